This is an optimization exercise on Yosys and OpenROAD, whose aim is small area, a short achievable clock period and few clock cycles, not a production implementation. The RTL was checked by simulation tests, not by an equivalence proof against the original design. The runs stand in the order in which they began. Some may have run side by side, so a run need not build on the results above it, and the first need not be the original design. The series may have gaps, and a smaller design here may also do less where the tests do not look. Power and IR drop assume default switching activity.

[flow/config.mk]
export PLATFORM = sky130hd
export DESIGN_NAME = dither_core
export DESIGN_NICKNAME = dither_core
export VERILOG_FILES = /design/flow/design.v
export SDC_FILE = /design/flow/constraint.sdc
export NUM_CORES = 4
export LEC_CHECK = 0
export CAP_MARGIN = 20
export CORE_MARGIN = 2
export CORE_UTILIZATION = 40
export SLEW_MARGIN = 20
[flow/constraint.sdc]
create_clock -name core_clock -period 30.0 [get_ports {clk}]
set_input_delay 6.0000 -clock core_clock [delete_from_list [all_inputs] [get_ports {clk}]]
set_output_delay 6.0000 -clock core_clock [all_outputs]
set_load 0.01 [all_outputs]
[flow/design.v]
module dc_truncate (
    input  wire [7:0] r,
    input  wire [7:0] g,
    input  wire [7:0] b,
    output wire [7:0] idx
);
    function [2:0] lvl;
        input [7:0] c;
        begin
            if (c <= 8'd25)       lvl = 3'd0;
            else if (c <= 8'd76)  lvl = 3'd1;
            else if (c <= 8'd127) lvl = 3'd2;
            else if (c <= 8'd178) lvl = 3'd3;
            else if (c <= 8'd229) lvl = 3'd4;
            else                  lvl = 3'd5;
        end
    endfunction
    function [7:0] gray_val;
        input [4:0] k;
        begin
            case (k)
                5'd0:  gray_val = 8'd0;
                5'd1:  gray_val = 8'd11;
                5'd2:  gray_val = 8'd21;
                5'd3:  gray_val = 8'd32;
                5'd4:  gray_val = 8'd43;
                5'd5:  gray_val = 8'd53;
                5'd6:  gray_val = 8'd64;
                5'd7:  gray_val = 8'd74;
                5'd8:  gray_val = 8'd85;
                5'd9:  gray_val = 8'd96;
                5'd10: gray_val = 8'd106;
                5'd11: gray_val = 8'd117;
                5'd12: gray_val = 8'd128;
                5'd13: gray_val = 8'd138;
                5'd14: gray_val = 8'd149;
                5'd15: gray_val = 8'd159;
                5'd16: gray_val = 8'd170;
                5'd17: gray_val = 8'd181;
                5'd18: gray_val = 8'd191;
                5'd19: gray_val = 8'd202;
                5'd20: gray_val = 8'd213;
                5'd21: gray_val = 8'd223;
                5'd22: gray_val = 8'd234;
                default: gray_val = 8'd244;
            endcase
        end
    endfunction
    function [17:0] dist2;
        input [7:0] r1, g1, b1, r2, g2, b2;
        reg [15:0] dr, dg, db;
        begin
            dr = {8'd0, (r1 > r2) ? (r1 - r2) : (r2 - r1)};
            dg = {8'd0, (g1 > g2) ? (g1 - g2) : (g2 - g1)};
            db = {8'd0, (b1 > b2) ? (b1 - b2) : (b2 - b1)};
            dist2 = {2'b00, dr * dr} + {2'b00, dg * dg} + {2'b00, db * db};
        end
    endfunction
    wire [23:0] luma_sum = 24'd13933 * r + 24'd46871 * g + 24'd4732 * b;
    wire [7:0]  luma     = luma_sum[23:16];
    wire [11:0] gk_full = ({4'b0000, luma} * 12'd8 + 12'd42) / 12'd85;
    wire [4:0]  gk      = (gk_full > 12'd23) ? 5'd23 : gk_full[4:0];
    wire [7:0]  gv      = gray_val(gk);
    wire [7:0]  gidx    = 8'd232 + {3'b000, gk};
    wire [2:0] rr = lvl(r);
    wire [2:0] gr = lvl(g);
    wire [2:0] br = lvl(b);
    wire [7:0] cidx = 8'd16 + 8'd36 * rr + 8'd6 * gr + {5'b00000, br};
    wire [7:0] cr = 8'd51 * rr;
    wire [7:0] cg = 8'd51 * gr;
    wire [7:0] cb = 8'd51 * br;
    wire [17:0] dc = dist2(r, g, b, cr, cg, cb);
    wire [17:0] dg = dist2(r, g, b, gv, gv, gv);
    assign idx = (dg < dc) ? gidx : cidx;
endmodule
module dither_core (
    input  wire        clk,
    input  wire        rst,           
    input  wire        start,         
    input  wire [1:0]  op,            
    input  wire [15:0] width,
    input  wire [15:0] height,
    input  wire [15:0] stride,
    input  wire [15:0] src_base,
    input  wire [15:0] dbuf_base,
    input  wire [7:0]  qstep,
    input  wire        dout,
    output reg         busy,
    output reg         done,          
    output reg  [2:0]  err_code,      
    output reg         mem_req,
    output reg         mem_we,
    output reg  [15:0] mem_addr,
    output reg  [7:0]  mem_wdata,
    input  wire [7:0]  mem_rdata
);
    localparam OP_LOADGRAY = 2'd0;
    localparam OP_MAP256   = 2'd1;
    localparam OP_DITHER   = 2'd2;
    localparam E_NONE    = 3'd0;
    localparam E_ILLEGAL = 3'd1;
    localparam E_PRECOND = 3'd3;
    localparam E_BUS     = 3'd6;
    localparam E_CONFIG  = 3'd7;
    localparam S_IDLE   = 5'd0;
    localparam S_CHECK  = 5'd1;
    localparam S_FINISH = 5'd2;
    localparam S_L_RD   = 5'd3;
    localparam S_L_WR   = 5'd4;
    localparam S_M_RD0  = 5'd5;
    localparam S_M_RD1  = 5'd6;
    localparam S_M_RD2  = 5'd7;
    localparam S_M_CAP  = 5'd8;
    localparam S_M_CALC = 5'd9;
    localparam S_M_WR   = 5'd10;
    localparam S_D_RD   = 5'd11;
    localparam S_D_CALC = 5'd12;
    localparam S_D_WR   = 5'd13;
    localparam S_D_NSEL = 5'd14;
    localparam S_D_NRD  = 5'd15;
    localparam S_D_NWR  = 5'd16;
    localparam S_NEXT   = 5'd17;
    localparam S_L_WAIT = 5'd18;
    localparam S_D_WAIT = 5'd19;
    reg [4:0]  state;
    reg [1:0]  c_op;
    reg [15:0] c_w, c_h, c_stride, c_src, c_dbuf;
    reg [7:0]  c_n;
    reg        c_dout;
    reg [15:0] row, col;
    reg [15:0] src_row;      
    reg [15:0] dbuf_row;     
    reg [15:0] src_pix;      
    reg [7:0]  cr, cg, cb;
    reg [7:0]  pix_out;
    reg signed [8:0] err;
    reg [1:0]  nb;           
    wire [1:0]  ch       = (c_op == OP_MAP256) ? 2'd3 : 2'd1;
    wire [32:0] wh       = c_w * c_h;
    wire [32:0] dbr_end  = {17'd0, c_dbuf} + wh;
    wire [15:0] hm1      = c_h - 16'd1;
    wire [32:0] src_end  = {17'd0, c_src} + hm1 * c_stride + c_w * ch;
    wire        wh_zero  = (c_w == 16'd0) || (c_h == 16'd0);
    wire        overlap  = ({17'd0, c_src} < dbr_end) && ({17'd0, c_dbuf} < src_end);
    wire        dbr_bus  = dbr_end > 33'h10000;
    wire        src_bus  = src_end > 33'h10000;
    reg  [2:0]  chk_err;
    always @(*) begin
        chk_err = E_NONE;
        case (c_op)
            OP_LOADGRAY, OP_MAP256: begin
                if (wh_zero || overlap)      chk_err = E_CONFIG;
                else if (src_bus || dbr_bus) chk_err = E_BUS;
            end
            OP_DITHER: begin
                if (c_n == 8'd0)             chk_err = E_PRECOND;
                else if (wh_zero)            chk_err = E_CONFIG;
                else if (dbr_bus)            chk_err = E_BUS;
            end
            default:                         chk_err = E_ILLEGAL;
        endcase
    end
    wire [7:0] trunc_idx;
    dc_truncate u_trunc (.r(cr), .g(cg), .b(cb), .idx(trunc_idx));
    wire [7:0]  old   = mem_rdata;
    wire [7:0]  q0    = old / c_n;
    wire [7:0]  rem   = old % c_n;
    wire [7:0]  q     = q0 + (({1'b0, rem, 1'b0} >= {2'b00, c_n}) ? 8'd1 : 8'd0);
    wire [15:0] deq   = q * c_n;
    wire signed [16:0] err_full = $signed({9'd0, old}) - $signed({1'b0, deq});
    wire [7:0]  dq_out = (deq > 16'd255) ? 8'd255 : deq[7:0];
    reg  [3:0]  weight;
    always @(*) begin
        case (nb)
            2'd0:    weight = 4'd7;
            2'd1:    weight = 4'd3;
            2'd2:    weight = 4'd5;
            default: weight = 4'd1;
        endcase
    end
    wire signed [13:0] prod     = err * $signed({1'b0, weight});
    wire        [13:0] prod_mag = prod[13] ? -prod : prod;
    wire        [9:0]  t_mag    = prod_mag[13:4];
    wire signed [10:0] term     = prod[13] ? -$signed({1'b0, t_mag}) : $signed({1'b0, t_mag});
    wire signed [11:0] nsum     = $signed({4'd0, mem_rdata}) + term;
    wire [7:0]  nsat = nsum[11] ? 8'd0 : ((nsum > 12'sd255) ? 8'd255 : nsum[7:0]);
    wire last_col = (col + 16'd1 == c_w);
    wire last_row = (row + 16'd1 == c_h);
    reg  nb_ok;
    always @(*) begin
        case (nb)
            2'd0:    nb_ok = !last_col;
            2'd1:    nb_ok = !last_row && (col != 16'd0);
            2'd2:    nb_ok = !last_row;
            default: nb_ok = !last_row && !last_col;
        endcase
    end
    wire [15:0] pix_addr = dbuf_row + col;
    reg  [15:0] nb_addr;
    always @(*) begin
        case (nb)
            2'd0:    nb_addr = pix_addr + 16'd1;
            2'd1:    nb_addr = pix_addr + c_w - 16'd1;
            2'd2:    nb_addr = pix_addr + c_w;
            default: nb_addr = pix_addr + c_w + 16'd1;
        endcase
    end
    always @(posedge clk) begin
        if (rst) begin
            state     <= S_IDLE;
            busy      <= 1'b0;
            done      <= 1'b0;
            err_code  <= E_NONE;
            mem_req   <= 1'b0;
            mem_we    <= 1'b0;
            mem_addr  <= 16'd0;
            mem_wdata <= 8'd0;
            c_op      <= 2'd0;
            c_w       <= 16'd0;
            c_h       <= 16'd0;
            c_stride  <= 16'd0;
            c_src     <= 16'd0;
            c_dbuf    <= 16'd0;
            c_n       <= 8'd0;
            c_dout    <= 1'b0;
            row       <= 16'd0;
            col       <= 16'd0;
            src_row   <= 16'd0;
            dbuf_row  <= 16'd0;
            src_pix   <= 16'd0;
            cr        <= 8'd0;
            cg        <= 8'd0;
            cb        <= 8'd0;
            pix_out   <= 8'd0;
            err       <= 9'sd0;
            nb        <= 2'd0;
        end else begin
            done    <= 1'b0;
            mem_req <= 1'b0;
            mem_we  <= 1'b0;
            case (state)
                S_IDLE: begin
                    if (start) begin
                        c_op     <= op;
                        c_w      <= width;
                        c_h      <= height;
                        c_stride <= stride;
                        c_src    <= src_base;
                        c_dbuf   <= dbuf_base;
                        c_n      <= qstep;
                        c_dout   <= dout;
                        busy     <= 1'b1;
                        state    <= S_CHECK;
                    end
                end
                S_CHECK: begin
                    row      <= 16'd0;
                    col      <= 16'd0;
                    src_row  <= c_src;
                    dbuf_row <= c_dbuf;
                    src_pix  <= c_src;
                    if (chk_err != E_NONE) begin
                        err_code <= chk_err;
                        state    <= S_FINISH;
                    end else begin
                        err_code <= E_NONE;
                        case (c_op)
                            OP_LOADGRAY: state <= S_L_RD;
                            OP_MAP256:   state <= S_M_RD0;
                            default:     state <= S_D_RD;
                        endcase
                    end
                end
                S_L_RD: begin
                    mem_req  <= 1'b1;
                    mem_addr <= src_pix;
                    state    <= S_L_WAIT;
                end
                S_L_WAIT: begin
                    state    <= S_L_WR;
                end
                S_L_WR: begin
                    mem_req   <= 1'b1;
                    mem_we    <= 1'b1;
                    mem_addr  <= pix_addr;
                    mem_wdata <= mem_rdata;
                    state     <= S_NEXT;
                end
                S_M_RD0: begin
                    mem_req  <= 1'b1;
                    mem_addr <= src_pix;
                    state    <= S_M_RD1;
                end
                S_M_RD1: begin
                    mem_req  <= 1'b1;
                    mem_addr <= src_pix + 16'd1;
                    state    <= S_M_RD2;
                end
                S_M_RD2: begin
                    cr       <= mem_rdata;
                    mem_req  <= 1'b1;
                    mem_addr <= src_pix + 16'd2;
                    state    <= S_M_CAP;
                end
                S_M_CAP: begin
                    cg    <= mem_rdata;
                    state <= S_M_CALC;
                end
                S_M_CALC: begin
                    cb    <= mem_rdata;
                    state <= S_M_WR;
                end
                S_M_WR: begin
                    mem_req   <= 1'b1;
                    mem_we    <= 1'b1;
                    mem_addr  <= pix_addr;
                    mem_wdata <= trunc_idx;
                    state     <= S_NEXT;
                end
                S_D_RD: begin
                    mem_req  <= 1'b1;
                    mem_addr <= pix_addr;
                    state    <= S_D_WAIT;
                end
                S_D_WAIT: begin
                    state    <= S_D_CALC;
                end
                S_D_CALC: begin
                    err     <= err_full[8:0];
                    pix_out <= c_dout ? dq_out : q;
                    state   <= S_D_WR;
                end
                S_D_WR: begin
                    mem_req   <= 1'b1;
                    mem_we    <= 1'b1;
                    mem_addr  <= pix_addr;
                    mem_wdata <= pix_out;
                    nb        <= 2'd0;
                    state     <= S_D_NSEL;
                end
                S_D_NSEL: begin
                    if (nb_ok) begin
                        mem_req  <= 1'b1;
                        mem_addr <= nb_addr;
                        state    <= S_D_NRD;
                    end else if (nb == 2'd3) begin
                        state    <= S_NEXT;
                    end else begin
                        nb       <= nb + 2'd1;
                    end
                end
                S_D_NRD: begin
                    state <= S_D_NWR;
                end
                S_D_NWR: begin
                    mem_req   <= 1'b1;
                    mem_we    <= 1'b1;
                    mem_addr  <= nb_addr;
                    mem_wdata <= nsat;
                    if (nb == 2'd3) begin
                        state <= S_NEXT;
                    end else begin
                        nb    <= nb + 2'd1;
                        state <= S_D_NSEL;
                    end
                end
                S_NEXT: begin
                    if (last_col) begin
                        col <= 16'd0;
                        if (last_row) begin
                            state <= S_FINISH;
                        end else begin
                            row      <= row + 16'd1;
                            src_row  <= src_row + c_stride;
                            src_pix  <= src_row + c_stride;
                            dbuf_row <= dbuf_row + c_w;
                            case (c_op)
                                OP_LOADGRAY: state <= S_L_RD;
                                OP_MAP256:   state <= S_M_RD0;
                                default:     state <= S_D_RD;
                            endcase
                        end
                    end else begin
                        col     <= col + 16'd1;
                        src_pix <= src_pix + {14'd0, ch};
                        case (c_op)
                            OP_LOADGRAY: state <= S_L_RD;
                            OP_MAP256:   state <= S_M_RD0;
                            default:     state <= S_D_RD;
                        endcase
                    end
                end
                S_FINISH: begin
                    busy  <= 1'b0;
                    done  <= 1'b1;
                    state <= S_IDLE;
                end
                default: state <= S_IDLE;
            endcase
        end
    end
endmodule
[flow/run.sh]
#!/bin/bash
# synth_recipe.tcl (not shown) runs the flow's synth.tcl, then flattens the netlist and writes it again
# the make line also repeats each setting of config.mk as NAME=value (left out here)
make -C /OpenROAD-flow-scripts/flow DESIGN_CONFIG=/design/flow/config.mk WORK_HOME=/design/flow/orfs CLKGATE_MAP_FILE= SYNTH_SCRIPT=/design/flow/synth_recipe.tcl finish
==> out/metrics.cfg, run 1 <==
[status]
status=no timing/DRC/antenna violations

[timing]
finalSetupViolations=0
min_period_over_period_pct=94.38
finalSetupTns_ps=0
tightestPinTransition_ps=1124
period_minus_slack_ps=28310
finalClockSkew_ps=24.73
setup_ws_ps=1687
rsz0062_at_grt=false
maxSlewHeadroom_pct=24.81
finalHoldViolCount=0
fmax_mhz=35.32
drv_slew=0

[global_routing]
first_global_vias=56670
grt_overflow=0
track_usage_pct=22.95
grt_max_degree=92
grt_antenna_before_repair=6
grt_pass1_wl_mm=309.4

[detailed_routing]
dr.first_iter.drc_count=2950
drtPass1Iterations=6
via_count=54020
finalWirelength_mm=189.7
wl_per_cell_um=18.51
via_per_inst=5.270
postRouteAntennaNets=0
route.detailed.drc=0

[clocking]
cts_buffers=35
cts_root_buffer=clkbuf_16
cts_tree=built
hold_buffers=0
htreeDepth=2
clock-sinks=250
cts.path.max_buffers=3
clkLatencyLatePin_ps=580
path_clk_slew_ps=60

[synthesis]
syn_area_um2=65740
synth_comb_area_leader=adder cells
ys_top_cells_by_area=fa_1, ha_1, inv_1
yosys_warnings=2
seq_area_frac_synth_pct=7.613
synth_top_area_share_pct=26.55
synth.ff_latch_count=250
syn_inst=8027
synth_commonest_cells=inv_1, ha_1, fa_1, nand2_1, a21oi_1
post-synth-top-area-cell=fa_1
synthAdderAreaFrac_pct=45.53
synthXorXnorAreaFrac_pct=5.957
yosysUniqueCellTypes=103
synth_ff_type=dfxtp_1
synth-simple-area-share_pct=15.68
synth_compound_area_share_pct=13.74
syn_avg_cell_area_um2=8.190
muxShareOfSynthArea_pct=1.475
synth.most_common_cell=inv_1
synth-edff-count=0
async_flop_share_pct=0

[floorplanning]
coreArea_um2=163000
die_y_um=409.4
dieArea_um2=167600
die_w_um=409.4
ios=133
rows=148
start_util_pct=40.34

[place]
numPortBuffers=132
place_area_um2=69650
dp_cells=10180
hpwl_mm=154.9
place_congestion=0.9658
dp_slack_ps=697.6

[final_layout]
fill_cells=16280
finalNonFillerCells=10250
drive_above_1_share_pct=3.914
layout.nets=10020
area_growth_pct=8.069
fin_area_um2=71050

[setup_path]
critPathSlowestCell=fa_1
critical_path_required_ps=30450
end_kind=flop
critPathTopFamily=adder cells
path_class=flop to flop
cp_max_fo=10
slowest_delay_ps=550
critPathLaunchType=flop
crit_arrival_ps=28760
crit_buf_inv=19

[hold_path]
hp-class=flop to flop

[run]
maxCapViolations=0

-- flip-flops by register name (all words and copies together) (netlist names), 3 cells and up --
register / count
err_code: 3
mem_wdata: 8
c_h: 16
cb: 8
c_n: 8
c_dbuf: 16
state: 5
src_pix: 16
c_src: 16
cr: 8
err: 9
mem_addr: 16
col: 16
c_stride: 16
c_w: 16
cg: 8
pix_out: 8
dbuf_row: 16
src_row: 16
row: 16
-- through the flow --
stage	util, %	hold WS, ps
global placement	42.74	442.8
detailed placement	42.74	445.3
global route	43.60	479.8
finish	43.60	452.1
CTS	43.44	452.1
floorplan	-	431.6
-- worst min-delay path, cell delays in order, from the launching register on --
cell and delay, ps:
dfxtp_1 310, nand2_1 50, a21oi_1 50
-- timing repair --
| action | in CTS | in global routing |
|---|---|---|
| setup endpoints to repair | 0 | 8 |
| gates resized for setup | 0 | 34 |
| setup buffers | 0 | 11 |
-- area by class of cell --
cell class | count | area, um^2 | area share, %
Inverter | 1473 | 5529 | 7.782
Timing Repair Buffer | 244 | 2178 | 3.066
Antenna cell | 1 | 2.502 | 0.003522
Multi-Input combinational cell | 6047 | 54460 | 76.66
Sequential cell | 250 | 5012 | 7.055
Clock inverter | 16 | 171.4 | 0.2413
Clock buffer | 44 | 969.7 | 1.365
Tap cell | 2175 | 2721 | 3.830
-- worst paths after layout --
path         cells past startpoint  slack (ps)           end  startpoint
min                              2         450    pix_out[6]  pix_out[6]
max reg2reg                    124        1690  mem_wdata[4]       cr[2]
min reg2reg                      2         450    pix_out[6]  pix_out[6]
max                            124        1690  mem_wdata[4]       cr[2]
-- cells by family (layout without fill, tap and decap cells) --
group           count (synthesis)  count (layout)
buf+inv                      1748            1777
other cells                     2              21
fa+ha+maj                    1869            1869
flops                         250             250
compound gates               1413            1413
simple gates                 2208            2208
xor+xnor                      445             445
mux                            92              92
-- routing by layer --
| metal | vias to the layer above | share of wire (%) | global-route usage [%] |
|---|---|---|---|
| met2 | 1039 | 50 | 40.74 |
| li1 | 25950 | - | - |
| met3 | 230 | 4.5 | 2.918 |
| met4 | 2 | 2.9 | 6.263 |
| met5 | - | 0.0063 | 0 |
| met1 | 26800 | 43 | 29.11 |
-- cell usage in the layout, fill, tap and decap left out, drive strengths merged, types with 41 or more instances in the layout --
cell type and count:
a211oi 47, a21o 119, a21oi 534, and2 228, and3 41, buf 113
clkbuf 44, clkdlybuf4s50 131, dfxtp 250, fa 872, ha 997, inv 1475
mux2i 72, nand2 873, nand2b 87, nand3 97, nand4 47, nor2 478
nor2b 96, nor3 110, o21a 48, o21ai 225, o21bai 135, or2 47
xnor2 334, xor2 111
Testbench counts, summed over its fixed seeds: cycles 279,202.
Power of run 1 is not shown: the default activity estimate is doubtful for this run.
==> run 2: changes to the inputs <==
==> flow/design.v (replaced) <==
module dc_luma (
    input  wire [7:0] r,
    input  wire [7:0] g,
    input  wire [7:0] b,
    output reg  [4:0] k
);
    wire [8:0]         dr9 = {1'b0, r} - {1'b0, g};
    wire [8:0]         db9 = {1'b0, b} - {1'b0, g};
    wire signed [7:0]  dr  = dr9[7:0];
    wire signed [7:0]  db  = db9[7:0];
    wire signed [22:0] t   = $signed(23'sd13933) * dr + $signed(23'sd4732) * db;
    wire [7:0]         l   = g + {t[22], t[22:16]};
    always @(*) begin
        case (l)
            8'd0: k = 5'd0;
            8'd1: k = 5'd0;
            8'd2: k = 5'd0;
            8'd3: k = 5'd0;
            8'd4: k = 5'd0;
            8'd5: k = 5'd0;
            8'd6: k = 5'd1;
            8'd7: k = 5'd1;
            8'd8: k = 5'd1;
            8'd9: k = 5'd1;
            8'd10: k = 5'd1;
            8'd11: k = 5'd1;
            8'd12: k = 5'd1;
            8'd13: k = 5'd1;
            8'd14: k = 5'd1;
            8'd15: k = 5'd1;
            8'd16: k = 5'd2;
            8'd17: k = 5'd2;
            8'd18: k = 5'd2;
            8'd19: k = 5'd2;
            8'd20: k = 5'd2;
            8'd21: k = 5'd2;
            8'd22: k = 5'd2;
            8'd23: k = 5'd2;
            8'd24: k = 5'd2;
            8'd25: k = 5'd2;
            8'd26: k = 5'd2;
            8'd27: k = 5'd3;
            8'd28: k = 5'd3;
            8'd29: k = 5'd3;
            8'd30: k = 5'd3;
            8'd31: k = 5'd3;
            8'd32: k = 5'd3;
            8'd33: k = 5'd3;
            8'd34: k = 5'd3;
            8'd35: k = 5'd3;
            8'd36: k = 5'd3;
            8'd37: k = 5'd3;
            8'd38: k = 5'd4;
            8'd39: k = 5'd4;
            8'd40: k = 5'd4;
            8'd41: k = 5'd4;
            8'd42: k = 5'd4;
            8'd43: k = 5'd4;
            8'd44: k = 5'd4;
            8'd45: k = 5'd4;
            8'd46: k = 5'd4;
            8'd47: k = 5'd4;
            8'd48: k = 5'd5;
            8'd49: k = 5'd5;
            8'd50: k = 5'd5;
            8'd51: k = 5'd5;
            8'd52: k = 5'd5;
            8'd53: k = 5'd5;
            8'd54: k = 5'd5;
            8'd55: k = 5'd5;
            8'd56: k = 5'd5;
            8'd57: k = 5'd5;
            8'd58: k = 5'd5;
            8'd59: k = 5'd6;
            8'd60: k = 5'd6;
            8'd61: k = 5'd6;
            8'd62: k = 5'd6;
            8'd63: k = 5'd6;
            8'd64: k = 5'd6;
            8'd65: k = 5'd6;
            8'd66: k = 5'd6;
            8'd67: k = 5'd6;
            8'd68: k = 5'd6;
            8'd69: k = 5'd6;
            8'd70: k = 5'd7;
            8'd71: k = 5'd7;
            8'd72: k = 5'd7;
            8'd73: k = 5'd7;
            8'd74: k = 5'd7;
            8'd75: k = 5'd7;
            8'd76: k = 5'd7;
            8'd77: k = 5'd7;
            8'd78: k = 5'd7;
            8'd79: k = 5'd7;
            8'd80: k = 5'd8;
            8'd81: k = 5'd8;
            8'd82: k = 5'd8;
            8'd83: k = 5'd8;
            8'd84: k = 5'd8;
            8'd85: k = 5'd8;
            8'd86: k = 5'd8;
            8'd87: k = 5'd8;
            8'd88: k = 5'd8;
            8'd89: k = 5'd8;
            8'd90: k = 5'd8;
            8'd91: k = 5'd9;
            8'd92: k = 5'd9;
            8'd93: k = 5'd9;
            8'd94: k = 5'd9;
            8'd95: k = 5'd9;
            8'd96: k = 5'd9;
            8'd97: k = 5'd9;
            8'd98: k = 5'd9;
            8'd99: k = 5'd9;
            8'd100: k = 5'd9;
            8'd101: k = 5'd10;
            8'd102: k = 5'd10;
            8'd103: k = 5'd10;
            8'd104: k = 5'd10;
            8'd105: k = 5'd10;
            8'd106: k = 5'd10;
            8'd107: k = 5'd10;
            8'd108: k = 5'd10;
            8'd109: k = 5'd10;
            8'd110: k = 5'd10;
            8'd111: k = 5'd10;
            8'd112: k = 5'd11;
            8'd113: k = 5'd11;
            8'd114: k = 5'd11;
            8'd115: k = 5'd11;
            8'd116: k = 5'd11;
            8'd117: k = 5'd11;
            8'd118: k = 5'd11;
            8'd119: k = 5'd11;
            8'd120: k = 5'd11;
            8'd121: k = 5'd11;
            8'd122: k = 5'd11;
            8'd123: k = 5'd12;
            8'd124: k = 5'd12;
            8'd125: k = 5'd12;
            8'd126: k = 5'd12;
            8'd127: k = 5'd12;
            8'd128: k = 5'd12;
            8'd129: k = 5'd12;
            8'd130: k = 5'd12;
            8'd131: k = 5'd12;
            8'd132: k = 5'd12;
            8'd133: k = 5'd13;
            8'd134: k = 5'd13;
            8'd135: k = 5'd13;
            8'd136: k = 5'd13;
            8'd137: k = 5'd13;
            8'd138: k = 5'd13;
            8'd139: k = 5'd13;
            8'd140: k = 5'd13;
            8'd141: k = 5'd13;
            8'd142: k = 5'd13;
            8'd143: k = 5'd13;
            8'd144: k = 5'd14;
            8'd145: k = 5'd14;
            8'd146: k = 5'd14;
            8'd147: k = 5'd14;
            8'd148: k = 5'd14;
            8'd149: k = 5'd14;
            8'd150: k = 5'd14;
            8'd151: k = 5'd14;
            8'd152: k = 5'd14;
            8'd153: k = 5'd14;
            8'd154: k = 5'd14;
            8'd155: k = 5'd15;
            8'd156: k = 5'd15;
            8'd157: k = 5'd15;
            8'd158: k = 5'd15;
            8'd159: k = 5'd15;
            8'd160: k = 5'd15;
            8'd161: k = 5'd15;
            8'd162: k = 5'd15;
            8'd163: k = 5'd15;
            8'd164: k = 5'd15;
            8'd165: k = 5'd16;
            8'd166: k = 5'd16;
            8'd167: k = 5'd16;
            8'd168: k = 5'd16;
            8'd169: k = 5'd16;
            8'd170: k = 5'd16;
            8'd171: k = 5'd16;
            8'd172: k = 5'd16;
            8'd173: k = 5'd16;
            8'd174: k = 5'd16;
            8'd175: k = 5'd16;
            8'd176: k = 5'd17;
            8'd177: k = 5'd17;
            8'd178: k = 5'd17;
            8'd179: k = 5'd17;
            8'd180: k = 5'd17;
            8'd181: k = 5'd17;
            8'd182: k = 5'd17;
            8'd183: k = 5'd17;
            8'd184: k = 5'd17;
            8'd185: k = 5'd17;
            8'd186: k = 5'd18;
            8'd187: k = 5'd18;
            8'd188: k = 5'd18;
            8'd189: k = 5'd18;
            8'd190: k = 5'd18;
            8'd191: k = 5'd18;
            8'd192: k = 5'd18;
            8'd193: k = 5'd18;
            8'd194: k = 5'd18;
            8'd195: k = 5'd18;
            8'd196: k = 5'd18;
            8'd197: k = 5'd19;
            8'd198: k = 5'd19;
            8'd199: k = 5'd19;
            8'd200: k = 5'd19;
            8'd201: k = 5'd19;
            8'd202: k = 5'd19;
            8'd203: k = 5'd19;
            8'd204: k = 5'd19;
            8'd205: k = 5'd19;
            8'd206: k = 5'd19;
            8'd207: k = 5'd19;
            8'd208: k = 5'd20;
            8'd209: k = 5'd20;
            8'd210: k = 5'd20;
            8'd211: k = 5'd20;
            8'd212: k = 5'd20;
            8'd213: k = 5'd20;
            8'd214: k = 5'd20;
            8'd215: k = 5'd20;
            8'd216: k = 5'd20;
            8'd217: k = 5'd20;
            8'd218: k = 5'd21;
            8'd219: k = 5'd21;
            8'd220: k = 5'd21;
            8'd221: k = 5'd21;
            8'd222: k = 5'd21;
            8'd223: k = 5'd21;
            8'd224: k = 5'd21;
            8'd225: k = 5'd21;
            8'd226: k = 5'd21;
            8'd227: k = 5'd21;
            8'd228: k = 5'd21;
            8'd229: k = 5'd22;
            8'd230: k = 5'd22;
            8'd231: k = 5'd22;
            8'd232: k = 5'd22;
            8'd233: k = 5'd22;
            8'd234: k = 5'd22;
            8'd235: k = 5'd22;
            8'd236: k = 5'd22;
            8'd237: k = 5'd22;
            8'd238: k = 5'd22;
            8'd239: k = 5'd22;
            8'd240: k = 5'd23;
            8'd241: k = 5'd23;
            8'd242: k = 5'd23;
            8'd243: k = 5'd23;
            8'd244: k = 5'd23;
            8'd245: k = 5'd23;
            8'd246: k = 5'd23;
            8'd247: k = 5'd23;
            8'd248: k = 5'd23;
            8'd249: k = 5'd23;
            8'd250: k = 5'd23;
            8'd251: k = 5'd23;
            8'd252: k = 5'd23;
            8'd253: k = 5'd23;
            8'd254: k = 5'd23;
            8'd255: k = 5'd23;
            default: k = 5'd23;
        endcase
    end
endmodule
module dc_truncate (
    input  wire [7:0] r,
    input  wire [7:0] g,
    input  wire [7:0] b,
    input  wire [4:0] k,
    output wire [7:0] idx
);
    reg [7:0] gv;
    always @(*) begin
        case (k)
            5'd0: gv = 8'd0;
            5'd1: gv = 8'd11;
            5'd2: gv = 8'd21;
            5'd3: gv = 8'd32;
            5'd4: gv = 8'd43;
            5'd5: gv = 8'd53;
            5'd6: gv = 8'd64;
            5'd7: gv = 8'd74;
            5'd8: gv = 8'd85;
            5'd9: gv = 8'd96;
            5'd10: gv = 8'd106;
            5'd11: gv = 8'd117;
            5'd12: gv = 8'd128;
            5'd13: gv = 8'd138;
            5'd14: gv = 8'd149;
            5'd15: gv = 8'd159;
            5'd16: gv = 8'd170;
            5'd17: gv = 8'd181;
            5'd18: gv = 8'd191;
            5'd19: gv = 8'd202;
            5'd20: gv = 8'd213;
            5'd21: gv = 8'd223;
            5'd22: gv = 8'd234;
            5'd23: gv = 8'd244;
            default: gv = 8'd244;
        endcase
    end
    function [7:0] cube;       
        input [7:0] c;
        reg [7:0] base;
        reg [2:0] l;
        reg [7:0] d;
        begin
            if (c <= 8'd25)       begin l = 3'd0; base = 8'd0;   end
            else if (c <= 8'd76)  begin l = 3'd1; base = 8'd51;  end
            else if (c <= 8'd127) begin l = 3'd2; base = 8'd102; end
            else if (c <= 8'd178) begin l = 3'd3; base = 8'd153; end
            else if (c <= 8'd229) begin l = 3'd4; base = 8'd204; end
            else                  begin l = 3'd5; base = 8'd255; end
            d = (c >= base) ? (c - base) : (base - c);
            cube = {l, d[4:0]};
        end
    endfunction
    function [9:0] sq5;
        input [4:0] x;
        sq5 = x * x;
    endfunction
    function [11:0] sq6;
        input [5:0] x;
        sq6 = x * x;
    endfunction
    function [6:0] gdist;
        input [7:0] c;
        input [7:0] v;
        reg [7:0] d;
        begin
            d = (c >= v) ? (c - v) : (v - c);
            gdist = {(d > 8'd43), d[5:0]};
        end
    endfunction
    wire [7:0] cr = cube(r);
    wire [7:0] cg = cube(g);
    wire [7:0] cb = cube(b);
    wire [10:0] dc = {1'b0, sq5(cr[4:0])} + {1'b0, sq5(cg[4:0])} + {1'b0, sq5(cb[4:0])};
    wire [6:0] ar = gdist(r, gv);
    wire [6:0] ag = gdist(g, gv);
    wire [6:0] ab = gdist(b, gv);
    wire near = !ar[6] && !ag[6] && !ab[6];
    wire [12:0] dg = {1'b0, sq6(ar[5:0])} + {1'b0, sq6(ag[5:0])} + {1'b0, sq6(ab[5:0])};
    wire [7:0] cidx = 8'd16 + {cr[7:5], 5'd0} + {3'd0, cr[7:5], 2'd0} + {3'd0, cg[7:5], 2'd0} + {4'd0, cg[7:5], 1'b0} + {5'd0, cb[7:5]};
    assign idx = (near && (dg < {2'b00, dc})) ? (8'd232 + {3'd0, k}) : cidx;
endmodule
module dither_core (
    input  wire        clk,
    input  wire        rst,           
    input  wire        start,         
    input  wire [1:0]  op,            
    input  wire [15:0] width,
    input  wire [15:0] height,
    input  wire [15:0] stride,
    input  wire [15:0] src_base,
    input  wire [15:0] dbuf_base,
    input  wire [7:0]  qstep,
    input  wire        dout,
    output reg         busy,
    output reg         done,          
    output reg  [2:0]  err_code,      
    output reg         mem_req,
    output reg         mem_we,
    output reg  [15:0] mem_addr,
    output reg  [7:0]  mem_wdata,
    input  wire [7:0]  mem_rdata
);
    localparam S_IDLE = 3'd0;
    localparam S_LOOP = 3'd1;
    localparam S_XTRA = 3'd2;
    localparam S_EVAL = 3'd3;
    localparam S_LG   = 3'd4;
    localparam S_MAP  = 3'd5;
    localparam S_DTH  = 3'd6;
    reg [2:0]  state;
    reg [1:0]  ph;            
    reg [1:0]  opr;
    reg [15:0] wr;            
    reg [15:0] st;            
    reg [7:0]  nq;            
    reg        dq;            
    reg [15:0] hc;            
    reg [15:0] cc;            
    reg [15:0] pa, pb;        
    reg        pa16, pb16, ov1, ov2;
    reg        first, drain;
    reg [1:0]  cl;            
    reg        pw, pw2;       
    reg        nf;            
    reg [7:0]  curv;          
    reg [7:0]  ob;            
    reg [7:0]  b1, b2;        
    reg [7:0]  rq;            
    reg [7:0]  qq;            
    reg signed [8:0] e;       
    wire is_map = (opr == 2'd1);
    wire is_dth = (opr == 2'd2);
    wire fast   = |wr[15:2];
    wire lastrow = (hc == 16'd1);
    wire row_full = (cc == wr);
    reg         pa_bsel;      
    reg  [16:0] pa_op;
    reg  [16:0] pb_op;
    wire [16:0] pa_base = pa_bsel ? {1'b0, pb} : {pa16, pa};
    wire [17:0] pa_sum  = {1'b0, pa_base} + {1'b0, pa_op};
    wire [17:0] pb_sum  = {1'b0, pb16, pb} + {1'b0, pb_op};
    wire [4:0] luma_k;
    wire [7:0] trunc_idx;
    dc_luma     u_luma  (.r(curv), .g(ob), .b(rq), .k(luma_k));
    dc_truncate u_trunc (.r(curv), .g(ob), .b(rq), .k(qq[4:0]), .idx(trunc_idx));
    function [7:0] sat8;
        input signed [10:0] s;
        begin
            if (s[10])               sat8 = 8'd0;
            else if (s > 11'sd255)   sat8 = 8'd255;
            else                     sat8 = s[7:0];
        end
    endfunction
    function signed [6:0] term;
        input signed [8:0] x;
        input [2:0] w;
        reg signed [12:0] p;
        reg signed [12:0] pr;
        begin
            p    = x * $signed({1'b0, w});
            pr   = p + (p[12] ? 13'sd15 : 13'sd0);
            term = pr[10:4];
        end
    endfunction
    wire a1  = cl[1] & ~pw;
    wire rb0 = fast & nf & (cl == 2'd1);
    wire rb1 = fast & nf & (cl == 2'd2);
    wire m7  = a1;
    wire m1  = a1;
    wire m5  = (cl[1] & ~pw2) | rb0;
    wire m3  = ((cl == 2'd3) & ~pw2) | rb0;
    wire wb  = ((cl == 2'd3) & ~lastrow) | rb0 | rb1;
    wire signed [6:0] t7 = m7 ? term(e, 3'd7) : 7'sd0;
    wire signed [6:0] t5 = m5 ? term(e, 3'd5) : 7'sd0;
    wire signed [6:0] t3 = m3 ? term(e, 3'd3) : 7'sd0;
    wire signed [6:0] t1 = m1 ? term(e, 3'd1) : 7'sd0;
    wire [7:0] old  = sat8($signed({3'b000, curv}) + t7);
    wire [7:0] nb2w = sat8($signed({3'b000, b2}) + t3);
    wire [7:0] nb2  = sat8($signed({3'b000, b1}) + t5);
    wire [7:0] nb1  = sat8($signed({3'b000, ob}) + t1);
    reg  [7:0] dv_rin;
    reg  [2:0] dv_bits;
    reg  [7:0] dv_r;
    reg  [2:0] dv_q;
    reg  [8:0] dv_t;
    integer    i;
    always @(*) begin
        dv_r = dv_rin;
        for (i = 2; i >= 0; i = i - 1) begin
            dv_t = {dv_r, dv_bits[i]};
            if (dv_t >= {1'b0, nq}) begin
                dv_q[i] = 1'b1;
                dv_t    = dv_t - {1'b0, nq};
            end else begin
                dv_q[i] = 1'b0;
            end
            dv_r = dv_t[7:0];
        end
    end
    always @(*) begin
        case (ph)
            2'd0:    begin dv_rin = 8'd0; dv_bits = {1'b0, old[7:6]}; end
            2'd1:    begin dv_rin = rq;   dv_bits = curv[5:3];        end
            default: begin dv_rin = rq;   dv_bits = curv[2:0];        end
        endcase
    end
    wire        up     = ({rq, 1'b0} >= {1'b0, nq});
    wire [8:0]  rmn    = {1'b0, rq} - {1'b0, nq};
    wire [8:0]  err_n  = up ? rmn : {1'b0, rq};
    wire [7:0]  q_n    = qq + {7'd0, up};
    wire [9:0]  qn     = {2'b00, curv} - {err_n[8], err_n};
    wire [7:0]  out_n  = dq ? ((qn > 10'd255) ? 8'd255 : qn[7:0]) : q_n;
    wire [15:0] src_s  = {b1, b2};
    wire [15:0] dbuf_s = mem_addr;
    wire e1_big = ov1 | (pa16 & |pa);
    wire e2_big = ov2 | (pb16 & |pb);
    wire src_lt = ov1 | ({pa16, pa} > {1'b0, src_s});
    wire dbf_lt = ov2 | ({pb16, pb} > {1'b0, dbuf_s});
    reg [2:0] chk;
    always @(*) begin
        if (opr == 2'd3)                                       chk = 3'd1;
        else if (is_dth && nq == 8'd0)                         chk = 3'd3;
        else if (wr == 16'd0 || hc == 16'd0 ||
                 (!is_dth && src_lt && dbf_lt))                chk = 3'd7;
        else if (e1_big || (!is_dth && e2_big))                chk = 3'd6;
        else                                                   chk = 3'd0;
    end
    wire more_pix = !(row_full && lastrow);
    always @(*) begin
        pa_bsel = 1'b0;
        pa_op   = 17'h1ffff;                     
        pb_op   = 17'h1ffff;                     
        case (state)
            S_LOOP: begin
                pa_op = {1'b0, wr};
                pb_op = first ? (is_map ? {wr, 1'b0} : {1'b0, wr}) : {1'b0, st};
            end
            S_XTRA: pb_op = {1'b0, wr};
            S_EVAL: if (is_dth) begin
                pa_bsel = 1'b1;
                pa_op   = 17'h1fffe;             
                pb_op   = {1'b0, wr};            
            end
            S_LG:  pb_op = row_full ? {1'b1, st} : 17'h1ffff;
            S_MAP: pb_op = (ph == 2'd3 && row_full) ? {1'b1, st} : 17'h1ffff;
            S_DTH: begin
                case (ph)
                    2'd0: pb_op = (cl == 2'd0) ? 17'd1 : 17'd4;
                    2'd1: pa_op = 17'd2;
                    2'd2: pb_op = 17'h1fffd;     
                    default: pa_op = (pw2 & ~lastrow) ? 17'h1fffc : 17'h1ffff;
                endcase
            end
            default: ;
        endcase
    end
    always @(posedge clk) begin
        if (rst) begin
            state   <= S_IDLE;
            busy    <= 1'b0;
            done    <= 1'b0;
            mem_req <= 1'b0;
        end else begin
            done    <= 1'b0;
            case (state)
                S_IDLE: begin
                    mem_req <= 1'b0;
                    if (start) begin
                        opr      <= op;
                        wr       <= width;
                        st       <= stride;
                        nq       <= qstep;
                        dq       <= dout;
                        hc       <= height;
                        cc       <= height;
                        pa       <= dbuf_base;
                        pa16     <= 1'b0;
                        ov1      <= 1'b0;
                        pb       <= (op == 2'd2) ? dbuf_base : src_base;
                        pb16     <= 1'b0;
                        ov2      <= 1'b0;
                        mem_addr <= dbuf_base;
                        {b1, b2} <= src_base;
                        first    <= 1'b1;
                        busy     <= 1'b1;
                        state    <= S_LOOP;
                    end
                end
                S_LOOP: begin
                    if (cc != 16'd0) begin
                        {pa16, pa} <= pa_sum[16:0];
                        ov1        <= ov1 | pa_sum[17];
                        if (!is_dth) begin
                            {pb16, pb} <= pb_sum[16:0];
                            ov2        <= ov2 | pb_sum[17];
                        end
                        if (cc == 16'd1)
                            st <= st - (is_map ? {wr[14:0], 1'b0} : wr);
                    end
                    first <= 1'b0;
                    cc    <= cc - 16'd1;
                    if (cc == 16'd0 || cc == 16'd1)
                        state <= is_map ? S_XTRA : S_EVAL;
                end
                S_XTRA: begin
                    {pb16, pb} <= pb_sum[16:0];
                    ov2        <= ov2 | pb_sum[17];
                    st         <= st - wr;
                    state      <= S_EVAL;
                end
                S_EVAL: begin
                    if (chk != 3'd0) begin
                        err_code <= chk;
                        busy     <= 1'b0;
                        done     <= 1'b1;
                        state    <= S_IDLE;
                    end else begin
                        err_code <= 3'd0;
                        st       <= ~st;
                        first    <= 1'b1;
                        drain    <= 1'b0;
                        mem_req  <= 1'b1;
                        mem_we   <= 1'b0;
                        mem_addr <= pb_sum[15:0];
                        pb       <= pb_sum[15:0];
                        if (is_dth) begin
                            pa    <= pa_sum[15:0];
                            cc    <= 16'd0;
                            cl    <= 2'd0;
                            pw    <= 1'b0;
                            pw2   <= 1'b0;
                            nf    <= 1'b0;
                            ph    <= 2'd1;
                            state <= S_DTH;
                        end else begin
                            cc    <= 16'd1;
                            ph    <= 2'd0;
                            state <= (opr == 2'd0) ? S_LG : S_MAP;
                        end
                    end
                end
                S_LG: begin
                    if (ph == 2'd0) begin
                        ph <= 2'd1;
                        if (!first) begin
                            mem_req  <= 1'b1;
                            mem_we   <= 1'b1;
                            mem_addr <= pa_sum[15:0];
                            pa       <= pa_sum[15:0];
                        end else begin
                            mem_req  <= 1'b0;
                        end
                    end else begin
                        if (drain) begin
                            mem_req <= 1'b0;
                            busy    <= 1'b0;
                            done    <= 1'b1;
                            state   <= S_IDLE;
                        end else begin
                            mem_wdata <= mem_rdata;
                            if (more_pix) begin
                                ph       <= 2'd0;
                                first    <= 1'b0;
                                mem_req  <= 1'b1;
                                mem_we   <= 1'b0;
                                mem_addr <= pb_sum[15:0];
                                pb       <= pb_sum[15:0];
                                cc       <= row_full ? 16'd1 : cc + 16'd1;
                                if (row_full) hc <= hc - 16'd1;
                            end else begin
                                drain    <= 1'b1;
                                mem_req  <= 1'b1;
                                mem_we   <= 1'b1;
                                mem_addr <= pa_sum[15:0];
                                pa       <= pa_sum[15:0];
                            end
                        end
                    end
                end
                S_MAP: begin
                    case (ph)
                        2'd0: begin
                            qq[4:0] <= luma_k;
                            ph      <= 2'd1;
                            if (!drain) begin
                                mem_req  <= 1'b1;
                                mem_we   <= 1'b0;
                                mem_addr <= pb_sum[15:0];
                                pb       <= pb_sum[15:0];
                            end
                        end
                        2'd1: begin
                            mem_wdata <= trunc_idx;
                            rq        <= mem_rdata;
                            if (!drain) begin
                                ph       <= 2'd2;
                                mem_req  <= 1'b1;
                                mem_we   <= 1'b0;
                                mem_addr <= pb_sum[15:0];
                                pb       <= pb_sum[15:0];
                            end else begin
                                ph       <= 2'd3;
                                mem_req  <= 1'b1;
                                mem_we   <= 1'b1;
                                mem_addr <= pa_sum[15:0];
                                pa       <= pa_sum[15:0];
                            end
                        end
                        2'd2: begin
                            ob <= mem_rdata;
                            ph <= 2'd3;
                            if (!first) begin
                                mem_req  <= 1'b1;
                                mem_we   <= 1'b1;
                                mem_addr <= pa_sum[15:0];
                                pa       <= pa_sum[15:0];
                            end else begin
                                mem_req  <= 1'b0;
                            end
                        end
                        default: begin
                            curv  <= mem_rdata;
                            first <= 1'b0;
                            ph    <= 2'd0;
                            if (drain) begin
                                mem_req <= 1'b0;
                                busy    <= 1'b0;
                                done    <= 1'b1;
                                state   <= S_IDLE;
                            end else if (more_pix) begin
                                mem_req  <= 1'b1;
                                mem_we   <= 1'b0;
                                mem_addr <= pb_sum[15:0];
                                pb       <= pb_sum[15:0];
                                cc       <= row_full ? 16'd1 : cc + 16'd1;
                                if (row_full) hc <= hc - 16'd1;
                            end else begin
                                drain   <= 1'b1;
                                mem_req <= 1'b0;
                            end
                        end
                    endcase
                end
                S_DTH: begin
                    case (ph)
                        2'd0: begin
                            curv      <= old;
                            rq        <= dv_r;
                            qq        <= {qq[4:0], dv_q};
                            mem_wdata <= nb2w;
                            b2        <= nb2;
                            b1        <= nb1;
                            if (lastrow && pw && !pw2) begin
                                mem_req <= 1'b0;
                                busy    <= 1'b0;
                                done    <= 1'b1;
                                state   <= S_IDLE;
                            end else begin
                                ph       <= 2'd1;
                                mem_req  <= 1'b1;
                                mem_we   <= 1'b0;
                                mem_addr <= pb_sum[15:0];
                                pb       <= pb_sum[15:0];
                            end
                        end
                        2'd1: begin
                            rq       <= dv_r;
                            qq       <= {qq[4:0], dv_q};
                            ph       <= 2'd2;
                            mem_req  <= 1'b1;
                            mem_we   <= 1'b0;
                            mem_addr <= pa_sum[15:0];
                            pa       <= pa_sum[15:0];
                        end
                        2'd2: begin
                            rq       <= dv_r;
                            qq       <= {qq[4:0], dv_q};
                            ob       <= mem_rdata;
                            ph       <= 2'd3;
                            mem_req  <= wb;
                            mem_we   <= 1'b1;
                            mem_addr <= pb_sum[15:0];
                            pb       <= pb_sum[15:0];
                        end
                        default: begin
                            curv      <= mem_rdata;
                            e         <= err_n;
                            mem_wdata <= out_n;
                            ph        <= 2'd0;
                            mem_req   <= (cl != 2'd0) & ~pw;
                            mem_we    <= 1'b1;
                            mem_addr  <= pa_sum[15:0];
                            pa        <= pa_sum[15:0];
                            if (fast && row_full && !pw && !lastrow) begin
                                cl <= 2'd1;
                                cc <= 16'd1;
                                hc <= hc - 16'd1;
                                nf <= 1'b1;
                            end else if (pw2 && !lastrow) begin
                                cl  <= 2'd0;
                                cc  <= 16'd0;
                                pw  <= 1'b0;
                                pw2 <= 1'b0;
                                hc  <= hc - 16'd1;
                                nf  <= 1'b1;
                            end else begin
                                if (cl != 2'd3) cl <= cl + 2'd1;
                                cc <= cc + 16'd1;
                                if (row_full) pw <= 1'b1;
                                if (pw)       pw2 <= 1'b1;
                            end
                        end
                    endcase
                end
                default: state <= S_IDLE;
            endcase
        end
    end
endmodule
==> run 2 against run 1 <==
  * Still clean on timing, DRC and antenna
  * Non-clock buffer count is 60 lower
  * Routed wire length is 39% lower
  * Synthesized cell count is 48% lower
  * Synthesized area is 46% lower
  * Register-to-register slack better by 15000 ps
  * Critical path type unchanged
  * Critical endpoint is now u_trunc.gv[5]
==> out/metrics.cfg, run 2 <==
[status]
status=no timing/DRC/antenna violations

[global_routing]
grt_antenna_before_repair=4  ; -2
first_global_vias=30340  ; -46%
grt_overflow=0  ; unchanged
track_usage_pct=24.97  ; +2.0 points
grt_pass1_wl_mm=177.0  ; -43%
grt_max_degree=62  ; -33%

[floorplanning]
coreArea_um2=87970  ; -46%
die_y_um=301.3  ; -26%
die_w_um=301.3  ; -26%
ios=133  ; unchanged
start_util_pct=40.18  ; -0.16 points
dieArea_um2=90760  ; -46%
rows=109  ; -26%

[place]
numPortBuffers=132  ; unchanged
place_area_um2=38020  ; -45%
hpwl_mm=91.48  ; -41%
place_congestion=0.9866  ; +2.2%
dp_slack_ps=16470  ; +15780 ps

[synthesis]
syn_inst=4134  ; -48%
syn_area_um2=35350  ; -46%
syn_avg_cell_area_um2=8.550  ; +4.4%
yosys_warnings=3  ; +1
synth.ff_latch_count=217  ; -13%
synth_commonest_cells=ha_1, inv_1, nor2_1
synth-edff-count=205  ; +205
synth.most_common_cell=ha_1
seq_area_frac_synth_pct=18.10  ; +10 points
synth_top_area_share_pct=19.15  ; -7.4 points
synth_ff_type=edfxtp_1
post-synth-top-area-cell=ha_1
ys_top_cells_by_area=ha_1, edfxtp_1, fa_1
yosysUniqueCellTypes=100  ; -2.9%
async_flop_share_pct=0  ; unchanged

[power]
power_leakage_nw=17.64
ir_drop_uv=39.74
powerDensity_nw_per_um2=29.48

[setup_path]
startpoint=ob[1]
crit_arrival_ps=14000  ; -14760 ps
slowest_delay_ps=880  ; +330 ps
critPathTopFamily=adder cells
cpMostUsedCell=fa_1
critPathLaunchType=flop
critPathSlowestCell=o31ai_2
worstReg2RegStart=ob[1]
cp_max_fo=13  ; +3
end_kind=flop
path_class=flop to flop
crit_buf_inv=6  ; -13
critical_path_required_ps=30520  ; +70 ps

[clocking]
cts_buffers=27  ; -23%
htreeDepth=1  ; -1
cts_tree=built
path_clk_slew_ps=70  ; about the same
hold_buffers=0  ; unchanged
clock-sinks=217  ; -13%
cts_resized=0  ; unchanged
cts.path.max_buffers=3  ; unchanged
cts_root_buffer=clkbuf_16
clkLatencyLatePin_ps=580  ; about the same
cts_setup_buffers=0  ; unchanged

[timing]
fmax_mhz=74.16  ; +110%
maxSlewHeadroom_pct=27.46  ; +2.7 points
rsz0062_at_grt=false
drv_slew=0  ; unchanged
finalSetupViolations=0  ; unchanged
finalClockSkew_ps=18.89  ; -5.837 ps
finalHoldViolCount=0  ; unchanged
min_period_over_period_pct=44.95  ; -49 points
setup_ws_ps=16510  ; +14830 ps
finalSetupTns_ps=0  ; unchanged
period_minus_slack_ps=13490  ; -14830 ps
tightestPinTransition_ps=1084  ; -39.97 ps

[detailed_routing]
via_per_inst=5.699  ; +8.1%
drtPass1Iterations=7  ; +1
route.detailed.drc=0  ; unchanged
postRouteAntennaNets=0  ; unchanged
via_count=30770  ; -43%
dr.first_iter.drc_count=2611  ; -11%
wl_per_cell_um=21.29  ; +15%
finalWirelength_mm=114.9  ; -39%

[final_layout]
final_common_cell=ha_1
area_growth_pct=10.16
final_cell_mix=ha_1, inv_1, nor2_1, nand2_1, a21oi_1
drive_above_1_share_pct=4.798  ; +0.88 points
fin_area_um2=38940  ; -45%
layout.nets=5056  ; -50%

[run]
maxCapViolations=0  ; unchanged

[hold_path]
min-delay-start=busy
hp-class=flop to flop

[run 2: changes by cell type after synthesis, sizes merged, moves of 102 or more]
| cell | before | now |
|---|---|---|
| dfxtp | 250 | 12 |
| inv | 1472 | 483 |
| nor2 | 478 | 344 |
| ha | 997 | 541 |
| a21oi | 534 | 289 |
| xnor2 | 334 | 183 |
| and2 | 228 | 20 |
| o21bai | 135 | 33 |
| nand2 | 873 | 312 |
| edfxtp | 0 | 205 |
| clkbuf | 250 | 113 |
| fa | 872 | 203 |
[run 2: path summary, 6_finish.rpt]
kind	to	slack, ps	cells past startpoint
setup / recovery	u_trunc.gv[5]	16510	50
hold / removal	busy	590	2
setup reg to reg	u_trunc.gv[5]	16510	50
hold reg to reg	busy	590	2
[run 2: logic make-up after synthesis]
kind of cell    after synthesis  synth area share, %
simple gates               1090                14.46
compound gates             1058                19.47
fa+ha+maj                   744                30.65
buf+inv                     623                6.701
xor+xnor                    270                6.754
flops                       217                18.10
mux                         132                3.869
[run 2: cell type report]
| type | instances | area, um^2 |
|---|---|---|
| clock buffers | 30 | 686.9 |
| diodes | 3 | 7.507 |
| flip-flops and latches | 217 | 6396 |
| well taps | 1165 | 1458 |
| repair buffers | 184 | 1712 |
| clock inverters | 20 | 195.2 |
| inverters | 486 | 1824 |
| fillers | 8815 | 49030 |
| multi-input cells | 3294 | 26660 |
[run 2: worst reg2reg max path, delay by kind of cell (launching register included)]
kind | cells | cell delay [ps]
adder cells (fa/ha/maj) | 13 | 5480
XOR/XNOR | 5 | 1210
AO/OA/AOI/OAI | 17 | 3650
multiplexers | 1 | 190
flip-flops | 1 | 680
AND/OR/NAND/NOR | 8 | 1570
buffers and inverters | 6 | 660
[run 2: through the flow]
stage	power, mW	hold WS [ps]	std cells	util, %
final	1.148	586.5	5399	44.26
after global routing	1.199	631.7	5397	44.26
after CTS	1.143	592.3	5394	44.22
after detailed placement	0.7995	584.2	5344	43.22
after global placement	0.7966	577.9	5343	43.21
after floorplan	0.6656	514.5	4134	-
[run 2: per-layer routing]
layer | track usage (%) | part of all wire (%)
met1 | 32.67 | 42
met4 | 10.15 | 4.7
met3 | 2.327 | 6.2
met5 | 0 | 0.0078
met2 | 42.25 | 47
[run 2: power by group]
| part | switching (mW) | internal [mW] |
|---|---|---|
| Clock | 0.146 | 0.198 |
| Sequential | 0.0355 | 0.361 |
| Combinational | 0.243 | 0.164 |
| Total | 0.424 | 0.723 |
Testbench counts for the RTL of run 2, summed over its fixed seeds: cycles 106,152.
==> run 3: changes to the inputs <==
==> flow/design.v (replaced) <==
module dc_luma_a (
    input  wire [7:0] r,
    input  wire [7:0] g,
    input  wire [7:0] b,
    output wire [6:0] t7            
);
    wire [8:0]         dr9 = {1'b0, r} - {1'b0, g};
    wire [8:0]         db9 = {1'b0, b} - {1'b0, g};
    wire signed [22:0] dr  = {{15{dr9[7]}}, dr9[7:0]};
    wire signed [22:0] db  = {{15{db9[7]}}, db9[7:0]};
    wire signed [22:0] t = (dr <<< 14) - (dr <<< 11) + ((db - dr) <<< 9) + ((dr + db) <<< 7)
                         - (dr <<< 4) - ((dr + db) <<< 2) + dr + (db <<< 12);
    assign t7 = t[22:16];
endmodule
module dc_luma_b (
    input  wire [7:0] g,
    input  wire [6:0] t7,
    output reg  [7:0] gv
);
    wire [7:0] l = g + {t7[6], t7};
    reg  [4:0] k;
    always @(*) begin
        case (l)
            8'd0: k = 5'd0;
            8'd1: k = 5'd0;
            8'd2: k = 5'd0;
            8'd3: k = 5'd0;
            8'd4: k = 5'd0;
            8'd5: k = 5'd0;
            8'd6: k = 5'd1;
            8'd7: k = 5'd1;
            8'd8: k = 5'd1;
            8'd9: k = 5'd1;
            8'd10: k = 5'd1;
            8'd11: k = 5'd1;
            8'd12: k = 5'd1;
            8'd13: k = 5'd1;
            8'd14: k = 5'd1;
            8'd15: k = 5'd1;
            8'd16: k = 5'd2;
            8'd17: k = 5'd2;
            8'd18: k = 5'd2;
            8'd19: k = 5'd2;
            8'd20: k = 5'd2;
            8'd21: k = 5'd2;
            8'd22: k = 5'd2;
            8'd23: k = 5'd2;
            8'd24: k = 5'd2;
            8'd25: k = 5'd2;
            8'd26: k = 5'd2;
            8'd27: k = 5'd3;
            8'd28: k = 5'd3;
            8'd29: k = 5'd3;
            8'd30: k = 5'd3;
            8'd31: k = 5'd3;
            8'd32: k = 5'd3;
            8'd33: k = 5'd3;
            8'd34: k = 5'd3;
            8'd35: k = 5'd3;
            8'd36: k = 5'd3;
            8'd37: k = 5'd3;
            8'd38: k = 5'd4;
            8'd39: k = 5'd4;
            8'd40: k = 5'd4;
            8'd41: k = 5'd4;
            8'd42: k = 5'd4;
            8'd43: k = 5'd4;
            8'd44: k = 5'd4;
            8'd45: k = 5'd4;
            8'd46: k = 5'd4;
            8'd47: k = 5'd4;
            8'd48: k = 5'd5;
            8'd49: k = 5'd5;
            8'd50: k = 5'd5;
            8'd51: k = 5'd5;
            8'd52: k = 5'd5;
            8'd53: k = 5'd5;
            8'd54: k = 5'd5;
            8'd55: k = 5'd5;
            8'd56: k = 5'd5;
            8'd57: k = 5'd5;
            8'd58: k = 5'd5;
            8'd59: k = 5'd6;
            8'd60: k = 5'd6;
            8'd61: k = 5'd6;
            8'd62: k = 5'd6;
            8'd63: k = 5'd6;
            8'd64: k = 5'd6;
            8'd65: k = 5'd6;
            8'd66: k = 5'd6;
            8'd67: k = 5'd6;
            8'd68: k = 5'd6;
            8'd69: k = 5'd6;
            8'd70: k = 5'd7;
            8'd71: k = 5'd7;
            8'd72: k = 5'd7;
            8'd73: k = 5'd7;
            8'd74: k = 5'd7;
            8'd75: k = 5'd7;
            8'd76: k = 5'd7;
            8'd77: k = 5'd7;
            8'd78: k = 5'd7;
            8'd79: k = 5'd7;
            8'd80: k = 5'd8;
            8'd81: k = 5'd8;
            8'd82: k = 5'd8;
            8'd83: k = 5'd8;
            8'd84: k = 5'd8;
            8'd85: k = 5'd8;
            8'd86: k = 5'd8;
            8'd87: k = 5'd8;
            8'd88: k = 5'd8;
            8'd89: k = 5'd8;
            8'd90: k = 5'd8;
            8'd91: k = 5'd9;
            8'd92: k = 5'd9;
            8'd93: k = 5'd9;
            8'd94: k = 5'd9;
            8'd95: k = 5'd9;
            8'd96: k = 5'd9;
            8'd97: k = 5'd9;
            8'd98: k = 5'd9;
            8'd99: k = 5'd9;
            8'd100: k = 5'd9;
            8'd101: k = 5'd10;
            8'd102: k = 5'd10;
            8'd103: k = 5'd10;
            8'd104: k = 5'd10;
            8'd105: k = 5'd10;
            8'd106: k = 5'd10;
            8'd107: k = 5'd10;
            8'd108: k = 5'd10;
            8'd109: k = 5'd10;
            8'd110: k = 5'd10;
            8'd111: k = 5'd10;
            8'd112: k = 5'd11;
            8'd113: k = 5'd11;
            8'd114: k = 5'd11;
            8'd115: k = 5'd11;
            8'd116: k = 5'd11;
            8'd117: k = 5'd11;
            8'd118: k = 5'd11;
            8'd119: k = 5'd11;
            8'd120: k = 5'd11;
            8'd121: k = 5'd11;
            8'd122: k = 5'd11;
            8'd123: k = 5'd12;
            8'd124: k = 5'd12;
            8'd125: k = 5'd12;
            8'd126: k = 5'd12;
            8'd127: k = 5'd12;
            8'd128: k = 5'd12;
            8'd129: k = 5'd12;
            8'd130: k = 5'd12;
            8'd131: k = 5'd12;
            8'd132: k = 5'd12;
            8'd133: k = 5'd13;
            8'd134: k = 5'd13;
            8'd135: k = 5'd13;
            8'd136: k = 5'd13;
            8'd137: k = 5'd13;
            8'd138: k = 5'd13;
            8'd139: k = 5'd13;
            8'd140: k = 5'd13;
            8'd141: k = 5'd13;
            8'd142: k = 5'd13;
            8'd143: k = 5'd13;
            8'd144: k = 5'd14;
            8'd145: k = 5'd14;
            8'd146: k = 5'd14;
            8'd147: k = 5'd14;
            8'd148: k = 5'd14;
            8'd149: k = 5'd14;
            8'd150: k = 5'd14;
            8'd151: k = 5'd14;
            8'd152: k = 5'd14;
            8'd153: k = 5'd14;
            8'd154: k = 5'd14;
            8'd155: k = 5'd15;
            8'd156: k = 5'd15;
            8'd157: k = 5'd15;
            8'd158: k = 5'd15;
            8'd159: k = 5'd15;
            8'd160: k = 5'd15;
            8'd161: k = 5'd15;
            8'd162: k = 5'd15;
            8'd163: k = 5'd15;
            8'd164: k = 5'd15;
            8'd165: k = 5'd16;
            8'd166: k = 5'd16;
            8'd167: k = 5'd16;
            8'd168: k = 5'd16;
            8'd169: k = 5'd16;
            8'd170: k = 5'd16;
            8'd171: k = 5'd16;
            8'd172: k = 5'd16;
            8'd173: k = 5'd16;
            8'd174: k = 5'd16;
            8'd175: k = 5'd16;
            8'd176: k = 5'd17;
            8'd177: k = 5'd17;
            8'd178: k = 5'd17;
            8'd179: k = 5'd17;
            8'd180: k = 5'd17;
            8'd181: k = 5'd17;
            8'd182: k = 5'd17;
            8'd183: k = 5'd17;
            8'd184: k = 5'd17;
            8'd185: k = 5'd17;
            8'd186: k = 5'd18;
            8'd187: k = 5'd18;
            8'd188: k = 5'd18;
            8'd189: k = 5'd18;
            8'd190: k = 5'd18;
            8'd191: k = 5'd18;
            8'd192: k = 5'd18;
            8'd193: k = 5'd18;
            8'd194: k = 5'd18;
            8'd195: k = 5'd18;
            8'd196: k = 5'd18;
            8'd197: k = 5'd19;
            8'd198: k = 5'd19;
            8'd199: k = 5'd19;
            8'd200: k = 5'd19;
            8'd201: k = 5'd19;
            8'd202: k = 5'd19;
            8'd203: k = 5'd19;
            8'd204: k = 5'd19;
            8'd205: k = 5'd19;
            8'd206: k = 5'd19;
            8'd207: k = 5'd19;
            8'd208: k = 5'd20;
            8'd209: k = 5'd20;
            8'd210: k = 5'd20;
            8'd211: k = 5'd20;
            8'd212: k = 5'd20;
            8'd213: k = 5'd20;
            8'd214: k = 5'd20;
            8'd215: k = 5'd20;
            8'd216: k = 5'd20;
            8'd217: k = 5'd20;
            8'd218: k = 5'd21;
            8'd219: k = 5'd21;
            8'd220: k = 5'd21;
            8'd221: k = 5'd21;
            8'd222: k = 5'd21;
            8'd223: k = 5'd21;
            8'd224: k = 5'd21;
            8'd225: k = 5'd21;
            8'd226: k = 5'd21;
            8'd227: k = 5'd21;
            8'd228: k = 5'd21;
            8'd229: k = 5'd22;
            8'd230: k = 5'd22;
            8'd231: k = 5'd22;
            8'd232: k = 5'd22;
            8'd233: k = 5'd22;
            8'd234: k = 5'd22;
            8'd235: k = 5'd22;
            8'd236: k = 5'd22;
            8'd237: k = 5'd22;
            8'd238: k = 5'd22;
            8'd239: k = 5'd22;
            8'd240: k = 5'd23;
            8'd241: k = 5'd23;
            8'd242: k = 5'd23;
            8'd243: k = 5'd23;
            8'd244: k = 5'd23;
            8'd245: k = 5'd23;
            8'd246: k = 5'd23;
            8'd247: k = 5'd23;
            8'd248: k = 5'd23;
            8'd249: k = 5'd23;
            8'd250: k = 5'd23;
            8'd251: k = 5'd23;
            8'd252: k = 5'd23;
            8'd253: k = 5'd23;
            8'd254: k = 5'd23;
            8'd255: k = 5'd23;
            default: k = 5'd23;
        endcase
    end
    always @(*) begin
        case (k)
            5'd0: gv = 8'd0;
            5'd1: gv = 8'd11;
            5'd2: gv = 8'd21;
            5'd3: gv = 8'd32;
            5'd4: gv = 8'd43;
            5'd5: gv = 8'd53;
            5'd6: gv = 8'd64;
            5'd7: gv = 8'd74;
            5'd8: gv = 8'd85;
            5'd9: gv = 8'd96;
            5'd10: gv = 8'd106;
            5'd11: gv = 8'd117;
            5'd12: gv = 8'd128;
            5'd13: gv = 8'd138;
            5'd14: gv = 8'd149;
            5'd15: gv = 8'd159;
            5'd16: gv = 8'd170;
            5'd17: gv = 8'd181;
            5'd18: gv = 8'd191;
            5'd19: gv = 8'd202;
            5'd20: gv = 8'd213;
            5'd21: gv = 8'd223;
            5'd22: gv = 8'd234;
            5'd23: gv = 8'd244;
            default: gv = 8'd244;
        endcase
    end
endmodule
module dc_gidx (
    input  wire [7:0] gv,
    output reg  [7:0] idx
);
    always @(*) begin
        case (gv)
            8'd0: idx = 8'd232;
            8'd11: idx = 8'd233;
            8'd21: idx = 8'd234;
            8'd32: idx = 8'd235;
            8'd43: idx = 8'd236;
            8'd53: idx = 8'd237;
            8'd64: idx = 8'd238;
            8'd74: idx = 8'd239;
            8'd85: idx = 8'd240;
            8'd96: idx = 8'd241;
            8'd106: idx = 8'd242;
            8'd117: idx = 8'd243;
            8'd128: idx = 8'd244;
            8'd138: idx = 8'd245;
            8'd149: idx = 8'd246;
            8'd159: idx = 8'd247;
            8'd170: idx = 8'd248;
            8'd181: idx = 8'd249;
            8'd191: idx = 8'd250;
            8'd202: idx = 8'd251;
            8'd213: idx = 8'd252;
            8'd223: idx = 8'd253;
            8'd234: idx = 8'd254;
            8'd244: idx = 8'd255;
            default: idx = 8'd255;
        endcase
    end
endmodule
module dc_truncate (
    input  wire [7:0]         x,
    input  wire [7:0]         gv,
    input  wire [1:0]         sel,
    output reg  [7:0]         w,
    output wire signed [13:0] d,
    output wire               far
);
    reg [2:0] l;
    reg [7:0] base;
    always @(*) begin
        if (x <= 8'd25)       begin l = 3'd0; base = 8'd0;   end
        else if (x <= 8'd76)  begin l = 3'd1; base = 8'd51;  end
        else if (x <= 8'd127) begin l = 3'd2; base = 8'd102; end
        else if (x <= 8'd178) begin l = 3'd3; base = 8'd153; end
        else if (x <= 8'd229) begin l = 3'd4; base = 8'd204; end
        else                  begin l = 3'd5; base = 8'd255; end
    end
    wire [8:0] dcs = {1'b0, x} - {1'b0, base};
    wire [4:0] dcm = dcs[8] ? (5'd0 - dcs[4:0]) : dcs[4:0];      
    wire [8:0] dgs = {1'b0, x} - {1'b0, gv};
    wire [7:0] dgm = dgs[8] ? (8'd0 - dgs[7:0]) : dgs[7:0];
    assign far = (dgm > 8'd43);
    wire [9:0]  sqc = dcm * dcm;
    wire [11:0] sqg = dgm[5:0] * dgm[5:0];
    assign d = $signed({2'b00, sqg}) - $signed({4'b0000, sqc});
    always @(*) begin
        case (sel)
            2'd0:    w = {5'd0, l};                               
            2'd2:    w = {4'd0, l, 1'b0} + {3'd0, l, 2'b00};      
            default: w = {3'd0, l, 2'b00} + {l, 5'b00000};        
        endcase
    end
endmodule
module dither_core (
    input  wire        clk,
    input  wire        rst,           
    input  wire        start,         
    input  wire [1:0]  op,            
    input  wire [15:0] width,
    input  wire [15:0] height,
    input  wire [15:0] stride,
    input  wire [15:0] src_base,
    input  wire [15:0] dbuf_base,
    input  wire [7:0]  qstep,
    input  wire        dout,
    output reg         busy,
    output reg         done,          
    output reg  [2:0]  err_code,      
    output reg         mem_req,
    output reg         mem_we,
    output reg  [15:0] mem_addr,
    output reg  [7:0]  mem_wdata,
    input  wire [7:0]  mem_rdata
);
    localparam S_IDLE = 3'd0;
    localparam S_LOOP = 3'd1;
    localparam S_XTRA = 3'd2;
    localparam S_EVAL = 3'd3;
    localparam S_LG   = 3'd4;
    localparam S_MAP  = 3'd5;
    localparam S_DTH  = 3'd6;
    localparam S_CMP  = 3'd7;
    reg [2:0]  state;
    reg [1:0]  ph;            
    reg [1:0]  opr;
    reg [15:0] wr;            
    reg [15:0] st;            
    reg [7:0]  nq;            
    reg        dq;            
    reg [15:0] hc;            
    reg [15:0] cc;            
    reg [15:0] pa, pb;        
    reg        pa16, pb16, ov1, ov2;
    reg        first, drain;
    reg [1:0]  cl;            
    reg        pw, pw2;       
    reg        nf;            
    reg        near;          
    reg [7:0]  curv;          
    reg [7:0]  ob;            
    reg [7:0]  b1, b2;        
    reg [7:0]  rq;            
    reg [7:0]  qq;            
    reg [7:0]  e;             
    reg [7:0]  gvr;           
    reg [7:0]  xb;            
    wire is_map  = (opr == 2'd1);
    wire is_dth  = (opr == 2'd2);
    wire fast    = |wr[15:2];
    wire lastrow = (hc == 16'd1);
    wire row_full = (cc == wr);
    wire more_pix = !(row_full && lastrow);
    wire accept  = (state == S_IDLE) && start;
    reg         pa_bsel;      
    reg  [16:0] pa_op;
    reg  [16:0] pb_op;
    wire [16:0] pa_base = pa_bsel ? {1'b0, pb} : {pa16, pa};
    wire [17:0] pa_sum  = {1'b0, pa_base} + {1'b0, pa_op};
    wire [17:0] pb_sum  = {1'b0, pb16, pb} + {1'b0, pb_op};
    wire [6:0] luma_t7;
    wire [7:0] luma_gv;
    wire [7:0] gray_idx;
    dc_luma_a u_luma_a (.r(curv), .g(ob), .b(rq), .t7(luma_t7));
    dc_luma_b u_luma_b (.g(ob), .t7(qq[6:0]), .gv(luma_gv));
    dc_gidx   u_gidx   (.gv(gvr), .idx(gray_idx));
    reg  [7:0] ch_x;
    always @(*) begin
        case (ph)
            2'd2:    ch_x = ob;       
            2'd3:    ch_x = curv;     
            default: ch_x = xb;       
        endcase
    end
    wire [7:0]         ch_w;          
    wire signed [13:0] ch_d;          
    wire               ch_far;
    dc_truncate u_trunc (.x(ch_x), .gv(gvr), .sel(ph), .w(ch_w), .d(ch_d), .far(ch_far));
    wire               ch_first = (ph == 2'd2);
    wire signed [13:0] acc      = {b1[5:0], b2};
    wire signed [13:0] acc_n    = (ch_first ? 14'sd0 : acc) + ch_d;
    wire [7:0]         ci_n     = (ch_first ? 8'd16 : e) + ch_w;
    wire               near_n   = (ch_first | near) & ~ch_far;
    wire [7:0]         map_idx  = (near && acc[13]) ? gray_idx : e;
    wire       es   = e[7];
    wire [6:0] em   = e[6:0];
    wire [9:0] em7  = {em, 3'b000} - {3'b000, em};
    wire [9:0] em5  = {1'b0, em, 2'b00} + {3'b000, em};
    wire [8:0] em3  = {1'b0, em, 1'b0} + {2'b00, em};
    function [7:0] satadd;
        input [7:0] x;
        input       neg;
        input [5:0] t;
        reg   [9:0] s;
        begin
            s = {2'b00, x} + ({4'b0000, t} ^ {10{neg}}) + {9'd0, neg};
            if (s[9])      satadd = 8'd0;
            else if (s[8]) satadd = 8'd255;
            else           satadd = s[7:0];
        end
    endfunction
    wire a1  = cl[1] & ~pw;
    wire rb0 = fast & nf & (cl == 2'd1);
    wire rb1 = fast & nf & (cl == 2'd2);
    wire m7  = a1;
    wire m1  = a1;
    wire m5  = (cl[1] & ~pw2) | rb0;
    wire m3  = ((cl == 2'd3) & ~pw2) | rb0;
    wire wb  = ((cl == 2'd3) & ~lastrow) | rb0 | rb1;
    wire [7:0] old  = satadd(curv, es, m7 ? em7[9:4] : 6'd0);
    wire [7:0] nb2w = satadd(b2,   es, m3 ? {1'b0, em3[8:4]} : 6'd0);
    wire [7:0] nb2  = satadd(b1,   es, m5 ? em5[9:4] : 6'd0);
    wire [7:0] nb1  = satadd(ob,   es, m1 ? {3'b000, em[6:4]} : 6'd0);
    reg  [7:0] dv_rin;
    reg  [2:0] dv_bits;
    reg  [7:0] dv_r;
    reg  [2:0] dv_q;
    reg  [8:0] dv_t;
    reg  [9:0] dv_s;
    integer    i;
    always @(*) begin
        dv_r = dv_rin;
        for (i = 2; i >= 0; i = i - 1) begin
            dv_t = {dv_r, dv_bits[i]};
            dv_s = {1'b0, dv_t} - {2'b00, nq};
            dv_q[i] = ~dv_s[9];
            dv_r = dv_s[9] ? dv_t[7:0] : dv_s[7:0];
        end
    end
    always @(*) begin
        case (ph)
            2'd0:    begin dv_rin = 8'd0; dv_bits = {1'b0, old[7:6]}; end
            2'd1:    begin dv_rin = rq;   dv_bits = curv[5:3];        end
            default: begin dv_rin = rq;   dv_bits = curv[2:0];        end
        endcase
    end
    wire [9:0]  rd_s   = {1'b0, rq, 1'b0} - {2'b00, nq};
    wire        up     = ~rd_s[9];
    wire [7:0]  nmr    = nq - rq;                        
    wire [6:0]  err_m  = up ? nmr[6:0] : rq[6:0];
    wire [7:0]  q_n    = qq + {7'd0, up};
    wire [8:0]  qn     = {1'b0, curv} + ({2'b00, err_m} ^ {9{~up}}) + {8'd0, ~up};
    wire [7:0]  out_n  = dq ? ((up & qn[8]) ? 8'd255 : qn[7:0]) : q_n;
    wire [15:0] src_s  = {b1, b2};
    wire [15:0] dbuf_s = mem_addr;
    wire e1_big = ov1 | (pa16 & |pa);
    wire e2_big = ov2 | (pb16 & |pb);
    wire src_lt = first;
    wire dbf_lt = drain;
    reg [2:0] chk;
    always @(*) begin
        if (opr == 2'd3)                                       chk = 3'd1;
        else if (is_dth && nq == 8'd0)                         chk = 3'd3;
        else if (wr == 16'd0 || hc == 16'd0 ||
                 (!is_dth && src_lt && dbf_lt))                chk = 3'd7;
        else if (e1_big || (!is_dth && e2_big))                chk = 3'd6;
        else                                                   chk = 3'd0;
    end
    reg        pa_en, pb_en, ma_en, ma_pb;
    reg        req_n, we_n, req_en;
    reg        cc_en;  reg [1:0] cc_sel;      
    reg        hc_dec;
    reg        st_en;  reg [1:0] st_sel;      
    reg        wd_en;  reg [1:0] wd_sel;      
    reg        fin;                           
    reg        err_en;
    reg  [2:0] state_n; reg [1:0] ph_n;
    reg        ov_en;
    always @(*) begin
        pa_bsel = 1'b0;
        pa_op   = 17'h1ffff;                     
        pb_op   = 17'h1ffff;                     
        pa_en = 1'b0; pb_en = 1'b0; ma_en = 1'b0; ma_pb = 1'b0;
        req_n = 1'b0; we_n = 1'b0; req_en = 1'b0;
        cc_en = 1'b0; cc_sel = 2'd0; hc_dec = 1'b0;
        st_en = 1'b0; st_sel = 2'd0;
        wd_en = 1'b0; wd_sel = 2'd0;
        fin = 1'b0; err_en = 1'b0; ov_en = 1'b0;
        state_n = state; ph_n = ph;
        case (state)
            S_IDLE: begin
                req_en = 1'b1;
                if (start) state_n = S_LOOP;
            end
            S_LOOP: begin
                pa_op = {1'b0, wr};
                pb_op = first ? (is_map ? {wr, 1'b0} : {1'b0, wr}) : {1'b0, st};
                if (hc != 16'd0) begin
                    pa_en = 1'b1; pb_en = ~is_dth; ov_en = 1'b1;
                    cc_en = 1'b1;
                end
                if (cc == hc) begin
                    st_en = 1'b1; st_sel = {1'b0, is_map};
                end
                if (cc == hc || hc == 16'd0)
                    state_n = is_map ? S_XTRA : S_CMP;
            end
            S_XTRA: begin
                pb_op = {1'b0, wr};
                pb_en = 1'b1; ov_en = 1'b1;
                st_en = 1'b1; st_sel = 2'd0;
                state_n = S_CMP;
            end
            S_CMP: begin
                pa_op = ~{1'b0, src_s};
                pb_op = ~{1'b0, dbuf_s};
                state_n = S_EVAL;
            end
            S_EVAL: begin
                req_en = 1'b1;
                if (chk != 3'd0) begin
                    fin = 1'b1; err_en = 1'b1;
                    state_n = S_IDLE;
                end else begin
                    err_en = 1'b1;
                    st_en = 1'b1; st_sel = 2'd2;
                    req_n = 1'b1; we_n = 1'b0;
                    pb_en = 1'b1; ma_en = 1'b1; ma_pb = 1'b1;
                    cc_en = 1'b1;
                    if (is_dth) begin
                        pa_bsel = 1'b1;
                        pa_op   = 17'h1fffe;             
                        pb_op   = {1'b0, wr};            
                        pa_en   = 1'b1;
                        cc_sel  = 2'd2;
                        ph_n    = 2'd1;
                        state_n = S_DTH;
                    end else begin
                        cc_sel  = 2'd1;
                        ph_n    = 2'd0;
                        state_n = (opr == 2'd0) ? S_LG : S_MAP;
                    end
                end
            end
            S_LG: begin
                req_en = 1'b1;
                pb_op  = row_full ? {1'b1, st} : 17'h1ffff;
                if (ph == 2'd0) begin
                    ph_n = 2'd1;
                    if (!first) begin
                        req_n = 1'b1; we_n = 1'b1;
                        pa_en = 1'b1; ma_en = 1'b1;
                    end
                end else if (drain) begin
                    fin = 1'b1;
                    state_n = S_IDLE;
                end else begin
                    wd_en = 1'b1; wd_sel = 2'd0;
                    if (more_pix) begin
                        ph_n  = 2'd0;
                        req_n = 1'b1;
                        pb_en = 1'b1; ma_en = 1'b1; ma_pb = 1'b1;
                        cc_en = 1'b1; cc_sel = row_full ? 2'd1 : 2'd0;
                        hc_dec = row_full;
                    end else begin
                        req_n = 1'b1; we_n = 1'b1;
                        pa_en = 1'b1; ma_en = 1'b1;
                    end
                end
            end
            S_MAP: begin
                req_en = 1'b1;
                pb_op  = (ph == 2'd3 && row_full) ? {1'b1, st} : 17'h1ffff;
                case (ph)
                    2'd0: begin
                        ph_n  = 2'd1;
                        if (!drain) begin
                            req_n = 1'b1;
                            pb_en = 1'b1; ma_en = 1'b1; ma_pb = 1'b1;
                        end
                    end
                    2'd1: begin
                        wd_en = 1'b1; wd_sel = 2'd1;
                        ph_n  = 2'd2;
                        if (!drain) begin
                            req_n = 1'b1;
                            pb_en = 1'b1; ma_en = 1'b1; ma_pb = 1'b1;
                        end else if (pw) begin
                            req_n = 1'b1; we_n = 1'b1;
                            pa_en = 1'b1; ma_en = 1'b1;
                        end
                    end
                    2'd2: begin
                        ph_n = 2'd3;
                        if (drain && pw) begin
                            fin = 1'b1;
                            state_n = S_IDLE;
                        end else if (cl == 2'd2) begin
                            req_n = 1'b1; we_n = 1'b1;
                            pa_en = 1'b1; ma_en = 1'b1;
                        end
                    end
                    default: begin
                        ph_n = 2'd0;
                        if (!drain && more_pix) begin
                            req_n = 1'b1;
                            pb_en = 1'b1; ma_en = 1'b1; ma_pb = 1'b1;
                            cc_en = 1'b1; cc_sel = row_full ? 2'd1 : 2'd0;
                            hc_dec = row_full;
                        end
                    end
                endcase
            end
            S_DTH: begin
                req_en = 1'b1;
                case (ph)
                    2'd0: begin
                        pb_op = (cl == 2'd0) ? 17'd1 : 17'd4;
                        wd_en = 1'b1; wd_sel = 2'd2;
                        if (lastrow && pw && !pw2) begin
                            fin = 1'b1;
                            state_n = S_IDLE;
                        end else begin
                            ph_n  = 2'd1;
                            req_n = 1'b1;
                            pb_en = 1'b1; ma_en = 1'b1; ma_pb = 1'b1;
                        end
                    end
                    2'd1: begin
                        pa_op = 17'd2;
                        ph_n  = 2'd2;
                        req_n = 1'b1;
                        pa_en = 1'b1; ma_en = 1'b1;
                    end
                    2'd2: begin
                        pb_op = 17'h1fffd;               
                        ph_n  = 2'd3;
                        req_n = wb; we_n = 1'b1;
                        pb_en = 1'b1; ma_en = 1'b1; ma_pb = 1'b1;
                    end
                    default: begin
                        pa_op = (pw2 & ~lastrow) ? 17'h1fffc : 17'h1ffff;
                        wd_en = 1'b1; wd_sel = 2'd3;
                        ph_n  = 2'd0;
                        req_n = (cl != 2'd0) & ~pw; we_n = 1'b1;
                        pa_en = 1'b1; ma_en = 1'b1;
                        cc_en = 1'b1;
                        if (fast && row_full && !pw && !lastrow) begin
                            cc_sel = 2'd1; hc_dec = 1'b1;
                        end else if (pw2 && !lastrow) begin
                            cc_sel = 2'd2; hc_dec = 1'b1;
                        end
                    end
                endcase
            end
            default: state_n = S_IDLE;
        endcase
    end
    always @(posedge clk) begin
        if (rst) begin
            state   <= S_IDLE;
            busy    <= 1'b0;
            done    <= 1'b0;
            mem_req <= 1'b0;
        end else begin
            state <= state_n;
            done  <= fin;
            if (accept)      busy <= 1'b1;
            else if (fin)    busy <= 1'b0;
            if (req_en)      mem_req <= req_n;
        end
    end
    always @(posedge clk) begin
        ph <= ph_n;
        if (req_en) mem_we <= we_n;
        if (err_en) err_code <= chk;
        if (accept) begin
            opr <= op;
            wr  <= width;
            nq  <= qstep;
            dq  <= dout;
        end
        if (accept)       pa <= dbuf_base;
        else if (pa_en)   pa <= pa_sum[15:0];
        if (accept)       pb <= (op == 2'd2) ? dbuf_base : src_base;
        else if (pb_en)   pb <= pb_sum[15:0];
        if (accept)       mem_addr <= dbuf_base;
        else if (ma_en)   mem_addr <= ma_pb ? pb_sum[15:0] : pa_sum[15:0];
        if (accept) begin
            pa16 <= 1'b0; pb16 <= 1'b0; ov1 <= 1'b0; ov2 <= 1'b0;
        end else if (ov_en) begin
            if (pa_en) begin pa16 <= pa_sum[16]; ov1 <= ov1 | pa_sum[17]; end
            if (pb_en) begin pb16 <= pb_sum[16]; ov2 <= ov2 | pb_sum[17]; end
        end
        if (accept)       st <= stride;
        else if (st_en) begin
            if (st_sel[1]) st <= ~st;
            else           st <= st - (st_sel[0] ? {wr[14:0], 1'b0} : wr);
        end
        if (accept)       hc <= height;
        else if (hc_dec)  hc <= hc - 16'd1;
        if (accept)       cc <= 16'd1;
        else if (cc_en) begin
            case (cc_sel)
                2'd0:    cc <= cc + 16'd1;
                2'd1:    cc <= 16'd1;
                default: cc <= 16'd0;
            endcase
        end
        if (wd_en) begin
            case (wd_sel)
                2'd0:    mem_wdata <= mem_rdata;
                2'd1:    mem_wdata <= map_idx;
                2'd2:    mem_wdata <= nb2w;
                default: mem_wdata <= out_n;
            endcase
        end
        if (accept)                              first <= 1'b1;
        else if (state == S_LOOP)                first <= 1'b0;
        else if (state == S_CMP)                 first <= ov1 | pa_sum[17];
        else if (state == S_EVAL)                first <= 1'b1;
        else if (state == S_LG && ph == 2'd1)    first <= 1'b0;
        if (state == S_CMP) begin
            drain <= ov2 | pb_sum[17];
        end else if (state == S_EVAL) begin
            drain <= 1'b0; cl <= 2'd0; pw <= 1'b0; pw2 <= 1'b0; nf <= 1'b0;
        end else if (state == S_LG) begin
            if (ph == 2'd1 && !more_pix) drain <= 1'b1;
        end else if (state == S_MAP) begin
            if (ph == 2'd3) begin
                if (cl != 2'd2) cl <= cl + 2'd1;
                if (drain)      pw <= 1'b1;
                if (!more_pix)  drain <= 1'b1;
            end
        end else if (state == S_DTH && ph == 2'd3) begin
            if (fast && row_full && !pw && !lastrow) begin
                cl <= 2'd1; nf <= 1'b1;
            end else if (pw2 && !lastrow) begin
                cl <= 2'd0; pw <= 1'b0; pw2 <= 1'b0; nf <= 1'b1;
            end else begin
                if (cl != 2'd3) cl <= cl + 2'd1;
                if (row_full)   pw <= 1'b1;
                if (pw)         pw2 <= 1'b1;
            end
        end
        if (state == S_DTH) begin
            case (ph)
                2'd0: begin
                    curv <= old;
                    b2   <= nb2;
                    b1   <= nb1;
                end
                2'd2: ob <= mem_rdata;
                2'd3: begin
                    curv <= mem_rdata;
                    e    <= {up, err_m};
                end
                default: ;
            endcase
            if (ph != 2'd3) begin
                rq <= dv_r;
                qq <= {qq[4:0], dv_q};
            end
        end else if (state == S_MAP) begin
            case (ph)
                2'd0: begin
                    qq[6:0] <= luma_t7;
                    xb      <= rq;
                end
                2'd1: begin
                    rq  <= mem_rdata;
                    gvr <= luma_gv;
                end
                2'd2: ob      <= mem_rdata;
                default: curv <= mem_rdata;
            endcase
            if (ph != 2'd1) begin
                {b1[5:0], b2} <= acc_n;
                e             <= ci_n;
                near          <= near_n;
            end
        end else if (accept) begin
            {b1, b2} <= src_base;
        end
    end
endmodule
==> run 3 against run 2 <==
  * Flip-flop and latch count is 8 higher
  * Sequential share of layout area is 4.7 points higher
  * First-iteration DRC count is 30% lower
  * Setup slack improved by 2500 ps
  * Register-to-register slack better by 2500 ps
  * Global-route usage fell by 1.5 points
  * Worst hold slack got worse by 77 ps
  * Non-clock buffer count shrank 23
  * Synthesized area shrank 22%
==> out/metrics.cfg, run 3 <==
[final_layout]
area_growth_pct=11.36
drive_above_1_share_pct=5.438  ; +0.64 points
n_antenna_cell=0  ; -3
final_cell_mix=ha_1, nor2_1, nand2_1, inv_1, a21oi_1
layout.nets=3784  ; -25%
final_common_cell=ha_1

[clocking]
clkLatencyLatePin_ps=640  ; +60 ps
clock-sinks=225  ; +3.7%
cts_resized=0  ; unchanged
cts.path.max_buffers=3  ; unchanged
cts_buffers=30  ; +11%
cts_tree=built
cts_setup_buffers=0  ; unchanged
hold_buffers=0  ; unchanged
cts_root_buffer=clkbuf_16
path_clk_slew_ps=60  ; about the same
htreeDepth=1  ; unchanged

[timing]
finalHoldViolCount=0  ; unchanged
period_minus_slack_ps=11000  ; -2484 ps
min_period_over_period_pct=36.67  ; -8.3 points
rsz0062_at_grt=false
drv_slew=0  ; unchanged
fmax_mhz=90.90  ; +23%
finalSetupViolations=0  ; unchanged
finalClockSkew_ps=63.51  ; +44.62 ps
maxSlewHeadroom_pct=30.73  ; +3.3 points
tightestPinTransition_ps=1039  ; -44.94 ps
finalSetupTns_ps=0  ; unchanged

[synthesis]
yosysUniqueCellTypes=107  ; +7.0%
synth_top_area_share_pct=21.54  ; +2.4 points
yosys_warnings=4  ; +1
synth.most_common_cell=ha_1
syn_inst=3184  ; -23%
syn_area_um2=27600  ; -22%
seq_area_frac_synth_pct=23.50  ; +5.4 points
ys_top_cells_by_area=edfxtp_1, ha_1, fa_1
synth.ff_latch_count=225  ; +3.7%
synth_ff_type=edfxtp_1
synth_commonest_cells=ha_1, nor2_1, nand2_1
synth-edff-count=198  ; -3.4%
async_flop_share_pct=0  ; unchanged
post-synth-top-area-cell=edfxtp_1
syn_avg_cell_area_um2=8.668  ; +1.4%

[place]
numPortBuffers=132  ; unchanged
place_congestion=0.9108  ; -7.7%
hpwl_mm=65.64  ; -28%

[global_routing]
first_global_vias=22760  ; -25%
grt_max_degree=78  ; +26%
grt_overflow=0  ; unchanged
track_usage_pct=23.51  ; -1.5 points
grt_antenna_before_repair=1  ; -3
grt_pass1_wl_mm=131.1  ; -26%

[setup_path]
path_class=flop to flop
critPathSlowestCell=ha_1
end_kind=flop
cp_max_fo=26  ; +13
cpMostUsedCell=fa_1
slowest_delay_ps=590  ; -290 ps
critPathLaunchType=flop
critical_path_required_ps=30320  ; -200 ps
crit_arrival_ps=11320  ; -2680 ps

[detailed_routing]
via_count=23450  ; -24%
finalWirelength_mm=84.17  ; -27%
drtPass1Iterations=6  ; -1
postRouteAntennaNets=0  ; unchanged
wl_per_cell_um=20.26  ; -4.8%
via_per_inst=5.643  ; -0.99%
route.detailed.drc=0  ; unchanged
dr.first_iter.drc_count=1824  ; -30%

[floorplanning]
die_w_um=266.7  ; -11%
coreArea_um2=68470  ; -22%
ios=133  ; unchanged
start_util_pct=40.31  ; +0.13 points
die_y_um=266.7  ; -11%
rows=96  ; -12%
dieArea_um2=71110  ; -22%

[hold_path]
hp-class=flop to flop

[status]
status=no timing/DRC/antenna violations

[run]
maxCapViolations=0  ; unchanged

[run 3: cells by family (layout without fill, tap and decap cells)]
family	count (synthesis)	after routing	share of synthesized area, %
AOI/OAI and AO/OA	831	831	18.96
xor gates and xnor gates	274	274	8.773
adders and majority gates	433	433	22.70
buffers and inverters	396	485	5.926
DFF	225	225	23.50
muxes	114	114	4.357
other	1	1	0.01359
and+or+nand+nor	910	910	15.76
[run 3: final timing paths]
path | startpoint | end | slack (ps) | depth (start not counted)
worst max-delay path | ph[0] | b1[5] | 19000 | 42
worst min-delay path | busy | busy | 510 | 2
worst max register to register | ph[0] | b1[5] | 19000 | 42
worst min register to register | busy | busy | 510 | 2
[run 3: through the flow]
step / hold slack, ps / setup WS, ps / instances / instance area, um^2 / util [%]
6_report: 509.5 / 19000 / 4155 / 30730 / 44.89
5_1_grt: 544.0 / 18300 / 4155 / 30730 / 44.89
4_1_cts: 505.3 / 19080 / 4155 / 30720 / 44.87
3_5_place_dp: 482.9 / 19150 / 4099 / 29640 / 43.29
3_3_place_gp: 472.0 / 19330 / 4099 / 29640 / 43.29
2_1_floorplan: 460.6 / 20300 / 3184 / 27600 / -
[run 3: per-layer routing]
layer	global-route usage [%]	wire length, um
met5	0	11
met4	6.043	2361
met3	2.500	4733
met2	39.71	39370
met1	32.01	37700
[run 3: critical path, delay by kind of cell, from the launching register on]
kind	cells	cell delay, ps
fa+ha+maj	10	4310
flops	1	440
buf+inv	5	290
xor+xnor	3	480
compound gates	19	4120
simple gates	5	1080
[run 3: area by class of cell]
cell class              instances  area, um^2
fillers                      6778       37730
clock inverters                20       287.8
multi-input cells            2563       19520
clock buffers                  36       793.3
well taps                     882        1104
inverters                     268        1007
repair buffers                161        1539
flip-flops and latches        225        6486
Testbench counts for the RTL of run 3, summed over its fixed seeds: cycles 97,707.
Power of run 3 is left out: the tool's default activity adds up to more than one toggle a clock period on the data nets, which glitch-free logic cannot reach.
==> run 4: changes to the inputs <==
--- a/flow/design.v
+++ b/flow/design.v
@@ -1,13 +1,19 @@
-module dc_luma_a (
-    input  wire [7:0] r,
-    input  wire [7:0] g,
-    input  wire [7:0] b,
-    output wire [6:0] t7            
+module dc_luma_p (
+    input  wire [7:0]          r,
+    input  wire [7:0]          g,
+    output wire signed [21:0]  p            
 );
     wire [8:0]         dr9 = {1'b0, r} - {1'b0, g};
+    wire signed [21:0] dr  = {{14{dr9[7]}}, dr9[7:0]};
+    assign p = (dr <<< 14) - (dr <<< 11) - (dr <<< 9) + (dr <<< 7) - (dr <<< 4) - (dr <<< 2) + dr;
+endmodule
+module dc_luma_t (
+    input  wire signed [21:0]  p,
+    input  wire [7:0]          b,
+    input  wire [7:0]          g,
+    output wire [6:0]          t7
+);
     wire [8:0]         db9 = {1'b0, b} - {1'b0, g};
-    wire signed [22:0] dr  = {{15{dr9[7]}}, dr9[7:0]};
     wire signed [22:0] db  = {{15{db9[7]}}, db9[7:0]};
-    wire signed [22:0] t = (dr <<< 14) - (dr <<< 11) + ((db - dr) <<< 9) + ((dr + db) <<< 7)
-                         - (dr <<< 4) - ((dr + db) <<< 2) + dr + (db <<< 12);
+    wire signed [22:0] t = {p[21], p} + (db <<< 12) + (db <<< 9) + (db <<< 7) - (db <<< 2);
     assign t7 = t[22:16];
@@ -346,9 +352,7 @@
 endmodule
-module dc_truncate (
-    input  wire [7:0]         x,
-    input  wire [7:0]         gv,
-    input  wire [1:0]         sel,
-    output reg  [7:0]         w,
-    output wire signed [13:0] d,
-    output wire               far
+module dc_cube (
+    input  wire [7:0]  x,
+    input  wire [1:0]  sel,
+    output reg  [7:0]  w,
+    output wire [9:0]  sq
 );
@@ -364,15 +368,11 @@
     end
-    wire [8:0] dcs = {1'b0, x} - {1'b0, base};
-    wire [4:0] dcm = dcs[8] ? (5'd0 - dcs[4:0]) : dcs[4:0];      
-    wire [8:0] dgs = {1'b0, x} - {1'b0, gv};
-    wire [7:0] dgm = dgs[8] ? (8'd0 - dgs[7:0]) : dgs[7:0];
-    assign far = (dgm > 8'd43);
-    wire [9:0]  sqc = dcm * dcm;
-    wire [11:0] sqg = dgm[5:0] * dgm[5:0];
-    assign d = $signed({2'b00, sqg}) - $signed({4'b0000, sqc});
+    wire [7:0] up = x - base;
+    wire [7:0] dn = base - x;
+    wire [4:0] m  = (x >= base) ? up[4:0] : dn[4:0];      
+    assign sq = m * m;
     always @(*) begin
         case (sel)
-            2'd0:    w = {5'd0, l};                               
+            2'd1:    w = {3'd0, l, 2'b00} + {l, 5'b00000};        
             2'd2:    w = {4'd0, l, 1'b0} + {3'd0, l, 2'b00};      
-            default: w = {3'd0, l, 2'b00} + {l, 5'b00000};        
+            default: w = {5'd0, l};                               
         endcase
@@ -380,2 +380,14 @@
 endmodule
+module dc_gray (
+    input  wire [7:0]  x,
+    input  wire [7:0]  gv,
+    output wire [11:0] sq,
+    output wire        far
+);
+    wire [7:0] up = x - gv;
+    wire [7:0] dn = gv - x;
+    wire [7:0] m  = (x >= gv) ? up : dn;
+    assign far = (m > 8'd43);
+    assign sq  = m[5:0] * m[5:0];
+endmodule
 module dither_core (
@@ -431,2 +443,3 @@
     reg [7:0]  e;             
+    reg signed [6:0] t7s;     
     reg [7:0]  gvr;           
@@ -439,9 +452,12 @@
     wire more_pix = !(row_full && lastrow);
-    wire accept  = (state == S_IDLE) && start;
-    reg         pa_bsel;      
+    wire idle    = (state == S_IDLE);
+    wire accept  = idle && start;
+    reg         p_bsel;       
     reg  [16:0] pa_op;
     reg  [16:0] pb_op;
-    wire [16:0] pa_base = pa_bsel ? {1'b0, pb} : {pa16, pa};
+    wire [16:0] pa_base = p_bsel ? {1'b0, mem_addr} : {pa16, pa};
+    wire [16:0] pb_base = p_bsel ? {1'b0, mem_addr} : {pb16, pb};
     wire [17:0] pa_sum  = {1'b0, pa_base} + {1'b0, pa_op};
-    wire [17:0] pb_sum  = {1'b0, pb16, pb} + {1'b0, pb_op};
+    wire [17:0] pb_sum  = {1'b0, pb_base} + {1'b0, pb_op};
+    wire signed [21:0] luma_p;
     wire [6:0] luma_t7;
@@ -449,26 +465,23 @@
     wire [7:0] gray_idx;
-    dc_luma_a u_luma_a (.r(curv), .g(ob), .b(rq), .t7(luma_t7));
+    dc_luma_p u_luma_p (.r(ob), .g(curv), .p(luma_p));
+    dc_luma_t u_luma_t (.p({qq[5:0], b1, b2}), .b(curv), .g(ob), .t7(luma_t7));
     dc_luma_b u_luma_b (.g(ob), .t7(qq[6:0]), .gv(luma_gv));
     dc_gidx   u_gidx   (.gv(gvr), .idx(gray_idx));
-    reg  [7:0] ch_x;
-    always @(*) begin
-        case (ph)
-            2'd2:    ch_x = ob;       
-            2'd3:    ch_x = curv;     
-            default: ch_x = xb;       
-        endcase
-    end
-    wire [7:0]         ch_w;          
-    wire signed [13:0] ch_d;          
-    wire               ch_far;
-    dc_truncate u_trunc (.x(ch_x), .gv(gvr), .sel(ph), .w(ch_w), .d(ch_d), .far(ch_far));
-    wire               ch_first = (ph == 2'd2);
-    wire signed [13:0] acc      = {b1[5:0], b2};
-    wire signed [13:0] acc_n    = (ch_first ? 14'sd0 : acc) + ch_d;
-    wire [7:0]         ci_n     = (ch_first ? 8'd16 : e) + ch_w;
-    wire               near_n   = (ch_first | near) & ~ch_far;
-    wire [7:0]         map_idx  = (near && acc[13]) ? gray_idx : e;
+    wire [7:0] cube_x = rq;
+    wire [7:0] gray_x = xb;    
+    wire [7:0]  cube_w;
+    wire [9:0]  cube_sq;
+    wire [11:0] gray_sq;
+    wire        gray_far;
+    dc_cube u_cube (.x(cube_x), .sel(ph), .w(cube_w), .sq(cube_sq));
+    dc_gray u_gray (.x(gray_x), .gv(gvr), .sq(gray_sq), .far(gray_far));
+    reg  [10:0] dcr;          
+    reg  [12:0] dgr;          
+    wire [10:0] dc_n    = ((ph == 2'd1) ? 11'd0 : dcr) + {1'b0, cube_sq};
+    wire [7:0]  ci_n    = ((ph == 2'd1) ? 8'd16 : e) + cube_w;
+    wire [12:0] dg_n    = ((ph == 2'd2) ? 13'd0 : dgr) + {1'b0, gray_sq};
+    wire        near_n  = ((ph == 2'd2) | near) & ~gray_far;
+    wire [7:0]  map_idx = (near && (dgr < {2'b00, dcr})) ? gray_idx : e;
     wire       es   = e[7];
     wire [6:0] em   = e[6:0];
-    wire [9:0] em7  = {em, 3'b000} - {3'b000, em};
     wire [9:0] em5  = {1'b0, em, 2'b00} + {3'b000, em};
@@ -495,3 +508,5 @@
     wire wb  = ((cl == 2'd3) & ~lastrow) | rb0 | rb1;
-    wire [7:0] old  = satadd(curv, es, m7 ? em7[9:4] : 6'd0);
+    wire [6:0] t7u  = m7 ? t7s : 7'd0;
+    wire [9:0] olds = {2'b00, curv} + {{3{t7u[6]}}, t7u};
+    wire [7:0] old  = olds[9] ? 8'd0 : (olds[8] ? 8'd255 : olds[7:0]);
     wire [7:0] nb2w = satadd(b2,   es, m3 ? {1'b0, em3[8:4]} : 6'd0);
@@ -499,4 +514,21 @@
     wire [7:0] nb1  = satadd(ob,   es, m1 ? {3'b000, em[6:4]} : 6'd0);
-    reg  [7:0] dv_rin;
+    reg  [2:0] d0_r;
+    reg  [2:0] d0_q;
+    reg  [3:0] d0_t;
+    integer    i;
+    always @(*) begin
+        d0_r = 3'd0;
+        for (i = 2; i >= 0; i = i - 1) begin
+            d0_t = {d0_r, old[5 + i]};
+            if (nq[7:4] == 4'd0 && d0_t >= nq[3:0]) begin
+                d0_q[i] = 1'b1;
+                d0_t    = d0_t - nq[3:0];
+            end else begin
+                d0_q[i] = 1'b0;
+            end
+            d0_r = d0_t[2:0];
+        end
+    end
     reg  [2:0] dv_bits;
+    reg  [7:0] dv_r2, dv_r3;
     reg  [7:0] dv_r;
@@ -505,18 +537,14 @@
     reg  [9:0] dv_s;
-    integer    i;
+    integer    j;
     always @(*) begin
-        dv_r = dv_rin;
-        for (i = 2; i >= 0; i = i - 1) begin
-            dv_t = {dv_r, dv_bits[i]};
+        dv_bits = (ph == 2'd1) ? curv[4:2] : {curv[1:0], 1'b0};
+        dv_r = rq;
+        for (j = 2; j >= 0; j = j - 1) begin
+            dv_t = {dv_r, dv_bits[j]};
             dv_s = {1'b0, dv_t} - {2'b00, nq};
-            dv_q[i] = ~dv_s[9];
+            dv_q[j] = ~dv_s[9];
             dv_r = dv_s[9] ? dv_t[7:0] : dv_s[7:0];
+            if (j == 1) dv_r2 = dv_r;
         end
-    end
-    always @(*) begin
-        case (ph)
-            2'd0:    begin dv_rin = 8'd0; dv_bits = {1'b0, old[7:6]}; end
-            2'd1:    begin dv_rin = rq;   dv_bits = curv[5:3];        end
-            default: begin dv_rin = rq;   dv_bits = curv[2:0];        end
-        endcase
+        dv_r3 = dv_r;
     end
@@ -529,2 +557,4 @@
     wire [7:0]  out_n  = dq ? ((up & qn[8]) ? 8'd255 : qn[7:0]) : q_n;
+    wire [9:0]  t7m    = {err_m, 3'b000} - {3'b000, err_m};
+    wire [6:0]  t7n    = up ? (7'd0 - {1'b0, t7m[9:4]}) : {1'b0, t7m[9:4]};
     wire [15:0] src_s  = {b1, b2};
@@ -555,3 +585,3 @@
     always @(*) begin
-        pa_bsel = 1'b0;
+        p_bsel  = 1'b0;
         pa_op   = 17'h1ffff;                     
@@ -592,2 +622,3 @@
                 pb_op = ~{1'b0, dbuf_s};
+                st_en = is_map; st_sel = 2'd3;
                 state_n = S_EVAL;
@@ -606,3 +637,3 @@
                     if (is_dth) begin
-                        pa_bsel = 1'b1;
+                        p_bsel  = 1'b1;
                         pa_op   = 17'h1fffe;             
@@ -614,2 +645,3 @@
                     end else begin
+                        if (is_map) pb_op = 17'h1fffd;   
                         cc_sel  = 2'd1;
@@ -648,3 +680,3 @@
                 req_en = 1'b1;
-                pb_op  = (ph == 2'd3 && row_full) ? {1'b1, st} : 17'h1ffff;
+                pb_op  = (ph == 2'd3) ? (row_full ? {1'b1, st} : 17'h1fffb) : 17'd1;
                 case (ph)
@@ -752,3 +784,3 @@
         if (err_en) err_code <= chk;
-        if (accept) begin
+        if (idle) begin
             opr <= op;
@@ -758,9 +790,9 @@
         end
-        if (accept)       pa <= dbuf_base;
+        if (idle)       pa <= dbuf_base;
         else if (pa_en)   pa <= pa_sum[15:0];
-        if (accept)       pb <= (op == 2'd2) ? dbuf_base : src_base;
+        if (idle)       pb <= src_base;
         else if (pb_en)   pb <= pb_sum[15:0];
-        if (accept)       mem_addr <= dbuf_base;
+        if (idle)       mem_addr <= dbuf_base;
         else if (ma_en)   mem_addr <= ma_pb ? pb_sum[15:0] : pa_sum[15:0];
-        if (accept) begin
+        if (idle) begin
             pa16 <= 1'b0; pb16 <= 1'b0; ov1 <= 1'b0; ov2 <= 1'b0;
@@ -770,10 +802,10 @@
         end
-        if (accept)       st <= stride;
+        if (idle)       st <= stride;
         else if (st_en) begin
-            if (st_sel[1]) st <= ~st;
-            else           st <= st - (st_sel[0] ? {wr[14:0], 1'b0} : wr);
+            if (st_sel == 2'd2) st <= ~st;
+            else                st <= st - (st_sel[1] ? 16'hfffc : st_sel[0] ? {wr[14:0], 1'b0} : wr);
         end
-        if (accept)       hc <= height;
+        if (idle)       hc <= height;
         else if (hc_dec)  hc <= hc - 16'd1;
-        if (accept)       cc <= 16'd1;
+        if (idle)       cc <= 16'd1;
         else if (cc_en) begin
@@ -793,3 +825,3 @@
         end
-        if (accept)                              first <= 1'b1;
+        if (idle)                              first <= 1'b1;
         else if (state == S_LOOP)                first <= 1'b0;
@@ -832,2 +864,18 @@
                     e    <= {up, err_m};
+                    t7s  <= t7n;
+                end
+                default: ;
+            endcase
+            case (ph)
+                2'd0: begin
+                    rq <= {5'd0, d0_r};
+                    qq <= {qq[4:0], d0_q};
+                end
+                2'd1: begin
+                    rq <= dv_r3;
+                    qq <= {qq[4:0], dv_q};
+                end
+                2'd2: begin
+                    rq <= dv_r2;
+                    qq <= {qq[5:0], dv_q[2:1]};
                 end
@@ -835,6 +883,2 @@
             endcase
-            if (ph != 2'd3) begin
-                rq <= dv_r;
-                qq <= {qq[4:0], dv_q};
-            end
         end else if (state == S_MAP) begin
@@ -843,17 +887,31 @@
                     qq[6:0] <= luma_t7;
-                    xb      <= rq;
+                    dgr     <= dg_n;
+                    near    <= near_n;
                 end
                 2'd1: begin
-                    rq  <= mem_rdata;
-                    gvr <= luma_gv;
+                    gvr  <= luma_gv;
+                    dcr  <= dc_n;
+                    e    <= ci_n;
+                end
+                2'd2: begin
+                    dcr  <= dc_n;
+                    e    <= ci_n;
+                    dgr  <= dg_n;
+                    near <= near_n;
+                end
+                default: begin
+                    dcr  <= dc_n;
+                    e    <= ci_n;
+                    dgr  <= dg_n;
+                    near <= near_n;
+                    {qq[5:0], b1, b2} <= luma_p;
                 end
-                2'd2: ob      <= mem_rdata;
-                default: curv <= mem_rdata;
             endcase
-            if (ph != 2'd1) begin
-                {b1[5:0], b2} <= acc_n;
-                e             <= ci_n;
-                near          <= near_n;
+            if (ph != 2'd0) begin
+                curv <= mem_rdata;
+                ob   <= curv;
+                rq   <= ob;
+                xb   <= rq;
             end
-        end else if (accept) begin
+        end else if (idle) begin
             {b1, b2} <= src_base;
==> run 4 against run 3 <==
  * Still clean
  * Fmax up 40%
  * Non-clock buffer count increased by 19
  * Critical path depth down 16
  * Flip-flop and latch count increased by 31
  * Count of clock-buffer cells in the layout grew 11
  * Setup slack improved by 3100 ps
  * Worst hold slack got worse by 22 ps
  * First-iteration DRC count rose by 22%
  * Sequential share of layout area grew 1.2 points
  * Routed wire length increased by 15%
  * Critical endpoint is now rq[0]
  * Largest cell class unchanged
  * Highest routed layer is now met4
==> out/metrics.cfg, run 4 <==
[timing]
min_period_over_period_pct=26.23  ; -10 points
drv_slew=0  ; unchanged
maxSlewHeadroom_pct=28.59  ; -2.1 points
finalHoldViolCount=0  ; unchanged
finalClockSkew_ps=32.48  ; -31.02 ps
rsz0062_at_grt=false
period_minus_slack_ps=7868  ; -3133 ps
fmax_mhz=127.1  ; +40%
tightestPinTransition_ps=1071  ; +32.05 ps
hold_slack_ps=487.3  ; -22.16 ps
finalSetupTns_ps=0  ; unchanged
finalSetupViolations=0  ; unchanged

[detailed_routing]
drtPass1Iterations=8  ; +2
dr.first_iter.drc_count=2233  ; +22%
via_per_inst=5.787  ; +2.5%
route.detailed.drc=0  ; unchanged
wl_met2_mm=42.79  ; +8.7%
wl_per_cell_um=21.15  ; +4.4%
wl_met1_mm=44.04  ; +17%
met3_length_mm=7.648  ; +62%
finalWirelength_mm=97.20  ; +15%
via_count=26590  ; +13%
postRouteAntennaNets=0  ; unchanged
highest_layer=met4

[power]
ir_drop_uv=35.99
powerDensity_nw_per_um2=76.12
power_leakage_nw=14.23

[synthesis]
syn_inst=3525  ; +11%
synth_top_area_share_pct=23.08  ; +1.5 points
ys_top_cells_by_area=edfxtp_1, ha_1, fa_1
syn_area_um2=29790  ; +8.0%
async_flop_share_pct=0  ; unchanged
synth_commonest_cells=nand2_1, ha_1, inv_1
seq_area_frac_synth_pct=24.90  ; +1.4 points
yosysUniqueCellTypes=95  ; -11%
synth.ff_latch_count=256  ; +14%
synth.most_common_cell=nand2_1
synth_ff_type=edfxtp_1
post-synth-top-area-cell=edfxtp_1
synth-edff-count=229  ; +16%
syn_avg_cell_area_um2=8.452  ; -2.5%
yosys_warnings=4  ; unchanged

[run]
maxCapViolations=0  ; unchanged

[setup_path]
path_class=flop to flop
end_kind=flop
critPathSlowestCell=a2111oi_2
slowest_delay_ps=760  ; +170 ps
critPathTopFamily=compound AO/OA/AOI/OAI gates
critical_path_required_ps=30310  ; about the same
crit_buf_inv=1  ; -4
critPathLaunchType=flop
cp_max_fo=15  ; -42%
crit_arrival_ps=8180  ; -3140 ps

[clocking]
hold_buffers=0  ; unchanged
cts_resized=0  ; unchanged
cts_buffers=36  ; +20%
cts_setup_buffers=0  ; unchanged
cts_tree=built
clkLatencyLatePin_ps=580  ; -60 ps
cts_root_buffer=clkbuf_16
htreeDepth=2  ; +1
cts.path.max_buffers=3  ; unchanged
clock-sinks=256  ; +14%
path_clk_slew_ps=60  ; about the same

[final_layout]
drive_above_1_share_pct=4.745  ; -0.69 points
regArea_um2=7418  ; +14%
area_growth_pct=11.84
fill_cells=7343  ; +8.3%
final_cell_mix=nand2_1, ha_1, inv_1, nor2_1, o21ai_0
layout.nets=4162  ; +10%
final_common_cell=nand2_1
multiInputGateArea_um2=20810  ; +6.6%

[floorplanning]
die_y_um=276.9  ; +3.8%
die_w_um=276.9  ; +3.8%
dieArea_um2=76680  ; +7.8%
rows=100  ; +4.2%
coreArea_um2=74070  ; +8.2%
start_util_pct=40.22  ; -0.086 points
ios=133  ; unchanged

[global_routing]
grt_max_degree=71  ; -9.0%
grt_overflow=0  ; unchanged
first_global_vias=25190  ; +11%
grt_antenna_before_repair=1  ; unchanged
grt_pass1_wl_mm=149.9  ; +14%
track_usage_pct=24.97  ; +1.5 points

[hold_path]
hp-class=flop to flop

[place]
hpwl_mm=76.13  ; +16%
numPortBuffers=132  ; unchanged
place_congestion=0.9696  ; +6.5%

[status]
status=no timing/DRC/antenna violations

-- run 4: cell count changes in the layout (fill, tap and decap cells not counted), sizes merged, moves of 13 or more --
cell | previous run | this run
a211oi | 25 | 43
a22oi | 13 | 26
buf | 29 | 48
edfxtp | 198 | 229
ha | 320 | 357
mux2 | 43 | 19
mux2i | 71 | 54
nand2 | 268 | 462
o211ai | 16 | 30
o21ai | 242 | 267
or3 | 22 | 36
xnor2 | 194 | 155
xor2 | 79 | 98
-- run 4: metrics by stage --
stage	power (mW)	util [%]	cells	setup slack (ps)	area, um^2
floorplan	1.661	-	3525	22770	29790
global placement	2.071	43.37	4526	22230	32130
detailed placement	2.080	43.38	4527	22210	32130
CTS	2.526	44.95	4592	22170	33290
global route	2.738	44.98	4595	21620	33320
finish	2.536	44.98	4595	22130	33320
-- run 4: per-layer routing --
| metal | vias up | GRT usage [%] |
|---|---|---|
| met4 | 0 | 7.163 |
| met1 | 12690 | 35.57 |
| li1 | 12760 | - |
| met2 | 978 | 39.00 |
| met3 | 164 | 3.940 |
| met5 | - | 0 |
-- run 4: final cells by class --
type,instances,share of cell area [%]
Sequential cell,256,22.26
Clock inverter,18,0.5595
Antenna cell,1,0.007510
Tap cell,969,3.639
Inverter,273,3.083
Multi-Input combinational cell,2851,62.45
Timing Repair Buffer,180,5.081
Clock buffer,47,2.918
-- run 4: worst paths after layout --
path | end | startpoint | cells after the start | slack [ps]
max reg2reg | rq[0] | ph[1] | 26 | 22130
min reg2reg | ov2 | ov2 | 2 | 490
min | ov2 | ov2 | 2 | 490
max | rq[0] | ph[1] | 26 | 22130
-- run 4: worst reg2reg max path, delay by kind of cell (launching register included) --
family / cells / cell delay, ps
mux: 4 / 1320
simple gates: 4 / 780
compound gates: 13 / 3840
buf+inv: 1 / 100
fa+ha+maj: 4 / 1160
flops: 1 / 410
-- run 4: power breakdown --
part           total (mW)  internal, mW  switching [mW]
Sequential          0.610         0.511          0.0990
Clock               0.434         0.255           0.179
Combinational        1.49         0.617           0.875
-- run 4: logic make-up after synthesis --
group / count (synthesis) / synth area share, %
buffers and inverters: 418 / 5.388
adder cells (fa/ha/maj): 463 / 22.08
flip-flops: 256 / 24.90
multiplexers: 73 / 2.532
AO/OA/AOI/OAI: 930 / 20.06
AND/OR/NAND/NOR: 1132 / 17.58
XOR/XNOR: 253 / 7.463
Testbench counts for the RTL of run 4, summed over its fixed seeds: cycles 97,707.
==> run 5: changes to the inputs <==
--- a/flow/design.v
+++ b/flow/design.v
@@ -3,17 +3,19 @@
     input  wire [7:0]          g,
-    output wire signed [21:0]  p            
+    output wire [22:0]         p            
 );
-    wire [8:0]         dr9 = {1'b0, r} - {1'b0, g};
-    wire signed [21:0] dr  = {{14{dr9[7]}}, dr9[7:0]};
-    assign p = (dr <<< 14) - (dr <<< 11) - (dr <<< 9) + (dr <<< 7) - (dr <<< 4) - (dr <<< 2) + dr;
+    wire [8:0]  dr9 = {1'b0, r} - {1'b0, g};
+    wire [22:0] u   = {15'd0, dr9[7:0]};
+    assign p = (u << 14) - (u << 11) - (u << 9) + (u << 7) - (u << 4) - (u << 2) + u
+             - (dr9[7] ? 23'd3566848 : 23'd0);        
 endmodule
 module dc_luma_t (
-    input  wire signed [21:0]  p,
-    input  wire [7:0]          b,
-    input  wire [7:0]          g,
-    output wire [6:0]          t7
+    input  wire [22:0] p,
+    input  wire [7:0]  b,
+    input  wire [7:0]  g,
+    output wire [6:0]  t7
 );
-    wire [8:0]         db9 = {1'b0, b} - {1'b0, g};
-    wire signed [22:0] db  = {{15{db9[7]}}, db9[7:0]};
-    wire signed [22:0] t = {p[21], p} + (db <<< 12) + (db <<< 9) + (db <<< 7) - (db <<< 2);
+    wire [8:0]  db9 = {1'b0, b} - {1'b0, g};
+    wire [22:0] u   = {15'd0, db9[7:0]};
+    wire [22:0] t   = p + (u << 12) + (u << 9) + (u << 7) - (u << 2)
+                    - (db9[7] ? 23'd1211392 : 23'd0);   
     assign t7 = t[22:16];
@@ -358,20 +360,270 @@
 );
-    reg [2:0] l;
-    reg [7:0] base;
+    reg [12:0] t;
     always @(*) begin
-        if (x <= 8'd25)       begin l = 3'd0; base = 8'd0;   end
-        else if (x <= 8'd76)  begin l = 3'd1; base = 8'd51;  end
-        else if (x <= 8'd127) begin l = 3'd2; base = 8'd102; end
-        else if (x <= 8'd178) begin l = 3'd3; base = 8'd153; end
-        else if (x <= 8'd229) begin l = 3'd4; base = 8'd204; end
-        else                  begin l = 3'd5; base = 8'd255; end
+        case (x)
+            8'd0: t = 13'd0;
+            8'd1: t = 13'd1;
+            8'd2: t = 13'd4;
+            8'd3: t = 13'd9;
+            8'd4: t = 13'd16;
+            8'd5: t = 13'd25;
+            8'd6: t = 13'd36;
+            8'd7: t = 13'd49;
+            8'd8: t = 13'd64;
+            8'd9: t = 13'd81;
+            8'd10: t = 13'd100;
+            8'd11: t = 13'd121;
+            8'd12: t = 13'd144;
+            8'd13: t = 13'd169;
+            8'd14: t = 13'd196;
+            8'd15: t = 13'd225;
+            8'd16: t = 13'd256;
+            8'd17: t = 13'd289;
+            8'd18: t = 13'd324;
+            8'd19: t = 13'd361;
+            8'd20: t = 13'd400;
+            8'd21: t = 13'd441;
+            8'd22: t = 13'd484;
+            8'd23: t = 13'd529;
+            8'd24: t = 13'd576;
+            8'd25: t = 13'd625;
+            8'd26: t = 13'd1649;
+            8'd27: t = 13'd1600;
+            8'd28: t = 13'd1553;
+            8'd29: t = 13'd1508;
+            8'd30: t = 13'd1465;
+            8'd31: t = 13'd1424;
+            8'd32: t = 13'd1385;
+            8'd33: t = 13'd1348;
+            8'd34: t = 13'd1313;
+            8'd35: t = 13'd1280;
+            8'd36: t = 13'd1249;
+            8'd37: t = 13'd1220;
+            8'd38: t = 13'd1193;
+            8'd39: t = 13'd1168;
+            8'd40: t = 13'd1145;
+            8'd41: t = 13'd1124;
+            8'd42: t = 13'd1105;
+            8'd43: t = 13'd1088;
+            8'd44: t = 13'd1073;
+            8'd45: t = 13'd1060;
+            8'd46: t = 13'd1049;
+            8'd47: t = 13'd1040;
+            8'd48: t = 13'd1033;
+            8'd49: t = 13'd1028;
+            8'd50: t = 13'd1025;
+            8'd51: t = 13'd1024;
+            8'd52: t = 13'd1025;
+            8'd53: t = 13'd1028;
+            8'd54: t = 13'd1033;
+            8'd55: t = 13'd1040;
+            8'd56: t = 13'd1049;
+            8'd57: t = 13'd1060;
+            8'd58: t = 13'd1073;
+            8'd59: t = 13'd1088;
+            8'd60: t = 13'd1105;
+            8'd61: t = 13'd1124;
+            8'd62: t = 13'd1145;
+            8'd63: t = 13'd1168;
+            8'd64: t = 13'd1193;
+            8'd65: t = 13'd1220;
+            8'd66: t = 13'd1249;
+            8'd67: t = 13'd1280;
+            8'd68: t = 13'd1313;
+            8'd69: t = 13'd1348;
+            8'd70: t = 13'd1385;
+            8'd71: t = 13'd1424;
+            8'd72: t = 13'd1465;
+            8'd73: t = 13'd1508;
+            8'd74: t = 13'd1553;
+            8'd75: t = 13'd1600;
+            8'd76: t = 13'd1649;
+            8'd77: t = 13'd2673;
+            8'd78: t = 13'd2624;
+            8'd79: t = 13'd2577;
+            8'd80: t = 13'd2532;
+            8'd81: t = 13'd2489;
+            8'd82: t = 13'd2448;
+            8'd83: t = 13'd2409;
+            8'd84: t = 13'd2372;
+            8'd85: t = 13'd2337;
+            8'd86: t = 13'd2304;
+            8'd87: t = 13'd2273;
+            8'd88: t = 13'd2244;
+            8'd89: t = 13'd2217;
+            8'd90: t = 13'd2192;
+            8'd91: t = 13'd2169;
+            8'd92: t = 13'd2148;
+            8'd93: t = 13'd2129;
+            8'd94: t = 13'd2112;
+            8'd95: t = 13'd2097;
+            8'd96: t = 13'd2084;
+            8'd97: t = 13'd2073;
+            8'd98: t = 13'd2064;
+            8'd99: t = 13'd2057;
+            8'd100: t = 13'd2052;
+            8'd101: t = 13'd2049;
+            8'd102: t = 13'd2048;
+            8'd103: t = 13'd2049;
+            8'd104: t = 13'd2052;
+            8'd105: t = 13'd2057;
+            8'd106: t = 13'd2064;
+            8'd107: t = 13'd2073;
+            8'd108: t = 13'd2084;
+            8'd109: t = 13'd2097;
+            8'd110: t = 13'd2112;
+            8'd111: t = 13'd2129;
+            8'd112: t = 13'd2148;
+            8'd113: t = 13'd2169;
+            8'd114: t = 13'd2192;
+            8'd115: t = 13'd2217;
+            8'd116: t = 13'd2244;
+            8'd117: t = 13'd2273;
+            8'd118: t = 13'd2304;
+            8'd119: t = 13'd2337;
+            8'd120: t = 13'd2372;
+            8'd121: t = 13'd2409;
+            8'd122: t = 13'd2448;
+            8'd123: t = 13'd2489;
+            8'd124: t = 13'd2532;
+            8'd125: t = 13'd2577;
+            8'd126: t = 13'd2624;
+            8'd127: t = 13'd2673;
+            8'd128: t = 13'd3697;
+            8'd129: t = 13'd3648;
+            8'd130: t = 13'd3601;
+            8'd131: t = 13'd3556;
+            8'd132: t = 13'd3513;
+            8'd133: t = 13'd3472;
+            8'd134: t = 13'd3433;
+            8'd135: t = 13'd3396;
+            8'd136: t = 13'd3361;
+            8'd137: t = 13'd3328;
+            8'd138: t = 13'd3297;
+            8'd139: t = 13'd3268;
+            8'd140: t = 13'd3241;
+            8'd141: t = 13'd3216;
+            8'd142: t = 13'd3193;
+            8'd143: t = 13'd3172;
+            8'd144: t = 13'd3153;
+            8'd145: t = 13'd3136;
+            8'd146: t = 13'd3121;
+            8'd147: t = 13'd3108;
+            8'd148: t = 13'd3097;
+            8'd149: t = 13'd3088;
+            8'd150: t = 13'd3081;
+            8'd151: t = 13'd3076;
+            8'd152: t = 13'd3073;
+            8'd153: t = 13'd3072;
+            8'd154: t = 13'd3073;
+            8'd155: t = 13'd3076;
+            8'd156: t = 13'd3081;
+            8'd157: t = 13'd3088;
+            8'd158: t = 13'd3097;
+            8'd159: t = 13'd3108;
+            8'd160: t = 13'd3121;
+            8'd161: t = 13'd3136;
+            8'd162: t = 13'd3153;
+            8'd163: t = 13'd3172;
+            8'd164: t = 13'd3193;
+            8'd165: t = 13'd3216;
+            8'd166: t = 13'd3241;
+            8'd167: t = 13'd3268;
+            8'd168: t = 13'd3297;
+            8'd169: t = 13'd3328;
+            8'd170: t = 13'd3361;
+            8'd171: t = 13'd3396;
+            8'd172: t = 13'd3433;
+            8'd173: t = 13'd3472;
+            8'd174: t = 13'd3513;
+            8'd175: t = 13'd3556;
+            8'd176: t = 13'd3601;
+            8'd177: t = 13'd3648;
+            8'd178: t = 13'd3697;
+            8'd179: t = 13'd4721;
+            8'd180: t = 13'd4672;
+            8'd181: t = 13'd4625;
+            8'd182: t = 13'd4580;
+            8'd183: t = 13'd4537;
+            8'd184: t = 13'd4496;
+            8'd185: t = 13'd4457;
+            8'd186: t = 13'd4420;
+            8'd187: t = 13'd4385;
+            8'd188: t = 13'd4352;
+            8'd189: t = 13'd4321;
+            8'd190: t = 13'd4292;
+            8'd191: t = 13'd4265;
+            8'd192: t = 13'd4240;
+            8'd193: t = 13'd4217;
+            8'd194: t = 13'd4196;
+            8'd195: t = 13'd4177;
+            8'd196: t = 13'd4160;
+            8'd197: t = 13'd4145;
+            8'd198: t = 13'd4132;
+            8'd199: t = 13'd4121;
+            8'd200: t = 13'd4112;
+            8'd201: t = 13'd4105;
+            8'd202: t = 13'd4100;
+            8'd203: t = 13'd4097;
+            8'd204: t = 13'd4096;
+            8'd205: t = 13'd4097;
+            8'd206: t = 13'd4100;
+            8'd207: t = 13'd4105;
+            8'd208: t = 13'd4112;
+            8'd209: t = 13'd4121;
+            8'd210: t = 13'd4132;
+            8'd211: t = 13'd4145;
+            8'd212: t = 13'd4160;
+            8'd213: t = 13'd4177;
+            8'd214: t = 13'd4196;
+            8'd215: t = 13'd4217;
+            8'd216: t = 13'd4240;
+            8'd217: t = 13'd4265;
+            8'd218: t = 13'd4292;
+            8'd219: t = 13'd4321;
+            8'd220: t = 13'd4352;
+            8'd221: t = 13'd4385;
+            8'd222: t = 13'd4420;
+            8'd223: t = 13'd4457;
+            8'd224: t = 13'd4496;
+            8'd225: t = 13'd4537;
+            8'd226: t = 13'd4580;
+            8'd227: t = 13'd4625;
+            8'd228: t = 13'd4672;
+            8'd229: t = 13'd4721;
+            8'd230: t = 13'd5745;
+            8'd231: t = 13'd5696;
+            8'd232: t = 13'd5649;
+            8'd233: t = 13'd5604;
+            8'd234: t = 13'd5561;
+            8'd235: t = 13'd5520;
+            8'd236: t = 13'd5481;
+            8'd237: t = 13'd5444;
+            8'd238: t = 13'd5409;
+            8'd239: t = 13'd5376;
+            8'd240: t = 13'd5345;
+            8'd241: t = 13'd5316;
+            8'd242: t = 13'd5289;
+            8'd243: t = 13'd5264;
+            8'd244: t = 13'd5241;
+            8'd245: t = 13'd5220;
+            8'd246: t = 13'd5201;
+            8'd247: t = 13'd5184;
+            8'd248: t = 13'd5169;
+            8'd249: t = 13'd5156;
+            8'd250: t = 13'd5145;
+            8'd251: t = 13'd5136;
+            8'd252: t = 13'd5129;
+            8'd253: t = 13'd5124;
+            8'd254: t = 13'd5121;
+            8'd255: t = 13'd5120;
+            default: t = 13'd0;
+        endcase
     end
-    wire [7:0] up = x - base;
-    wire [7:0] dn = base - x;
-    wire [4:0] m  = (x >= base) ? up[4:0] : dn[4:0];      
-    assign sq = m * m;
+    wire [2:0] l = t[12:10];
+    assign sq = t[9:0];
     always @(*) begin
         case (sel)
-            2'd1:    w = {3'd0, l, 2'b00} + {l, 5'b00000};        
-            2'd2:    w = {4'd0, l, 1'b0} + {3'd0, l, 2'b00};      
+            2'd2:    w = {3'd0, l, 2'b00} + {l, 5'b00000};        
+            2'd3:    w = {4'd0, l, 1'b0} + {3'd0, l, 2'b00};      
             default: w = {5'd0, l};                               
@@ -383,3 +635,3 @@
     input  wire [7:0]  gv,
-    output wire [11:0] sq,
+    output wire [5:0]  m6,
     output wire        far
@@ -390,3 +642,275 @@
     assign far = (m > 8'd43);
-    assign sq  = m[5:0] * m[5:0];
+    assign m6  = m[5:0];
+endmodule
+module dc_div4 (
+    input  wire [3:0] x,
+    input  wire [7:0] n,
+    output wire [3:0] q,
+    output wire [3:0] r
+);
+    reg [7:0] qr;
+    always @(*) begin
+        case ({x, n[3:0]})
+            8'd0: qr = 8'd0;
+            8'd1: qr = 8'd0;
+            8'd2: qr = 8'd0;
+            8'd3: qr = 8'd0;
+            8'd4: qr = 8'd0;
+            8'd5: qr = 8'd0;
+            8'd6: qr = 8'd0;
+            8'd7: qr = 8'd0;
+            8'd8: qr = 8'd0;
+            8'd9: qr = 8'd0;
+            8'd10: qr = 8'd0;
+            8'd11: qr = 8'd0;
+            8'd12: qr = 8'd0;
+            8'd13: qr = 8'd0;
+            8'd14: qr = 8'd0;
+            8'd15: qr = 8'd0;
+            8'd16: qr = 8'd0;
+            8'd17: qr = 8'd16;
+            8'd18: qr = 8'd1;
+            8'd19: qr = 8'd1;
+            8'd20: qr = 8'd1;
+            8'd21: qr = 8'd1;
+            8'd22: qr = 8'd1;
+            8'd23: qr = 8'd1;
+            8'd24: qr = 8'd1;
+            8'd25: qr = 8'd1;
+            8'd26: qr = 8'd1;
+            8'd27: qr = 8'd1;
+            8'd28: qr = 8'd1;
+            8'd29: qr = 8'd1;
+            8'd30: qr = 8'd1;
+            8'd31: qr = 8'd1;
+            8'd32: qr = 8'd0;
+            8'd33: qr = 8'd32;
+            8'd34: qr = 8'd16;
+            8'd35: qr = 8'd2;
+            8'd36: qr = 8'd2;
+            8'd37: qr = 8'd2;
+            8'd38: qr = 8'd2;
+            8'd39: qr = 8'd2;
+            8'd40: qr = 8'd2;
+            8'd41: qr = 8'd2;
+            8'd42: qr = 8'd2;
+            8'd43: qr = 8'd2;
+            8'd44: qr = 8'd2;
+            8'd45: qr = 8'd2;
+            8'd46: qr = 8'd2;
+            8'd47: qr = 8'd2;
+            8'd48: qr = 8'd0;
+            8'd49: qr = 8'd48;
+            8'd50: qr = 8'd17;
+            8'd51: qr = 8'd16;
+            8'd52: qr = 8'd3;
+            8'd53: qr = 8'd3;
+            8'd54: qr = 8'd3;
+            8'd55: qr = 8'd3;
+            8'd56: qr = 8'd3;
+            8'd57: qr = 8'd3;
+            8'd58: qr = 8'd3;
+            8'd59: qr = 8'd3;
+            8'd60: qr = 8'd3;
+            8'd61: qr = 8'd3;
+            8'd62: qr = 8'd3;
+            8'd63: qr = 8'd3;
+            8'd64: qr = 8'd0;
+            8'd65: qr = 8'd64;
+            8'd66: qr = 8'd32;
+            8'd67: qr = 8'd17;
+            8'd68: qr = 8'd16;
+            8'd69: qr = 8'd4;
+            8'd70: qr = 8'd4;
+            8'd71: qr = 8'd4;
+            8'd72: qr = 8'd4;
+            8'd73: qr = 8'd4;
+            8'd74: qr = 8'd4;
+            8'd75: qr = 8'd4;
+            8'd76: qr = 8'd4;
+            8'd77: qr = 8'd4;
+            8'd78: qr = 8'd4;
+            8'd79: qr = 8'd4;
+            8'd80: qr = 8'd0;
+            8'd81: qr = 8'd80;
+            8'd82: qr = 8'd33;
+            8'd83: qr = 8'd18;
+            8'd84: qr = 8'd17;
+            8'd85: qr = 8'd16;
+            8'd86: qr = 8'd5;
+            8'd87: qr = 8'd5;
+            8'd88: qr = 8'd5;
+            8'd89: qr = 8'd5;
+            8'd90: qr = 8'd5;
+            8'd91: qr = 8'd5;
+            8'd92: qr = 8'd5;
+            8'd93: qr = 8'd5;
+            8'd94: qr = 8'd5;
+            8'd95: qr = 8'd5;
+            8'd96: qr = 8'd0;
+            8'd97: qr = 8'd96;
+            8'd98: qr = 8'd48;
+            8'd99: qr = 8'd32;
+            8'd100: qr = 8'd18;
+            8'd101: qr = 8'd17;
+            8'd102: qr = 8'd16;
+            8'd103: qr = 8'd6;
+            8'd104: qr = 8'd6;
+            8'd105: qr = 8'd6;
+            8'd106: qr = 8'd6;
+            8'd107: qr = 8'd6;
+            8'd108: qr = 8'd6;
+            8'd109: qr = 8'd6;
+            8'd110: qr = 8'd6;
+            8'd111: qr = 8'd6;
+            8'd112: qr = 8'd0;
+            8'd113: qr = 8'd112;
+            8'd114: qr = 8'd49;
+            8'd115: qr = 8'd33;
+            8'd116: qr = 8'd19;
+            8'd117: qr = 8'd18;
+            8'd118: qr = 8'd17;
+            8'd119: qr = 8'd16;
+            8'd120: qr = 8'd7;
+            8'd121: qr = 8'd7;
+            8'd122: qr = 8'd7;
+            8'd123: qr = 8'd7;
+            8'd124: qr = 8'd7;
+            8'd125: qr = 8'd7;
+            8'd126: qr = 8'd7;
+            8'd127: qr = 8'd7;
+            8'd128: qr = 8'd0;
+            8'd129: qr = 8'd128;
+            8'd130: qr = 8'd64;
+            8'd131: qr = 8'd34;
+            8'd132: qr = 8'd32;
+            8'd133: qr = 8'd19;
+            8'd134: qr = 8'd18;
+            8'd135: qr = 8'd17;
+            8'd136: qr = 8'd16;
+            8'd137: qr = 8'd8;
+            8'd138: qr = 8'd8;
+            8'd139: qr = 8'd8;
+            8'd140: qr = 8'd8;
+            8'd141: qr = 8'd8;
+            8'd142: qr = 8'd8;
+            8'd143: qr = 8'd8;
+            8'd144: qr = 8'd0;
+            8'd145: qr = 8'd144;
+            8'd146: qr = 8'd65;
+            8'd147: qr = 8'd48;
+            8'd148: qr = 8'd33;
+            8'd149: qr = 8'd20;
+            8'd150: qr = 8'd19;
+            8'd151: qr = 8'd18;
+            8'd152: qr = 8'd17;
+            8'd153: qr = 8'd16;
+            8'd154: qr = 8'd9;
+            8'd155: qr = 8'd9;
+            8'd156: qr = 8'd9;
+            8'd157: qr = 8'd9;
+            8'd158: qr = 8'd9;
+            8'd159: qr = 8'd9;
+            8'd160: qr = 8'd0;
+            8'd161: qr = 8'd160;
+            8'd162: qr = 8'd80;
+            8'd163: qr = 8'd49;
+            8'd164: qr = 8'd34;
+            8'd165: qr = 8'd32;
+            8'd166: qr = 8'd20;
+            8'd167: qr = 8'd19;
+            8'd168: qr = 8'd18;
+            8'd169: qr = 8'd17;
+            8'd170: qr = 8'd16;
+            8'd171: qr = 8'd10;
+            8'd172: qr = 8'd10;
+            8'd173: qr = 8'd10;
+            8'd174: qr = 8'd10;
+            8'd175: qr = 8'd10;
+            8'd176: qr = 8'd0;
+            8'd177: qr = 8'd176;
+            8'd178: qr = 8'd81;
+            8'd179: qr = 8'd50;
+            8'd180: qr = 8'd35;
+            8'd181: qr = 8'd33;
+            8'd182: qr = 8'd21;
+            8'd183: qr = 8'd20;
+            8'd184: qr = 8'd19;
+            8'd185: qr = 8'd18;
+            8'd186: qr = 8'd17;
+            8'd187: qr = 8'd16;
+            8'd188: qr = 8'd11;
+            8'd189: qr = 8'd11;
+            8'd190: qr = 8'd11;
+            8'd191: qr = 8'd11;
+            8'd192: qr = 8'd0;
+            8'd193: qr = 8'd192;
+            8'd194: qr = 8'd96;
+            8'd195: qr = 8'd64;
+            8'd196: qr = 8'd48;
+            8'd197: qr = 8'd34;
+            8'd198: qr = 8'd32;
+            8'd199: qr = 8'd21;
+            8'd200: qr = 8'd20;
+            8'd201: qr = 8'd19;
+            8'd202: qr = 8'd18;
+            8'd203: qr = 8'd17;
+            8'd204: qr = 8'd16;
+            8'd205: qr = 8'd12;
+            8'd206: qr = 8'd12;
+            8'd207: qr = 8'd12;
+            8'd208: qr = 8'd0;
+            8'd209: qr = 8'd208;
+            8'd210: qr = 8'd97;
+            8'd211: qr = 8'd65;
+            8'd212: qr = 8'd49;
+            8'd213: qr = 8'd35;
+            8'd214: qr = 8'd33;
+            8'd215: qr = 8'd22;
+            8'd216: qr = 8'd21;
+            8'd217: qr = 8'd20;
+            8'd218: qr = 8'd19;
+            8'd219: qr = 8'd18;
+            8'd220: qr = 8'd17;
+            8'd221: qr = 8'd16;
+            8'd222: qr = 8'd13;
+            8'd223: qr = 8'd13;
+            8'd224: qr = 8'd0;
+            8'd225: qr = 8'd224;
+            8'd226: qr = 8'd112;
+            8'd227: qr = 8'd66;
+            8'd228: qr = 8'd50;
+            8'd229: qr = 8'd36;
+            8'd230: qr = 8'd34;
+            8'd231: qr = 8'd32;
+            8'd232: qr = 8'd22;
+            8'd233: qr = 8'd21;
+            8'd234: qr = 8'd20;
+            8'd235: qr = 8'd19;
+            8'd236: qr = 8'd18;
+            8'd237: qr = 8'd17;
+            8'd238: qr = 8'd16;
+            8'd239: qr = 8'd14;
+            8'd240: qr = 8'd0;
+            8'd241: qr = 8'd240;
+            8'd242: qr = 8'd113;
+            8'd243: qr = 8'd80;
+            8'd244: qr = 8'd51;
+            8'd245: qr = 8'd48;
+            8'd246: qr = 8'd35;
+            8'd247: qr = 8'd33;
+            8'd248: qr = 8'd23;
+            8'd249: qr = 8'd22;
+            8'd250: qr = 8'd21;
+            8'd251: qr = 8'd20;
+            8'd252: qr = 8'd19;
+            8'd253: qr = 8'd18;
+            8'd254: qr = 8'd17;
+            8'd255: qr = 8'd16;
+            default: qr = 8'd0;
+        endcase
+    end
+    wire big = |n[7:4];
+    assign q = big ? 4'd0 : qr[7:4];
+    assign r = big ? x    : qr[3:0];
 endmodule
@@ -461,3 +985,3 @@
     wire [17:0] pb_sum  = {1'b0, pb_base} + {1'b0, pb_op};
-    wire signed [21:0] luma_p;
+    wire [22:0] luma_p;
     wire [6:0] luma_t7;
@@ -466,20 +990,21 @@
     dc_luma_p u_luma_p (.r(ob), .g(curv), .p(luma_p));
-    dc_luma_t u_luma_t (.p({qq[5:0], b1, b2}), .b(curv), .g(ob), .t7(luma_t7));
+    dc_luma_t u_luma_t (.p({qq[6:0], b1, b2}), .b(curv), .g(ob), .t7(luma_t7));
     dc_luma_b u_luma_b (.g(ob), .t7(qq[6:0]), .gv(luma_gv));
     dc_gidx   u_gidx   (.gv(gvr), .idx(gray_idx));
-    wire [7:0] cube_x = rq;
-    wire [7:0] gray_x = xb;    
     wire [7:0]  cube_w;
     wire [9:0]  cube_sq;
-    wire [11:0] gray_sq;
+    wire [5:0]  gray_m;
     wire        gray_far;
-    dc_cube u_cube (.x(cube_x), .sel(ph), .w(cube_w), .sq(cube_sq));
-    dc_gray u_gray (.x(gray_x), .gv(gvr), .sq(gray_sq), .far(gray_far));
+    dc_cube u_cube (.x(xb), .sel(ph), .w(cube_w), .sq(cube_sq));
+    dc_gray u_gray (.x(xb), .gv(gvr), .m6(gray_m), .far(gray_far));
     reg  [10:0] dcr;          
     reg  [12:0] dgr;          
-    wire [10:0] dc_n    = ((ph == 2'd1) ? 11'd0 : dcr) + {1'b0, cube_sq};
-    wire [7:0]  ci_n    = ((ph == 2'd1) ? 8'd16 : e) + cube_w;
-    wire [12:0] dg_n    = ((ph == 2'd2) ? 13'd0 : dgr) + {1'b0, gray_sq};
-    wire        near_n  = ((ph == 2'd2) | near) & ~gray_far;
-    wire [7:0]  map_idx = (near && (dgr < {2'b00, dcr})) ? gray_idx : e;
+    reg  [5:0]  gdr;          
+    reg         gfar;         
+    wire [11:0] gsq     = gdr * gdr;
+    wire [10:0] dc_n    = ((ph == 2'd2) ? 11'd0 : dcr) + {1'b0, cube_sq};
+    wire [7:0]  ci_n    = ((ph == 2'd2) ? 8'd16 : e) + cube_w;
+    wire [12:0] dg_n    = ((ph == 2'd3) ? 13'd0 : dgr) + {1'b0, gsq};
+    wire        near_n  = ((ph == 2'd3) | near) & ~gfar;
+    wire        gray_win = near && (dgr < {2'b00, dcr});
     wire       es   = e[7];
@@ -514,23 +1039,7 @@
     wire [7:0] nb1  = satadd(ob,   es, m1 ? {3'b000, em[6:4]} : 6'd0);
-    reg  [2:0] d0_r;
-    reg  [2:0] d0_q;
-    reg  [3:0] d0_t;
-    integer    i;
-    always @(*) begin
-        d0_r = 3'd0;
-        for (i = 2; i >= 0; i = i - 1) begin
-            d0_t = {d0_r, old[5 + i]};
-            if (nq[7:4] == 4'd0 && d0_t >= nq[3:0]) begin
-                d0_q[i] = 1'b1;
-                d0_t    = d0_t - nq[3:0];
-            end else begin
-                d0_q[i] = 1'b0;
-            end
-            d0_r = d0_t[2:0];
-        end
-    end
-    reg  [2:0] dv_bits;
-    reg  [7:0] dv_r2, dv_r3;
+    wire [3:0] d0_q, d0_r;
+    dc_div4 u_div4 (.x(old[7:4]), .n(nq), .q(d0_q), .r(d0_r));
+    reg  [1:0] dv_bits;
     reg  [7:0] dv_r;
-    reg  [2:0] dv_q;
+    reg  [1:0] dv_q;
     reg  [8:0] dv_t;
@@ -539,5 +1048,5 @@
     always @(*) begin
-        dv_bits = (ph == 2'd1) ? curv[4:2] : {curv[1:0], 1'b0};
+        dv_bits = (ph == 2'd1) ? curv[3:2] : curv[1:0];
         dv_r = rq;
-        for (j = 2; j >= 0; j = j - 1) begin
+        for (j = 1; j >= 0; j = j - 1) begin
             dv_t = {dv_r, dv_bits[j]};
@@ -546,5 +1055,3 @@
             dv_r = dv_s[9] ? dv_t[7:0] : dv_s[7:0];
-            if (j == 1) dv_r2 = dv_r;
         end
-        dv_r3 = dv_r;
     end
@@ -695,5 +1202,2 @@
                             pb_en = 1'b1; ma_en = 1'b1; ma_pb = 1'b1;
-                        end else if (pw) begin
-                            req_n = 1'b1; we_n = 1'b1;
-                            pa_en = 1'b1; ma_en = 1'b1;
                         end
@@ -701,7 +1205,5 @@
                     2'd2: begin
+                        wd_en = ~gray_win; wd_sel = 2'd0;
                         ph_n = 2'd3;
-                        if (drain && pw) begin
-                            fin = 1'b1;
-                            state_n = S_IDLE;
-                        end else if (cl == 2'd2) begin
+                        if (cl == 2'd2 || (drain && pw)) begin
                             req_n = 1'b1; we_n = 1'b1;
@@ -712,3 +1214,6 @@
                         ph_n = 2'd0;
-                        if (!drain && more_pix) begin
+                        if (drain && pw) begin
+                            fin = 1'b1;
+                            state_n = S_IDLE;
+                        end else if (!drain && more_pix) begin
                             req_n = 1'b1;
@@ -819,4 +1324,4 @@
             case (wd_sel)
-                2'd0:    mem_wdata <= mem_rdata;
-                2'd1:    mem_wdata <= map_idx;
+                2'd0:    mem_wdata <= (state == S_MAP) ? e : mem_rdata;
+                2'd1:    mem_wdata <= gray_idx;
                 2'd2:    mem_wdata <= nb2w;
@@ -870,12 +1375,8 @@
                 2'd0: begin
-                    rq <= {5'd0, d0_r};
-                    qq <= {qq[4:0], d0_q};
-                end
-                2'd1: begin
-                    rq <= dv_r3;
-                    qq <= {qq[4:0], dv_q};
+                    rq <= {4'd0, d0_r};
+                    qq <= {qq[3:0], d0_q};
                 end
-                2'd2: begin
-                    rq <= dv_r2;
-                    qq <= {qq[5:0], dv_q[2:1]};
+                2'd1, 2'd2: begin
+                    rq <= dv_r;
+                    qq <= {qq[5:0], dv_q};
                 end
@@ -884,26 +1385,17 @@
         end else if (state == S_MAP) begin
+            gdr  <= gray_m;
+            gfar <= gray_far;
+            if (ph != 2'd1) begin
+                dcr <= dc_n;
+                e   <= ci_n;
+            end
+            if (ph != 2'd2) begin
+                dgr  <= dg_n;
+                near <= near_n;
+            end
             case (ph)
-                2'd0: begin
-                    qq[6:0] <= luma_t7;
-                    dgr     <= dg_n;
-                    near    <= near_n;
-                end
-                2'd1: begin
-                    gvr  <= luma_gv;
-                    dcr  <= dc_n;
-                    e    <= ci_n;
-                end
-                2'd2: begin
-                    dcr  <= dc_n;
-                    e    <= ci_n;
-                    dgr  <= dg_n;
-                    near <= near_n;
-                end
-                default: begin
-                    dcr  <= dc_n;
-                    e    <= ci_n;
-                    dgr  <= dg_n;
-                    near <= near_n;
-                    {qq[5:0], b1, b2} <= luma_p;
-                end
+                2'd0: qq[6:0] <= luma_t7;
+                2'd1: gvr     <= luma_gv;
+                2'd3: {qq[6:0], b1, b2} <= luma_p;
+                default: ;
             endcase
==> run 5 against run 4 <==
  * Still clean on timing, DRC and antenna
  * Register-to-register slack improved by 510 ps
  * Die area increased by 6.8%
  * Sequential share of layout area about the same
  * Utilization down 0.15 points
  * Sequential power grew 24%
  * Synthesized cell count increased by 8.7%
  * Combinational power rose by 77%
  * Fmax is 1.8% higher
  * First-iteration DRC count increased by 20%
  * Critical endpoint is now mem_addr[3]
  * Largest cell class unchanged
  * Highest routed layer is now met5
==> out/metrics.cfg, run 5 <==
[floorplanning]
dieArea_um2=81880  ; +6.8%
die_w_um=286.2  ; +3.3%
coreArea_um2=78870  ; +6.5%
rows=103  ; +3.0%
ios=133  ; unchanged
start_util_pct=40.38  ; +0.15 points
die_y_um=286.2  ; +3.3%

[setup_path]
worstReg2RegStart=curv[1]
crit_buf_inv=1  ; unchanged
path_class=flop to primary output
crit_chain=clkdlybuf4s50_1
critPathLaunchType=flop
reg2reg_setup_slack_ps=22640  ; +510 ps
slowest_delay_ps=600  ; -160 ps
critPathSlowestCell=clkdlybuf4s50_1
reg2reg_to=qq[4]
reg2regPathDepth=23  ; -12%
cp_max_fo=4  ; -11
end_kind=primary output
crit_arrival_ps=1730  ; -6450 ps
critical_path_required_ps=24000  ; -6310 ps
critPathTopFamily=buffers and inverters

[clocking]
clock-sinks=275  ; +7.4%
clkLatencyLatePin_ps=590  ; about the same
cts_buffers=37  ; +2.8%
hold_buffers=0  ; unchanged
cts_resized=0  ; unchanged
cts_setup_buffers=0  ; unchanged
cts_tree=built
htreeDepth=2  ; unchanged
cts_root_buffer=clkbuf_16
cts.path.max_buffers=3  ; unchanged
path_clk_slew_ps=60  ; about the same

[synthesis]
synth.ff_latch_count=275  ; +7.4%
async_flop_share_pct=0  ; unchanged
yosys_warnings=5  ; +1
syn_inst=3833  ; +8.7%
syn_avg_cell_area_um2=8.308  ; -1.7%
ys_top_cells_by_area=edfxtp_1, ha_1, a21oi_1
syn_area_um2=31840  ; +6.9%
synth_commonest_cells=ha_1, nand2_1, nor2_1
synth_top_area_share_pct=22.25  ; -0.83 points
seq_area_frac_synth_pct=24.71  ; -0.19 points
yosysUniqueCellTypes=105  ; +11%
synth.most_common_cell=ha_1
synth_ff_type=edfxtp_1
post-synth-top-area-cell=edfxtp_1
synth-edff-count=236  ; +3.1%

[power]
clkPwrFrac_pct=11.3  ; -5.8 points
power_frac_seq_pct=19.8  ; -4.3 points
powerDensity_nw_per_um2=108.2  ; +42%
power_leakage_nw=14.93  ; +4.9%
ir_drop_uv=54.28  ; +51%
p_switching_mw=1.900  ; +65%
comb_power_share_pct=69.0  ; +10 points
swShare_pct=49.65  ; +4.2 points
intPower_mw=1.926  ; +39%

[timing]
finalClockSkew_ps=47.96  ; +15.47 ps
finalSetupTns_ps=0  ; unchanged
min_period_over_period_pct=25.76  ; -0.46 points
finalSetupViolations=0  ; unchanged
drv_slew=0  ; unchanged
rsz0062_at_grt=false
period_minus_slack_ps=7729  ; -138.9 ps
fmax_mhz=129.4  ; +1.8%
finalHoldViolCount=0  ; unchanged
hold_slack_ps=472.2  ; -15.14 ps
maxSlewHeadroom_pct=25.56  ; -3.0 points
tightestPinTransition_ps=1088  ; +17.33 ps

[place]
place_congestion=0.9469  ; -2.3%
hpwl_mm=79.10  ; +3.9%
numPortBuffers=132  ; unchanged

[final_layout]
final_cell_mix=ha_1, nand2_1, nor2_1, inv_1, a21oi_1
utilization_pct=44.84  ; -0.15 points
layout.nets=4433  ; +6.5%
drive_above_1_share_pct=5.900  ; +1.2 points
final_common_cell=ha_1
fill_cells=7951  ; +8.3%
area_growth_pct=11.05

[detailed_routing]
route.detailed.drc=0  ; unchanged
drtPass1Iterations=6  ; -2
postRouteAntennaNets=0  ; unchanged
dr.first_iter.drc_count=2672  ; +20%
wl_per_cell_um=20.97  ; -0.86%
via_per_inst=5.861  ; +1.3%
via_count=29020  ; +9.1%
finalWirelength_mm=103.8  ; +6.8%

[hold_path]
holdPathEnd=ov1
hold_depth=2  ; unchanged
hp-class=flop to flop
min-delay-start=ov1

[global_routing]
grt_pass1_wl_mm=160.1  ; +6.8%
track_usage_pct=24.76  ; -0.21 points
grt_max_degree=69  ; -2.8%
grt_overflow=0  ; unchanged
first_global_vias=27510  ; +9.2%
grt_antenna_before_repair=5  ; +4

[run]
maxCapViolations=0  ; unchanged

[status]
status=no timing/DRC/antenna violations

[run 5: routing by layer]
layer  wire length [um]  track usage (%)  up-vias
met1              46090            34.08    13810
met3               8289            4.141      197
li1                   -                -    13870
met2              45820            39.50     1134
met4               3585            7.958        8
met5                 47                0        -
[run 5: worst register-to-register path, cell delays in order (launching register included)]
cell	delay (ps)
edfxtp_1	550
inv_1	260
fa_1	500
a21o_1	190
a21oi_1	240
o21bai_1	100
a21oi_1	170
xor2_1	660
ha_1	380
ha_1	300
fa_1	420
inv_1	80
fa_1	420
ha_1	380
and3_1	220
a2111oi_2	500
o221ai_1	350
a21boi_0	400
nor2b_1	80
o21ai_0	190
a21oi_1	120
xor2_1	170
a211oi_1	320
a21oi_1	70
[run 5: layout make-up]
class	count	area (um^2)	area share, %
multi-input cells	3054	22120	62.56
inverters	317	1192	3.372
clock inverters	19	143.9	0.4069
clock buffers	46	979.7	2.770
repair buffers	187	1734	4.904
flip-flops and latches	275	7869	22.25
well taps	1050	1314	3.715
diodes	3	7.507	0.02123
[run 5: cells by family (layout without fill, tap and decap cells)]
logic type / after synthesis / after routing / synth area share, %
buffers and inverters: 504 / 569 / 6.055
XOR/XNOR: 259 / 259 / 7.147
other: 0 / 3 / 0
AND/OR/NAND/NOR: 1146 / 1146 / 16.66
flip-flops: 275 / 275 / 24.71
multiplexers: 112 / 112 / 3.788
AO/OA/AOI/OAI: 1076 / 1076 / 21.71
adder cells (fa/ha/maj): 461 / 461 / 19.94
[run 5: worst max path at each step]
stage	from	endpoint	slack, ps	cells after the start
after floorplan	start	state[2]	22900	4
after global placement	start	state[2]	22100	5
after detailed placement	start	state[2]	22110	5
after CTS	mem_addr[3]	mem_addr[3]	22260	1
after global routing	curv[1]	qq[4]	22050	23
final	mem_addr[3]	mem_addr[3]	22270	1
[run 5: through the flow]
step	power (mW)	instances	setup slack, ps	instance area (um^2)
floorplan	2.642	3833	22900	31840
global placement	3.343	4883	22100	34220
detailed placement	3.360	4883	22110	34220
CTS	3.814	4948	22260	35350
global route	4.166	4948	22050	35360
finish	3.826	4951	22270	35360
[run 5: power groups by stage]
stage / sequential, mW / combinational [mW] / clock [mW]
2_1_floorplan: 0.682 / 1.96 / 0
3_3_place_gp: 0.758 / 2.58 / 0
3_5_place_dp: 0.757 / 2.60 / 0
4_1_cts: 0.752 / 2.62 / 0.437
5_1_grt: 0.766 / 2.95 / 0.451
6_report: 0.756 / 2.64 / 0.431
Testbench counts for the RTL of run 5, summed over its fixed seeds: cycles 97,441.
==> run 6: changes to the inputs <==
--- a/flow/config.mk
+++ b/flow/config.mk
@@ -7,5 +7,5 @@
 export LEC_CHECK = 0
-export CAP_MARGIN = 20
+export CAP_MARGIN = 0
 export CORE_MARGIN = 2
 export CORE_UTILIZATION = 40
-export SLEW_MARGIN = 20
+export SLEW_MARGIN = 0
==> run 6 against run 5 <==
  * Still clean
  * Fmax up 0.25%
  * Combinational power about the same
  * Sequential share of layout area about the same
  * Non-clock buffer count unchanged
  * First-iteration DRC count down 1.9%
==> out/metrics.cfg, run 6 <==
[status]
status=no timing/DRC/antenna violations

[detailed_routing]
route.detailed.drc=0  ; unchanged
via_per_inst=5.830  ; -0.53%
finalWirelength_mm=103.8  ; about the same
dr.first_iter.drc_count=2622  ; -1.9%
via_count=28860  ; -0.55%
postRouteAntennaNets=0  ; unchanged
wl_per_cell_um=20.98  ; about the same
drtPass1Iterations=6  ; unchanged

[synthesis]
synth_top_area_share_pct=22.25  ; unchanged
syn_avg_cell_area_um2=8.308  ; unchanged
seq_area_frac_synth_pct=24.71  ; unchanged
synth_ff_type=edfxtp_1
post-synth-top-area-cell=edfxtp_1
syn_area_um2=31840  ; unchanged
syn_inst=3833  ; unchanged
async_flop_share_pct=0  ; unchanged
ys_top_cells_by_area=edfxtp_1, ha_1, a21oi_1
yosys_warnings=5  ; unchanged
yosysUniqueCellTypes=105  ; unchanged
synth.ff_latch_count=275  ; unchanged
synth.most_common_cell=ha_1
synth_commonest_cells=ha_1, nand2_1, nor2_1
synth-edff-count=236  ; unchanged

[timing]
period_minus_slack_ps=7709  ; -19.30 ps
fmax_mhz=129.7  ; +0.25%
finalSetupTns_ps=0  ; unchanged
rsz0062_at_grt=false
tightestPinTransition_ps=1265  ; +176.1 ps
min_period_over_period_pct=25.70  ; -0.064 points
maxSlewHeadroom_pct=15.69  ; -9.9 points
finalSetupViolations=0  ; unchanged
drv_slew=0  ; unchanged
finalClockSkew_ps=48.32  ; +0.3590 ps
finalHoldViolCount=0  ; unchanged

[hold_path]
min-delay-start=ov1
hp-class=flop to flop

[run]
maxCapViolations=0  ; unchanged

[floorplanning]
dieArea_um2=81880  ; unchanged
die_y_um=286.2  ; unchanged
ios=133  ; unchanged
rows=103  ; unchanged
start_util_pct=40.38  ; unchanged
die_w_um=286.2  ; unchanged
coreArea_um2=78870  ; unchanged

[global_routing]
grt_max_degree=69  ; unchanged
grt_antenna_before_repair=5  ; unchanged
track_usage_pct=24.74  ; about the same
grt_pass1_wl_mm=160.1  ; about the same
grt_overflow=0  ; unchanged
first_global_vias=27490  ; -0.073%

[clocking]
cts.path.max_buffers=3  ; unchanged
clkLatencyLatePin_ps=590  ; about the same
path_clk_slew_ps=60  ; about the same
htreeDepth=2  ; unchanged
cts_buffers=37  ; unchanged
hold_buffers=0  ; unchanged
clock-sinks=275  ; unchanged
cts_tree=built
cts_setup_buffers=0  ; unchanged
cts_root_buffer=clkbuf_16
cts_resized=0  ; unchanged

[final_layout]
area_growth_pct=11.00  ; about the same
fill_cells=7962  ; +0.14%
final_cell_mix=ha_1, nand2_1, nor2_1, inv_1, a21oi_1
finalNonFillerCells=4950  ; -0.020%
utilization_pct=44.82  ; about the same
regArea_um2=7869  ; unchanged
layout.nets=4433  ; unchanged
multiInputGateArea_um2=22110  ; about the same
final_common_cell=ha_1
drive_above_1_share_pct=5.849  ; -0.051 points

[setup_path]
crit_arrival_ps=1710  ; -20 ps
end_kind=primary output
cp_max_fo=4  ; unchanged
critPathTopFamily=buffers and inverters
slowest_delay_ps=600  ; about the same
crit_buf_inv=1  ; unchanged
critPathLaunchType=flop
crit_chain=clkdlybuf4s50_1
critPathSlowestCell=clkdlybuf4s50_1
critical_path_required_ps=24000  ; about the same
path_class=flop to primary output
startpoint=mem_addr[3]
worstReg2RegStart=curv[1]

[place]
dp_cells=4883  ; unchanged
numPortBuffers=132  ; unchanged
hpwl_mm=79.12  ; about the same
place_congestion=0.9469  ; unchanged

[power]
power_leakage_nw=14.93  ; about the same
ir_drop_uv=54.11  ; -0.31%
power.total_mw=3.826  ; about the same
powerDensity_nw_per_um2=108.3  ; about the same

[run 6: per-layer routing]
metal  global-route usage (%)  vias up  routed length [um]
met2                    39.37     1131               45960
met5                        0        -                  49
met4                    7.971        8                3414
met3                    4.261      183                8106
met1                    34.06    13670               46310
li1                         -    13870                   -
[run 6: layout make-up]
type | count | share of cell area (%)
Multi-Input combinational cell | 3054 | 62.55
Sequential cell | 275 | 22.26
Timing Repair Buffer | 187 | 4.906
Tap cell | 1050 | 3.717
Inverter | 317 | 3.373
Clock buffer | 46 | 2.772
Clock inverter | 19 | 0.4071
Antenna cell | 2 | 0.01416
[run 6: kinds of logic after synthesis]
kind of cell               share of synthesized area [%]
DFF                                                24.71
adders and majority gates                          19.94
muxes                                              3.788
AOI/OAI and AO/OA                                  21.71
and+or+nand+nor                                    16.66
xor gates and xnor gates                           7.147
buffers and inverters                              6.055
[run 6: where the power goes]
| part | switching [mW] | internal (mW) |
|---|---|---|
| clock network | 0.187 | 0.242 |
| registers | 0.154 | 0.603 |
| logic | 1.56 | 1.08 |
| total | 1.90 | 1.93 |
[run 6: per-stage QoR]
| stage | worst slack [ps] | hold WS [ps] | area, um^2 |
|---|---|---|---|
| 4_1_cts | 22260 | 468.9 | 35340 |
| 2_1_floorplan | 22900 | 438.6 | 31840 |
| 3_3_place_gp | 22100 | 456.5 | 34220 |
| 3_5_place_dp | 22110 | 459.2 | 34220 |
| 6_report | 22290 | 478.0 | 35350 |
| 5_1_grt | 22070 | 489.6 | 35340 |
[run 6: path summary, 6_finish.rpt]
kind,to,slack (ps),cells after the start
max,mem_addr[3],22290,1
min,ov1,480,2
max reg2reg,qq[4],22640,23
min reg2reg,ov1,480,2
==> run 7: changes to the inputs <==
--- a/flow/design.v
+++ b/flow/design.v
@@ -25,6 +25,5 @@
     input  wire [6:0] t7,
-    output reg  [7:0] gv
+    output reg  [4:0] k
 );
     wire [7:0] l = g + {t7[6], t7};
-    reg  [4:0] k;
     always @(*) begin
@@ -290,65 +289,2 @@
     end
-    always @(*) begin
-        case (k)
-            5'd0: gv = 8'd0;
-            5'd1: gv = 8'd11;
-            5'd2: gv = 8'd21;
-            5'd3: gv = 8'd32;
-            5'd4: gv = 8'd43;
-            5'd5: gv = 8'd53;
-            5'd6: gv = 8'd64;
-            5'd7: gv = 8'd74;
-            5'd8: gv = 8'd85;
-            5'd9: gv = 8'd96;
-            5'd10: gv = 8'd106;
-            5'd11: gv = 8'd117;
-            5'd12: gv = 8'd128;
-            5'd13: gv = 8'd138;
-            5'd14: gv = 8'd149;
-            5'd15: gv = 8'd159;
-            5'd16: gv = 8'd170;
-            5'd17: gv = 8'd181;
-            5'd18: gv = 8'd191;
-            5'd19: gv = 8'd202;
-            5'd20: gv = 8'd213;
-            5'd21: gv = 8'd223;
-            5'd22: gv = 8'd234;
-            5'd23: gv = 8'd244;
-            default: gv = 8'd244;
-        endcase
-    end
-endmodule
-module dc_gidx (
-    input  wire [7:0] gv,
-    output reg  [7:0] idx
-);
-    always @(*) begin
-        case (gv)
-            8'd0: idx = 8'd232;
-            8'd11: idx = 8'd233;
-            8'd21: idx = 8'd234;
-            8'd32: idx = 8'd235;
-            8'd43: idx = 8'd236;
-            8'd53: idx = 8'd237;
-            8'd64: idx = 8'd238;
-            8'd74: idx = 8'd239;
-            8'd85: idx = 8'd240;
-            8'd96: idx = 8'd241;
-            8'd106: idx = 8'd242;
-            8'd117: idx = 8'd243;
-            8'd128: idx = 8'd244;
-            8'd138: idx = 8'd245;
-            8'd149: idx = 8'd246;
-            8'd159: idx = 8'd247;
-            8'd170: idx = 8'd248;
-            8'd181: idx = 8'd249;
-            8'd191: idx = 8'd250;
-            8'd202: idx = 8'd251;
-            8'd213: idx = 8'd252;
-            8'd223: idx = 8'd253;
-            8'd234: idx = 8'd254;
-            8'd244: idx = 8'd255;
-            default: idx = 8'd255;
-        endcase
-    end
 endmodule
@@ -634,3 +570,3 @@
     input  wire [7:0]  x,
-    input  wire [7:0]  gv,
+    input  wire [4:0]  k,
     output wire [5:0]  m6,
@@ -638,2 +574,32 @@
 );
+    reg [7:0] gv;
+    always @(*) begin
+        case (k)
+            5'd0: gv = 8'd0;
+            5'd1: gv = 8'd11;
+            5'd2: gv = 8'd21;
+            5'd3: gv = 8'd32;
+            5'd4: gv = 8'd43;
+            5'd5: gv = 8'd53;
+            5'd6: gv = 8'd64;
+            5'd7: gv = 8'd74;
+            5'd8: gv = 8'd85;
+            5'd9: gv = 8'd96;
+            5'd10: gv = 8'd106;
+            5'd11: gv = 8'd117;
+            5'd12: gv = 8'd128;
+            5'd13: gv = 8'd138;
+            5'd14: gv = 8'd149;
+            5'd15: gv = 8'd159;
+            5'd16: gv = 8'd170;
+            5'd17: gv = 8'd181;
+            5'd18: gv = 8'd191;
+            5'd19: gv = 8'd202;
+            5'd20: gv = 8'd213;
+            5'd21: gv = 8'd223;
+            5'd22: gv = 8'd234;
+            5'd23: gv = 8'd244;
+            default: gv = 8'd244;
+        endcase
+    end
     wire [7:0] up = x - gv;
@@ -968,3 +934,3 @@
     reg signed [6:0] t7s;     
-    reg [7:0]  gvr;           
+    reg [4:0]  gkr;           
     reg [7:0]  xb;            
@@ -987,8 +953,7 @@
     wire [6:0] luma_t7;
-    wire [7:0] luma_gv;
-    wire [7:0] gray_idx;
+    wire [4:0] luma_k;
+    wire [7:0] gray_idx = 8'd232 + {3'd0, gkr};
     dc_luma_p u_luma_p (.r(ob), .g(curv), .p(luma_p));
     dc_luma_t u_luma_t (.p({qq[6:0], b1, b2}), .b(curv), .g(ob), .t7(luma_t7));
-    dc_luma_b u_luma_b (.g(ob), .t7(qq[6:0]), .gv(luma_gv));
-    dc_gidx   u_gidx   (.gv(gvr), .idx(gray_idx));
+    dc_luma_b u_luma_b (.g(ob), .t7(qq[6:0]), .k(luma_k));
     wire [7:0]  cube_w;
@@ -998,3 +963,3 @@
     dc_cube u_cube (.x(xb), .sel(ph), .w(cube_w), .sq(cube_sq));
-    dc_gray u_gray (.x(xb), .gv(gvr), .m6(gray_m), .far(gray_far));
+    dc_gray u_gray (.x(xb), .k(gkr), .m6(gray_m), .far(gray_far));
     reg  [10:0] dcr;          
@@ -1397,3 +1362,3 @@
                 2'd0: qq[6:0] <= luma_t7;
-                2'd1: gvr     <= luma_gv;
+                2'd1: gkr     <= luma_k;
                 2'd3: {qq[6:0], b1, b2} <= luma_p;
==> flow/flow/run.sh (new file) <==
#!/bin/bash
# The standard layout, with every input and output port buffered by a
# sky130_fd_sc_hd__buf_2 instead of the delay buffer buffer_ports picks by
# default.  Each tool's output stays in orfs/logs; make's own output goes to
# standard.log.
set -euo pipefail
export BUFFER_PORTS_ARGS="-buffer_cell sky130_fd_sc_hd__buf_2"
bash standard.sh > standard.log 2>&1
==> flow/standard.sh (new file) <==
#!/bin/bash
# synth_recipe.tcl (not shown) runs the flow's synth.tcl, then flattens the netlist and writes it again
# the make line also repeats each setting of config.mk as NAME=value (left out here)
make -C /OpenROAD-flow-scripts/flow DESIGN_CONFIG=/design/flow/config.mk WORK_HOME=/design/flow/orfs CLKGATE_MAP_FILE= SYNTH_SCRIPT=/design/flow/synth_recipe.tcl "${@:-finish}"
--- a/flow/config.mk
+++ b/flow/config.mk
@@ -7,5 +7,5 @@
 export LEC_CHECK = 0
-export CAP_MARGIN = 0
+export CAP_MARGIN = 20
 export CORE_MARGIN = 2
 export CORE_UTILIZATION = 40
-export SLEW_MARGIN = 0
+export SLEW_MARGIN = 20
removed: flow/run.sh
==> run 7 against run 6 <==
  * Still clean
  * Count of clock-buffer cells in the layout shrank 1
  * Final cell count grew 1.7%
  * Critical path depth is the same
  * Worst hold slack gained 6.1 ps
  * Via count grew 1.4%
  * Utilization shrank 0.84 points
  * Synthesized cell count grew 2.1%
  * Setup slack gained 410 ps
  * Sequential share of layout area grew 0.41 points
  * Critical path type unchanged
  * Highest routed layer is now met4
==> out/metrics.cfg, run 7 <==
[status]
status=no timing/DRC/antenna violations

[floorplanning]
die_w_um=285.1  ; -0.37%
die_y_um=285.1  ; -0.37%
coreArea_um2=78610  ; -0.33%
start_util_pct=40.20  ; -0.17 points
ios=133  ; unchanged
rows=103  ; unchanged
dieArea_um2=81280  ; -0.74%

[synthesis]
syn_inst=3912  ; +2.1%
yosysUniqueCellTypes=90  ; -14%
yosys_warnings=5  ; unchanged
synth.ff_latch_count=274  ; -0.36%
synth.most_common_cell=nand2_1
synth_top_area_share_pct=22.33  ; +0.073 points
async_flop_share_pct=0  ; unchanged
syn_area_um2=31610  ; -0.75%
seq_area_frac_synth_pct=24.80  ; +0.092 points
syn_avg_cell_area_um2=8.079  ; -2.8%
synth-edff-count=235  ; -0.42%
synth_comb_area_leader=compound AO/OA/AOI/OAI gates
synth_ff_type=edfxtp_1
synth-simple-area-share_pct=18.54  ; +1.9 points
synthAdderAreaFrac_pct=20.29  ; +0.34 points
synthXorXnorAreaFrac_pct=7.233  ; +0.086 points
synth_commonest_cells=nand2_1, ha_1, inv_1
synth_compound_area_share_pct=21.04  ; -0.67 points
post-synth-top-area-cell=edfxtp_1
muxShareOfSynthArea_pct=2.055  ; -1.7 points
ys_top_cells_by_area=edfxtp_1, ha_1, nand2_1

[place]
hpwl_mm=77.73  ; -1.8%
numPortBuffers=132  ; unchanged
dp_cells=4965  ; +1.7%
place_congestion=0.9418  ; -0.54%
place_area_um2=33340  ; -2.6%

[setup_path]
worstReg2RegStart=curv[1]
startpoint=mem_wdata[5]
slowest_delay_ps=540  ; -60 ps
crit_arrival_ps=1300  ; -410 ps
critPathSlowestCell=edfxtp_1
cp_max_fo=1  ; -3
critPathLaunchType=flop
critPathTopFamily=flip-flops
path_class=flop to primary output
crit_chain=buf_2
critical_path_required_ps=24000  ; about the same
crit_buf_inv=1  ; unchanged
end_kind=primary output

[global_routing]
use_met3_pct=3.424  ; -0.84 points
grt_max_degree=67  ; -2.9%
grt_antenna_before_repair=1  ; -4
track_usage_pct=24.57  ; -0.18 points
grt_overflow=0  ; unchanged
top_usage_layer=met2
use_met2_pct=39.12  ; -0.25 points
first_global_vias=27340  ; -0.57%
grt_pass1_wl_mm=158.5  ; -0.99%
use_met1_pct=34.61  ; +0.55 points

[final_layout]
fin_area_um2=34570  ; -2.2%
drive_above_1_share_pct=7.835  ; +2.0 points
final_common_cell=nand2_1
layout.nets=4520  ; +2.0%
finalNonFillerCells=5032  ; +1.7%
n_antenna_cell=0  ; -2
area_growth_pct=9.378
final_cell_mix=nand2_1, ha_1, inv_1, a21oi_1, nor2_1

[timing]
fmax_mhz=137.0  ; +5.6%
finalSetupTns_ps=0  ; unchanged
finalHoldViolCount=0  ; unchanged
period_minus_slack_ps=7300  ; -409.3 ps
tightestPinTransition_ps=1101  ; -163.8 ps
drv_slew=0  ; unchanged
maxSlewHeadroom_pct=26.44  ; +11 points
finalSetupViolations=0  ; unchanged
min_period_over_period_pct=24.33  ; -1.4 points
rsz0062_at_grt=false
hold_slack_ps=484.1  ; +6.113 ps
finalClockSkew_ps=23.48  ; -24.84 ps

[clocking]
cts.path.max_buffers=3  ; unchanged
clkLatencyLatePin_ps=570  ; -20 ps
hold_buffers=0  ; unchanged
cts_resized=0  ; unchanged
cts_buffers=37  ; unchanged
cts_setup_buffers=0  ; unchanged
cts_root_buffer=clkbuf_16
cts_tree=built
clock-sinks=274  ; -0.36%
path_clk_slew_ps=60  ; about the same
htreeDepth=2  ; unchanged

[detailed_routing]
via_per_inst=5.814  ; -0.27%
route.detailed.drc=0  ; unchanged
dr.first_iter.drc_count=2860  ; +9.1%
wl_per_cell_um=20.38  ; -2.9%
finalWirelength_mm=102.5  ; -1.3%
drtPass1Iterations=6  ; unchanged
via_count=29260  ; +1.4%
postRouteAntennaNets=0  ; unchanged

[hold_path]
hp-class=flop to flop
min-delay-start=pb16

[run]
maxCapViolations=0  ; unchanged

==> run 7: layout make-up <==
cell class | count | area [um^2]
flip-flops and latches | 274 | 7839
multi-input cells | 3139 | 21930
clock inverters | 22 | 201.4
fillers | 7986 | 44040
clock buffers | 45 | 1028
inverters | 315 | 1185
repair buffers | 187 | 1074
well taps | 1050 | 1314
==> run 7: path summary, 6_finish.rpt <==
| check | cells past startpoint | slack [ps] | end |
|---|---|---|---|
| hold / removal | 2 | 480 | pb16 |
| setup / recovery | 1 | 22700 | mem_wdata[5] |
| hold reg to reg | 2 | 480 | pb16 |
| setup reg to reg | 22 | 23090 | qq[4] |
==> run 7: metal layers <==
layer	wire (um)	up-vias
li1	-	14040
met1	45680	13840
met2	45640	1206
met3	8241	173
met4	2978	0
met5	0	-
==> run 7: logic make-up after synthesis <==
group	Yosys count
XOR/XNOR	261
flip-flops	274
AO/OA/AOI/OAI	1063
multiplexers	60
adder cells (fa/ha/maj)	466
buffers and inverters	499
AND/OR/NAND/NOR	1289
==> run 7: per-stage QoR <==
step	setup WS, ps	util (%)
after floorplan	23030	-
after global placement	22690	42.41
after detailed placement	22720	42.41
after CTS	22710	43.97
after global routing	22520	43.97
final	22700	43.97
Testbench counts for the RTL of run 7, summed over its fixed seeds: cycles 97,441.
Power of run 7 is not shown: the default activity estimate is doubtful for this run.
==> run 8: changes to the inputs <==
--- a/flow/design.v
+++ b/flow/design.v
@@ -14,3 +14,4 @@
     input  wire [7:0]  g,
-    output wire [6:0]  t7
+    output wire [6:0]  th,
+    output wire [2:0]  tc
 );
@@ -18,5 +19,11 @@
     wire [22:0] u   = {15'd0, db9[7:0]};
-    wire [22:0] t   = p + (u << 12) + (u << 9) + (u << 7) - (u << 2)
-                    - (db9[7] ? 23'd1211392 : 23'd0);   
-    assign t7 = t[22:16];
+    wire [22:0] a1  = u << 12;
+    wire [22:0] a2  = u << 9;
+    wire [22:0] a3  = u << 7;
+    wire [22:0] a4  = ~(u << 2);
+    wire [22:0] a5  = db9[7] ? 23'd7177216 : 23'd0;
+    wire [18:0] lo  = {3'd0, p[15:0]} + {3'd0, a1[15:0]} + {3'd0, a2[15:0]} + {3'd0, a3[15:0]}
+                    + {3'd0, a4[15:0]} + {3'd0, a5[15:0]} + 19'd1;
+    assign th = p[22:16] + a1[22:16] + a2[22:16] + a3[22:16] + a4[22:16] + a5[22:16];
+    assign tc = lo[18:16];
 endmodule
@@ -24,6 +31,7 @@
     input  wire [7:0] g,
-    input  wire [6:0] t7,
+    input  wire [6:0] th,
+    input  wire [2:0] tc,
     output reg  [4:0] k
 );
-    wire [7:0] l = g + {t7[6], t7};
+    wire [7:0] l = g + {th[6], th} + {5'd0, tc};
     always @(*) begin
@@ -292,277 +300,17 @@
     input  wire [7:0]  x,
-    input  wire [1:0]  sel,
-    output reg  [7:0]  w,
-    output wire [9:0]  sq
+    output reg  [2:0]  l,
+    output wire [4:0]  m                    
 );
-    reg [12:0] t;
+    reg [7:0] base;
     always @(*) begin
-        case (x)
-            8'd0: t = 13'd0;
-            8'd1: t = 13'd1;
-            8'd2: t = 13'd4;
-            8'd3: t = 13'd9;
-            8'd4: t = 13'd16;
-            8'd5: t = 13'd25;
-            8'd6: t = 13'd36;
-            8'd7: t = 13'd49;
-            8'd8: t = 13'd64;
-            8'd9: t = 13'd81;
-            8'd10: t = 13'd100;
-            8'd11: t = 13'd121;
-            8'd12: t = 13'd144;
-            8'd13: t = 13'd169;
-            8'd14: t = 13'd196;
-            8'd15: t = 13'd225;
-            8'd16: t = 13'd256;
-            8'd17: t = 13'd289;
-            8'd18: t = 13'd324;
-            8'd19: t = 13'd361;
-            8'd20: t = 13'd400;
-            8'd21: t = 13'd441;
-            8'd22: t = 13'd484;
-            8'd23: t = 13'd529;
-            8'd24: t = 13'd576;
-            8'd25: t = 13'd625;
-            8'd26: t = 13'd1649;
-            8'd27: t = 13'd1600;
-            8'd28: t = 13'd1553;
-            8'd29: t = 13'd1508;
-            8'd30: t = 13'd1465;
-            8'd31: t = 13'd1424;
-            8'd32: t = 13'd1385;
-            8'd33: t = 13'd1348;
-            8'd34: t = 13'd1313;
-            8'd35: t = 13'd1280;
-            8'd36: t = 13'd1249;
-            8'd37: t = 13'd1220;
-            8'd38: t = 13'd1193;
-            8'd39: t = 13'd1168;
-            8'd40: t = 13'd1145;
-            8'd41: t = 13'd1124;
-            8'd42: t = 13'd1105;
-            8'd43: t = 13'd1088;
-            8'd44: t = 13'd1073;
-            8'd45: t = 13'd1060;
-            8'd46: t = 13'd1049;
-            8'd47: t = 13'd1040;
-            8'd48: t = 13'd1033;
-            8'd49: t = 13'd1028;
-            8'd50: t = 13'd1025;
-            8'd51: t = 13'd1024;
-            8'd52: t = 13'd1025;
-            8'd53: t = 13'd1028;
-            8'd54: t = 13'd1033;
-            8'd55: t = 13'd1040;
-            8'd56: t = 13'd1049;
-            8'd57: t = 13'd1060;
-            8'd58: t = 13'd1073;
-            8'd59: t = 13'd1088;
-            8'd60: t = 13'd1105;
-            8'd61: t = 13'd1124;
-            8'd62: t = 13'd1145;
-            8'd63: t = 13'd1168;
-            8'd64: t = 13'd1193;
-            8'd65: t = 13'd1220;
-            8'd66: t = 13'd1249;
-            8'd67: t = 13'd1280;
-            8'd68: t = 13'd1313;
-            8'd69: t = 13'd1348;
-            8'd70: t = 13'd1385;
-            8'd71: t = 13'd1424;
-            8'd72: t = 13'd1465;
-            8'd73: t = 13'd1508;
-            8'd74: t = 13'd1553;
-            8'd75: t = 13'd1600;
-            8'd76: t = 13'd1649;
-            8'd77: t = 13'd2673;
-            8'd78: t = 13'd2624;
-            8'd79: t = 13'd2577;
-            8'd80: t = 13'd2532;
-            8'd81: t = 13'd2489;
-            8'd82: t = 13'd2448;
-            8'd83: t = 13'd2409;
-            8'd84: t = 13'd2372;
-            8'd85: t = 13'd2337;
-            8'd86: t = 13'd2304;
-            8'd87: t = 13'd2273;
-            8'd88: t = 13'd2244;
-            8'd89: t = 13'd2217;
-            8'd90: t = 13'd2192;
-            8'd91: t = 13'd2169;
-            8'd92: t = 13'd2148;
-            8'd93: t = 13'd2129;
-            8'd94: t = 13'd2112;
-            8'd95: t = 13'd2097;
-            8'd96: t = 13'd2084;
-            8'd97: t = 13'd2073;
-            8'd98: t = 13'd2064;
-            8'd99: t = 13'd2057;
-            8'd100: t = 13'd2052;
-            8'd101: t = 13'd2049;
-            8'd102: t = 13'd2048;
-            8'd103: t = 13'd2049;
-            8'd104: t = 13'd2052;
-            8'd105: t = 13'd2057;
-            8'd106: t = 13'd2064;
-            8'd107: t = 13'd2073;
-            8'd108: t = 13'd2084;
-            8'd109: t = 13'd2097;
-            8'd110: t = 13'd2112;
-            8'd111: t = 13'd2129;
-            8'd112: t = 13'd2148;
-            8'd113: t = 13'd2169;
-            8'd114: t = 13'd2192;
-            8'd115: t = 13'd2217;
-            8'd116: t = 13'd2244;
-            8'd117: t = 13'd2273;
-            8'd118: t = 13'd2304;
-            8'd119: t = 13'd2337;
-            8'd120: t = 13'd2372;
-            8'd121: t = 13'd2409;
-            8'd122: t = 13'd2448;
-            8'd123: t = 13'd2489;
-            8'd124: t = 13'd2532;
-            8'd125: t = 13'd2577;
-            8'd126: t = 13'd2624;
-            8'd127: t = 13'd2673;
-            8'd128: t = 13'd3697;
-            8'd129: t = 13'd3648;
-            8'd130: t = 13'd3601;
-            8'd131: t = 13'd3556;
-            8'd132: t = 13'd3513;
-            8'd133: t = 13'd3472;
-            8'd134: t = 13'd3433;
-            8'd135: t = 13'd3396;
-            8'd136: t = 13'd3361;
-            8'd137: t = 13'd3328;
-            8'd138: t = 13'd3297;
-            8'd139: t = 13'd3268;
-            8'd140: t = 13'd3241;
-            8'd141: t = 13'd3216;
-            8'd142: t = 13'd3193;
-            8'd143: t = 13'd3172;
-            8'd144: t = 13'd3153;
-            8'd145: t = 13'd3136;
-            8'd146: t = 13'd3121;
-            8'd147: t = 13'd3108;
-            8'd148: t = 13'd3097;
-            8'd149: t = 13'd3088;
-            8'd150: t = 13'd3081;
-            8'd151: t = 13'd3076;
-            8'd152: t = 13'd3073;
-            8'd153: t = 13'd3072;
-            8'd154: t = 13'd3073;
-            8'd155: t = 13'd3076;
-            8'd156: t = 13'd3081;
-            8'd157: t = 13'd3088;
-            8'd158: t = 13'd3097;
-            8'd159: t = 13'd3108;
-            8'd160: t = 13'd3121;
-            8'd161: t = 13'd3136;
-            8'd162: t = 13'd3153;
-            8'd163: t = 13'd3172;
-            8'd164: t = 13'd3193;
-            8'd165: t = 13'd3216;
-            8'd166: t = 13'd3241;
-            8'd167: t = 13'd3268;
-            8'd168: t = 13'd3297;
-            8'd169: t = 13'd3328;
-            8'd170: t = 13'd3361;
-            8'd171: t = 13'd3396;
-            8'd172: t = 13'd3433;
-            8'd173: t = 13'd3472;
-            8'd174: t = 13'd3513;
-            8'd175: t = 13'd3556;
-            8'd176: t = 13'd3601;
-            8'd177: t = 13'd3648;
-            8'd178: t = 13'd3697;
-            8'd179: t = 13'd4721;
-            8'd180: t = 13'd4672;
-            8'd181: t = 13'd4625;
-            8'd182: t = 13'd4580;
-            8'd183: t = 13'd4537;
-            8'd184: t = 13'd4496;
-            8'd185: t = 13'd4457;
-            8'd186: t = 13'd4420;
-            8'd187: t = 13'd4385;
-            8'd188: t = 13'd4352;
-            8'd189: t = 13'd4321;
-            8'd190: t = 13'd4292;
-            8'd191: t = 13'd4265;
-            8'd192: t = 13'd4240;
-            8'd193: t = 13'd4217;
-            8'd194: t = 13'd4196;
-            8'd195: t = 13'd4177;
-            8'd196: t = 13'd4160;
-            8'd197: t = 13'd4145;
-            8'd198: t = 13'd4132;
-            8'd199: t = 13'd4121;
-            8'd200: t = 13'd4112;
-            8'd201: t = 13'd4105;
-            8'd202: t = 13'd4100;
-            8'd203: t = 13'd4097;
-            8'd204: t = 13'd4096;
-            8'd205: t = 13'd4097;
-            8'd206: t = 13'd4100;
-            8'd207: t = 13'd4105;
-            8'd208: t = 13'd4112;
-            8'd209: t = 13'd4121;
-            8'd210: t = 13'd4132;
-            8'd211: t = 13'd4145;
-            8'd212: t = 13'd4160;
-            8'd213: t = 13'd4177;
-            8'd214: t = 13'd4196;
-            8'd215: t = 13'd4217;
-            8'd216: t = 13'd4240;
-            8'd217: t = 13'd4265;
-            8'd218: t = 13'd4292;
-            8'd219: t = 13'd4321;
-            8'd220: t = 13'd4352;
-            8'd221: t = 13'd4385;
-            8'd222: t = 13'd4420;
-            8'd223: t = 13'd4457;
-            8'd224: t = 13'd4496;
-            8'd225: t = 13'd4537;
-            8'd226: t = 13'd4580;
-            8'd227: t = 13'd4625;
-            8'd228: t = 13'd4672;
-            8'd229: t = 13'd4721;
-            8'd230: t = 13'd5745;
-            8'd231: t = 13'd5696;
-            8'd232: t = 13'd5649;
-            8'd233: t = 13'd5604;
-            8'd234: t = 13'd5561;
-            8'd235: t = 13'd5520;
-            8'd236: t = 13'd5481;
-            8'd237: t = 13'd5444;
-            8'd238: t = 13'd5409;
-            8'd239: t = 13'd5376;
-            8'd240: t = 13'd5345;
-            8'd241: t = 13'd5316;
-            8'd242: t = 13'd5289;
-            8'd243: t = 13'd5264;
-            8'd244: t = 13'd5241;
-            8'd245: t = 13'd5220;
-            8'd246: t = 13'd5201;
-            8'd247: t = 13'd5184;
-            8'd248: t = 13'd5169;
-            8'd249: t = 13'd5156;
-            8'd250: t = 13'd5145;
-            8'd251: t = 13'd5136;
-            8'd252: t = 13'd5129;
-            8'd253: t = 13'd5124;
-            8'd254: t = 13'd5121;
-            8'd255: t = 13'd5120;
-            default: t = 13'd0;
-        endcase
-    end
-    wire [2:0] l = t[12:10];
-    assign sq = t[9:0];
-    always @(*) begin
-        case (sel)
-            2'd2:    w = {3'd0, l, 2'b00} + {l, 5'b00000};        
-            2'd3:    w = {4'd0, l, 1'b0} + {3'd0, l, 2'b00};      
-            default: w = {5'd0, l};                               
-        endcase
+        if (x <= 8'd25)       begin l = 3'd0; base = 8'd0;   end
+        else if (x <= 8'd76)  begin l = 3'd1; base = 8'd51;  end
+        else if (x <= 8'd127) begin l = 3'd2; base = 8'd102; end
+        else if (x <= 8'd178) begin l = 3'd3; base = 8'd153; end
+        else if (x <= 8'd229) begin l = 3'd4; base = 8'd204; end
+        else                  begin l = 3'd5; base = 8'd255; end
     end
+    wire [7:0] up = x - base;
+    wire [7:0] dn = base - x;
+    assign m = (x >= base) ? up[4:0] : dn[4:0];
 endmodule
@@ -952,3 +700,4 @@
     wire [22:0] luma_p;
-    wire [6:0] luma_t7;
+    wire [6:0] luma_th;
+    wire [2:0] luma_tc;
     wire [4:0] luma_k;
@@ -956,9 +705,9 @@
     dc_luma_p u_luma_p (.r(ob), .g(curv), .p(luma_p));
-    dc_luma_t u_luma_t (.p({qq[6:0], b1, b2}), .b(curv), .g(ob), .t7(luma_t7));
-    dc_luma_b u_luma_b (.g(ob), .t7(qq[6:0]), .k(luma_k));
-    wire [7:0]  cube_w;
-    wire [9:0]  cube_sq;
+    dc_luma_t u_luma_t (.p({qq[6:0], b1, b2}), .b(curv), .g(ob), .th(luma_th), .tc(luma_tc));
+    dc_luma_b u_luma_b (.g(ob), .th(qq[6:0]), .tc(b2[2:0]), .k(luma_k));
+    wire [2:0]  cube_l;
+    wire [4:0]  cube_m;
     wire [5:0]  gray_m;
     wire        gray_far;
-    dc_cube u_cube (.x(xb), .sel(ph), .w(cube_w), .sq(cube_sq));
+    dc_cube u_cube (.x(xb), .l(cube_l), .m(cube_m));
     dc_gray u_gray (.x(xb), .k(gkr), .m6(gray_m), .far(gray_far));
@@ -968,5 +717,16 @@
     reg         gfar;         
+    reg  [2:0]  clr;          
+    reg  [4:0]  cmr;          
     wire [11:0] gsq     = gdr * gdr;
-    wire [10:0] dc_n    = ((ph == 2'd2) ? 11'd0 : dcr) + {1'b0, cube_sq};
-    wire [7:0]  ci_n    = ((ph == 2'd2) ? 8'd16 : e) + cube_w;
+    wire [9:0]  csq     = cmr * cmr;
+    reg  [7:0]  cw;
+    always @(*) begin
+        case (ph)
+            2'd3:    cw = {3'd0, clr, 2'b00} + {clr, 5'b00000};       
+            2'd0:    cw = {4'd0, clr, 1'b0} + {3'd0, clr, 2'b00};     
+            default: cw = {5'd0, clr};                                
+        endcase
+    end
+    wire [10:0] dc_n    = ((ph == 2'd3) ? 11'd0 : dcr) + {1'b0, csq};
+    wire [7:0]  ci_n    = ((ph == 2'd3) ? 8'd16 : e) + cw;
     wire [12:0] dg_n    = ((ph == 2'd3) ? 13'd0 : dgr) + {1'b0, gsq};
@@ -1352,7 +1112,7 @@
             gfar <= gray_far;
-            if (ph != 2'd1) begin
+            clr  <= cube_l;
+            cmr  <= cube_m;
+            if (ph != 2'd2) begin
                 dcr <= dc_n;
                 e   <= ci_n;
-            end
-            if (ph != 2'd2) begin
                 dgr  <= dg_n;
@@ -1361,3 +1121,6 @@
             case (ph)
-                2'd0: qq[6:0] <= luma_t7;
+                2'd0: begin
+                    qq[6:0] <= luma_th;
+                    b2[2:0] <= luma_tc;
+                end
                 2'd1: gkr     <= luma_k;
==> run 8 against run 7 <==
  * Synthesized cell count fell by 7.2%
  * Via count shrank 6.0%
  * Final cell count fell by 5.3%
  * Still clean on timing, DRC and antenna
  * Setup slack got worse by 42 ps
  * First-iteration DRC count fell by 4.8%
  * Worst hold slack worse by 8.0 ps
  * Critical path type unchanged
  * Register-to-register slack gained 170 ps
  * Highest routed layer is now met5
  * Cell area shrank 1.0%
  * Global-route usage decreased by 0.50 points
  * Utilization grew 0.26 points
  * Flip-flop and latch count fell by 4
  * Fmax fell by 0.57%
==> out/metrics.cfg, run 8 <==
[clocking]
clkLatencyLatePin_ps=590  ; +20 ps
path_clk_slew_ps=60  ; about the same
cts_root_buffer=clkbuf_16
cts_buffers=37  ; unchanged
cts_setup_buffers=0  ; unchanged
cts.path.max_buffers=3  ; unchanged
cts_tree=built
hold_buffers=0  ; unchanged
clock-sinks=270  ; -1.5%
cts_resized=0  ; unchanged
htreeDepth=2  ; unchanged

[final_layout]
drive_above_1_share_pct=9.411  ; +1.6 points
area_growth_pct=9.474  ; about the same
final_common_cell=ha_1
layout.nets=4276  ; -5.4%
final_cell_mix=ha_1, inv_1, a21oi_1, nand2_1, nor2_1
fin_area_um2=34210  ; -1.0%

[timing]
finalClockSkew_ps=39.39  ; +15.92 ps
drv_slew=0  ; unchanged
period_minus_slack_ps=7342  ; +41.80 ps
finalSetupTns_ps=0  ; unchanged
min_period_over_period_pct=24.47  ; +0.14 points
finalSetupViolations=0  ; unchanged
finalHoldViolCount=0  ; unchanged
fmax_mhz=136.2  ; -0.57%
setup_ws_ps=22660  ; -41.80 ps
maxSlewHeadroom_pct=25.11  ; -1.3 points
rsz0062_at_grt=false
tightestPinTransition_ps=1115  ; +14.63 ps

[detailed_routing]
wl_per_cell_um=20.82  ; +2.2%
finalWirelength_mm=99.23  ; -3.2%
postRouteAntennaNets=0  ; unchanged
dr.first_iter.drc_count=2724  ; -4.8%
via_per_inst=5.773  ; -0.71%
route.detailed.drc=0  ; unchanged
via_count=27510  ; -6.0%
drtPass1Iterations=5  ; -1

[setup_path]
critPathLaunchType=flop
crit_arrival_ps=1340  ; +40 ps
crit_buf_inv=1  ; unchanged
critPathSlowestCell=edfxtp_1
cp_max_fo=4  ; +3
slowest_delay_ps=550  ; about the same
end_kind=primary output
path_class=flop to primary output
crit_chain=buf_2
critical_path_required_ps=24000  ; about the same
critPathTopFamily=flip-flops

[global_routing]
grt_antenna_before_repair=9  ; +8
grt_pass1_wl_mm=153.1  ; -3.4%
track_usage_pct=24.06  ; -0.50 points
grt_overflow=0  ; unchanged
first_global_vias=25930  ; -5.2%
grt_max_degree=64  ; -4.5%

[synthesis]
syn_avg_cell_area_um2=8.611  ; +6.6%
async_flop_share_pct=0  ; unchanged
synth.most_common_cell=ha_1
synth_top_area_share_pct=23.35  ; +1.0 points
seq_area_frac_synth_pct=25.08  ; +0.28 points
syn_area_um2=31250  ; -1.1%
synth-edff-count=243  ; +3.4%
yosysUniqueCellTypes=112  ; +24%
syn_inst=3629  ; -7.2%
ys_top_cells_by_area=edfxtp_1, ha_1, fa_1
yosys_warnings=5  ; unchanged
synth_ff_type=edfxtp_1
synth_commonest_cells=ha_1, inv_1, a21oi_1
post-synth-top-area-cell=edfxtp_1
synth.ff_latch_count=270  ; -1.5%

[place]
place_congestion=0.9379  ; -0.41%
dp_slack_ps=22610  ; -103.6 ps
numPortBuffers=132  ; unchanged
place_area_um2=32910  ; -1.3%
hpwl_mm=75.98  ; -2.3%

[status]
status=no timing/DRC/antenna violations

[floorplanning]
die_y_um=283.5  ; -0.56%
dieArea_um2=80370  ; -1.1%
die_w_um=283.5  ; -0.56%
rows=102  ; -0.97%
ios=133  ; unchanged
start_util_pct=40.40  ; +0.20 points
coreArea_um2=77340  ; -1.6%

[run]
maxCapViolations=0  ; unchanged

[hold_path]
hp-class=flop to flop

[run 8: cell types whose count changed in the layout (fill, tap and decap cells not counted), sizes merged, moves of 13 or more]
cell,delta
nand2,-249
a21oi,+13
o21ai,-79
mux2,+29
o21bai,+13
and3,+19
a211oi,+17
[run 8: worst paths after layout]
| path | from | endpoint | slack [ps] | cells past startpoint |
|---|---|---|---|---|
| worst max-delay path | mem_addr[2] | mem_addr[2] | 22660 | 1 |
| worst min-delay path | pa16 | pa16 | 480 | 2 |
| worst max register to register | nq[0] | mem_addr[14] | 23260 | 21 |
| worst min register to register | pa16 | pa16 | 480 | 2 |
[run 8: final cells by class]
| type | instances | area (um^2) |
|---|---|---|
| antenna | 6 | 15.01 |
| clock buffer | 46 | 1021 |
| clock inverter | 21 | 259.0 |
| fill | 7695 | 43130 |
| inverter | 321 | 1207 |
| multi-input combinational | 2881 | 21550 |
| sequential | 270 | 7839 |
| tap | 1040 | 1301 |
| timing repair buffer | 180 | 1021 |
[run 8: through the flow]
| stage | std cells | utilization (%) | hold WS (ps) |
|---|---|---|---|
| after floorplan | 3629 | - | 440.7 |
| after global placement | 4692 | 42.55 | 457.6 |
| after detailed placement | 4692 | 42.55 | 464.3 |
| after CTS | 4759 | 44.20 | 471.3 |
| after global routing | 4765 | 44.23 | 497.1 |
| final | 4765 | 44.23 | 476.2 |
[run 8: cells by family (layout without fill, tap and decap cells)]
group / after synthesis / in the layout / synth area share, %
DFF: 270 / 270 / 25.08
xor gates and xnor gates: 263 / 263 / 7.371
muxes: 93 / 93 / 3.291
buffers and inverters: 478 / 568 / 6.062
and+or+nand+nor: 1042 / 1042 / 16.10
other: 0 / 6 / 0
adders and majority gates: 484 / 484 / 21.51
AOI/OAI and AO/OA: 999 / 999 / 20.58
[run 8: metal layers]
metal / share of wire, % / routed length (um) / track usage (%)
met5: 0.034 / 34 / 0
met3: 7.7 / 7603 / 3.408
met2: 45 / 44660 / 37.98
met1: 45 / 44630 / 34.53
met4: 2.3 / 2293 / 5.952
Testbench counts for the RTL of run 8, summed over its fixed seeds: cycles 97,441.
Power of run 8 is not shown: the default activity estimate is doubtful for this run.
==> run 9: changes to the inputs <==
--- a/flow/design.v
+++ b/flow/design.v
@@ -358,273 +358,81 @@
 endmodule
-module dc_div4 (
-    input  wire [3:0] x,
+module dc_div3 (
+    input  wire [2:0] x,
     input  wire [7:0] n,
-    output wire [3:0] q,
-    output wire [3:0] r
+    output wire [2:0] q,
+    output wire [2:0] r
 );
-    reg [7:0] qr;
+    reg [5:0] qr;
     always @(*) begin
-        case ({x, n[3:0]})
-            8'd0: qr = 8'd0;
-            8'd1: qr = 8'd0;
-            8'd2: qr = 8'd0;
-            8'd3: qr = 8'd0;
-            8'd4: qr = 8'd0;
-            8'd5: qr = 8'd0;
-            8'd6: qr = 8'd0;
-            8'd7: qr = 8'd0;
-            8'd8: qr = 8'd0;
-            8'd9: qr = 8'd0;
-            8'd10: qr = 8'd0;
-            8'd11: qr = 8'd0;
-            8'd12: qr = 8'd0;
-            8'd13: qr = 8'd0;
-            8'd14: qr = 8'd0;
-            8'd15: qr = 8'd0;
-            8'd16: qr = 8'd0;
-            8'd17: qr = 8'd16;
-            8'd18: qr = 8'd1;
-            8'd19: qr = 8'd1;
-            8'd20: qr = 8'd1;
-            8'd21: qr = 8'd1;
-            8'd22: qr = 8'd1;
-            8'd23: qr = 8'd1;
-            8'd24: qr = 8'd1;
-            8'd25: qr = 8'd1;
-            8'd26: qr = 8'd1;
-            8'd27: qr = 8'd1;
-            8'd28: qr = 8'd1;
-            8'd29: qr = 8'd1;
-            8'd30: qr = 8'd1;
-            8'd31: qr = 8'd1;
-            8'd32: qr = 8'd0;
-            8'd33: qr = 8'd32;
-            8'd34: qr = 8'd16;
-            8'd35: qr = 8'd2;
-            8'd36: qr = 8'd2;
-            8'd37: qr = 8'd2;
-            8'd38: qr = 8'd2;
-            8'd39: qr = 8'd2;
-            8'd40: qr = 8'd2;
-            8'd41: qr = 8'd2;
-            8'd42: qr = 8'd2;
-            8'd43: qr = 8'd2;
-            8'd44: qr = 8'd2;
-            8'd45: qr = 8'd2;
-            8'd46: qr = 8'd2;
-            8'd47: qr = 8'd2;
-            8'd48: qr = 8'd0;
-            8'd49: qr = 8'd48;
-            8'd50: qr = 8'd17;
-            8'd51: qr = 8'd16;
-            8'd52: qr = 8'd3;
-            8'd53: qr = 8'd3;
-            8'd54: qr = 8'd3;
-            8'd55: qr = 8'd3;
-            8'd56: qr = 8'd3;
-            8'd57: qr = 8'd3;
-            8'd58: qr = 8'd3;
-            8'd59: qr = 8'd3;
-            8'd60: qr = 8'd3;
-            8'd61: qr = 8'd3;
-            8'd62: qr = 8'd3;
-            8'd63: qr = 8'd3;
-            8'd64: qr = 8'd0;
-            8'd65: qr = 8'd64;
-            8'd66: qr = 8'd32;
-            8'd67: qr = 8'd17;
-            8'd68: qr = 8'd16;
-            8'd69: qr = 8'd4;
-            8'd70: qr = 8'd4;
-            8'd71: qr = 8'd4;
-            8'd72: qr = 8'd4;
-            8'd73: qr = 8'd4;
-            8'd74: qr = 8'd4;
-            8'd75: qr = 8'd4;
-            8'd76: qr = 8'd4;
-            8'd77: qr = 8'd4;
-            8'd78: qr = 8'd4;
-            8'd79: qr = 8'd4;
-            8'd80: qr = 8'd0;
-            8'd81: qr = 8'd80;
-            8'd82: qr = 8'd33;
-            8'd83: qr = 8'd18;
-            8'd84: qr = 8'd17;
-            8'd85: qr = 8'd16;
-            8'd86: qr = 8'd5;
-            8'd87: qr = 8'd5;
-            8'd88: qr = 8'd5;
-            8'd89: qr = 8'd5;
-            8'd90: qr = 8'd5;
-            8'd91: qr = 8'd5;
-            8'd92: qr = 8'd5;
-            8'd93: qr = 8'd5;
-            8'd94: qr = 8'd5;
-            8'd95: qr = 8'd5;
-            8'd96: qr = 8'd0;
-            8'd97: qr = 8'd96;
-            8'd98: qr = 8'd48;
-            8'd99: qr = 8'd32;
-            8'd100: qr = 8'd18;
-            8'd101: qr = 8'd17;
-            8'd102: qr = 8'd16;
-            8'd103: qr = 8'd6;
-            8'd104: qr = 8'd6;
-            8'd105: qr = 8'd6;
-            8'd106: qr = 8'd6;
-            8'd107: qr = 8'd6;
-            8'd108: qr = 8'd6;
-            8'd109: qr = 8'd6;
-            8'd110: qr = 8'd6;
-            8'd111: qr = 8'd6;
-            8'd112: qr = 8'd0;
-            8'd113: qr = 8'd112;
-            8'd114: qr = 8'd49;
-            8'd115: qr = 8'd33;
-            8'd116: qr = 8'd19;
-            8'd117: qr = 8'd18;
-            8'd118: qr = 8'd17;
-            8'd119: qr = 8'd16;
-            8'd120: qr = 8'd7;
-            8'd121: qr = 8'd7;
-            8'd122: qr = 8'd7;
-            8'd123: qr = 8'd7;
-            8'd124: qr = 8'd7;
-            8'd125: qr = 8'd7;
-            8'd126: qr = 8'd7;
-            8'd127: qr = 8'd7;
-            8'd128: qr = 8'd0;
-            8'd129: qr = 8'd128;
-            8'd130: qr = 8'd64;
-            8'd131: qr = 8'd34;
-            8'd132: qr = 8'd32;
-            8'd133: qr = 8'd19;
-            8'd134: qr = 8'd18;
-            8'd135: qr = 8'd17;
-            8'd136: qr = 8'd16;
-            8'd137: qr = 8'd8;
-            8'd138: qr = 8'd8;
-            8'd139: qr = 8'd8;
-            8'd140: qr = 8'd8;
-            8'd141: qr = 8'd8;
-            8'd142: qr = 8'd8;
-            8'd143: qr = 8'd8;
-            8'd144: qr = 8'd0;
-            8'd145: qr = 8'd144;
-            8'd146: qr = 8'd65;
-            8'd147: qr = 8'd48;
-            8'd148: qr = 8'd33;
-            8'd149: qr = 8'd20;
-            8'd150: qr = 8'd19;
-            8'd151: qr = 8'd18;
-            8'd152: qr = 8'd17;
-            8'd153: qr = 8'd16;
-            8'd154: qr = 8'd9;
-            8'd155: qr = 8'd9;
-            8'd156: qr = 8'd9;
-            8'd157: qr = 8'd9;
-            8'd158: qr = 8'd9;
-            8'd159: qr = 8'd9;
-            8'd160: qr = 8'd0;
-            8'd161: qr = 8'd160;
-            8'd162: qr = 8'd80;
-            8'd163: qr = 8'd49;
-            8'd164: qr = 8'd34;
-            8'd165: qr = 8'd32;
-            8'd166: qr = 8'd20;
-            8'd167: qr = 8'd19;
-            8'd168: qr = 8'd18;
-            8'd169: qr = 8'd17;
-            8'd170: qr = 8'd16;
-            8'd171: qr = 8'd10;
-            8'd172: qr = 8'd10;
-            8'd173: qr = 8'd10;
-            8'd174: qr = 8'd10;
-            8'd175: qr = 8'd10;
-            8'd176: qr = 8'd0;
-            8'd177: qr = 8'd176;
-            8'd178: qr = 8'd81;
-            8'd179: qr = 8'd50;
-            8'd180: qr = 8'd35;
-            8'd181: qr = 8'd33;
-            8'd182: qr = 8'd21;
-            8'd183: qr = 8'd20;
-            8'd184: qr = 8'd19;
-            8'd185: qr = 8'd18;
-            8'd186: qr = 8'd17;
-            8'd187: qr = 8'd16;
-            8'd188: qr = 8'd11;
-            8'd189: qr = 8'd11;
-            8'd190: qr = 8'd11;
-            8'd191: qr = 8'd11;
-            8'd192: qr = 8'd0;
-            8'd193: qr = 8'd192;
-            8'd194: qr = 8'd96;
-            8'd195: qr = 8'd64;
-            8'd196: qr = 8'd48;
-            8'd197: qr = 8'd34;
-            8'd198: qr = 8'd32;
-            8'd199: qr = 8'd21;
-            8'd200: qr = 8'd20;
-            8'd201: qr = 8'd19;
-            8'd202: qr = 8'd18;
-            8'd203: qr = 8'd17;
-            8'd204: qr = 8'd16;
-            8'd205: qr = 8'd12;
-            8'd206: qr = 8'd12;
-            8'd207: qr = 8'd12;
-            8'd208: qr = 8'd0;
-            8'd209: qr = 8'd208;
-            8'd210: qr = 8'd97;
-            8'd211: qr = 8'd65;
-            8'd212: qr = 8'd49;
-            8'd213: qr = 8'd35;
-            8'd214: qr = 8'd33;
-            8'd215: qr = 8'd22;
-            8'd216: qr = 8'd21;
-            8'd217: qr = 8'd20;
-            8'd218: qr = 8'd19;
-            8'd219: qr = 8'd18;
-            8'd220: qr = 8'd17;
-            8'd221: qr = 8'd16;
-            8'd222: qr = 8'd13;
-            8'd223: qr = 8'd13;
-            8'd224: qr = 8'd0;
-            8'd225: qr = 8'd224;
-            8'd226: qr = 8'd112;
-            8'd227: qr = 8'd66;
-            8'd228: qr = 8'd50;
-            8'd229: qr = 8'd36;
-            8'd230: qr = 8'd34;
-            8'd231: qr = 8'd32;
-            8'd232: qr = 8'd22;
-            8'd233: qr = 8'd21;
-            8'd234: qr = 8'd20;
-            8'd235: qr = 8'd19;
-            8'd236: qr = 8'd18;
-            8'd237: qr = 8'd17;
-            8'd238: qr = 8'd16;
-            8'd239: qr = 8'd14;
-            8'd240: qr = 8'd0;
-            8'd241: qr = 8'd240;
-            8'd242: qr = 8'd113;
-            8'd243: qr = 8'd80;
-            8'd244: qr = 8'd51;
-            8'd245: qr = 8'd48;
-            8'd246: qr = 8'd35;
-            8'd247: qr = 8'd33;
-            8'd248: qr = 8'd23;
-            8'd249: qr = 8'd22;
-            8'd250: qr = 8'd21;
-            8'd251: qr = 8'd20;
-            8'd252: qr = 8'd19;
-            8'd253: qr = 8'd18;
-            8'd254: qr = 8'd17;
-            8'd255: qr = 8'd16;
-            default: qr = 8'd0;
+        case ({x, n[2:0]})
+            6'd0: qr = 6'd0;
+            6'd1: qr = 6'd0;
+            6'd2: qr = 6'd0;
+            6'd3: qr = 6'd0;
+            6'd4: qr = 6'd0;
+            6'd5: qr = 6'd0;
+            6'd6: qr = 6'd0;
+            6'd7: qr = 6'd0;
+            6'd8: qr = 6'd0;
+            6'd9: qr = 6'd8;
+            6'd10: qr = 6'd1;
+            6'd11: qr = 6'd1;
+            6'd12: qr = 6'd1;
+            6'd13: qr = 6'd1;
+            6'd14: qr = 6'd1;
+            6'd15: qr = 6'd1;
+            6'd16: qr = 6'd0;
+            6'd17: qr = 6'd16;
+            6'd18: qr = 6'd8;
+            6'd19: qr = 6'd2;
+            6'd20: qr = 6'd2;
+            6'd21: qr = 6'd2;
+            6'd22: qr = 6'd2;
+            6'd23: qr = 6'd2;
+            6'd24: qr = 6'd0;
+            6'd25: qr = 6'd24;
+            6'd26: qr = 6'd9;
+            6'd27: qr = 6'd8;
+            6'd28: qr = 6'd3;
+            6'd29: qr = 6'd3;
+            6'd30: qr = 6'd3;
+            6'd31: qr = 6'd3;
+            6'd32: qr = 6'd0;
+            6'd33: qr = 6'd32;
+            6'd34: qr = 6'd16;
+            6'd35: qr = 6'd9;
+            6'd36: qr = 6'd8;
+            6'd37: qr = 6'd4;
+            6'd38: qr = 6'd4;
+            6'd39: qr = 6'd4;
+            6'd40: qr = 6'd0;
+            6'd41: qr = 6'd40;
+            6'd42: qr = 6'd17;
+            6'd43: qr = 6'd10;
+            6'd44: qr = 6'd9;
+            6'd45: qr = 6'd8;
+            6'd46: qr = 6'd5;
+            6'd47: qr = 6'd5;
+            6'd48: qr = 6'd0;
+            6'd49: qr = 6'd48;
+            6'd50: qr = 6'd24;
+            6'd51: qr = 6'd16;
+            6'd52: qr = 6'd10;
+            6'd53: qr = 6'd9;
+            6'd54: qr = 6'd8;
+            6'd55: qr = 6'd6;
+            6'd56: qr = 6'd0;
+            6'd57: qr = 6'd56;
+            6'd58: qr = 6'd25;
+            6'd59: qr = 6'd17;
+            6'd60: qr = 6'd11;
+            6'd61: qr = 6'd10;
+            6'd62: qr = 6'd9;
+            6'd63: qr = 6'd8;
+            default: qr = 6'd0;
         endcase
     end
-    wire big = |n[7:4];
-    assign q = big ? 4'd0 : qr[7:4];
-    assign r = big ? x    : qr[3:0];
+    wire big = |n[7:3];
+    assign q = big ? 3'd0 : qr[5:3];
+    assign r = big ? x    : qr[2:0];
 endmodule
@@ -764,4 +572,8 @@
     wire [7:0] nb1  = satadd(ob,   es, m1 ? {3'b000, em[6:4]} : 6'd0);
-    wire [3:0] d0_q, d0_r;
-    dc_div4 u_div4 (.x(old[7:4]), .n(nq), .q(d0_q), .r(d0_r));
+    wire [2:0] d0_q, d0_r;
+    dc_div3 u_div3 (.x(old[7:5]), .n(nq), .q(d0_q), .r(d0_r));
+    wire [8:0] d1_t = {5'd0, d0_r, old[4]};
+    wire [9:0] d1_s = {1'b0, d1_t} - {2'b00, nq};
+    wire       d1_q = ~d1_s[9];
+    wire [7:0] d1_r = d1_s[9] ? d1_t[7:0] : d1_s[7:0];
     reg  [1:0] dv_bits;
@@ -1100,4 +912,4 @@
                 2'd0: begin
-                    rq <= {4'd0, d0_r};
-                    qq <= {qq[3:0], d0_q};
+                    rq <= d1_r;
+                    qq <= {qq[3:0], d0_q, d1_q};
                 end
==> run 9 against run 8 <==
  * Register-to-register slack worse by 160 ps
  * Sequential share of layout area up 0.75 points
  * Setup slack better by 16 ps
  * Utilization up 0.19 points
  * Die area down 3.4%
  * Flip-flop and latch count unchanged
  * Clock skew up 8.5 ps
  * Synthesized cell count down 4.6%
  * Routed wire length down 4.6%
  * Non-clock buffer count down 13
  * Via count down 6.3%
  * Global-route usage about the same
  * Critical path type unchanged
  * Critical endpoint is now mem_addr[1]
  * Highest routed layer is now met4
==> out/metrics.cfg, run 9 <==
[status]
status=no timing/DRC/antenna violations

[setup_path]
crit_arrival_ps=1330  ; about the same
end_kind=primary output
crit_chain=buf_2
critPathSlowestCell=edfxtp_1
reg2regPathDepth=23  ; +9.5%
path_class=flop to primary output
reg2reg_setup_slack_ps=23100  ; -160 ps
critPathLaunchType=flop
slowest_delay_ps=530  ; -20 ps
worstReg2RegStart=curv[1]
cp.depth=1  ; unchanged
cp_max_fo=4  ; unchanged
critPathTopFamily=flip-flops
critical_path_required_ps=24000  ; about the same
crit_buf_inv=1  ; unchanged
reg2reg_to=qq[1]

[global_routing]
grt_max_degree=68  ; +6.3%
grt_pass1_wl_mm=146.3  ; -4.4%
first_global_vias=25070  ; -3.3%
grt_antenna_before_repair=0  ; -9
grt_overflow=0  ; unchanged
track_usage_pct=24.07  ; about the same

[synthesis]
async_flop_share_pct=0  ; unchanged
yosys_warnings=5  ; unchanged
ys_top_cells_by_area=edfxtp_1, ha_1, fa_1
syn_inst=3461  ; -4.6%
synth.ff_latch_count=270  ; unchanged
synth-edff-count=243  ; unchanged
synth_commonest_cells=ha_1, nand2_1, inv_1
synth_ff_type=edfxtp_1
syn_area_um2=30170  ; -3.4%
yosysUniqueCellTypes=103  ; -8.0%
synth_top_area_share_pct=24.19  ; +0.83 points
synth.most_common_cell=ha_1
seq_area_frac_synth_pct=25.98  ; +0.90 points
post-synth-top-area-cell=edfxtp_1
syn_avg_cell_area_um2=8.718  ; +1.2%

[timing]
period_minus_slack_ps=7326  ; -16.20 ps
min_period_over_period_pct=24.42  ; -0.054 points
maxSlewHeadroom_pct=23.76  ; -1.3 points
fmax_mhz=136.5  ; +0.22%
finalClockSkew_ps=47.88  ; +8.488 ps
tightestPinTransition_ps=1137  ; +22.04 ps
finalSetupTns_ps=0  ; unchanged
finalSetupViolations=0  ; unchanged
drv_slew=0  ; unchanged
rsz0062_at_grt=false
finalHoldViolCount=0  ; unchanged

[power]
power_leakage_nw=14.56
power.total_mw=3.702
powerDensity_nw_per_um2=111.7
ir_drop_uv=116.6

[place]
dp_cells=4459  ; -5.0%
place_area_um2=31800  ; -3.4%
hpwl_mm=73.74  ; -2.9%
place_congestion=0.9612  ; +2.5%
numPortBuffers=132  ; unchanged

[floorplanning]
die_y_um=278.6  ; -1.7%
coreArea_um2=74570  ; -3.6%
dieArea_um2=77640  ; -3.4%
die_w_um=278.6  ; -1.7%
rows=100  ; -2.0%
start_util_pct=40.46  ; +0.055 points
ios=133  ; unchanged

[detailed_routing]
drtPass1Iterations=6  ; +1
via_count=25760  ; -6.3%
finalWirelength_mm=94.64  ; -4.6%
dr.first_iter.drc_count=2275  ; -16%
via_per_inst=5.689  ; -1.4%
wl_per_cell_um=20.90  ; +0.37%
postRouteAntennaNets=0  ; unchanged
route.detailed.drc=0  ; unchanged

[hold_path]
hold_depth=2  ; unchanged
min-delay-start=busy
holdPathEnd=busy
hp-class=flop to flop

[clocking]
cts_root_buffer=clkbuf_16
clock-sinks=270  ; unchanged
htreeDepth=2  ; unchanged
cts_setup_buffers=0  ; unchanged
cts_tree=built
cts_resized=0  ; unchanged
clkLatencyLatePin_ps=590  ; about the same
cts.path.max_buffers=3  ; unchanged
hold_buffers=0  ; unchanged
cts_buffers=38  ; +2.7%
path_clk_slew_ps=60  ; about the same

[final_layout]
finalNonFillerCells=4528  ; -5.0%
drive_above_1_share_pct=9.497  ; +0.086 points
area_growth_pct=9.804
n_antenna_cell=0  ; -6
fin_area_um2=33130  ; -3.2%
final_common_cell=ha_1
fill_cells=7387  ; -4.0%
utilization_pct=44.43  ; +0.19 points
layout.nets=4113  ; -3.8%
final_cell_mix=ha_1, nand2_1, inv_1, a21oi_1, nor2_1

[run]
maxCapViolations=0  ; unchanged

==> run 9: cells by family (layout without fill, tap and decap cells) <==
family                     count (synthesis)  count (layout)  synth area share, %
AOI/OAI and AO/OA                        927             927                19.97
xor gates and xnor gates                 265             265                7.693
adders and majority gates                481             481                22.20
buffers and inverters                    442             540                5.611
DFF                                      270             270                25.98
muxes                                     96              96                3.413
and+or+nand+nor                          980             980                15.13
==> run 9: layout make-up <==
type | count | area (um^2) | area share [%]
Multi-Input combinational cell | 2749 | 20680 | 62.42
Sequential cell | 270 | 7839 | 23.66
Inverter | 305 | 1147 | 3.463
Timing Repair Buffer | 167 | 934.6 | 2.821
Clock inverter | 23 | 309.0 | 0.9328
Clock buffer | 45 | 1007 | 3.040
Tap cell | 969 | 1212 | 3.660
==> run 9: worst min-delay path, delay by kind of cell (launching register included) <==
family / cells / cell delay [ps]
and+or+nand+nor: 1 / 80
AOI/OAI and AO/OA: 1 / 80
DFF: 1 / 320
==> run 9: report_power, final <==
group	leakage (nW)	switching, mW	total (mW)	internal [mW]
clock	0.635	0.191	0.485	0.294
sequential	2.56	0.164	0.759	0.594
combinational	11.4	1.46	2.46	1.00
total	14.6	1.81	3.70	1.89
==> run 9: worst max-delay path by stage <==
stage                            from     endpoint
final                     mem_addr[1]  mem_addr[1]
after floorplan                 start     state[2]
after global placement          start     state[2]
after detailed placement        start     state[2]
after CTS                 mem_addr[1]  mem_addr[1]
after global routing      mem_addr[1]  mem_addr[1]
==> run 9: through the flow <==
stage / setup WS, ps / hold slack [ps]
global route: 22680 / 550.3
global placement: 22510 / 501.0
detailed placement: 22570 / 508.6
finish: 22670 / 516.1
floorplan: 22940 / 462.6
CTS: 22690 / 523.2
==> run 9: layer usage <==
layer	GRT usage (%)	vias up	wire, um
met2	39.69	809	43440
met5	0	-	0
met3	3.489	155	5771
li1	-	12510	-
met1	32.50	12290	42480
met4	7.623	0	2945
Testbench counts for the RTL of run 9, summed over its fixed seeds: cycles 97,441.
==> run 10: changes to the inputs <==
--- a/flow/design.v
+++ b/flow/design.v
@@ -521,4 +521,3 @@
     dc_gray u_gray (.x(xb), .k(gkr), .m6(gray_m), .far(gray_far));
-    reg  [10:0] dcr;          
-    reg  [12:0] dgr;          
+    reg  [13:0] ddr;          
     reg  [5:0]  gdr;          
@@ -537,7 +536,6 @@
     end
-    wire [10:0] dc_n    = ((ph == 2'd3) ? 11'd0 : dcr) + {1'b0, csq};
+    wire [13:0] dd_n    = ((ph == 2'd3) ? 14'd0 : ddr) + {2'b00, gsq} - {4'b0000, csq};
     wire [7:0]  ci_n    = ((ph == 2'd3) ? 8'd16 : e) + cw;
-    wire [12:0] dg_n    = ((ph == 2'd3) ? 13'd0 : dgr) + {1'b0, gsq};
     wire        near_n  = ((ph == 2'd3) | near) & ~gfar;
-    wire        gray_win = near && (dgr < {2'b00, dcr});
+    wire        gray_win = near && ddr[13];
     wire       es   = e[7];
@@ -569,5 +567,12 @@
     wire [7:0] old  = olds[9] ? 8'd0 : (olds[8] ? 8'd255 : olds[7:0]);
-    wire [7:0] nb2w = satadd(b2,   es, m3 ? {1'b0, em3[8:4]} : 6'd0);
-    wire [7:0] nb2  = satadd(b1,   es, m5 ? em5[9:4] : 6'd0);
-    wire [7:0] nb1  = satadd(ob,   es, m1 ? {3'b000, em[6:4]} : 6'd0);
+    reg  [7:0] sa_x;
+    reg  [5:0] sa_t;
+    always @(*) begin
+        case (ph)
+            2'd0:    begin sa_x = b2; sa_t = m3 ? {1'b0, em3[8:4]} : 6'd0;  end
+            2'd1:    begin sa_x = b1; sa_t = m5 ? em5[9:4] : 6'd0;          end
+            default: begin sa_x = ob; sa_t = m1 ? {3'b000, em[6:4]} : 6'd0; end
+        endcase
+    end
+    wire [7:0] nbw  = satadd(sa_x, es, sa_t);
     wire [2:0] d0_q, d0_r;
@@ -863,3 +868,3 @@
                 2'd1:    mem_wdata <= gray_idx;
-                2'd2:    mem_wdata <= nb2w;
+                2'd2:    mem_wdata <= nbw;
                 default: mem_wdata <= out_n;
@@ -897,8 +902,8 @@
             case (ph)
-                2'd0: begin
-                    curv <= old;
-                    b2   <= nb2;
-                    b1   <= nb1;
+                2'd0: curv <= old;
+                2'd1: b2   <= nbw;
+                2'd2: begin
+                    b1 <= nbw;
+                    ob <= mem_rdata;
                 end
-                2'd2: ob <= mem_rdata;
                 2'd3: begin
@@ -927,5 +932,4 @@
             if (ph != 2'd2) begin
-                dcr <= dc_n;
+                ddr <= dd_n;
                 e   <= ci_n;
-                dgr  <= dg_n;
                 near <= near_n;
==> run 10 against run 9 <==
  * Still clean on timing, DRC and antenna
  * Fmax grew 0.60%
  * Cell area fell by 4.4%
  * Global-route usage is 0.072 points higher
  * Count of clock-buffer cells in the layout fell by 4
  * Sequential share of layout area rose by 0.13 points
  * Critical path depth unchanged
  * Register-to-register slack better by 200 ps
==> out/metrics.cfg, run 10 <==
[status]
status=no timing/DRC/antenna violations

[detailed_routing]
postRouteAntennaNets=0  ; unchanged
drtPass1Iterations=5  ; -1
route.detailed.drc=0  ; unchanged
via_count=25010  ; -2.9%
dr.first_iter.drc_count=2149  ; -5.5%
finalWirelength_mm=91.39  ; -3.4%
via_per_inst=5.693  ; about the same
wl_per_cell_um=20.80  ; -0.47%

[synthesis]
synth_commonest_cells=nand2_1, ha_1, inv_1
post-synth-top-area-cell=edfxtp_1
yosysUniqueCellTypes=91  ; -12%
syn_avg_cell_area_um2=8.646  ; -0.82%
ys_top_cells_by_area=edfxtp_1, ha_1, fa_1
synth_top_area_share_pct=24.06  ; -0.12 points
synth.most_common_cell=nand2_1
yosys_warnings=5  ; unchanged
async_flop_share_pct=0  ; unchanged
syn_area_um2=29080  ; -3.6%
synth_ff_type=edfxtp_1
syn_inst=3363  ; -2.8%
seq_area_frac_synth_pct=25.92  ; -0.054 points
synth-edff-count=233  ; -4.1%
synth.ff_latch_count=260  ; -3.7%

[timing]
rsz0062_at_grt=false
finalSetupTns_ps=0  ; unchanged
setup_ws_ps=22720  ; +43.90 ps
drv_slew=0  ; unchanged
finalSetupViolations=0  ; unchanged
tightestPinTransition_ps=1143  ; +5.060 ps
hold_slack_ps=483.7  ; -32.41 ps
finalHoldViolCount=0  ; unchanged
fmax_mhz=137.3  ; +0.60%
min_period_over_period_pct=24.27  ; -0.15 points
period_minus_slack_ps=7282  ; -43.90 ps
finalClockSkew_ps=46.54  ; -1.338 ps
maxSlewHeadroom_pct=23.68  ; -0.081 points

[floorplanning]
coreArea_um2=71730  ; -3.8%
ios=133  ; unchanged
die_w_um=273.6  ; -1.8%
rows=98  ; -2.0%
dieArea_um2=74860  ; -3.6%
die_y_um=273.6  ; -1.8%
start_util_pct=40.53  ; +0.074 points

[global_routing]
grt_max_degree=80  ; +18%
grt_pass1_wl_mm=141.0  ; -3.6%
track_usage_pct=24.14  ; +0.072 points
grt_antenna_before_repair=1  ; +1
grt_overflow=0  ; unchanged
first_global_vias=23970  ; -4.4%

[final_layout]
n_antenna_cell=0  ; unchanged
final_common_cell=nand2_1
layout.nets=3987  ; -3.1%
area_growth_pct=8.960
final_cell_mix=nand2_1, ha_1, inv_1, a21oi_1, edfxtp_1
drive_above_1_share_pct=8.946  ; -0.55 points
utilization_pct=44.17  ; -0.26 points

[clocking]
clkLatencyLatePin_ps=570  ; -20 ps
path_clk_slew_ps=60  ; about the same
cts_tree=built
hold_buffers=0  ; unchanged
cts_setup_buffers=0  ; unchanged
htreeDepth=2  ; unchanged
cts_resized=0  ; unchanged
cts_root_buffer=clkbuf_16
clock-sinks=260  ; -3.7%
cts.path.max_buffers=3  ; unchanged
cts_buffers=35  ; -7.9%

[place]
place_congestion=0.9352  ; -2.7%
numPortBuffers=132  ; unchanged
dp_slack_ps=22850  ; +276.9 ps
hpwl_mm=70.22  ; -4.8%

[hold_path]
min-delay-start=pb16
hold_depth=2  ; unchanged
hp-class=flop to flop
holdPathEnd=pb16

[setup_path]
crit_arrival_ps=1280  ; -50 ps
critPathLaunchType=flop
reg2regPathDepth=23  ; unchanged
slowest_delay_ps=500  ; -30 ps
path_class=flop to primary output
startpoint=mem_addr[2]
crit_chain=buf_2
reg2reg_setup_slack_ps=23300  ; +200 ps
worstReg2RegStart=curv[1]
critPathTopFamily=flip-flops
crit_buf_inv=1  ; unchanged
critical_path_required_ps=24000  ; about the same
reg2reg_to=qq[4]
critPathSlowestCell=edfxtp_1
end_kind=primary output
cp_max_fo=4  ; unchanged

[run]
maxCapViolations=0  ; unchanged

[run 10: cell count changes after synthesis, sizes merged, moves of 19 or more]
cell    delta
a21oi     -28
a211oi    -29
inv       +24
nor2      -32
xor2      -36
nand3     -19
ha        -26
o21ai     +26
nand2     +39
[run 10: metrics by stage]
step,std cells,cell area [um^2]
2_1_floorplan,3363,29080
3_3_place_gp,4332,30600
3_5_place_dp,4332,30600
4_1_cts,4393,31680
5_1_grt,4393,31680
6_report,4393,31680
[run 10: final cells by class]
| cell class | instances | area (um^2) |
|---|---|---|
| Sequential cell | 260 | 7538 |
| Fill cell | 7117 | 40050 |
| Clock buffer | 41 | 908.4 |
| Tap cell | 950 | 1189 |
| Clock inverter | 20 | 167.7 |
| Timing Repair Buffer | 164 | 900.9 |
| Multi-Input combinational cell | 2627 | 19730 |
| Inverter | 331 | 1245 |
[run 10: worst max-delay path by stage]
stage / to / slack, ps / cells after the start
detailed placement: state[2] / 22850 / 8
floorplan: state[2] / 23110 / 7
finish: mem_addr[2] / 22720 / 1
global placement: state[2] / 22820 / 8
global route: mem_wdata[6] / 22680 / 1
CTS: mem_addr[3] / 22710 / 1
[run 10: kinds of logic after synthesis]
logic type      count (synthesis)  synth area share (%)
compound gates                874                 19.15
xor+xnor                      237                 7.139
fa+ha+maj                     468                 22.78
buf+inv                       476                 6.369
flops                         260                 25.92
mux                            91                 3.365
simple gates                  957                 15.28
[run 10: routing by layer]
layer	routed length (um)	global-route usage, %	part of all wire (%)
met5	7	0	0.0077
met3	5633	2.693	6.2
met4	2878	7.363	3.1
met2	41540	38.70	45
met1	41330	34.03	45
Testbench counts for the RTL of run 10, summed over its fixed seeds: cycles 97,441.
Power of run 10 is not shown: the default activity estimate is doubtful for this run.
==> run 11: changes to the inputs <==
--- a/flow/design.v
+++ b/flow/design.v
@@ -522,6 +522,6 @@
     reg  [13:0] ddr;          
-    reg  [5:0]  gdr;          
-    reg         gfar;         
-    reg  [2:0]  clr;          
-    reg  [4:0]  cmr;          
+    wire [5:0]  gdr  = t7s[5:0];    
+    wire        gfar = t7s[6];      
+    wire [2:0]  clr  = nq[7:5];     
+    wire [4:0]  cmr  = nq[4:0];     
     wire [11:0] gsq     = gdr * gdr;
@@ -542,4 +542,3 @@
     wire [6:0] em   = e[6:0];
-    wire [9:0] em5  = {1'b0, em, 2'b00} + {3'b000, em};
-    wire [8:0] em3  = {1'b0, em, 1'b0} + {2'b00, em};
+    wire [9:0] em35 = (ph[0] ? {1'b0, em, 2'b00} : {2'b00, em, 1'b0}) + {3'b000, em};
     function [7:0] satadd;
@@ -571,4 +570,4 @@
         case (ph)
-            2'd0:    begin sa_x = b2; sa_t = m3 ? {1'b0, em3[8:4]} : 6'd0;  end
-            2'd1:    begin sa_x = b1; sa_t = m5 ? em5[9:4] : 6'd0;          end
+            2'd0:    begin sa_x = b2; sa_t = m3 ? {1'b0, em35[8:4]} : 6'd0; end
+            2'd1:    begin sa_x = b1; sa_t = m5 ? em35[9:4] : 6'd0;         end
             default: begin sa_x = ob; sa_t = m1 ? {3'b000, em[6:4]} : 6'd0; end
@@ -927,6 +926,4 @@
         end else if (state == S_MAP) begin
-            gdr  <= gray_m;
-            gfar <= gray_far;
-            clr  <= cube_l;
-            cmr  <= cube_m;
+            t7s  <= {gray_far, gray_m};
+            nq   <= {cube_l, cube_m};
             if (ph != 2'd2) begin
==> run 11 against run 10 <==
  * Largest cell class unchanged
  * First-iteration DRC count grew 20%
  * Sequential share of layout area is 1.2 points lower
  * Flip-flop and latch count fell by 15
  * Cell area shrank 2.0%
  * Fmax shrank 1.6%
  * Non-clock buffer count grew 4
  * Count of clock-buffer cells in the layout is 6 lower
  * Register-to-register slack worse by 250 ps
  * Final cell count up 0.98%
  * Still clean on timing, DRC and antenna
  * Synthesized cell count rose by 1.6%
  * Utilization about the same
  * Critical path depth is the same
==> out/metrics.cfg, run 11 <==
[final_layout]
area_growth_pct=9.121
fill_cells=7014  ; -1.4%
regArea_um2=7007  ; -7.1%
multiInputGateArea_um2=19750  ; about the same
final_common_cell=nand2_1
final_cell_mix=nand2_1, ha_1, inv_1, o21ai_0, nor2_1
drive_above_1_share_pct=8.357  ; -0.59 points
layout.nets=4033  ; +1.2%

[clocking]
cts_tree=built
clock-sinks=245  ; -5.8%
clkLatencyLatePin_ps=620  ; +50 ps
cts_setup_buffers=0  ; unchanged
htreeDepth=1  ; -1
cts.path.max_buffers=3  ; unchanged
cts_resized=0  ; unchanged
hold_buffers=0  ; unchanged
cts_root_buffer=clkbuf_16
cts_buffers=31  ; -11%
path_clk_slew_ps=70  ; about the same

[floorplanning]
dieArea_um2=73310  ; -2.1%
die_y_um=270.8  ; -1.0%
coreArea_um2=70270  ; -2.0%
ios=133  ; unchanged
rows=97  ; -1.0%
die_w_um=270.8  ; -1.0%
start_util_pct=40.51  ; about the same

[setup_path]
crit_chain=buf_2
critPathLaunchType=flop
crit_buf_inv=1  ; unchanged
cp_max_fo=3  ; -1
critical_path_required_ps=24000  ; about the same
crit_arrival_ps=1400  ; +120 ps
end_kind=primary output
path_class=flop to primary output
slowest_delay_ps=560  ; +60 ps
critPathSlowestCell=edfxtp_1
critPathTopFamily=flip-flops

[place]
hpwl_mm=72.24  ; +2.9%
dp_slack_ps=22850  ; +3.500 ps
numPortBuffers=132  ; unchanged
place_congestion=0.9495  ; +1.5%

[detailed_routing]
finalWirelength_mm=92.27  ; +0.97%
route.detailed.drc=0  ; unchanged
postRouteAntennaNets=0  ; unchanged
via_per_inst=5.725  ; +0.56%
drtPass1Iterations=6  ; +1
wl_per_cell_um=20.80  ; about the same
dr.first_iter.drc_count=2584  ; +20%
via_count=25400  ; +1.5%

[synthesis]
synth-edff-count=210  ; -9.9%
synth_ff_type=edfxtp_1
synth_commonest_cells=nand2_1, ha_1, inv_1
seq_area_frac_synth_pct=24.62  ; -1.3 points
syn_inst=3416  ; +1.6%
ys_top_cells_by_area=edfxtp_1, ha_1, fa_1
async_flop_share_pct=0  ; unchanged
post-synth-top-area-cell=edfxtp_1
synth.ff_latch_count=245  ; -5.8%
yosysUniqueCellTypes=97  ; +6.6%
synth_top_area_share_pct=22.15  ; -1.9 points
yosys_warnings=5  ; unchanged
syn_area_um2=28460  ; -2.1%
synth.most_common_cell=nand2_1
syn_avg_cell_area_um2=8.332  ; -3.6%

[timing]
drv_slew=0  ; unchanged
finalHoldViolCount=0  ; unchanged
setup_ws_ps=22600  ; -116.3 ps
finalClockSkew_ps=49.25  ; +2.710 ps
min_period_over_period_pct=24.66  ; +0.39 points
maxSlewHeadroom_pct=29.00  ; +5.3 points
rsz0062_at_grt=false
fmax_mhz=135.2  ; -1.6%
tightestPinTransition_ps=1062  ; -80.53 ps
finalSetupViolations=0  ; unchanged
finalSetupTns_ps=0  ; unchanged
period_minus_slack_ps=7398  ; +116.3 ps

[run]
maxCapViolations=0  ; unchanged

[hold_path]
hp-class=flop to flop

[global_routing]
grt_pass1_wl_mm=141.0  ; about the same
track_usage_pct=24.52  ; +0.37 points
grt_max_degree=90  ; +13%
first_global_vias=23980  ; +0.013%
grt_antenna_before_repair=5  ; +4
grt_overflow=0  ; unchanged

[status]
status=no timing/DRC/antenna violations

## run 11: changes by cell type after synthesis, sizes merged, moves of 20 or more
cell	change
mux2	-29
o21ai	+44
a21oi	-20
nor2b	+28
edfxtp	-23
nand2	+84
a21o	-23
## run 11: path summary, 6_finish.rpt
kind | startpoint | to | slack, ps | cells after the start
worst max-delay path | mem_addr[2] | mem_addr[2] | 22600 | 1
worst min-delay path | busy | busy | 510 | 2
worst max register to register | curv[0] | qq[1] | 23050 | 25
worst min register to register | busy | busy | 510 | 2
## run 11: logic make-up after synthesis
group,count (synthesis),synth area share [%]
simple gates,1082,17.39
compound gates,870,19.31
mux,63,2.325
xor+xnor,231,7.161
fa+ha+maj,462,23.02
flops,245,24.62
buf+inv,463,6.185
## run 11: through the flow
stage / hold slack, ps / area (um^2) / instances / util [%]
6_report: 510.1 / 31060 / 4436 / 44.20
5_1_grt: 524.4 / 31060 / 4436 / 44.20
4_1_cts: 511.2 / 31040 / 4434 / 44.18
3_5_place_dp: 473.1 / 30040 / 4377 / 42.75
3_3_place_gp: 464.5 / 30040 / 4377 / 42.75
2_1_floorplan: 443.9 / 28460 / 3416 / -
## run 11: final cells by class
type | instances | area share (%)
clock buffer | 35 | 2.546
multi-input combinational | 2708 | 63.58
timing repair buffer | 168 | 2.997
clock inverter | 22 | 0.6888
sequential | 245 | 22.56
tap | 940 | 3.787
antenna | 2 | 0.01611
inverter | 316 | 3.827
## run 11: per-layer routing
metal  global-route usage, %  share of wire (%)  vias to the layer above
met5                       0                  0                        -
met4                   6.979                2.8                        0
met3                   2.441                7.4                      143
met2                   39.29                 45                      979
met1                   34.98                 45                    12140
li1                        -                  -                    12140
Testbench counts for the RTL of run 11, summed over its fixed seeds: cycles 97,441.
Power of run 11 is left out: the tool's default activity adds up to more than one toggle a clock period on the data nets, which glitch-free logic cannot reach.
==> run 12: changes to the inputs <==
--- a/flow/config.mk
+++ b/flow/config.mk
@@ -10,2 +10,4 @@
 export CORE_UTILIZATION = 40
+export CTS_CLUSTER_DIAMETER = 100
+export CTS_CLUSTER_SIZE = 30
 export SLEW_MARGIN = 20
==> run 12 against run 11 <==
  * Critical path depth did not move
  * Count of clock-buffer cells in the layout fell by 16
  * Register-to-register slack got worse by 40 ps
  * Setup slack improved by 51 ps
  * Via count fell by 0.51%
  * Non-clock buffer count did not move
  * Clock skew fell by 2.9 ps
  * Sequential share of layout area rose by 0.33 points
  * Critical endpoint unchanged
  * Largest cell class unchanged
  * Highest routed layer is now met5
==> out/metrics.cfg, run 12 <==
[status]
status=no timing/DRC/antenna violations

[setup_path]
slowest_delay_ps=570  ; about the same
crit_buf_inv=1  ; unchanged
critPathLaunchType=flop
cp_max_fo=3  ; unchanged
path_class=flop to primary output
crit_chain=buf_2
end_kind=primary output
crit_arrival_ps=1350  ; -50 ps
critPathSlowestCell=edfxtp_1
critical_path_required_ps=24000  ; about the same
critPathTopFamily=flip-flops

[clocking]
cts_buffers=16  ; -48%
cts.path.max_buffers=3  ; unchanged
hold_buffers=0  ; unchanged
cts_tree=built
path_clk_slew_ps=120  ; +50 ps
clkLatencyLatePin_ps=560  ; -60 ps
cts_setup_buffers=0  ; unchanged
cts_resized=0  ; unchanged
cts_root_buffer=clkbuf_16
clock-sinks=245  ; unchanged
htreeDepth=1  ; unchanged

[place]
hpwl_mm=72.24  ; unchanged
numPortBuffers=132  ; unchanged
place_congestion=0.9495  ; unchanged

[detailed_routing]
finalWirelength_mm=91.56  ; -0.77%
wl_per_cell_um=20.78  ; -0.12%
via_count=25270  ; -0.51%
dr.first_iter.drc_count=2676  ; +3.6%
drtPass1Iterations=7  ; +1
route.detailed.drc=0  ; unchanged
via_per_inst=5.733  ; +0.14%
postRouteAntennaNets=0  ; unchanged

[global_routing]
grt_pass1_wl_mm=140.1  ; -0.66%
grt_max_degree=90  ; unchanged
track_usage_pct=24.37  ; -0.15 points
grt_overflow=0  ; unchanged
grt_antenna_before_repair=5  ; unchanged
first_global_vias=23810  ; -0.71%

[synthesis]
syn_area_um2=28460  ; unchanged
ys_top_cells_by_area=edfxtp_1, ha_1, fa_1
synth_ff_type=edfxtp_1
synth.ff_latch_count=245  ; unchanged
yosys_warnings=5  ; unchanged
syn_inst=3416  ; unchanged
async_flop_share_pct=0  ; unchanged
synth-edff-count=210  ; unchanged
yosysUniqueCellTypes=97  ; unchanged
post-synth-top-area-cell=edfxtp_1
syn_avg_cell_area_um2=8.332  ; unchanged
synth_top_area_share_pct=22.15  ; unchanged
synth_commonest_cells=nand2_1, ha_1, inv_1
synth.most_common_cell=nand2_1
seq_area_frac_synth_pct=24.62  ; unchanged

[timing]
maxSlewHeadroom_pct=29.85  ; +0.85 points
finalClockSkew_ps=46.35  ; -2.906 ps
finalHoldViolCount=0  ; unchanged
fmax_mhz=136.1  ; +0.70%
min_period_over_period_pct=24.49  ; -0.17 points
period_minus_slack_ps=7347  ; -51.30 ps
finalSetupTns_ps=0  ; unchanged
finalSetupViolations=0  ; unchanged
drv_slew=0  ; unchanged
rsz0062_at_grt=false
tightestPinTransition_ps=1049  ; -12.68 ps

[floorplanning]
die_y_um=270.8  ; unchanged
start_util_pct=40.51  ; unchanged
die_w_um=270.8  ; unchanged
dieArea_um2=73310  ; unchanged
rows=97  ; unchanged
ios=133  ; unchanged
coreArea_um2=70270  ; unchanged

[hold_path]
hp-class=flop to flop

[final_layout]
layout.nets=4018  ; -0.37%
area_growth_pct=7.565
final_common_cell=nand2_1
drive_above_1_share_pct=7.763  ; -0.59 points
final_cell_mix=nand2_1, ha_1, inv_1, o21ai_0, nor2_1
utilization_pct=43.57  ; -0.63 points
fill_cells=7061  ; +0.67%

[run]
maxCapViolations=0  ; unchanged

run 12: metal layers:
| metal | up-vias | share of wire [%] | track usage [%] |
|---|---|---|---|
| met5 | - | 0.020 | 0 |
| met4 | 2 | 2.7 | 6.819 |
| met3 | 123 | 7.4 | 2.352 |
| met2 | 946 | 45 | 39.10 |
| met1 | 12100 | 45 | 34.83 |
| li1 | 12100 | - | - |
run 12: final cells by class:
class / count / area [um^2] / area share, %
clock buffers: 19 / 432.9 / 1.414
flip-flops and latches: 245 / 7007 / 22.89
clock inverters: 9 / 128.9 / 0.4209
inverters: 316 / 1189 / 3.882
well taps: 940 / 1176 / 3.841
repair buffers: 168 / 930.9 / 3.040
multi-input cells: 2708 / 19750 / 64.50
diodes: 2 / 5.005 / 0.01635
run 12: kinds of logic (layout without fill, tap and decap cells):
kind of cell / count (synthesis) / count (layout) / synth area share (%)
multiplexers: 63 / 63 / 2.325
AND/OR/NAND/NOR: 1082 / 1082 / 17.39
AO/OA/AOI/OAI: 870 / 870 / 19.31
XOR/XNOR: 231 / 231 / 7.161
flip-flops: 245 / 245 / 24.62
buffers and inverters: 463 / 512 / 6.185
adder cells (fa/ha/maj): 462 / 462 / 23.02
other: 0 / 2 / 0
run 12: metrics by stage:
stage	hold WS [ps]	std cells	setup WS [ps]	instance area [um^2]
floorplan	443.9	3416	23160	28460
global placement	464.5	4377	22860	30040
detailed placement	473.1	4377	22850	30040
CTS	490.4	4405	22660	30600
global route	535.6	4407	22580	30620
finish	503.7	4407	22650	30620
run 12: worst paths after layout:
kind	startpoint	to	slack [ps]	depth (start not counted)
min reg2reg	pb16	pb16	500	2
max reg2reg	curv[1]	qq[1]	23010	24
max	mem_addr[2]	mem_addr[2]	22650	1
min	pb16	pb16	500	2
Power of run 12 is left out for the same reason.
==> run 13: changes to the inputs <==
--- a/flow/config.mk
+++ b/flow/config.mk
@@ -9,5 +9,3 @@
 export CORE_MARGIN = 2
-export CORE_UTILIZATION = 40
-export CTS_CLUSTER_DIAMETER = 100
-export CTS_CLUSTER_SIZE = 30
+export CORE_UTILIZATION = 65
 export SLEW_MARGIN = 20
==> run 13 against run 12 <==
  * Register-to-register slack lost 50 ps
  * Utilization up 27 points
  * Synthesized area unchanged
==> out/metrics.cfg, run 13 <==
[clocking]
path_clk_slew_ps=70  ; -50 ps
clkLatencyLatePin_ps=600  ; +40 ps
htreeDepth=1  ; unchanged
cts_setup_buffers=0  ; unchanged
hold_buffers=0  ; unchanged
cts_buffers=29  ; +13
cts_tree=built
cts_resized=0  ; unchanged
cts_root_buffer=clkbuf_16
clock-sinks=245  ; unchanged
cts.path.max_buffers=3  ; unchanged

[floorplanning]
start_util_pct=65.93  ; +25 points
coreArea_um2=43170  ; -39%
rows=76  ; -22%
ios=133  ; unchanged
dieArea_um2=45480  ; -38%
die_w_um=213.3  ; -21%
die_y_um=213.3  ; -21%

[synthesis]
ys_top_cells_by_area=edfxtp_1, ha_1, fa_1
muxShareOfSynthArea_pct=2.325  ; unchanged
synth_compound_area_share_pct=19.31  ; unchanged
synth_commonest_cells=nand2_1, ha_1, inv_1
synthXorXnorAreaFrac_pct=7.161  ; unchanged
synth-edff-count=210  ; unchanged
yosysUniqueCellTypes=97  ; unchanged
synth_top_area_share_pct=22.15  ; unchanged
seq_area_frac_synth_pct=24.62  ; unchanged
async_flop_share_pct=0  ; unchanged
synth_ff_type=edfxtp_1
synthAdderAreaFrac_pct=23.02  ; unchanged
syn_area_um2=28460  ; unchanged
synth.ff_latch_count=245  ; unchanged
synth-simple-area-share_pct=17.39  ; unchanged
syn_inst=3416  ; unchanged
synth_comb_area_leader=adder cells
synth.most_common_cell=nand2_1
syn_avg_cell_area_um2=8.332  ; unchanged
yosys_warnings=5  ; unchanged
post-synth-top-area-cell=edfxtp_1

[detailed_routing]
postRouteAntennaNets=0  ; unchanged
wl_per_cell_um=23.47  ; +13%
via_per_inst=6.598  ; +15%
route.detailed.drc=0  ; unchanged
drtPass1Iterations=6  ; -1
dr.first_iter.drc_count=3560  ; +33%
finalWirelength_mm=95.64  ; +4.4%
via_count=26890  ; +6.4%

[setup_path]
crit_chain=buf_2
crit_arrival_ps=1330  ; -20 ps
path_class=flop to primary output
critPathSlowestCell=edfxtp_1
critPathLaunchType=flop
slowest_delay_ps=530  ; -40 ps
cp_max_fo=3  ; unchanged
critPathTopFamily=flip-flops
critical_path_required_ps=24000  ; about the same
crit_buf_inv=1  ; unchanged
end_kind=primary output

[global_routing]
grt_pass1_wl_mm=144.9  ; +3.4%
top_usage_layer=met2
use_met3_pct=8.398  ; +6.0 points
track_usage_pct=41.62  ; +17 points
use_met2_pct=65.69  ; +27 points
grt_antenna_before_repair=4  ; -1
use_met1_pct=55.65  ; +21 points
grt_overflow=0  ; unchanged
grt_max_degree=82  ; -8.9%
first_global_vias=25810  ; +8.4%

[timing]
maxSlewHeadroom_pct=22.29  ; -7.6 points
tightestPinTransition_ps=1161  ; +112.0 ps
finalHoldViolCount=0  ; unchanged
finalSetupTns_ps=0  ; unchanged
period_minus_slack_ps=7330  ; -16.50 ps
finalClockSkew_ps=26.04  ; -20.30 ps
finalSetupViolations=0  ; unchanged
drv_slew=0  ; unchanged
min_period_over_period_pct=24.43  ; -0.055 points
rsz0062_at_grt=false
fmax_mhz=136.4  ; +0.22%

[final_layout]
final_cell_mix=nand2_1, ha_1, inv_1, o21ai_0, nor2_1
drive_above_1_share_pct=8.395  ; +0.63 points
fill_cells=3459  ; -51%
n_antenna_cell=0  ; -2
layout.nets=4030  ; +0.30%
final_common_cell=nand2_1
area_growth_pct=7.486  ; about the same

[status]
status=no timing/DRC/antenna violations

[run]
maxCapViolations=0  ; unchanged

[hold_path]
hp-class=flop to flop

[place]
numPortBuffers=132  ; unchanged
hpwl_mm=73.44  ; +1.7%
place_congestion=1.048  ; +10%

run 13: worst paths after layout:
| kind | from | to | slack (ps) | depth (start not counted) |
|---|---|---|---|---|
| setup / recovery | mem_addr[7] | mem_addr[7] | 22670 | 1 |
| hold / removal | pb16 | pb16 | 500 | 2 |
| setup reg to reg | curv[0] | qq[1] | 22960 | 25 |
| hold reg to reg | pb16 | pb16 | 500 | 2 |
run 13: logic make-up after synthesis:
logic type      Yosys count
compound gates          870
xor+xnor                231
fa+ha+maj               462
buf+inv                 463
flops                   245
mux                      63
simple gates           1082
run 13: stage by stage:
stage | cells | area [um^2] | setup WS, ps | utilization, % | hold slack [ps]
2_1_floorplan | 3416 | 28460 | 23160 | - | 443.9
3_3_place_gp | 4020 | 29580 | 22900 | 68.51 | 454.0
3_5_place_dp | 4020 | 29580 | 22870 | 68.51 | 487.7
4_1_cts | 4074 | 30580 | 22700 | 70.84 | 505.8
5_1_grt | 4075 | 30590 | 22630 | 70.87 | 553.4
6_report | 4075 | 30590 | 22670 | 70.87 | 500.8
run 13: cell type report:
type	instances	area (um^2)	area share [%]
inverters	316	1189	3.885
flip-flops and latches	245	7007	22.90
multi-input cells	2708	19740	64.52
clock buffers	29	725.7	2.372
repair buffers	167	923.4	3.018
well taps	585	732.0	2.392
clock inverters	25	277.8	0.9079
run 13: per-layer routing:
| layer | wire (um) | vias up |
|---|---|---|
| met4 | 4738 | 8 |
| met1 | 36910 | 12660 |
| li1 | - | 12110 |
| met3 | 11410 | 327 |
| met5 | 44 | - |
| met2 | 42530 | 1785 |
Power of run 13 is left out for the same reason.
==> run 14: changes to the inputs <==
--- a/flow/config.mk
+++ b/flow/config.mk
@@ -9,3 +9,5 @@
 export CORE_MARGIN = 2
-export CORE_UTILIZATION = 65
+export CORE_UTILIZATION = 40
+export CTS_CLUSTER_DIAMETER = 80
+export CTS_CLUSTER_SIZE = 24
 export SLEW_MARGIN = 20
==> run 14 against run 13 <==
  * Setup slack worse by 20 ps
  * Sequential share of layout area is 0.20 points lower
  * Count of clock-buffer cells in the layout is 4 lower
  * Synthesized area stayed put
  * Cell area is 0.89% higher
  * Highest routed layer is now met4
  * First-iteration DRC count is 25% lower
  * Clock skew is 28 ps higher
  * Routed wire length is 3.9% lower
  * Flip-flop and latch count stayed put
  * Utilization is 27 points lower
  * Final cell count is 8.5% higher
==> out/metrics.cfg, run 14 <==
[synthesis]
yosysUniqueCellTypes=97  ; unchanged
post-synth-top-area-cell=edfxtp_1
syn_area_um2=28460  ; unchanged
synth.most_common_cell=nand2_1
synth_ff_type=edfxtp_1
seq_area_frac_synth_pct=24.62  ; unchanged
async_flop_share_pct=0  ; unchanged
syn_inst=3416  ; unchanged
yosys_warnings=5  ; unchanged
ys_top_cells_by_area=edfxtp_1, ha_1, fa_1
syn_avg_cell_area_um2=8.332  ; unchanged
synth-edff-count=210  ; unchanged
synth.ff_latch_count=245  ; unchanged
synth_top_area_share_pct=22.15  ; unchanged
synth_commonest_cells=nand2_1, ha_1, inv_1

[final_layout]
final_common_cell=nand2_1
regArea_um2=7007  ; unchanged
final_cell_mix=nand2_1, ha_1, inv_1, o21ai_0, nor2_1
fill_cells=7037  ; +100%
multiInputGateArea_um2=19750  ; about the same
layout.nets=4025  ; -0.12%
drive_above_1_share_pct=8.108  ; -0.29 points
area_growth_pct=8.444

[setup_path]
critical_path_required_ps=24000  ; about the same
cp_max_fo=3  ; unchanged
slowest_delay_ps=560  ; +30 ps
critPathSlowestCell=edfxtp_1
crit_chain=buf_2
critPathLaunchType=flop
crit_arrival_ps=1350  ; +20 ps
path_class=flop to primary output
crit_buf_inv=1  ; unchanged
critPathTopFamily=flip-flops
end_kind=primary output

[global_routing]
first_global_vias=23890  ; -7.5%
grt_pass1_wl_mm=140.4  ; -3.1%
track_usage_pct=24.43  ; -17 points
grt_max_degree=90  ; +9.8%
grt_overflow=0  ; unchanged
grt_antenna_before_repair=5  ; +1

[timing]
rsz0062_at_grt=false
finalSetupTns_ps=0  ; unchanged
finalSetupViolations=0  ; unchanged
min_period_over_period_pct=24.50  ; +0.066 points
finalHoldViolCount=0  ; unchanged
fmax_mhz=136.1  ; -0.27%
tightestPinTransition_ps=1078  ; -82.95 ps
maxSlewHeadroom_pct=27.91  ; +5.6 points
period_minus_slack_ps=7350  ; +19.70 ps
drv_slew=0  ; unchanged
finalClockSkew_ps=54.06  ; +28.01 ps

[floorplanning]
coreArea_um2=70270  ; +63%
start_util_pct=40.51  ; -25 points
dieArea_um2=73310  ; +61%
die_w_um=270.8  ; +27%
die_y_um=270.8  ; +27%
ios=133  ; unchanged
rows=97  ; +28%

[detailed_routing]
wl_per_cell_um=20.80  ; -11%
drtPass1Iterations=8  ; +2
via_count=25340  ; -5.7%
postRouteAntennaNets=0  ; unchanged
finalWirelength_mm=91.95  ; -3.9%
via_per_inst=5.733  ; -13%
dr.first_iter.drc_count=2664  ; -25%
route.detailed.drc=0  ; unchanged

[clocking]
clock-sinks=245  ; unchanged
hold_buffers=0  ; unchanged
cts_buffers=23  ; -21%
clkLatencyLatePin_ps=590  ; about the same
cts_tree=built
cts_root_buffer=clkbuf_16
cts.path.max_buffers=3  ; unchanged
cts_resized=0  ; unchanged
cts_setup_buffers=0  ; unchanged
path_clk_slew_ps=100  ; +30 ps
htreeDepth=1  ; unchanged

[place]
numPortBuffers=132  ; unchanged
place_congestion=0.9495  ; -9.4%
hpwl_mm=72.24  ; -1.6%

[status]
status=no timing/DRC/antenna violations

[run]
maxCapViolations=0  ; unchanged

[hold_path]
hp-class=flop to flop

-- run 14: per-stage QoR --
step	hold WS (ps)	util [%]	area, um^2	setup slack [ps]	instances
final	487.2	43.93	30870	22650	4420
after global routing	529.6	43.93	30870	22590	4420
after CTS	488.5	43.90	30850	22650	4418
after detailed placement	473.1	42.75	30040	22850	4377
after global placement	464.5	42.75	30040	22860	4377
after floorplan	443.9	-	28460	23160	3416
-- run 14: layout make-up --
| class | count | share of cell area (%) |
|---|---|---|
| multi-input cells | 2708 | 63.98 |
| flip-flops and latches | 245 | 22.70 |
| inverters | 316 | 3.851 |
| well taps | 940 | 3.810 |
| repair buffers | 168 | 3.016 |
| clock buffers | 25 | 1.921 |
| clock inverters | 16 | 0.7094 |
| diodes | 2 | 0.01621 |
-- run 14: final timing paths --
check / startpoint / end / slack, ps / depth (start not counted)
worst max-delay path: mem_addr[2] / mem_addr[2] / 22650 / 1
worst min-delay path: pb16 / pb16 / 490 / 2
worst max register to register: curv[1] / qq[1] / 23030 / 24
worst min register to register: pb16 / pb16 / 490 / 2
-- run 14: routing by layer --
layer / vias to the layer above / share of wire (%) / track usage, %
li1: 12110 / - / -
met1: 12140 / 45 / 34.80
met2: 970 / 45 / 39.28
met3: 126 / 7.3 / 2.556
met4: 0 / 2.7 / 6.615
met5: - / 0 / 0
-- run 14: cell families after synthesis --
logic type | synth area share [%]
buffers and inverters | 6.185
and+or+nand+nor | 17.39
muxes | 2.325
DFF | 24.62
AOI/OAI and AO/OA | 19.31
adders and majority gates | 23.02
xor gates and xnor gates | 7.161
-- run 14: worst reg2reg max path, stage by stage (launching register included) --
cell	delay, ps
edfxtp_1	550
inv_1	270
fa_1	520
a21o_1	180
a21oi_1	340
o21bai_1	100
a21oi_1	180
xnor2_1	290
inv_1	200
fa_1	530
inv_1	40
ha_1	260
inv_1	50
fa_1	470
ha_1	300
ha_1	240
or3_1	400
nor3_1	220
a21bo_2	280
a31oi_1	230
nor2b_1	90
o21a_1	180
or4_1	450
and4_1	230
o32ai_1	160
Power of run 14 is left out for the same reason.
==> run 15: changes to the inputs <==
--- a/flow/config.mk
+++ b/flow/config.mk
@@ -9,5 +9,5 @@
 export CORE_MARGIN = 2
-export CORE_UTILIZATION = 40
-export CTS_CLUSTER_DIAMETER = 80
-export CTS_CLUSTER_SIZE = 24
+export CORE_UTILIZATION = 65
+export CTS_CLUSTER_DIAMETER = 100
+export CTS_CLUSTER_SIZE = 30
 export SLEW_MARGIN = 20
==> run 15 against run 14 <==
  * Still clean
  * First-iteration DRC count rose by 34%
  * Final cell count fell by 8.5%
  * Critical path depth did not move
  * Count of clock-buffer cells in the layout fell by 7
  * Largest cell class unchanged
  * Highest routed layer is now met5
==> out/metrics.cfg, run 15 <==
[global_routing]
first_global_vias=25510  ; +6.8%
grt_antenna_before_repair=3  ; -2
grt_max_degree=82  ; -8.9%
grt_overflow=0  ; unchanged
track_usage_pct=41.09  ; +17 points
grt_pass1_wl_mm=142.8  ; +1.7%

[timing]
period_minus_slack_ps=7287  ; -63.50 ps
finalSetupTns_ps=0  ; unchanged
drv_slew=0  ; unchanged
setup_ws_ps=22710  ; +63.50 ps
finalClockSkew_ps=42.57  ; -11.49 ps
finalSetupViolations=0  ; unchanged
min_period_over_period_pct=24.29  ; -0.21 points
hold_slack_ps=505.4  ; +18.20 ps
maxSlewHeadroom_pct=24.99  ; -2.9 points
fmax_mhz=137.2  ; +0.87%
tightestPinTransition_ps=1121  ; +42.63 ps
finalHoldViolCount=0  ; unchanged
rsz0062_at_grt=false

[detailed_routing]
route.detailed.drc=0  ; unchanged
via_per_inst=6.564  ; +14%
postRouteAntennaNets=0  ; unchanged
wl_per_cell_um=23.37  ; +12%
via_count=26560  ; +4.8%
drtPass1Iterations=10  ; +2
finalWirelength_mm=94.55  ; +2.8%
dr.first_iter.drc_count=3564  ; +34%

[place]
place_congestion=1.048  ; +10%
dp_slack_ps=22870  ; +15.20 ps
hpwl_mm=73.44  ; +1.7%
dp_cells=4020  ; -8.2%
numPortBuffers=132  ; unchanged

[final_layout]
finalNonFillerCells=4046  ; -8.5%
layout.nets=4015  ; -0.25%
drive_above_1_share_pct=7.599  ; -0.51 points
fill_cells=3537  ; -50%
area_growth_pct=5.745
regArea_um2=7007  ; unchanged
multiInputGateArea_um2=19740  ; about the same
final_cell_mix=nand2_1, ha_1, inv_1, o21ai_0, nor2_1
n_antenna_cell=0  ; -2
final_common_cell=nand2_1

[setup_path]
critPathLaunchType=flop
cp_max_fo=3  ; unchanged
crit_arrival_ps=1290  ; -60 ps
crit_chain=buf_2
worstReg2RegStart=curv[1]
end_kind=primary output
crit_buf_inv=1  ; unchanged
path_class=flop to primary output
critPathTopFamily=flip-flops
critPathSlowestCell=edfxtp_1
startpoint=mem_addr[4]
slowest_delay_ps=550  ; about the same
critical_path_required_ps=24000  ; about the same

[floorplanning]
die_y_um=213.3  ; -21%
ios=133  ; unchanged
start_util_pct=65.93  ; +25 points
coreArea_um2=43170  ; -39%
dieArea_um2=45480  ; -38%
rows=76  ; -22%
die_w_um=213.3  ; -21%

[synthesis]
post-synth-top-area-cell=edfxtp_1
async_flop_share_pct=0  ; unchanged
seq_area_frac_synth_pct=24.62  ; unchanged
synth-edff-count=210  ; unchanged
syn_inst=3416  ; unchanged
yosys_warnings=5  ; unchanged
syn_avg_cell_area_um2=8.332  ; unchanged
synth_ff_type=edfxtp_1
ys_top_cells_by_area=edfxtp_1, ha_1, fa_1
synth.most_common_cell=nand2_1
synth.ff_latch_count=245  ; unchanged
synth_top_area_share_pct=22.15  ; unchanged
yosysUniqueCellTypes=97  ; unchanged
synth_commonest_cells=nand2_1, ha_1, inv_1
syn_area_um2=28460  ; unchanged

[hold_path]
min-delay-start=pb16
hp-class=flop to flop

[status]
status=no timing/DRC/antenna violations

[clocking]
cts.path.max_buffers=3  ; unchanged
htreeDepth=1  ; unchanged
path_clk_slew_ps=110  ; about the same
cts_resized=0  ; unchanged
cts_tree=built
hold_buffers=0  ; unchanged
cts_setup_buffers=0  ; unchanged
cts_buffers=15  ; -35%
clkLatencyLatePin_ps=560  ; -30 ps
clock-sinks=245  ; unchanged
cts_root_buffer=clkbuf_16

[run]
maxCapViolations=0  ; unchanged

run 15: worst paths after layout:
path / end / slack (ps) / cells after the start
worst max-delay path: mem_addr[4] / 22710 / 1
worst min register to register: pb16 / 510 / 2
worst max register to register: qq[1] / 22940 / 24
worst min-delay path: pb16 / 510 / 2
run 15: cell families (layout without fill, tap and decap cells):
logic type / Yosys count / after routing / synth area share (%)
adder cells (fa/ha/maj): 462 / 462 / 23.02
buffers and inverters: 463 / 508 / 6.185
XOR/XNOR: 231 / 231 / 7.161
multiplexers: 63 / 63 / 2.325
AO/OA/AOI/OAI: 870 / 870 / 19.31
flip-flops: 245 / 245 / 24.62
AND/OR/NAND/NOR: 1082 / 1082 / 17.39
run 15: area by class of cell:
cell class	count	share of cell area, %
Multi-Input combinational cell	2708	65.58
Sequential cell	245	23.28
Inverter	316	3.949
Timing Repair Buffer	166	3.043
Tap cell	585	2.432
Clock buffer	18	1.297
Clock inverter	8	0.4157
run 15: worst min-delay path, stage by stage, from the launching register on:
cell,delay (ps)
dfxtp_1,340
nand3_1,60
o21ai_0,70
run 15: routing by layer:
layer	routed length (um)	global-route usage, %	vias up	share of wire (%)
li1	-	-	12070	-
met1	36670	54.70	12570	39
met2	41960	64.65	1598	44
met3	11140	9.060	312	12
met4	4745	17.50	6	5.0
met5	33	0	-	0.035
run 15: stage by stage:
| step | area (um^2) | util [%] |
|---|---|---|
| final | 30100 | 69.72 |
| after global routing | 30100 | 69.72 |
| after CTS | 30090 | 69.71 |
| after detailed placement | 29580 | 68.51 |
| after global placement | 29580 | 68.51 |
| after floorplan | 28460 | - |
Power of run 15 is left out for the same reason.
==> run 16: changes to the inputs <==
--- a/flow/config.mk
+++ b/flow/config.mk
@@ -10,4 +10,4 @@
 export CORE_UTILIZATION = 65
-export CTS_CLUSTER_DIAMETER = 100
-export CTS_CLUSTER_SIZE = 30
+export CTS_CLUSTER_DIAMETER = 80
+export CTS_CLUSTER_SIZE = 24
 export SLEW_MARGIN = 20
==> run 16 against run 15 <==
  * Still clean on timing, DRC and antenna
  * Utilization increased by 0.79 points
  * Via count up 0.85%
  * Clock skew is 11 ps lower
  * Global-route usage is 0.26 points higher
  * Synthesized cell count stayed put
  * Setup slack got worse by 38 ps
  * Count of clock-buffer cells in the layout increased by 6
  * Die area is the same
  * Routed wire length up 0.33%
  * Worst hold slack better by 0.93 ps
  * Critical endpoint is now mem_addr[7]
==> out/metrics.cfg, run 16 <==
[timing]
tightestPinTransition_ps=1117  ; -3.558 ps
finalSetupViolations=0  ; unchanged
finalSetupTns_ps=0  ; unchanged
min_period_over_period_pct=24.42  ; +0.13 points
maxSlewHeadroom_pct=25.01  ; about the same
period_minus_slack_ps=7325  ; +38.30 ps
fmax_mhz=136.5  ; -0.52%
rsz0062_at_grt=false
drv_slew=0  ; unchanged
finalHoldViolCount=0  ; unchanged
finalClockSkew_ps=31.20  ; -11.37 ps

[final_layout]
layout.nets=4022  ; +0.17%
final_common_cell=nand2_1
multiInputGateArea_um2=19750  ; about the same
finalNonFillerCells=4060  ; +0.35%
regArea_um2=7007  ; unchanged
fin_area_um2=30440  ; +1.1%
final_cell_mix=nand2_1, ha_1, inv_1, o21ai_0, nor2_1
fill_cells=3484  ; -1.5%
drive_above_1_share_pct=8.058  ; +0.46 points
area_growth_pct=6.945
utilization_pct=70.51  ; +0.79 points
n_antenna_cell=0  ; unchanged

[synthesis]
synth_commonest_cells=nand2_1, ha_1, inv_1
synth_top_area_share_pct=22.15  ; unchanged
syn_inst=3416  ; unchanged
synth_ff_type=edfxtp_1
syn_area_um2=28460  ; unchanged
synth-edff-count=210  ; unchanged
yosys_warnings=5  ; unchanged
syn_avg_cell_area_um2=8.332  ; unchanged
synth.ff_latch_count=245  ; unchanged
ys_top_cells_by_area=edfxtp_1, ha_1, fa_1
async_flop_share_pct=0  ; unchanged
post-synth-top-area-cell=edfxtp_1
synth.most_common_cell=nand2_1
seq_area_frac_synth_pct=24.62  ; unchanged
yosysUniqueCellTypes=97  ; unchanged

[detailed_routing]
route.detailed.drc=0  ; unchanged
via_count=26780  ; +0.85%
postRouteAntennaNets=0  ; unchanged
dr.first_iter.drc_count=3737  ; +4.9%
wl_per_cell_um=23.36  ; about the same
drtPass1Iterations=8  ; -2
via_per_inst=6.597  ; +0.50%
finalWirelength_mm=94.86  ; +0.33%

[clocking]
cts.path.max_buffers=3  ; unchanged
cts_root_buffer=clkbuf_16
cts_setup_buffers=0  ; unchanged
htreeDepth=1  ; unchanged
cts_tree=built
clock-sinks=245  ; unchanged
clkLatencyLatePin_ps=580  ; +20 ps
cts_resized=0  ; unchanged
path_clk_slew_ps=90  ; -20 ps
hold_buffers=0  ; unchanged
cts_buffers=22  ; +7

[floorplanning]
die_w_um=213.3  ; unchanged
die_y_um=213.3  ; unchanged
coreArea_um2=43170  ; unchanged
rows=76  ; unchanged
start_util_pct=65.93  ; unchanged
dieArea_um2=45480  ; unchanged
ios=133  ; unchanged

[global_routing]
grt_antenna_before_repair=3  ; unchanged
first_global_vias=25750  ; +0.94%
grt_overflow=0  ; unchanged
grt_pass1_wl_mm=143.7  ; +0.65%
grt_max_degree=82  ; unchanged
track_usage_pct=41.35  ; +0.26 points

[place]
place_area_um2=29580  ; unchanged
dp_cells=4020  ; unchanged
numPortBuffers=132  ; unchanged
hpwl_mm=73.44  ; unchanged
place_congestion=1.048  ; unchanged

[setup_path]
critPathSlowestCell=edfxtp_1
reg2reg_to=qq[1]
worstReg2RegStart=curv[1]
end_kind=primary output
crit_arrival_ps=1320  ; +30 ps
reg2reg_setup_slack_ps=23000  ; +60 ps
critical_path_required_ps=24000  ; about the same
critPathTopFamily=flip-flops
crit_buf_inv=1  ; unchanged
slowest_delay_ps=540  ; about the same
cp_max_fo=3  ; unchanged
reg2regPathDepth=24  ; unchanged
critPathLaunchType=flop
path_class=flop to primary output
crit_chain=buf_2

[hold_path]
min-delay-start=pb16
hold_depth=2  ; unchanged
hp-class=flop to flop
holdPathEnd=pb16

[run]
maxCapViolations=0  ; unchanged

[status]
status=no timing/DRC/antenna violations

-- run 16: cell counts after synthesis --
No cell type changed its count.
-- run 16: per-layer routing --
metal  wire, um  global-route usage [%]  vias to the layer above  part of all wire (%)
met2      42170                   65.23                     1707                    44
li1           -                       -                    12100                     -
met5         33                       0                        -                 0.035
met4       4675                   17.60                        6                   4.9
met1      36420                   54.91                    12640                    38
met3      11550                   9.119                      327                    12
-- run 16: how the worst max path moves through the flow --
stage,start,to,slack [ps],cells past startpoint
floorplan,start,state[0],23160,5
global placement,start,state[0],22900,6
detailed placement,start,state[0],22870,6
CTS,mem_addr[7],mem_addr[7],22690,1
global route,curv[1],qq[1],22630,24
finish,mem_addr[7],mem_addr[7],22680,1
-- run 16: cell type report --
type / instances / area share [%]
Tap cell: 585 / 2.405
Inverter: 316 / 3.905
Sequential cell: 245 / 23.02
Clock buffer: 24 / 1.878
Timing Repair Buffer: 166 / 3.009
Multi-Input combinational cell: 2708 / 64.87
Clock inverter: 16 / 0.9125
-- run 16: kinds of logic after synthesis --
family	Yosys count	share of synthesized area [%]
xor+xnor	231	7.161
buf+inv	463	6.185
mux	63	2.325
flops	245	24.62
simple gates	1082	17.39
fa+ha+maj	462	23.02
compound gates	870	19.31
-- run 16: metrics by stage --
stage	hold WS, ps	worst slack, ps
floorplan	443.9	23160
global placement	454.0	22900
detailed placement	487.7	22870
CTS	509.9	22690
global route	558.5	22630
finish	506.3	22680
Power of run 16 is left out for the same reason.
==> run 17: changes to the inputs <==
--- a/flow/config.mk
+++ b/flow/config.mk
@@ -10,4 +10,4 @@
 export CORE_UTILIZATION = 65
-export CTS_CLUSTER_DIAMETER = 80
-export CTS_CLUSTER_SIZE = 24
+export CTS_CLUSTER_DIAMETER = 90
+export CTS_CLUSTER_SIZE = 27
 export SLEW_MARGIN = 20
==> run 17 against run 16 <==
  * Synthesized cell count unchanged
  * Setup slack better by 9.4 ps
  * Cell area down 0.53%
  * Fmax up 0.13%
  * Highest routed layer unchanged
==> out/metrics.cfg, run 17 <==
[status]
status=no timing/DRC/antenna violations

[floorplanning]
coreArea_um2=43170  ; unchanged
rows=76  ; unchanged
dieArea_um2=45480  ; unchanged
ios=133  ; unchanged
start_util_pct=65.93  ; unchanged
die_y_um=213.3  ; unchanged
die_w_um=213.3  ; unchanged

[setup_path]
critPathSlowestCell=edfxtp_1
path_class=flop to primary output
slowest_delay_ps=540  ; about the same
reg2reg_to=qq[1]
crit_chain=buf_2
reg2regPathDepth=24  ; unchanged
end_kind=primary output
crit_buf_inv=1  ; unchanged
cp-endpoint=mem_addr[7]
crit_arrival_ps=1320  ; about the same
critical_path_required_ps=24000  ; about the same
cp.depth=1  ; unchanged
startpoint=mem_addr[7]
critPathTopFamily=flip-flops
worstReg2RegStart=curv[1]
critPathLaunchType=flop
reg2reg_setup_slack_ps=22950  ; -50 ps
cp_max_fo=3  ; unchanged

[timing]
min_period_over_period_pct=24.38  ; -0.031 points
finalHoldViolCount=0  ; unchanged
fmax_mhz=136.7  ; +0.13%
rsz0062_at_grt=false
finalSetupTns_ps=0  ; unchanged
maxSlewHeadroom_pct=23.29  ; -1.7 points
period_minus_slack_ps=7315  ; -9.400 ps
finalSetupViolations=0  ; unchanged
finalClockSkew_ps=27.05  ; -4.150 ps
drv_slew=0  ; unchanged
tightestPinTransition_ps=1146  ; +28.96 ps

[clocking]
cts_tree=built
cts_root_buffer=clkbuf_16
hold_buffers=0  ; unchanged
cts_buffers=18  ; -18%
path_clk_slew_ps=110  ; +20 ps
htreeDepth=1  ; unchanged
cts_setup_buffers=0  ; unchanged
cts.path.max_buffers=3  ; unchanged
cts_resized=0  ; unchanged
clkLatencyLatePin_ps=560  ; -20 ps
clock-sinks=245  ; unchanged

[place]
numPortBuffers=132  ; unchanged
hpwl_mm=73.44  ; unchanged
place_congestion=1.048  ; unchanged

[global_routing]
track_usage_pct=41.26  ; -0.093 points
grt_overflow=0  ; unchanged
first_global_vias=25650  ; -0.41%
grt_pass1_wl_mm=143.5  ; -0.20%
grt_max_degree=82  ; unchanged
grt_antenna_before_repair=4  ; +1

[hold_path]
hp-class=flop to flop

[final_layout]
final_common_cell=nand2_1
layout.nets=4018  ; -0.099%
drive_above_1_share_pct=7.817  ; -0.24 points
n_antenna_cell=0  ; unchanged
area_growth_pct=6.383
final_cell_mix=nand2_1, ha_1, inv_1, o21ai_0, nor2_1

[detailed_routing]
via_per_inst=6.580  ; -0.26%
drtPass1Iterations=8  ; unchanged
wl_per_cell_um=23.43  ; +0.26%
finalWirelength_mm=94.92  ; about the same
via_count=26660  ; -0.46%
route.detailed.drc=0  ; unchanged
postRouteAntennaNets=0  ; unchanged
dr.first_iter.drc_count=3687  ; -1.3%

[synthesis]
seq_area_frac_synth_pct=24.62  ; unchanged
synth.most_common_cell=nand2_1
syn_inst=3416  ; unchanged
post-synth-top-area-cell=edfxtp_1
synth_top_area_share_pct=22.15  ; unchanged
synth.ff_latch_count=245  ; unchanged
yosys_warnings=5  ; unchanged
syn_area_um2=28460  ; unchanged
synth_commonest_cells=nand2_1, ha_1, inv_1
synth_ff_type=edfxtp_1
yosysUniqueCellTypes=97  ; unchanged
async_flop_share_pct=0  ; unchanged
syn_avg_cell_area_um2=8.332  ; unchanged
ys_top_cells_by_area=edfxtp_1, ha_1, fa_1
synth-edff-count=210  ; unchanged

[run]
maxCapViolations=0  ; unchanged

## run 17: cell counts after synthesis
No cell type changed its count.
## run 17: worst reg2reg max path, cell delays in order (launching register included)
cell	delay, ps
edfxtp_1	580
inv_1	260
fa_1	500
a21o_1	170
a21oi_1	300
o21bai_1	100
a21oi_1	180
xnor2_1	350
inv_1	240
fa_1	560
inv_1	40
ha_1	260
inv_1	50
fa_1	490
ha_1	320
ha_1	240
or3_1	400
nor3_1	200
a21bo_2	270
a31oi_1	240
nor2b_1	100
o21a_1	190
or4_1	450
and4_1	240
o32ai_1	150
## run 17: cell families (layout without fill, tap and decap cells)
family	count (synthesis)	in the layout	share of synthesized area, %
XOR/XNOR	231	231	7.161
adder cells (fa/ha/maj)	462	462	23.02
multiplexers	63	63	2.325
buffers and inverters	463	514	6.185
AND/OR/NAND/NOR	1082	1082	17.39
AO/OA/AOI/OAI	870	870	19.31
flip-flops	245	245	24.62
## run 17: layout make-up
| class | count | area (um^2) |
|---|---|---|
| flip-flops and latches | 245 | 7007 |
| clock inverters | 13 | 221.5 |
| multi-input cells | 2708 | 19740 |
| well taps | 585 | 732.0 |
| inverters | 316 | 1189 |
| clock buffers | 19 | 475.5 |
| fillers | 3492 | 12890 |
| repair buffers | 166 | 915.9 |
## run 17: per-stage QoR
stage	cells	instance area [um^2]	worst slack [ps]	utilization (%)	hold slack, ps
4_1_cts	4052	30280	22710	70.13	508.2
2_1_floorplan	3416	28460	23160	-	443.9
3_5_place_dp	4020	29580	22870	68.51	487.7
3_3_place_gp	4020	29580	22900	68.51	454.0
6_report	4052	30280	22680	70.14	505.9
5_1_grt	4052	30280	22630	70.14	556.4
## run 17: worst min path at each step
stage / from / endpoint / slack, ps / cells after the start
floorplan: pb16 / pb16 / 440 / 2
global route: pb16 / pb16 / 560 / 2
finish: pb16 / pb16 / 510 / 2
detailed placement: busy / busy / 490 / 2
CTS: pb16 / pb16 / 510 / 2
global placement: pb16 / pb16 / 450 / 2
## run 17: routing by layer
layer,track usage [%],routed length [um],vias up
li1,-,-,12080
met1,54.66,36730,12580
met2,65.14,42150,1673
met3,9.001,11200,320
met4,17.91,4788,8
met5,0,52,-
Power of run 17 is left out for the same reason.

[separate check: timing with driven ports]
The results above use ideal ports. As a check the final layouts listed here were re-extracted and re-timed, cells and wires unchanged. Step 1 assumes that a clkbuf_16 drives the clock port and a buf_2 every other input. Step 2 times the ports against the registers' clock, not the clock port: input delays grow and output delays shrink by t, the midpoint of the rising clock arrivals with the driver on. Three values: ideal ports, drivers, drivers and shift; two values: the first two.
| run | t (ns) | setup slack, ns | hold slack, ns | worst setup path at the end | worst slew at a driven data input, ns |
|---|---|---|---|---|---|
| run 1 | 0.639 | 1.687 / 1.687 / 1.687 | 0.452 / 0.452 / 0.452 | register to register | 0.07 |
| run 2 | 0.637 | 16.515 / 16.515 / 16.515 | 0.586 / 0.586 / 0.586 | register to register | 0.15 |
| run 3 | 0.675 | 18.999 / 18.999 / 18.999 | 0.509 / 0.509 / 0.509 | register to register | 0.08 |
| run 4 | 0.627 | 22.132 / 22.132 / 22.132 | 0.487 / 0.487 / 0.487 | register to register | 0.11 |
| run 5 | 0.630 | 22.271 / 22.212 / 22.122 | 0.472 / 0.472 / 0.472 | input to register | 0.14 |
| run 6 | 0.627 | 22.291 / 22.231 / 22.125 | 0.478 / 0.478 / 0.478 | input to register | 0.14 |
| run 7 | 0.623 | 22.700 / 22.635 / 22.701 | 0.484 / 0.484 / 0.484 | input to register | 0.06 |
| run 8 | 0.627 | 22.658 / 22.595 / 22.534 | 0.476 / 0.476 / 0.476 | input to register | 0.10 |
| run 9 | 0.633 | 22.674 / 22.609 / 22.549 | 0.516 / 0.516 / 0.516 | input to register | 0.10 |
| run 10 | 0.606 | 22.718 / 22.664 / 22.817 | 0.484 / 0.484 / 0.484 | input to register | 0.05 |
| run 11 | 0.661 | 22.602 / 22.538 / 22.863 | 0.510 / 0.510 / 0.510 | input to register | 0.10 |
| run 12 | 0.595 | 22.653 / 22.590 / 22.833 | 0.504 / 0.504 / 0.504 | input to register | 0.11 |
| run 13 | 0.651 | 22.670 / 22.607 / 22.831 | 0.501 / 0.501 / 0.501 | input to register | 0.13 |
| run 14 | 0.629 | 22.650 / 22.585 / 22.842 | 0.487 / 0.487 / 0.487 | input to register | 0.11 |
| run 15 | 0.595 | 22.713 / 22.653 / 22.843 | 0.505 / 0.505 / 0.505 | input to register | 0.12 |
| run 16 | 0.629 | 22.675 / 22.615 / 22.831 | 0.506 / 0.506 / 0.506 | input to register | 0.14 |
| run 17 | 0.607 | 22.685 / 22.624 / 22.815 | 0.506 / 0.506 / 0.506 | input to register | 0.13 |
After both steps setup and hold are still met in every run listed. For run 6, which loses most, drivers alone change the setup slack by -0.060 ns; drivers and shift together by -0.166 ns.
